Context: an optimization exercise on an open-source flow, tuned for small area. The choices shown serve that exercise and are no tape-out recipe. At most, simulation tests tie the RTL to the original design; equivalence was not proved. Order is by start time. A run may have started before the one above it ended, and the first run may already hold edits. The series may have gaps, and a smaller design here may also do less where the tests do not look. Function not checked in runs 4 and 5: the RTL went through the layout flow alone.

==> flow/constraint.sdc <==
create_clock -name core_clock -period 10.0 [get_ports {clk}]
set_input_delay 2.0000 -clock core_clock [delete_from_list [all_inputs] [get_ports {clk}]]
set_output_delay 2.0000 -clock core_clock [all_outputs]
set_load 0.01 [all_outputs]
==> flow/design.v <==
module nvj_frm (
    input  wire        clk,
    input  wire        rst,
    input  wire        cmd_valid,
    input  wire [7:0]  cmd_code,
    input  wire [16:0] cmd_arg,
    output wire        cmd_ready,
    output wire        tx_valid,
    output reg  [7:0]  tx_data,
    input  wire        tx_ready,
    output wire        busy,
    output reg         err_code
);
    localparam [7:0] CODE_RESET      = 8'h0C;
    localparam [7:0] CODE_SET_VOLUME = 8'h06;
    localparam [7:0] CODE_PLAY_TRACK = 8'h03;
    reg        f_busy;
    reg [3:0]  f_idx;
    reg [79:0] f_frame;
    wire signed [16:0] arg = cmd_arg;
    reg  [15:0] param;
    always @(*) begin
        case (cmd_code)
            CODE_SET_VOLUME:
                if (arg < 17'sd0)       param = 16'd0;
                else if (arg > 17'sd30) param = 16'd30;
                else                    param = arg[15:0];
            CODE_PLAY_TRACK:
                if (arg < 17'sd1)       param = 16'd1;
                else                    param = arg[15:0];
            default:                    param = 16'd0;
        endcase
    end
    wire [15:0] sum      = 16'h00FF + 16'h0006 + {8'h00, cmd_code} + 16'h0000
                         + {8'h00, param[15:8]} + {8'h00, param[7:0]};
    wire [15:0] checksum = 16'hFFFF - sum + 16'h0001;
    wire [79:0] frame = {8'h7E, 8'hFF, 8'h06, cmd_code, 8'h00,
                         param[15:8], param[7:0], checksum[15:8], checksum[7:0], 8'hEF};
    wire code_ok = (cmd_code == CODE_RESET) || (cmd_code == CODE_SET_VOLUME) ||
                   (cmd_code == CODE_PLAY_TRACK);
    assign cmd_ready = !f_busy;
    assign tx_valid  = f_busy;
    assign busy      = f_busy;
    always @(*) begin
        if (!f_busy) tx_data = 8'h00;
        else case (f_idx)
            4'd0: tx_data = f_frame[79:72];
            4'd1: tx_data = f_frame[71:64];
            4'd2: tx_data = f_frame[63:56];
            4'd3: tx_data = f_frame[55:48];
            4'd4: tx_data = f_frame[47:40];
            4'd5: tx_data = f_frame[39:32];
            4'd6: tx_data = f_frame[31:24];
            4'd7: tx_data = f_frame[23:16];
            4'd8: tx_data = f_frame[15:8];
            4'd9: tx_data = f_frame[7:0];
            default: tx_data = 8'h00;
        endcase
    end
    always @(posedge clk) begin
        if (rst) begin
            f_busy   <= 1'b0;
            f_idx    <= 4'd0;
            f_frame  <= 80'd0;
            err_code <= 1'b0;
        end else if (f_busy) begin
            if (tx_ready) begin
                if (f_idx == 4'd9) begin
                    f_busy <= 1'b0;
                    f_idx  <= 4'd0;
                end else begin
                    f_idx  <= f_idx + 4'd1;
                end
            end
        end else if (cmd_valid) begin
            if (code_ok) begin
                f_frame <= frame;
                f_idx   <= 4'd0;
                f_busy  <= 1'b1;
            end else begin
                err_code <= 1'b1;
            end
        end
    end
endmodule
module nvj_tpd #(
    parameter ID_MAX_BYTES = 10,
    parameter IDW          = 8 * ID_MAX_BYTES
) (
    input  wire           clk,
    input  wire           rst,
    input  wire           smp_valid,
    input  wire           smp_present,
    input  wire [3:0]     smp_len,
    input  wire [IDW-1:0] smp_id,
    output reg            ev_valid,
    output reg            ev_kind,
    output reg  [3:0]     ev_len,
    output reg  [IDW-1:0] ev_id,
    output wire           present,
    output reg            err_len
);
    localparam EV_ARRIVED = 1'b0;
    localparam EV_REMOVED = 1'b1;
    reg           d_present;
    reg [3:0]     d_len;
    reg [IDW-1:0] d_id;
    reg [IDW-1:0] id_masked;
    integer k;
    always @(*) begin
        for (k = 0; k < ID_MAX_BYTES; k = k + 1)
            id_masked[8*k +: 8] = (k < smp_len) ? smp_id[8*k +: 8] : 8'h00;
    end
    wire len_ok  = (smp_len != 4'd0) && (smp_len <= ID_MAX_BYTES);
    wire same_id = (d_len == smp_len) && (d_id == id_masked);
    assign present = d_present;
    always @(posedge clk) begin
        if (rst) begin
            d_present <= 1'b0;
            d_len     <= 4'd0;
            d_id      <= {IDW{1'b0}};
            ev_valid  <= 1'b0;
            ev_kind   <= 1'b0;
            ev_len    <= 4'd0;
            ev_id     <= {IDW{1'b0}};
            err_len   <= 1'b0;
        end else begin
            ev_valid <= 1'b0;
            ev_kind  <= 1'b0;
            ev_len   <= 4'd0;
            ev_id    <= {IDW{1'b0}};
            if (smp_valid) begin
                if (!smp_present) begin
                    if (d_present) begin
                        ev_valid  <= 1'b1;
                        ev_kind   <= EV_REMOVED;
                        ev_len    <= d_len;
                        ev_id     <= d_id;
                        d_present <= 1'b0;
                        d_len     <= 4'd0;
                        d_id      <= {IDW{1'b0}};
                    end
                end else if (!len_ok) begin
                    err_len <= 1'b1;
                end else if (!d_present || !same_id) begin
                    d_present <= 1'b1;
                    d_len     <= smp_len;
                    d_id      <= id_masked;
                    ev_valid  <= 1'b1;
                    ev_kind   <= EV_ARRIVED;
                    ev_len    <= smp_len;
                    ev_id     <= id_masked;
                end
            end
        end
    end
endmodule
module nvj_fd (
    input  wire        clk,
    input  wire        rst,
    input  wire        cmd_valid,
    input  wire [7:0]  cmd_code,
    input  wire [16:0] cmd_arg,
    output wire        cmd_ready,
    output wire        tx_valid,
    output wire [7:0]  tx_data,
    input  wire        tx_ready,
    input  wire        smp_valid,
    input  wire        smp_present,
    input  wire [3:0]  smp_len,
    input  wire [79:0] smp_id,
    output wire        ev_valid,
    output wire        ev_kind,
    output wire [3:0]  ev_len,
    output wire [79:0] ev_id,
    output wire [3:0]  status
);
    wire f_busy, err_code, d_present, err_len;
    nvj_frm u_frm (
        .clk(clk), .rst(rst),
        .cmd_valid(cmd_valid), .cmd_code(cmd_code), .cmd_arg(cmd_arg),
        .cmd_ready(cmd_ready),
        .tx_valid(tx_valid), .tx_data(tx_data), .tx_ready(tx_ready),
        .busy(f_busy), .err_code(err_code)
    );
    nvj_tpd #(.ID_MAX_BYTES(10)) u_tpd (
        .clk(clk), .rst(rst),
        .smp_valid(smp_valid), .smp_present(smp_present),
        .smp_len(smp_len), .smp_id(smp_id),
        .ev_valid(ev_valid), .ev_kind(ev_kind), .ev_len(ev_len), .ev_id(ev_id),
        .present(d_present), .err_len(err_len)
    );
    assign status = {d_present, f_busy, err_len, err_code};
endmodule
==> flow/config.mk <==
export PLATFORM = sky130hd
export DESIGN_NAME = nvj_fd
export DESIGN_NICKNAME = nvj_fd
export VERILOG_FILES = /design/flow/design.v
export SDC_FILE = /design/flow/constraint.sdc
export NUM_CORES = 4
export LEC_CHECK = 0
export CAP_MARGIN = 20
export CORE_MARGIN = 2
export CORE_UTILIZATION = 40
export PLACE_DENSITY = 0.6
export SLEW_MARGIN = 20
==> flow/run.sh <==
#!/bin/bash
# synth_recipe.tcl (not shown) runs the flow's synth.tcl, then flattens the netlist and writes it again
# the make line also repeats each setting of config.mk as NAME=value (left out here)
make -C /OpenROAD-flow-scripts/flow DESIGN_CONFIG=/design/flow/config.mk WORK_HOME=/design/flow/orfs CLKGATE_MAP_FILE= SYNTH_SCRIPT=/design/flow/synth_recipe.tcl finish
==> flow_metrics.env, run 1 <==
export IMPL_synth_main_ff_cell="dfxtp_1"
export IMPL_rsz0062_at_grt="no"
export IMPL_dieWidth_um=171
export IMPL_maxCapViolations=0
export IMPL_synthTopCellsByArea="dfxtp_1 (39%), nand2_1 (8.3%), o21ai_0 (4.9%), or4_1 (4.4%), nand3_1 (4.0%)"
export IMPL_num_rows=61
export IMPL_setup_viol=0
export IMPL_grt_overflow_total=0
export IMPL_core_um2=27600
export IMPL_worstPathMaxFanout=22
export IMPL_relSlewSlack_pct=28.0
export IMPL_clock_sinks=219
export IMPL_worstMarginPinSlew_ps=1080
export IMPL_r2r_start="u_tpd.d_id[78]$_SDFFE_PP0P_"
export IMPL_drt_vias_per_instance=5.53
export IMPL_avgRoutedWirePerCell_um=18.5
export IMPL_synthArstFlopShare_pct=0
export IMPL_period_needed_ps=6990
export IMPL_ys_warn_count=2
export IMPL_cts_tree="built"
export IMPL_synth_edff_count=0
export IMPL_cp_slowest_cell="or4_1"
export IMPL_path_cells="clkdlybuf4s50_1, or4_1, nor4_1, nand2_1, nand2_1, and2_1, ha_1, ha_1, inv_1, fa_1, ha_1, inv_1, fa_1, nor2b_1, o21ai_0, a21oi_1, o21ai_0, a21boi_0, o21ai_0, a2111o_1, o311ai_0"
export IMPL_initial_utilization_pct=40.4
export IMPL_areaGrowthSynthToFinish_pct=29.9
export IMPL_synth_top_area_share_pct=39.2
export IMPL_final_common_cell="nand2_1"
export IMPL_fmax_mhz=143
export IMPL_fin_crit_sh_pct=69.9
export IMPL_end_kind="register"
export IMPL_setup_tns_ps=0
export IMPL_post_cts_buffers=0
export IMPL_timing_critical_path_buf_inv=3
export IMPL_finClkSkew_ps=13.2
export IMPL_crit_path_start="cmd_code[4]"
export IMPL_min_path_type="register to register"
export IMPL_cts_buffers_inserted=26
export IMPL_drv_slew=0
export IMPL_syn_inst=1425
export IMPL_grt_first_pass_wirelength_mm=56.3
export IMPL_vias=11000
export IMPL_fp_dieArea_um2=29300
export IMPL_synth_top_area_cell="dfxtp_1"
export IMPL_die_h_um=171
export IMPL_critPathTopFamily="simple AND/OR/NAND/NOR gates"
export IMPL_route_detailed_drc=0
export IMPL_grt_pass1_vias=10200
export IMPL_drive_above_1_share_pct=5.15
export IMPL_min_from="u_frm.err_code$_SDFFE_PP0P_"
export IMPL_port_buffer_count=214
export IMPL_hold_viol_final=0
export IMPL_grt_use_total_pct=24.5
export IMPL_clkLatencyLatePin_ps=540
export IMPL_grt_max_degree=83
export IMPL_gp_congestion=0.900
export IMPL_path_clk_slew_ps=60
export IMPL_synth_distinct_cells=72
export IMPL_yosysSeqAreaShare_pct=39.2
export IMPL_path_class="input port to register"
export IMPL_cts_root_buf="clkbuf_16"
export IMPL_drtPass1Iterations=6
export IMPL_syn_area_um2=11200
export IMPL_routed_wl_mm=36.8
export IMPL_antenna_left=0
export IMPL_place_hpwl_mm=25.4
export IMPL_fin_nets=1743
export IMPL_worstPathArrival_ps=7420
export IMPL_final_cell_mix="nand2_1 (246), dfxtp_1 (219), clkdlybuf4s50_1 (212)"
export IMPL_status="timing/DRC/antenna clean"
export IMPL_ctsHoldBuffers=0
export IMPL_ios=215
export IMPL_cts_resized=0
export IMPL_critical_path_required_ps=10430
export IMPL_htreeDepth=1
export IMPL_synth_seq_cells=219
export IMPL_drtIter0Drc=1199
export IMPL_utilization_pct=52.5
export IMPL_syn_nets=1577
export IMPL_cp_slowest_stage_delay_ps=670
export IMPL_clock_path_buffers=3
export IMPL_avgSynthCellArea_um2=7.84
export IMPL_startpoint_type="input port"
export IMPL_antenna_found_initial=3
-- cell usage after synthesis, drive strengths merged, types with 5 or more instances --
cell type and number:
nand2 246, nand4 12, nor4bb 17, inv 116, nand2b 13, o32ai 12
clkbuf 72, or4 66, o22ai 14, o31ai 5, o21ai 120, a31oi 26
a21o 9, a22o 10, dfxtp 219, o211ai 5, nor4 10, a2bb2o 7
nand3 90, or3 14, nor2b 5, nor3 13, mux2i 5, and2 7
xnor2 37, a222oi 5, a21oi 66, xor2 5, ha 34, nor2 65
buf 19, and3 13
-- per-stage QoR --
step	area, µm²	hold slack, ps	setup slack (ps)	instances
after global placement	13500	431	2610	1941
after detailed placement	13500	432	2480	1941
after global routing	14500	468	2540	1990
after CTS	14500	445	3020	1989
after floorplan	11200	420	3420	1425
final	14500	444	3010	1991
-- path summary, 6_finish.rpt --
kind | cells past startpoint | to | slack, ps
setup reg to reg | 9 | u_tpd.d_id[24]$_SDFFE_PP0P_ | 6500
hold reg to reg | 2 | u_frm.err_code$_SDFFE_PP0P_ | 440
setup / recovery | 21 | u_frm.f_frame[17]$_SDFFE_PP0P_ | 3010
hold / removal | 2 | u_frm.err_code$_SDFFE_PP0P_ | 440
-- layer usage --
| layer | GRT usage [%] | routed length (µm) |
|---|---|---|
| met1 | 33.1 | 16000 |
| met2 | 39.1 | 16700 |
| met3 | 4.14 | 2850 |
| met4 | 8.88 | 1300 |
| met5 | 0 | 13 |
-- kinds of logic (layout without fill, tap and decap cells) --
family / Yosys count / after routing / share of synthesized area, %
and+or+nand+nor: 582 / 582 / 26.3
adders and majority gates: 37 / 37 / 4.34
other: 0 / 2 / 0
xor gates and xnor gates: 42 / 42 / 3.29
muxes: 7 / 7 / 0.649
AOI/OAI and AO/OA: 330 / 330 / 18.7
DFF: 219 / 219 / 39.2
buffers and inverters: 208 / 394 / 7.47
-- cell type report --
cell class / count / area, µm²
Clock inverter: 14 / 221
Timing Repair Buffer: 229 / 2240
Clock buffer: 34 / 742
Fill cell: 2709 / 13100
Sequential cell: 219 / 4380
Inverter: 117 / 439
Antenna cell: 2 / 5.00
Multi-Input combinational cell: 998 / 6010
Tap cell: 378 / 473
-- registers in the layout, indices dropped and copies added, names as in the netlist --
register	flops
u_frm.err_code	1
u_frm.f_busy	1
u_frm.f_frame	41
u_frm.f_idx	4
u_tpd.d_id	80
u_tpd.d_len	4
u_tpd.d_present	1
u_tpd.err_len	1
u_tpd.ev_id	80
u_tpd.ev_kind	1
u_tpd.ev_len	4
u_tpd.ev_valid	1
-- worst reg2reg max path: stages (launching register included) --
cell      delay, ps
dfxtp_1         420
nor4bb_1        230
a31oi_1          60
o32ai_1         400
nand4_1         220
or4_1           630
nor4_4          430
o31ai_4         300
buf_4           440
o21ai_0         290
Power of run 1 is not shown: the default activity estimate is doubtful for this run.
==> run 2, diff against run 1 <==
==> flow/design.v (replaced) <==
module nvj_frm (
    input  wire        clk,
    input  wire        rst,
    input  wire        cmd_valid,
    input  wire [7:0]  cmd_code,
    input  wire [16:0] cmd_arg,
    output wire        cmd_ready,
    output wire        tx_valid,
    output reg  [7:0]  tx_data,
    input  wire        tx_ready,
    output wire        busy,
    output reg         err_code
);
    localparam [3:0] IDLE = 4'd15;
    reg [3:0]  f_idx;      
    reg        c_rst;      
    reg        c_play;     
    reg [15:0] p;
    wire is_rst  = (cmd_code == 8'h0C);
    wire is_vol  = (cmd_code == 8'h06);
    wire is_play = (cmd_code == 8'h03);
    wire code_ok = is_rst | is_vol | is_play;
    wire f_busy = (f_idx != IDLE);
    assign cmd_ready = !f_busy;
    assign tx_valid  = f_busy;
    assign busy      = f_busy;
    wire        neg   = cmd_arg[16];
    wire        zero  = (cmd_arg[15:0] == 16'd0);
    wire        big   = (cmd_arg[15:5] != 11'd0) || (cmd_arg[4:0] == 5'd31);
    reg  [15:0] param;
    always @(*) begin
        if (is_play)     param = (neg || zero) ? 16'd1 : cmd_arg[15:0];
        else if (is_vol) param = neg ? 16'd0 : big ? 16'd30 : {11'd0, cmd_arg[4:0]};
        else             param = 16'd0;
    end
    wire [7:0] code = {4'h0, c_rst, !c_play, !c_rst, c_play};
    wire [9:0] t    = {2'b01, code + 8'h04} + {2'b00, p[15:8]} + {2'b00, p[7:0]};
    wire [7:0] ch   = {6'b111111, ~t[9:8]};
    wire [7:0] cl   = ~t[7:0];
    always @(*) begin
        case (f_idx)
            4'd0: tx_data = 8'h7E;
            4'd1: tx_data = 8'hFF;
            4'd2: tx_data = 8'h06;
            4'd3: tx_data = code;
            4'd5: tx_data = p[15:8];
            4'd6: tx_data = p[7:0];
            4'd7: tx_data = ch;
            4'd8: tx_data = cl;
            4'd9: tx_data = 8'hEF;
            default: tx_data = 8'h00;
        endcase
    end
    always @(posedge clk) begin
        if (!f_busy) begin
            p      <= param;
            c_rst  <= is_rst;
            c_play <= is_play;
        end
    end
    always @(posedge clk) begin
        if (rst) begin
            f_idx    <= IDLE;
            err_code <= 1'b0;
        end else if (f_busy) begin
            if (tx_ready) f_idx <= (f_idx == 4'd9) ? IDLE : f_idx + 4'd1;
        end else if (cmd_valid) begin
            if (code_ok) f_idx    <= 4'd0;
            else         err_code <= 1'b1;
        end
    end
endmodule
module nvj_tpd #(
    parameter ID_MAX_BYTES = 10,
    parameter IDW          = 8 * ID_MAX_BYTES
) (
    input  wire           clk,
    input  wire           rst,
    input  wire           smp_valid,
    input  wire           smp_present,
    input  wire [3:0]     smp_len,
    input  wire [IDW-1:0] smp_id,
    output wire           ev_valid,
    output wire           ev_kind,
    output wire [3:0]     ev_len,
    output wire [IDW-1:0] ev_id,
    output wire           present,
    output reg            err_len
);
    reg           d_present;
    reg           d_ev;
    reg [3:0]     d_len;
    reg [IDW-1:0] d_id;
    wire len_ok = (smp_len != 4'd0) && (smp_len <= ID_MAX_BYTES);
    reg diff;
    integer k;
    always @(*) begin
        diff = (d_len != smp_len);
        for (k = 0; k < ID_MAX_BYTES; k = k + 1)
            if (k < smp_len && d_id[8*k +: 8] != smp_id[8*k +: 8]) diff = 1'b1;
    end
    wire load = smp_valid && smp_present && len_ok;
    always @(posedge clk) begin
        if (load) begin
            d_len <= smp_len;
            d_id  <= smp_id;
        end
    end
    always @(posedge clk) begin
        if (rst) begin
            d_present <= 1'b0;
            d_ev      <= 1'b0;
            err_len   <= 1'b0;
        end else begin
            d_ev <= smp_valid && (smp_present ? (len_ok && (!d_present || diff)) : d_present);
            if (smp_valid) begin
                if (!smp_present)  d_present <= 1'b0;
                else if (len_ok)   d_present <= 1'b1;
                else               err_len   <= 1'b1;
            end
        end
    end
    assign present  = d_present;
    assign ev_valid = d_ev;
    assign ev_kind  = d_ev && !d_present;
    assign ev_len   = d_ev ? d_len : 4'd0;
    genvar b;
    generate
        for (b = 0; b < ID_MAX_BYTES; b = b + 1) begin : g_out
            wire en = d_ev && (d_len > b);
            assign ev_id[8*b +: 8] = en ? d_id[8*b +: 8] : 8'h00;
        end
    endgenerate
endmodule
module nvj_fd (
    input  wire        clk,
    input  wire        rst,
    input  wire        cmd_valid,
    input  wire [7:0]  cmd_code,
    input  wire [16:0] cmd_arg,
    output wire        cmd_ready,
    output wire        tx_valid,
    output wire [7:0]  tx_data,
    input  wire        tx_ready,
    input  wire        smp_valid,
    input  wire        smp_present,
    input  wire [3:0]  smp_len,
    input  wire [79:0] smp_id,
    output wire        ev_valid,
    output wire        ev_kind,
    output wire [3:0]  ev_len,
    output wire [79:0] ev_id,
    output wire [3:0]  status
);
    wire f_busy, err_code, d_present, err_len;
    nvj_frm u_frm (
        .clk(clk), .rst(rst),
        .cmd_valid(cmd_valid), .cmd_code(cmd_code), .cmd_arg(cmd_arg),
        .cmd_ready(cmd_ready),
        .tx_valid(tx_valid), .tx_data(tx_data), .tx_ready(tx_ready),
        .busy(f_busy), .err_code(err_code)
    );
    nvj_tpd #(.ID_MAX_BYTES(10)) u_tpd (
        .clk(clk), .rst(rst),
        .smp_valid(smp_valid), .smp_present(smp_present),
        .smp_len(smp_len), .smp_id(smp_id),
        .ev_valid(ev_valid), .ev_kind(ev_kind), .ev_len(ev_len), .ev_id(ev_id),
        .present(d_present), .err_len(err_len)
    );
    assign status = {d_present, f_busy, err_len, err_code};
endmodule
==> flow_metrics.env, run 2 <==
export IMPL_fin_nets=882
export IMPL_ys_top_cells_by_count="edfxtp_1 (102), and2_1 (64), xnor2_1 (45), xor2_1 (45), inv_1 (29)"
export IMPL_place_hpwl_mm=13.9
export IMPL_dieWidth_um=128
export IMPL_grt_use_total_pct=21.7
export IMPL_status="timing/DRC/antenna clean"
export IMPL_fp_dieArea_um2=16500
export IMPL_drtPass1Iterations=4
export IMPL_whs_endpoint="u_frm.err_code$_SDFFE_PP0P_"
export IMPL_min_path_type="register to register"
export IMPL_synthTopCellsByArea="edfxtp_1 (49%), and2_1 (6.5%), xnor2_1 (6.4%), xor2_1 (6.4%), ha_1 (3.0%)"
export IMPL_reg_top3="u_tpd.d_id x80, u_frm.p x16"
export IMPL_syn_nets=672
export IMPL_ctsHoldBuffers=0
export IMPL_insertedDiodeCount=0
export IMPL_avgSynthCellArea_um2=11.6
export IMPL_cts_buffers_inserted=9
export IMPL_worstPathArrival_ps=3720
export IMPL_drv_slew=0
export IMPL_drive_above_1_share_pct=3.47
export IMPL_final_common_cell="clkdlybuf4s50_1"
export IMPL_synth_main_ff_cell="edfxtp_1"
export IMPL_htreeDepth=3
export IMPL_areaGrowthSynthToFinish_pct=43.3
export IMPL_critical_path_required_ps=8000
export IMPL_grt_pass1_vias=5043
export IMPL_avgRoutedWirePerCell_um=18.8
export IMPL_r2r_end="u_frm.f_idx[2]$_SDFFE_PP1P_"
export IMPL_routed_wl_mm=17.6
export IMPL_path_class="register to primary output"
export IMPL_fmax_mhz=175
export IMPL_fin_crit_sh_pct=57.2
export IMPL_synth_seq_cells=110
export IMPL_syn_area_um2=6190
export IMPL_clock_path_buffers=2
export IMPL_synthArstFlopShare_pct=0
export IMPL_pre_cts_ws_ps=4670
export IMPL_port_buffer_count=214
export IMPL_route_detailed_drc=0
export IMPL_antenna_found_initial=0
export IMPL_end_kind="primary output"
export IMPL_finClkSkew_ps=3.06
export IMPL_die_h_um=128
export IMPL_drtIter0Drc=318
export IMPL_gp_congestion=0.801
export IMPL_yosysSeqAreaShare_pct=52.1
export IMPL_cts_tree="built"
export IMPL_path_clk_slew_ps=70
export IMPL_relSlewSlack_pct=35.2
export IMPL_initial_utilization_pct=40.9
export IMPL_grt_max_degree=50
export IMPL_min_path_cells=2
export IMPL_fin_ws_ps=4280
export IMPL_min_from="u_frm.err_code$_SDFFE_PP0P_"
export IMPL_setup_viol=0
export IMPL_post_cts_buffers=0
export IMPL_cts_root_buf="clkbuf_16"
export IMPL_synth_edff_count=102
export IMPL_num_rows=45
export IMPL_worstMarginPinSlew_ps=964
export IMPL_rsz0062_at_grt="no"
export IMPL_drt_vias_per_instance=5.13
export IMPL_final_cell_mix="clkdlybuf4s50_1 (214), edfxtp_1 (102), and2_1 (64)"
export IMPL_r2r_cells=7
export IMPL_worstPathMaxFanout=4
export IMPL_clock_sinks=110
export IMPL_antenna_left=0
export IMPL_maxCapViolations=0
export IMPL_ios=215
export IMPL_cts_resized=0
export IMPL_core_um2=15100
export IMPL_hold_viol_final=0
export IMPL_ys_warn_count=2
export IMPL_grt_overflow_total=0
export IMPL_synth_distinct_cells=56
export IMPL_vias=4810
export IMPL_startpoint_type="register"
export IMPL_largest_reg_flops=80
export IMPL_synth_top_area_share_pct=49.5
export IMPL_synth_most_common_cell="edfxtp_1"
export IMPL_syn_inst=535
export IMPL_setup_tns_ps=0
export IMPL_clkLatencyLatePin_ps=360
export IMPL_period_needed_ps=5720
export IMPL_r2r_slack_ps=7500
export IMPL_grt_first_pass_wirelength_mm=27.5
export IMPL_regMostFlops="u_tpd.d_id"
export IMPL_synth_top_area_cell="edfxtp_1"
export IMPL_r2r_start="u_frm.f_idx[0]$_SDFFE_PP1P_"
==> run 2: worst max-delay path by stage <==
| stage | startpoint | endpoint | slack, ps | cells past startpoint |
|---|---|---|---|---|
| after floorplan | smp_len[1] | u_tpd.d_id[0]$_DFFE_PP_ | 4950 | 4 |
| after global routing | u_frm.c_play$_DFFE_PP_ | tx_data[0] | 4110 | 12 |
| after CTS | u_frm.c_play$_DFFE_PP_ | tx_data[0] | 4260 | 12 |
| after global placement | u_frm.c_play$_DFFE_PP_ | tx_data[0] | 4750 | 12 |
| after detailed placement | u_frm.c_play$_DFFE_PP_ | tx_data[0] | 4670 | 12 |
| final | u_frm.c_play$_DFFE_PP_ | tx_data[0] | 4280 | 12 |
==> run 2: cells by family after synthesis <==
kind of cell               synth area share (%)
and+or+nand+nor                            17.8
adders and majority gates                  5.29
DFF                                        52.1
xor gates and xnor gates                   12.7
muxes                                     0.162
AOI/OAI and AO/OA                          8.89
buffers and inverters                      3.03
==> run 2: final cells by class <==
type | instances | area [µm²]
clock buffer | 10 | 229
tap | 188 | 235
timing repair buffer | 215 | 2170
inverter | 30 | 113
clock inverter | 6 | 110
multi-input combinational | 379 | 2790
sequential | 110 | 3220
fill | 1324 | 6270
==> run 2: worst max-delay path, cell delays in order, from the launching register on <==
cell and delay, ps:
edfxtp_1 420, inv_1 100, ha_1 280, inv_1 40, fa_1 470, inv_1 40, ha_1 330, a21oi_1 230
o21bai_1 120, a211o_1 330, a2111o_1 380, nand3_1 90, clkdlybuf4s50_1 530
==> run 2: per-stage QoR <==
| stage | instance area, µm² | utilization (%) | hold slack (ps) | instances |
|---|---|---|---|---|
| 2_1_floorplan | 6190 | - | 438 | 535 |
| 3_3_place_gp | 8500 | 56.1 | 465 | 921 |
| 3_5_place_dp | 8530 | 56.3 | 477 | 922 |
| 5_1_grt | 8870 | 58.6 | 527 | 938 |
| 4_1_cts | 8870 | 58.6 | 494 | 938 |
| 6_report | 8870 | 58.6 | 489 | 938 |
==> run 2: per-layer routing <==
metal | share of wire [%] | vias up | global-route usage, %
met4 | 1.4 | 0 | 6.40
li1 | - | 2330 | -
met5 | 0 | - | 0
met2 | 48 | 153 | 35.4
met3 | 7.9 | 18 | 7.73
met1 | 43 | 2309 | 27.4
Power of run 2 is not shown: the default activity estimate is doubtful for this run.
==> run 3, diff against run 2 <==
==> flow/flow/run.sh (new file) <==
#!/bin/bash
# Standard ORFS layout with small port buffers and a lean clock tree.
set -euo pipefail
bash standard.sh \
  "BUFFER_PORTS_ARGS=-buffer_cell sky130_fd_sc_hd__buf_1" \
  "CTS_ARGS=-sink_clustering_enable -repair_clock_nets -dont_use_dummy_load -buf_list {sky130_fd_sc_hd__clkbuf_4 sky130_fd_sc_hd__clkbuf_8} -sink_clustering_size 30 -sink_clustering_max_diameter 60" \
  finish > standard.log 2>&1
==> flow/standard.sh (new file) <==
#!/bin/bash
# synth_recipe.tcl (not shown) runs the flow's synth.tcl, then flattens the netlist and writes it again
# the make line also repeats each setting of config.mk as NAME=value (left out here)
make -C /OpenROAD-flow-scripts/flow DESIGN_CONFIG=/design/flow/config.mk WORK_HOME=/design/flow/orfs CLKGATE_MAP_FILE= SYNTH_SCRIPT=/design/flow/synth_recipe.tcl "${@:-finish}"
removed: flow/run.sh
==> flow_metrics.env, run 3 <==
export IMPL_status="timing/DRC/antenna clean"
export IMPL_synth_main_ff_cell="edfxtp_1"
export IMPL_final_cell_mix="buf_1 (214), edfxtp_1 (102), and2_1 (64)"
export IMPL_synth_top_area_cell="edfxtp_1"
export IMPL_synthTopCellsByArea="edfxtp_1 (49%), and2_1 (6.5%), xnor2_1 (6.4%), xor2_1 (6.4%), ha_1 (3.0%)"
export IMPL_cpMostUsedCell="inv_1"
export IMPL_hold_viol_final=0
export IMPL_grt_max_degree=86
export IMPL_worstMarginPinSlew_ps=933
export IMPL_route_detailed_drc=0
export IMPL_rsz0062_at_grt="no"
export IMPL_largest_reg_flops=80
export IMPL_fin_nets=882
export IMPL_fin_crit_sh_pct=53.3
export IMPL_drtPass1Iterations=4
export IMPL_cp_slowest_stage_delay_ps=480
export IMPL_ctsHoldBuffers=0
export IMPL_areaGrowthSynthToFinish_pct=18.2
export IMPL_relSlewSlack_pct=37.3
export IMPL_drtIter0Drc=268
export IMPL_gp_congestion=0.867
export IMPL_critPathTopFamily="adder cells"
export IMPL_path_cells="inv_1, ha_1, inv_1, fa_1, inv_1, ha_1, a21oi_1, o21bai_1, a211o_1, a2111o_1, nand3_1, buf_1"
export IMPL_syn_inst=535
export IMPL_synth_distinct_cells=56
export IMPL_worstPathMaxFanout=4
export IMPL_place_hpwl_mm=12.2
export IMPL_cts_tree="built"
export IMPL_routed_wl_mm=15.6
export IMPL_insertedDiodeCount=0
export IMPL_setup_viol=0
export IMPL_drt_vias_per_instance=5.13
export IMPL_die_h_um=128
export IMPL_port_buffer_count=214
export IMPL_synthArstFlopShare_pct=0
export IMPL_worstPathArrival_ps=3330
export IMPL_cts_root_buf="clkbuf_8"
export IMPL_ys_warn_count=2
export IMPL_synth_most_common_cell="edfxtp_1"
export IMPL_syn_nets=672
export IMPL_critical_path_required_ps=8000
export IMPL_period_needed_ps=5330
export IMPL_path_clk_slew_ps=80
export IMPL_htreeDepth=3
export IMPL_cts_buffers_inserted=9
export IMPL_syn_area_um2=6190
export IMPL_synth_top_area_share_pct=49.5
export IMPL_num_rows=45
export IMPL_core_um2=15100
export IMPL_grt_first_pass_wirelength_mm=24.3
export IMPL_avgSynthCellArea_um2=11.6
export IMPL_final_common_cell="buf_1"
export IMPL_ios=215
export IMPL_avgRoutedWirePerCell_um=16.7
export IMPL_yosysSeqAreaShare_pct=52.1
export IMPL_startpoint_type="register"
export IMPL_fp_dieArea_um2=16500
export IMPL_regMostFlops="u_tpd.d_id"
export IMPL_post_cts_buffers=0
export IMPL_grt_pass1_vias=4732
export IMPL_antenna_left=0
export IMPL_clkLatencyLatePin_ps=390
export IMPL_initial_utilization_pct=40.9
export IMPL_synth_seq_cells=110
export IMPL_drv_slew=0
export IMPL_path_class="register to primary output"
export IMPL_cp_slowest_cell="fa_1"
export IMPL_end_kind="primary output"
export IMPL_setup_tns_ps=0
export IMPL_clock_path_buffers=2
export IMPL_maxCapViolations=0
export IMPL_timing_critical_path_buf_inv=4
export IMPL_cts_resized=0
export IMPL_reg_top3="u_tpd.d_id x80, u_frm.p x16"
export IMPL_grt_use_total_pct=19.0
export IMPL_synth_edff_count=102
export IMPL_antenna_found_initial=0
export IMPL_vias=4773
export IMPL_grt_overflow_total=0
export IMPL_ys_top_cells_by_count="edfxtp_1 (102), and2_1 (64), xnor2_1 (45), xor2_1 (45), inv_1 (29)"
export IMPL_dieWidth_um=128
export IMPL_fmax_mhz=188
export IMPL_min_path_type="register to register"
export IMPL_clock_sinks=110
export IMPL_finClkSkew_ps=29.5
export IMPL_drive_above_1_share_pct=2.83
run 3: cell counts after synthesis:
Identical to the previous run, type by type.
run 3: final timing paths:
path / startpoint / end / slack [ps] / cells after the start
max: u_frm.c_play$_DFFE_PP_ / tx_data[0] / 4670 / 12
min: u_frm.err_code$_SDFFE_PP0P_ / u_frm.err_code$_SDFFE_PP0P_ / 490 / 2
max reg2reg: u_frm.f_idx[0]$_SDFFE_PP1P_ / u_frm.f_idx[2]$_SDFFE_PP1P_ / 7550 / 7
min reg2reg: u_frm.err_code$_SDFFE_PP0P_ / u_frm.err_code$_SDFFE_PP0P_ / 490 / 2
run 3: per-stage QoR:
stage	hold WS [ps]	std cells	instance area (µm²)	setup WS (ps)	utilization (%)
finish	493	931	7320	4670	48.3
global route	547	931	7320	4470	48.3
CTS	495	930	7290	4640	48.1
detailed placement	475	921	7170	5070	47.3
global placement	465	921	7160	5150	47.3
floorplan	438	535	6190	4950	-
run 3: logic make-up after synthesis:
logic type / count (synthesis) / synth area share, %
multiplexers: 1 / 0.162
XOR/XNOR: 90 / 12.7
AND/OR/NAND/NOR: 185 / 17.8
AO/OA/AOI/OAI: 81 / 8.89
flip-flops: 110 / 52.1
adder cells (fa/ha/maj): 22 / 5.29
buffers and inverters: 46 / 3.03
run 3: routing by layer:
layer	up-vias	routed length, µm	global-route usage, %
met4	0	304	6.53
met2	158	7450	30.6
met5	-	0	0
li1	2323	-	-
met1	2271	6770	24.6
met3	21	1060	5.74
run 3: worst reg2reg max path, stage by stage (launching register included):
cell and delay (ps):
dfxtp_1 440, ha_1 430, nand3_1 240, inv_2 420, nand2_1 100, a2bb2oi_1 200, or3_1 340, a21o_1 180
run 3: layout make-up:
cell class / count / area [µm²]
repair buffers: 215 / 831
inverters: 30 / 113
clock buffers: 9 / 124
flip-flops and latches: 110 / 3220
well taps: 188 / 235
fillers: 1457 / 7830
multi-input cells: 379 / 2790
Power of run 3 is not shown: the default activity estimate is doubtful for this run.
==> run 4, diff against run 3 <==
--- a/flow/design.v
+++ b/flow/design.v
@@ -92,12 +92,19 @@
     reg [3:0]     d_len;
     reg [IDW-1:0] d_id;
     wire len_ok = (smp_len != 4'd0) && (smp_len <= ID_MAX_BYTES);
+    wire [ID_MAX_BYTES-1:0] below;
+    genvar b;
+    generate
+        for (b = 0; b < ID_MAX_BYTES; b = b + 1) begin : g_below
+            assign below[b] = (d_len > b);
+        end
+    endgenerate
     reg diff;
     integer k;
     always @(*) begin
         diff = (d_len != smp_len);
         for (k = 0; k < ID_MAX_BYTES; k = k + 1)
-            if (k < smp_len && d_id[8*k +: 8] != smp_id[8*k +: 8]) diff = 1'b1;
+            if (below[k] && d_id[8*k +: 8] != smp_id[8*k +: 8]) diff = 1'b1;
     end
     wire load = smp_valid && smp_present && len_ok;
     always @(posedge clk) begin
@@ -124,10 +131,9 @@
     assign ev_valid = d_ev;
     assign ev_kind  = d_ev && !d_present;
     assign ev_len   = d_ev ? d_len : 4'd0;
-    genvar b;
     generate
         for (b = 0; b < ID_MAX_BYTES; b = b + 1) begin : g_out
-            wire en = d_ev && (d_len > b);
+            wire en = d_ev && below[b];
             assign ev_id[8*b +: 8] = en ? d_id[8*b +: 8] : 8'h00;
         end
     endgenerate
==> flow/flow/run.sh (replaced) <==
#!/bin/bash
set -euo pipefail
bash standard.sh \
  "BUFFER_PORTS_ARGS=-buffer_cell sky130_fd_sc_hd__buf_1" \
  "CTS_ARGS=-sink_clustering_enable -repair_clock_nets -dont_use_dummy_load -buf_list {sky130_fd_sc_hd__clkbuf_8} -sink_clustering_size 50 -sink_clustering_max_diameter 100" \
  finish > standard.log 2>&1
==> flow_metrics.env, run 4 <==
export IMPL_dieWidth_um=129
export IMPL_finClkSkew_ps=19.1
export IMPL_yosysSeqAreaShare_pct=51.9
export IMPL_syn_area_um2=6210
export IMPL_use_met3_pct=2.99
export IMPL_avgSynthCellArea_um2=11.5
export IMPL_largest_reg_flops=80
export IMPL_r2r_start="u_frm.f_idx[2]$_SDFFE_PP1P_"
export IMPL_grtUsageMet2_pct=30.3
export IMPL_route_detailed_drc=0
export IMPL_grt_busiest_layer="met2"
export IMPL_path_class="register to primary output"
export IMPL_hold_viol_final=0
export IMPL_regArea_um2=3220
export IMPL_status="timing/DRC/antenna clean"
export IMPL_worstPathArrival_ps=3330
export IMPL_htreeDepth=3
export IMPL_crit_path_start="u_frm.c_play$_DFFE_PP_"
export IMPL_met1_usage_pct=24.7
export IMPL_critical_path_required_ps=8000
export IMPL_fin_crit_sh_pct=53.3
export IMPL_ys_top_cells_by_count="edfxtp_1 (102), and2_1 (70), xnor2_1 (61), inv_1 (29), xor2_1 (29)"
export IMPL_core_um2=15200
export IMPL_synthTopCellsByArea="edfxtp_1 (49%), xnor2_1 (8.6%), and2_1 (7.1%), xor2_1 (4.1%), ha_1 (3.0%)"
export IMPL_worstPathMaxFanout=4
export IMPL_synth_main_ff_cell="edfxtp_1"
export IMPL_cts_root_buf="clkbuf_8"
export IMPL_syn_nets=677
export IMPL_post_cts_buffers=0
export IMPL_synth_most_common_cell="edfxtp_1"
export IMPL_min_path_type="register to register"
export IMPL_routed_wl_mm=15.4
export IMPL_syn_inst=540
export IMPL_grt_overflow_total=0
export IMPL_initial_utilization_pct=40.9
export IMPL_startpoint_type="register"
export IMPL_port_buffer_count=214
export IMPL_r2r_end="u_frm.f_idx[3]$_SDFFE_PP1P_"
export IMPL_drtIter0Drc=285
export IMPL_synthArstFlopShare_pct=0
export IMPL_reg_top3="u_tpd.d_id x80, u_frm.p x16"
export IMPL_setup_viol=0
export IMPL_ios=215
export IMPL_synth_edff_count=102
export IMPL_synth_seq_cells=110
export IMPL_synth_top_area_cell="edfxtp_1"
export IMPL_gp_congestion=0.892
export IMPL_r2r_cells=7
export IMPL_r2r_slack_ps=7210
export IMPL_num_rows=45
export IMPL_fmax_mhz=188
export IMPL_path_clk_slew_ps=90
export IMPL_ctsHoldBuffers=0
export IMPL_synth_distinct_cells=56
export IMPL_relSlewSlack_pct=29.5
export IMPL_vias=4767
export IMPL_grt_use_total_pct=18.5
export IMPL_clkLatencyLatePin_ps=390
export IMPL_grt_pass1_vias=4730
export IMPL_drv_slew=0
export IMPL_antenna_found_initial=0
export IMPL_drive_above_1_share_pct=3.07
export IMPL_fillers=1464
export IMPL_cts_tree="built"
export IMPL_cts_buffers_inserted=9
export IMPL_maxCapViolations=0
export IMPL_synth_top_area_share_pct=49.3
export IMPL_period_needed_ps=5330
export IMPL_place_hpwl_mm=12.2
export IMPL_setup_tns_ps=0
export IMPL_regMostFlops="u_tpd.d_id"
export IMPL_final_common_cell="buf_1"
export IMPL_insertedDiodeCount=0
export IMPL_clock_sinks=110
export IMPL_drtPass1Iterations=4
export IMPL_grt_first_pass_wirelength_mm=23.8
export IMPL_end_kind="primary output"
export IMPL_ys_warn_count=2
export IMPL_fp_dieArea_um2=16500
export IMPL_rsz0062_at_grt="no"
export IMPL_endpoint="tx_data[0]"
export IMPL_multi_input_area_um2=2790
export IMPL_worstMarginPinSlew_ps=1060
export IMPL_avgRoutedWirePerCell_um=16.5
export IMPL_drt_vias_per_instance=5.09
export IMPL_cts_resized=0
export IMPL_die_h_um=129
export IMPL_grt_max_degree=80
export IMPL_antenna_left=0
export IMPL_final_cell_mix="buf_1 (214), edfxtp_1 (102), and2_1 (70)"
export IMPL_areaGrowthSynthToFinish_pct=17.6
export IMPL_clock_path_buffers=2
export IMPL_fin_nets=887
==> run 4: logic make-up after synthesis <==
group / Yosys count / share of synthesized area, %
multiplexers: 1 / 0.161
flip-flops: 110 / 51.9
XOR/XNOR: 90 / 12.7
buffers and inverters: 49 / 3.26
AO/OA/AOI/OAI: 74 / 8.46
AND/OR/NAND/NOR: 194 / 18.3
adder cells (fa/ha/maj): 22 / 5.28
==> run 4: area by class of cell <==
cell class	instances	area share, %
well taps	188	3.22
flip-flops and latches	110	44.1
inverters	33	1.71
repair buffers	215	11.1
clock buffers	9	1.70
multi-input cells	381	38.1
==> run 4: per-stage QoR <==
step | hold slack [ps] | util [%] | worst slack [ps] | instances | cell area, µm²
after CTS | 459 | 48.0 | 4660 | 936 | 7300
after global placement | 437 | 47.2 | 5120 | 927 | 7180
after global routing | 485 | 48.0 | 4490 | 936 | 7300
after detailed placement | 438 | 47.2 | 5050 | 927 | 7180
after floorplan | 420 | - | 5360 | 540 | 6210
final | 454 | 48.0 | 4670 | 936 | 7300
==> run 4: worst max-delay path, stage by stage (launching register included) <==
cell and delay (ps):
edfxtp_1 420, inv_1 100, ha_1 280, inv_1 50, fa_1 470, inv_1 40
ha_1 330, a21oi_1 240, o21bai_1 130, a211o_1 320, a2111o_1 360, nand3_1 90
buf_1 150
==> run 4: worst min-delay path by stage <==
stage / from / to / slack, ps / depth (start not counted)
5_1_grt: u_frm.err_code$_SDFFE_PP0P_ / u_frm.err_code$_SDFFE_PP0P_ / 480 / 2
3_5_place_dp: u_frm.err_code$_SDFFE_PP0P_ / u_frm.err_code$_SDFFE_PP0P_ / 440 / 2
3_3_place_gp: u_frm.err_code$_SDFFE_PP0P_ / u_frm.err_code$_SDFFE_PP0P_ / 440 / 2
2_1_floorplan: u_frm.err_code$_SDFFE_PP0P_ / u_frm.err_code$_SDFFE_PP0P_ / 420 / 2
6_report: u_frm.err_code$_SDFFE_PP0P_ / u_frm.err_code$_SDFFE_PP0P_ / 450 / 2
4_1_cts: u_frm.err_code$_SDFFE_PP0P_ / u_frm.err_code$_SDFFE_PP0P_ / 460 / 2
==> run 4: metal layers <==
layer / wire length [µm] / part of all wire, % / vias to the layer above
li1: - / - / 2327
met1: 6940 / 45 / 2230
met2: 7160 / 46 / 180
met3: 917 / 5.9 / 30
met4: 398 / 2.6 / 0
met5: 0 / 0 / -
Power of run 4 is not shown: the default activity estimate is doubtful for this run.
==> run 5, diff against run 4 <==
==> flow/flow/run.sh (replaced) <==
#!/bin/bash
set -euo pipefail
bash standard.sh \
  "BUFFER_PORTS_ARGS=-buffer_cell sky130_fd_sc_hd__buf_1" \
  "CTS_ARGS=-sink_clustering_enable -repair_clock_nets -dont_use_dummy_load -buf_list {sky130_fd_sc_hd__clkbuf_4 sky130_fd_sc_hd__clkbuf_8 sky130_fd_sc_hd__clkbuf_16} -sink_clustering_size 30 -sink_clustering_max_diameter 100" \
  finish > standard.log 2>&1
==> flow_metrics.env, run 5 <==
export IMPL_areaGrowthSynthToFinish_pct=19.2
export IMPL_drt_vias_per_instance=5.12
export IMPL_insertedDiodeCount=0
export IMPL_largest_reg_flops=80
export IMPL_syn_nets=677
export IMPL_fin_crit_sh_pct=53.0
export IMPL_cp_slowest_cell="fa_1"
export IMPL_cts_root_buf="clkbuf_16"
export IMPL_drtIter0Drc=311
export IMPL_place_hpwl_mm=12.2
export IMPL_final_common_cell="buf_1"
export IMPL_post_cts_buffers=0
export IMPL_status="timing/DRC/antenna clean"
export IMPL_htreeDepth=3
export IMPL_clkLatencyLatePin_ps=350
export IMPL_cts_resized=0
export IMPL_die_h_um=129
export IMPL_fin_nets=887
export IMPL_port_buffer_count=214
export IMPL_reg_top3="u_tpd.d_id x80, u_frm.p x16"
export IMPL_clock_path_buffers=2
export IMPL_yosysSeqAreaShare_pct=51.9
export IMPL_hold_viol_final=0
export IMPL_cpMostUsedCell="inv_1"
export IMPL_r2r_start="u_frm.f_idx[2]$_SDFFE_PP1P_"
export IMPL_synth_seq_cells=110
export IMPL_vias=4790
export IMPL_fmax_mhz=189
export IMPL_cp_slowest_stage_delay_ps=480
export IMPL_gp_congestion=0.892
export IMPL_clock_sinks=110
export IMPL_grt_use_total_pct=18.5
export IMPL_grt_pass1_vias=4732
export IMPL_synth_main_ff_cell="edfxtp_1"
export IMPL_critical_path_required_ps=8000
export IMPL_drive_above_1_share_pct=3.07
export IMPL_setup_viol=0
export IMPL_ys_warn_count=2
export IMPL_min_path_cells=2
export IMPL_path_cells="inv_1, ha_1, inv_1, fa_1, inv_1, ha_1, a21oi_1, o21bai_1, a211o_1, a2111o_1, nand3_1, buf_1"
export IMPL_fillers=1444
export IMPL_final_cells=936
export IMPL_synth_most_common_cell="edfxtp_1"
export IMPL_avgRoutedWirePerCell_um=16.5
export IMPL_antenna_found_initial=0
export IMPL_initial_utilization_pct=40.9
export IMPL_worstMarginPinSlew_ps=1070
export IMPL_synthArstFlopShare_pct=0
export IMPL_drv_slew=0
export IMPL_r2r_end="u_frm.f_idx[3]$_SDFFE_PP1P_"
export IMPL_setup_tns_ps=0
export IMPL_routed_wl_mm=15.4
export IMPL_end_kind="primary output"
export IMPL_drtPass1Iterations=6
export IMPL_synth_top_area_share_pct=49.3
export IMPL_synth_edff_count=102
export IMPL_worstPathArrival_ps=3300
export IMPL_cts_tree="built"
export IMPL_r2r_slack_ps=7190
export IMPL_synthTopCellsByArea="edfxtp_1 (49%), xnor2_1 (8.6%), and2_1 (7.1%), xor2_1 (4.1%), ha_1 (3.0%)"
export IMPL_core_um2=15200
export IMPL_startpoint_type="register"
export IMPL_cts_buffers_inserted=9
export IMPL_timing_critical_path_buf_inv=4
export IMPL_critPathTopFamily="adder cells"
export IMPL_antenna_left=0
export IMPL_grt_first_pass_wirelength_mm=23.9
export IMPL_synth_distinct_cells=56
export IMPL_r2r_cells=7
export IMPL_maxCapViolations=0
export IMPL_relSlewSlack_pct=28.9
export IMPL_route_detailed_drc=0
export IMPL_ys_top_cells_by_count="edfxtp_1 (102), and2_1 (70), xnor2_1 (61), inv_1 (29), xor2_1 (29)"
export IMPL_path_clk_slew_ps=60
export IMPL_rsz0062_at_grt="no"
export IMPL_ctsHoldBuffers=0
export IMPL_grt_max_degree=80
export IMPL_syn_inst=540
export IMPL_grt_overflow_total=0
export IMPL_final_cell_mix="buf_1 (214), edfxtp_1 (102), and2_1 (70)"
export IMPL_regMostFlops="u_tpd.d_id"
export IMPL_syn_area_um2=6210
export IMPL_path_class="register to primary output"
export IMPL_dieWidth_um=129
export IMPL_worstPathMaxFanout=4
export IMPL_min_path_type="register to register"
export IMPL_period_needed_ps=5300
export IMPL_place_inst=927
export IMPL_ios=215
export IMPL_whs_endpoint="u_frm.err_code$_SDFFE_PP0P_"
export IMPL_min_from="u_frm.err_code$_SDFFE_PP0P_"
export IMPL_fp_dieArea_um2=16500
export IMPL_num_rows=45
export IMPL_finClkSkew_ps=13.4
export IMPL_synth_top_area_cell="edfxtp_1"
export IMPL_avgSynthCellArea_um2=11.5
export IMPL_cp_num_cells=12
-- run 5: cell counts after synthesis --
No cell type changed its count.
-- run 5: layout make-up --
class                      count  area (µm²)  area share [%]
clock buffer                   9         225            3.04
inverter                      33         125            1.69
multi-input combinational    381        2790            37.6
sequential                   110        3220            43.5
tap                          188         235            3.18
timing repair buffer         215         811            10.9
-- run 5: logic make-up (layout without fill, tap and decap cells) --
logic type / count (synthesis) / after routing / share of synthesized area (%)
xor gates and xnor gates: 90 / 90 / 12.7
muxes: 1 / 1 / 0.161
and+or+nand+nor: 194 / 194 / 18.3
buffers and inverters: 49 / 257 / 3.26
DFF: 110 / 110 / 51.9
AOI/OAI and AO/OA: 74 / 74 / 8.46
adders and majority gates: 22 / 22 / 5.28
-- run 5: tightest hold or removal path, stage by stage, from the launching register on --
cell and delay [ps]:
dfxtp_1 310, inv_1 40, a21oi_1 50
-- run 5: worst max-delay path by stage --
stage                                      start    endpoint  slack [ps]
final                     u_frm.c_play$_DFFE_PP_  tx_data[0]        4700
after global routing      u_frm.c_play$_DFFE_PP_  tx_data[0]        4520
after CTS                 u_frm.c_play$_DFFE_PP_  tx_data[0]        4690
after detailed placement  u_frm.c_play$_DFFE_PP_  tx_data[0]        5050
after global placement    u_frm.c_play$_DFFE_PP_  tx_data[0]        5120
after floorplan           u_frm.c_play$_DFFE_PP_  tx_data[0]        5360
-- run 5: metrics by stage --
step / cell area [µm²] / hold slack (ps) / setup WS [ps] / utilization [%]
after floorplan: 6210 / 420 / 5360 / -
after global placement: 7180 / 437 / 5120 / 47.2
after detailed placement: 7180 / 438 / 5050 / 47.2
after CTS: 7400 / 455 / 4690 / 48.7
after global routing: 7400 / 480 / 4520 / 48.7
final: 7400 / 450 / 4700 / 48.7
-- run 5: per-layer routing --
layer / vias to the layer above / global-route usage (%) / wire length, µm
li1: 2332 / - / -
met1: 2258 / 24.5 / 7100
met2: 175 / 30.6 / 7170
met3: 25 / 3.16 / 786
met4: 0 / 6.97 / 364
met5: - / 0 / 0
Power of run 5 is not shown: the default activity estimate is doubtful for this run.
==> run 6, diff against run 5 <==
--- a/flow/design.v
+++ b/flow/design.v
@@ -6,13 +6,15 @@
     input  wire [16:0] cmd_arg,
     output wire        cmd_ready,
     output wire        tx_valid,
-    output reg  [7:0]  tx_data,
+    output wire [7:0]  tx_data,
     input  wire        tx_ready,
     output wire        busy,
     output reg         err_code
 );
-    localparam [3:0] IDLE = 4'd15;
-    reg [3:0]  f_idx;      
+    localparam [3:0] B0 = 4'b0000, B1 = 4'b0001, B2 = 4'b0010, B3 = 4'b0011,
+                     B4 = 4'b1000, B5 = 4'b0100, B6 = 4'b0101, B7 = 4'b0110,
+                     B8 = 4'b0111, B9 = 4'b1001, IDLE = 4'b1100;
+    reg [3:0]  st;
     reg        c_rst;      
     reg        c_play;     
     reg [15:0] p;
@@ -20,7 +22,7 @@
     wire is_vol  = (cmd_code == 8'h06);
     wire is_play = (cmd_code == 8'h03);
     wire code_ok = is_rst | is_vol | is_play;
-    wire f_busy = (f_idx != IDLE);
+    wire f_busy = !(st[3] && st[2]);
     assign cmd_ready = !f_busy;
     assign tx_valid  = f_busy;
     assign busy      = f_busy;
@@ -34,23 +36,60 @@
         else             param = 16'd0;
     end
     wire [7:0] code = {4'h0, c_rst, !c_play, !c_rst, c_play};
-    wire [9:0] t    = {2'b01, code + 8'h04} + {2'b00, p[15:8]} + {2'b00, p[7:0]};
-    wire [7:0] ch   = {6'b111111, ~t[9:8]};
-    wire [7:0] cl   = ~t[7:0];
-    always @(*) begin
-        case (f_idx)
-            4'd0: tx_data = 8'h7E;
-            4'd1: tx_data = 8'hFF;
-            4'd2: tx_data = 8'h06;
-            4'd3: tx_data = code;
-            4'd5: tx_data = p[15:8];
-            4'd6: tx_data = p[7:0];
-            4'd7: tx_data = ch;
-            4'd8: tx_data = cl;
-            4'd9: tx_data = 8'hEF;
-            default: tx_data = 8'h00;
-        endcase
-    end
+    wire       c_vol = !c_rst && !c_play;
+    wire [7:0] a = {p[15:12], p[11] | c_rst, p[10], p[9] | c_vol, p[8] | !c_play};
+    wire [8:0] uc;
+    wire [7:0] u;
+    assign uc[0] = 1'b1;
+    genvar i;
+    generate
+        for (i = 0; i < 8; i = i + 1) begin : g_u
+            assign u[i]    = a[i] ^ p[i] ^ uc[i];
+            assign uc[i+1] = (a[i] & p[i]) | (uc[i] & (a[i] ^ p[i]));
+        end
+    endgenerate
+    wire [9:0] c;
+    wire [9:0] t;
+    assign t[0] = u[0];
+    assign t[1] = ~u[1];
+    assign t[2] = ~(u[2] ^ u[1]);
+    assign c[3] = u[2] | u[1];
+    generate
+        for (i = 3; i < 8; i = i + 1) begin : g_t
+            assign t[i]   = u[i] ^ c[i];
+            assign c[i+1] = u[i] & c[i];
+        end
+    endgenerate
+    assign t[8] = ~(uc[8] ^ c[8]);
+    assign t[9] = uc[8] | c[8];
+    wire [7:0] ch = {6'b111111, ~t[9:8]};
+    wire [7:0] cl = ~t[7:0];
+    wire i3 = st[3], i2 = st[2], i1 = st[1], i0 = st[0];
+    wire blk_a = !i3 && !i2;         
+    wire blk_v = !i3 &&  i2;         
+    wire blk_x =  i3 && !i2;         
+    wire s5 = blk_v && !i1 && !i0;
+    wire s6 = blk_v && !i1 &&  i0;
+    wire s7 = blk_v &&  i1 && !i0;
+    wire s8 = blk_v &&  i1 &&  i0;
+    wire s3 = blk_a &&  i1 &&  i0;
+    wire s01 = blk_a && !i1;         
+    wire s9 = blk_x && i0;           
+    wire s2 = blk_a && i1 && !i0;    
+    wire [7:0] cst;
+    assign cst[7] = (s01 && i0) || s9;
+    assign cst[6] = s01 || s9;
+    assign cst[5] = s01 || s9;
+    assign cst[4] = s01;
+    assign cst[3] = s01 || s9 || (s3 && c_rst);
+    assign cst[2] = s01 || s9 || s2 || (s3 && !c_play);
+    assign cst[1] = s01 || s9 || s2 || (s3 && !c_rst);
+    assign cst[0] = (s01 && i0) || s9 || (s3 && c_play);
+    assign tx_data = cst | ({8{s5}} & p[15:8]) | ({8{s6}} & p[7:0]) |
+                     ({8{s7}} & ch) | ({8{s8}} & cl);
+    wire [3:0] nxt = i3        ? {i0, 1'b1, 1'b0, 1'b0} :
+                     (i1 & i0) ? {1'b1, 1'b0, 1'b0, i2} :
+                                 {1'b0, i2, i1 ^ i0, !i0};
     always @(posedge clk) begin
         if (!f_busy) begin
             p      <= param;
@@ -60,12 +99,12 @@
     end
     always @(posedge clk) begin
         if (rst) begin
-            f_idx    <= IDLE;
+            st       <= IDLE;
             err_code <= 1'b0;
         end else if (f_busy) begin
-            if (tx_ready) f_idx <= (f_idx == 4'd9) ? IDLE : f_idx + 4'd1;
+            if (tx_ready) st <= nxt;
         end else if (cmd_valid) begin
-            if (code_ok) f_idx    <= 4'd0;
+            if (code_ok) st       <= B0;
             else         err_code <= 1'b1;
         end
     end
==> flow/flow/run.sh (replaced) <==
#!/bin/bash
set -euo pipefail
bash standard.sh \
  "BUFFER_PORTS_ARGS=-buffer_cell sky130_fd_sc_hd__buf_1" \
  "CTS_ARGS=-sink_clustering_enable -repair_clock_nets -dont_use_dummy_load -buf_list {sky130_fd_sc_hd__clkbuf_8} -sink_clustering_size 50 -sink_clustering_max_diameter 100" \
  finish > standard.log 2>&1
==> flow_metrics.env, run 6 <==
export IMPL_post_cts_buffers=0
export IMPL_cts_resized=0
export IMPL_grt_overflow_total=0
export IMPL_htreeDepth=3
export IMPL_synth_compound_area_share_pct=8.04
export IMPL_yosysSeqAreaShare_pct=53.2
export IMPL_cts_buffers_inserted=9
export IMPL_min_from="u_frm.err_code$_SDFFE_PP0P_"
export IMPL_worstPathMaxFanout=4
export IMPL_path_clk_slew_ps=80
export IMPL_reg_top3="u_tpd.d_id x80, u_frm.p x16"
export IMPL_startpoint_type="register"
export IMPL_path_cells="nor2b_1, ha_1, inv_1, fa_1, inv_1, fa_1, inv_1, fa_1, inv_1, fa_1, inv_1, fa_1, inv_1, fa_1, inv_1, fa_1, ha_1, inv_1, ha_1, mux2i_1, nor3_1, a21oi_1, o21ai_0, buf_1"
export IMPL_grt_use_total_pct=18.1
export IMPL_drtPass1Iterations=5
export IMPL_areaGrowthSynthToFinish_pct=18.2
export IMPL_cp_slowest_cell="edfxtp_1"
export IMPL_fp_dieArea_um2=16100
export IMPL_synth_comb_area_leader="simple AND/OR/NAND/NOR gates"
export IMPL_port_buffer_count=214
export IMPL_insertedDiodeCount=0
export IMPL_r2r_cells=6
export IMPL_drv_slew=0
export IMPL_cts_tree="built"
export IMPL_synth_most_common_cell="edfxtp_1"
export IMPL_clkLatencyLatePin_ps=360
export IMPL_setup_tns_ps=0
export IMPL_synth_edff_count=102
export IMPL_gp_congestion=0.896
export IMPL_fmax_mhz=147
export IMPL_setup_viol=0
export IMPL_end_kind="primary output"
export IMPL_fillers=1391
export IMPL_place_hpwl_mm=11.7
export IMPL_min_path_type="register to register"
export IMPL_ctsHoldBuffers=0
export IMPL_drive_above_1_share_pct=2.99
export IMPL_ys_top_cells_by_count="edfxtp_1 (102), and2_1 (78), xor2_1 (48), xnor2_1 (37), inv_1 (30)"
export IMPL_maxCapViolations=0
export IMPL_regArea_um2=3220
export IMPL_num_rows=44
export IMPL_initial_utilization_pct=41.4
export IMPL_hold_viol_final=0
export IMPL_r2r_slack_ps=7720
export IMPL_cts_root_buf="clkbuf_8"
export IMPL_cpMostUsedCell="inv_1"
export IMPL_grt_max_degree=85
export IMPL_critPathTopFamily="adder cells"
export IMPL_synthMuxAreaShare_pct=0.682
export IMPL_yosys_area_share_simple_pct=18.2
export IMPL_synth_top_area_share_pct=50.6
export IMPL_drt_vias_per_instance=5.10
export IMPL_synthTopCellsByArea="edfxtp_1 (51%), and2_1 (8.1%), xor2_1 (6.9%), xnor2_1 (5.4%), dfxtp_1 (2.6%)"
export IMPL_synth_main_ff_cell="edfxtp_1"
export IMPL_antenna_found_initial=0
export IMPL_die_h_um=127
export IMPL_final_common_cell="buf_1"
export IMPL_avgRoutedWirePerCell_um=16.3
export IMPL_vias=4688
export IMPL_syn_area_um2=6060
export IMPL_clock_path_buffers=2
export IMPL_multi_input_area_um2=2630
export IMPL_finClkSkew_ps=13.5
export IMPL_routed_wl_mm=15.0
export IMPL_period_needed_ps=6800
export IMPL_relSlewSlack_pct=45.2
export IMPL_status="timing/DRC/antenna clean"
export IMPL_rsz0062_at_grt="no"
export IMPL_ys_warn_count=2
export IMPL_grt_first_pass_wirelength_mm=23.1
export IMPL_synth_seq_cells=110
export IMPL_fin_crit_sh_pct=68.0
export IMPL_worstPathArrival_ps=4800
export IMPL_antenna_left=0
export IMPL_dieWidth_um=127
export IMPL_synth_adder_area_share_pct=4.17
export IMPL_r2r_start="u_frm.st[3]$_SDFFE_PP1P_"
export IMPL_synth_distinct_cells=54
export IMPL_core_um2=14600
export IMPL_regMostFlops="u_tpd.d_id"
export IMPL_synth_top_area_cell="edfxtp_1"
export IMPL_critical_path_required_ps=8000
export IMPL_cp_slowest_stage_delay_ps=430
export IMPL_avgSynthCellArea_um2=11.4
export IMPL_largest_reg_flops=80
export IMPL_utilization_pct=48.9
export IMPL_timing_critical_path_buf_inv=9
export IMPL_r2r_end="u_frm.st[2]$_SDFFE_PP1P_"
export IMPL_ios=215
export IMPL_grt_pass1_vias=4568
export IMPL_drtIter0Drc=302
export IMPL_syn_inst=529
export IMPL_route_detailed_drc=0
export IMPL_path_class="register to primary output"
export IMPL_final_cell_mix="buf_1 (214), edfxtp_1 (102), and2_1 (78)"
export IMPL_synthArstFlopShare_pct=0
export IMPL_whs_endpoint="u_frm.err_code$_SDFFE_PP0P_"
export IMPL_syn_nets=660
export IMPL_worstMarginPinSlew_ps=814
export IMPL_synthXorXnorAreaFrac_pct=12.3
export IMPL_clock_sinks=110
export IMPL_min_path_cells=2
export IMPL_fin_nets=868
-- run 6: cell types whose count changed in the layout (fill, tap and decap cells not counted), moves of 7 or more --
cell       delta
xnor2_1      -24
o21ai_0      +14
clkbuf_16     -9
and2_1        +8
xor2_1       +19
clkbuf_8      +9
a21oi_1       +7
nor2b_1       -7
-- run 6: layout make-up --
type | instances | share of cell area, %
Clock buffer | 9 | 1.73
Inverter | 32 | 1.68
Multi-Input combinational cell | 369 | 36.8
Sequential cell | 110 | 45.0
Tap cell | 184 | 3.22
Timing Repair Buffer | 215 | 11.6
-- run 6: through the flow --
| step | hold WS, ps | area (µm²) | std cells | setup slack, ps |
|---|---|---|---|---|
| 2_1_floorplan | 426 | 6060 | 529 | 3920 |
| 3_3_place_gp | 434 | 7010 | 909 | 3640 |
| 3_5_place_dp | 437 | 7010 | 909 | 3600 |
| 4_1_cts | 457 | 7130 | 918 | 3150 |
| 5_1_grt | 498 | 7160 | 919 | 2840 |
| 6_report | 459 | 7160 | 919 | 3200 |
-- run 6: cell families (layout without fill, tap and decap cells) --
group / after synthesis / after routing
simple gates: 187 / 187
flops: 110 / 110
xor+xnor: 85 / 85
compound gates: 77 / 77
buf+inv: 50 / 256
fa+ha+maj: 16 / 16
mux: 4 / 4
-- run 6: worst register-to-register path: stages, from the launching register on --
cell and delay, ps:
dfxtp_1 650, nand2_1 230, inv_1 570, nand2_1 150, o31a_2 350, o21ai_0 170
nand2_1 60
-- run 6: worst max-delay path by stage --
stage                                      start         end  slack (ps)  depth (start not counted)
after floorplan           u_frm.c_play$_DFFE_PP_  tx_data[0]        3920                         23
after global placement    u_frm.c_play$_DFFE_PP_  tx_data[0]        3640                         24
after detailed placement  u_frm.c_play$_DFFE_PP_  tx_data[0]        3600                         24
after CTS                 u_frm.c_play$_DFFE_PP_  tx_data[0]        3150                         24
after global routing      u_frm.c_play$_DFFE_PP_  tx_data[0]        2840                         24
final                     u_frm.c_play$_DFFE_PP_  tx_data[0]        3200                         24
-- run 6: per-layer routing --
layer  vias up  global-route usage (%)  routed length (µm)
met5         -                       0                   0
met4         0                    7.24                 331
met3        25                    3.43                 919
met2       182                    30.1                7140
met1      2211                    23.6                6570
li1       2270                       -                   -
Power of run 6 is not shown: the default activity estimate is doubtful for this run.
==> run 7, diff against run 6 <==
==> flow/flow/run.sh (replaced) <==
#!/bin/bash
set -euo pipefail
bash standard.sh \
  "BUFFER_PORTS_ARGS=-buffer_cell sky130_fd_sc_hd__buf_1" \
  "CTS_ARGS=-sink_clustering_enable -repair_clock_nets -dont_use_dummy_load -root_buf sky130_fd_sc_hd__clkbuf_8 -buf_list {sky130_fd_sc_hd__clkbuf_4} -sink_clustering_size 50 -sink_clustering_max_diameter 100" \
  "RECOVER_POWER=100" \
  finish > standard.log 2>&1
==> flow_metrics.env, run 7 <==
export IMPL_ys_top_cells_by_count="edfxtp_1 (102), and2_1 (78), xor2_1 (48), xnor2_1 (37), inv_1 (30)"
export IMPL_htreeDepth=3
export IMPL_avgSynthCellArea_um2=11.4
export IMPL_clock_sinks=110
export IMPL_cts_tree="built"
export IMPL_synth_main_ff_cell="edfxtp_1"
export IMPL_yosysSeqAreaShare_pct=53.2
export IMPL_maxCapViolations=1
export IMPL_core_um2=14600
export IMPL_synth_top_area_share_pct=50.6
export IMPL_reg_top3="u_tpd.d_id x80, u_frm.p x16"
export IMPL_cts_resized=0
export IMPL_fillers=1401
export IMPL_cts_buffers_inserted=9
export IMPL_final_common_cell="buf_1"
export IMPL_fp_dieArea_um2=16100
export IMPL_min_path_cells=2
export IMPL_clkLatencyLatePin_ps=360
export IMPL_grt_pass1_vias=4568
export IMPL_drtPass1Iterations=4
export IMPL_setup_viol=0
export IMPL_die_h_um=127
export IMPL_drtIter0Drc=271
export IMPL_end_kind="primary output"
export IMPL_synth_edff_count=102
export IMPL_violations="max-capacitance violations, max-slew violations"
export IMPL_avgRoutedWirePerCell_um=16.4
export IMPL_ios=215
export IMPL_areaGrowthSynthToFinish_pct=17.4
export IMPL_cp_slowest_cell="edfxtp_1"
export IMPL_rsz0062_at_grt="no"
export IMPL_cp_num_cells=24
export IMPL_initial_utilization_pct=41.4
export IMPL_setup_tns_ps=0
export IMPL_synth_most_common_cell="edfxtp_1"
export IMPL_drt_vias_per_instance=5.11
export IMPL_fin_crit_sh_pct=68.1
export IMPL_cts_root_buf="clkbuf_8"
export IMPL_route_detailed_drc=0
export IMPL_antenna_found_initial=0
export IMPL_grt_max_degree=85
export IMPL_grt_first_pass_wirelength_mm=23.1
export IMPL_worstPathArrival_ps=4810
export IMPL_finClkSkew_ps=13.2
export IMPL_ctsHoldBuffers=0
export IMPL_synth_seq_cells=110
export IMPL_period_needed_ps=6810
export IMPL_post_cts_buffers=0
export IMPL_synth_distinct_cells=54
export IMPL_critical_path_required_ps=8000
export IMPL_largest_reg_flops=80
export IMPL_grt_busiest_layer="met2"
export IMPL_critPathTopFamily="adder cells"
export IMPL_grt_overflow_total=0
export IMPL_timing_critical_path_buf_inv=9
export IMPL_syn_nets=660
export IMPL_startpoint_type="register"
export IMPL_fin_nets=868
export IMPL_cp_slowest_stage_delay_ps=430
export IMPL_worstPathMaxFanout=4
export IMPL_antenna_left=0
export IMPL_path_clk_slew_ps=80
export IMPL_syn_inst=529
export IMPL_met1_usage_pct=23.6
export IMPL_drv_slew=58
export IMPL_vias=4696
export IMPL_min_path_type="register to register"
export IMPL_use_met3_pct=3.43
export IMPL_routed_wl_mm=15.0
export IMPL_syn_area_um2=6060
export IMPL_path_cells="nor2b_1, ha_1, inv_1, fa_1, inv_1, fa_1, inv_1, fa_1, inv_1, fa_1, inv_1, fa_1, inv_1, fa_1, inv_1, fa_1, ha_1, inv_1, ha_1, mux2i_1, nor3_1, a21oi_1, o21ai_0, buf_1"
export IMPL_hold_viol_final=0
export IMPL_final_cell_mix="buf_1 (214), edfxtp_1 (102), and2_0 (66)"
export IMPL_regMostFlops="u_tpd.d_id"
export IMPL_final_cells=919
export IMPL_gp_congestion=0.896
export IMPL_clock_path_buffers=2
export IMPL_grtUsageMet2_pct=30.1
export IMPL_insertedDiodeCount=0
export IMPL_grt_use_total_pct=18.1
export IMPL_relSlewSlack_pct=-111
export IMPL_place_hpwl_mm=11.7
export IMPL_drive_above_1_share_pct=2.18
export IMPL_path_class="register to primary output"
export IMPL_ys_warn_count=2
export IMPL_fmax_mhz=147
export IMPL_status="complete, but fails checks"
export IMPL_r2r_cells=6
export IMPL_synth_top_area_cell="edfxtp_1"
export IMPL_synthTopCellsByArea="edfxtp_1 (51%), and2_1 (8.1%), xor2_1 (6.9%), xnor2_1 (5.4%), dfxtp_1 (2.6%)"
export IMPL_place_inst=909
export IMPL_worstMarginPinSlew_ps=3170
export IMPL_dieWidth_um=127
export IMPL_num_rows=44
export IMPL_synthArstFlopShare_pct=0
export IMPL_cpMostUsedCell="inv_1"
export IMPL_port_buffer_count=214
==> run 7: cell count changes in the layout (fill, tap and decap cells not counted), sizes merged <==
cell	before	now
clkbuf	9	10
buf	215	214
==> run 7: per-layer routing <==
metal | part of all wire [%] | routed length (µm)
met1 | 44 | 6610
met2 | 48 | 7170
met3 | 6.1 | 924
met4 | 2.1 | 323
met5 | 0 | 0
==> run 7: metrics by stage <==
| stage | utilization (%) | hold WS [ps] | setup slack (ps) | cell area [µm²] |
|---|---|---|---|---|
| floorplan | - | 426 | 3920 | 6060 |
| global placement | 47.9 | 434 | 3640 | 7010 |
| detailed placement | 47.9 | 437 | 3600 | 7010 |
| CTS | 48.7 | 457 | 3150 | 7130 |
| global route | 48.6 | 498 | 2840 | 7110 |
| finish | 48.6 | 459 | 3190 | 7110 |
==> run 7: path summary, 6_finish.rpt <==
check	from	to	slack, ps
setup / recovery	u_frm.c_play$_DFFE_PP_	tx_data[0]	3190
hold / removal	u_frm.err_code$_SDFFE_PP0P_	u_frm.err_code$_SDFFE_PP0P_	460
setup reg to reg	u_frm.st[3]$_SDFFE_PP1P_	u_frm.st[2]$_SDFFE_PP1P_	7720
hold reg to reg	u_frm.err_code$_SDFFE_PP0P_	u_frm.err_code$_SDFFE_PP0P_	460
==> run 7: layout make-up <==
type                    count  area, µm²  area share (%)
flip-flops and latches    110       3220            45.3
multi-input cells         369       2610            36.7
repair buffers            215        807            11.3
well taps                 184        230            3.24
clock buffers               9        124            1.74
inverters                  32        120            1.69
==> run 7: tightest hold or removal path, cell delays in order, from the launching register on <==
cell	delay (ps)
dfxtp_1	320
inv_1	50
a21oi_1	50
==> run 7: cell families (layout without fill, tap and decap cells) <==
logic type      count (synthesis)  count (layout)  share of synthesized area [%]
simple gates                  187             187                           18.2
flops                         110             110                           53.2
xor+xnor                       85              85                           12.3
compound gates                 77              77                           8.04
mux                             4               4                          0.682
buf+inv                        50             256                           3.41
fa+ha+maj                      16              16                           4.17
Power of run 7 is not shown: the default activity estimate is doubtful for this run.
==> run 8, diff against run 7 <==
--- a/flow/design.v
+++ b/flow/design.v
@@ -131,13 +131,18 @@
     reg [3:0]     d_len;
     reg [IDW-1:0] d_id;
     wire len_ok = (smp_len != 4'd0) && (smp_len <= ID_MAX_BYTES);
+    wire [3:0] l = d_len;
     wire [ID_MAX_BYTES-1:0] below;
-    genvar b;
-    generate
-        for (b = 0; b < ID_MAX_BYTES; b = b + 1) begin : g_below
-            assign below[b] = (d_len > b);
-        end
-    endgenerate
+    assign below[0] = 1'b1;
+    assign below[1] = l[3] | l[2] | l[1];
+    assign below[2] = l[3] | l[2] | (l[1] & l[0]);
+    assign below[3] = l[3] | l[2];
+    assign below[4] = l[3] | (l[2] & (l[1] | l[0]));
+    assign below[5] = l[3] | (l[2] & l[1]);
+    assign below[6] = l[3] | (l[2] & l[1] & l[0]);
+    assign below[7] = l[3];
+    assign below[8] = l[3] & (l[1] | l[0]);
+    assign below[9] = l[3] & l[1];
     reg diff;
     integer k;
     always @(*) begin
@@ -170,6 +175,7 @@
     assign ev_valid = d_ev;
     assign ev_kind  = d_ev && !d_present;
     assign ev_len   = d_ev ? d_len : 4'd0;
+    genvar b;
     generate
         for (b = 0; b < ID_MAX_BYTES; b = b + 1) begin : g_out
             wire en = d_ev && below[b];
==> flow/flow/run.sh (replaced) <==
#!/bin/bash
set -euo pipefail
bash standard.sh \
  "BUFFER_PORTS_ARGS=-buffer_cell sky130_fd_sc_hd__buf_1" \
  "CTS_ARGS=-repair_clock_nets -dont_use_dummy_load -buf_list {sky130_fd_sc_hd__clkbuf_8} -distance_between_buffers 500 -branching_point_buffers_distance 500" \
  finish > standard.log 2>&1
==> flow_metrics.env, run 8 <==
export IMPL_status="timing/DRC/antenna clean"
export IMPL_antenna_left=0
export IMPL_ctsHoldBuffers=0
export IMPL_regMostFlops="u_tpd.d_id"
export IMPL_min_path_cells=2
export IMPL_post_cts_buffers=0
export IMPL_path_clk_slew_ps=100
export IMPL_hold_viol_final=0
export IMPL_syn_inst=515
export IMPL_final_cell_mix="buf_1 (214), edfxtp_1 (102), and2_1 (79)"
export IMPL_place_hpwl_mm=11.6
export IMPL_reg_top3="u_tpd.d_id x80, u_frm.p x16"
export IMPL_cts_resized=0
export IMPL_drt_vias_per_instance=5.02
export IMPL_r2r_cells=6
export IMPL_cts_tree="built"
export IMPL_routed_wl_mm=14.8
export IMPL_syn_nets=646
export IMPL_avgRoutedWirePerCell_um=16.4
export IMPL_utilization_pct=48.6
export IMPL_avgSynthCellArea_um2=11.7
export IMPL_synthTopCellsByArea="edfxtp_1 (51%), xnor2_1 (8.3%), and2_1 (8.2%), xor2_1 (3.9%), dfxtp_1 (2.7%)"
export IMPL_drtPass1Iterations=4
export IMPL_ios=215
export IMPL_final_common_cell="buf_1"
export IMPL_gp_congestion=0.842
export IMPL_dieWidth_um=127
export IMPL_grt_first_pass_wirelength_mm=23.1
export IMPL_synth_most_common_cell="edfxtp_1"
export IMPL_clock_path_buffers=2
export IMPL_htreeDepth=3
export IMPL_drv_slew=0
export IMPL_die_h_um=127
export IMPL_synth_top_area_share_pct=50.7
export IMPL_cp_slowest_cell="edfxtp_1"
export IMPL_path_class="register to primary output"
export IMPL_areaGrowthSynthToFinish_pct=17.8
export IMPL_min_from="u_tpd.err_len$_SDFFE_PP0P_"
export IMPL_setup_viol=0
export IMPL_worstMarginPinSlew_ps=805
export IMPL_rsz0062_at_grt="no"
export IMPL_relSlewSlack_pct=46.3
export IMPL_fin_nets=853
export IMPL_largest_reg_flops=80
export IMPL_synth_main_ff_cell="edfxtp_1"
export IMPL_r2r_end="u_tpd.d_ev$_SDFF_PP0_"
export IMPL_drive_above_1_share_pct=3.19
export IMPL_grt_use_total_pct=18.4
export IMPL_path_cells="nor2b_1, ha_1, inv_1, fa_1, inv_1, fa_1, inv_1, fa_1, inv_1, fa_1, inv_1, fa_1, inv_1, fa_1, inv_1, fa_1, ha_1, inv_1, ha_1, mux2_1, a22o_1, a22oi_1, o22ai_1, buf_1"
export IMPL_maxCapViolations=0
export IMPL_yosysSeqAreaShare_pct=53.4
export IMPL_setup_tns_ps=0
export IMPL_drtIter0Drc=161
export IMPL_synth_edff_count=102
export IMPL_initial_utilization_pct=41.2
export IMPL_finClkSkew_ps=26.4
export IMPL_core_um2=14600
export IMPL_fp_dieArea_um2=16100
export IMPL_end_kind="primary output"
export IMPL_critical_path_required_ps=8000
export IMPL_synthArstFlopShare_pct=0
export IMPL_syn_area_um2=6040
export IMPL_cts_root_buf="clkbuf_8"
export IMPL_whs_endpoint="u_tpd.err_len$_SDFFE_PP0P_"
export IMPL_vias=4540
export IMPL_clock_sinks=110
export IMPL_route_detailed_drc=0
export IMPL_r2r_slack_ps=7760
export IMPL_antenna_found_initial=0
export IMPL_min_path_type="register to register"
export IMPL_ys_top_cells_by_count="edfxtp_1 (102), and2_1 (79), xnor2_1 (57), xor2_1 (27), inv_1 (26)"
export IMPL_period_needed_ps=7200
export IMPL_grt_overflow_total=0
export IMPL_cts_buffers_inserted=9
export IMPL_synth_distinct_cells=56
export IMPL_num_rows=44
export IMPL_fin_crit_sh_pct=72.0
export IMPL_insertedDiodeCount=0
export IMPL_cp_slowest_stage_delay_ps=440
export IMPL_fmax_mhz=139
export IMPL_worstPathMaxFanout=4
export IMPL_ys_warn_count=2
export IMPL_synth_seq_cells=110
export IMPL_cpMostUsedCell="inv_1"
export IMPL_synth_top_area_cell="edfxtp_1"
export IMPL_grt_pass1_vias=4531
export IMPL_timing_critical_path_buf_inv=9
export IMPL_grt_max_degree=61
export IMPL_r2r_start="u_tpd.d_len[0]$_DFFE_PP_"
export IMPL_worstPathArrival_ps=5200
export IMPL_clkLatencyLatePin_ps=370
export IMPL_port_buffer_count=214
export IMPL_startpoint_type="register"
export IMPL_critPathTopFamily="adder cells"
## run 8: cell types whose count changed in the layout (fill, tap and decap cells not counted), sizes merged, moves of 4 or more
cell   change
a31oi      +5
inv        -4
nor4       -4
xor2      -20
xnor2     +20
nor3       -5
a21oi      -9
nand4      +4
nor2       -4
## run 8: worst max path at each step
stage / start / endpoint / cells past startpoint
final: u_frm.c_play$_DFFE_PP_ / tx_data[0] / 24
after global routing: u_frm.c_play$_DFFE_PP_ / tx_data[0] / 24
after CTS: u_frm.c_play$_DFFE_PP_ / tx_data[0] / 24
after detailed placement: u_frm.c_play$_DFFE_PP_ / tx_data[0] / 24
after global placement: u_frm.c_play$_DFFE_PP_ / tx_data[0] / 24
after floorplan: u_frm.c_play$_DFFE_PP_ / tx_data[0] / 23
## run 8: area by class of cell
type,count,area (µm²)
fillers,1431,7530
flip-flops and latches,110,3220
multi-input cells,358,2620
repair buffers,216,818
well taps,184,230
clock buffers,9,124
inverters,27,101
## run 8: per-stage QoR
stage	setup WS, ps	hold slack [ps]	cells	instance area, µm²
6_report	2800	491	904	7110
5_1_grt	2430	529	904	7110
4_1_cts	2720	494	904	7110
3_5_place_dp	3120	459	895	6980
3_3_place_gp	3220	454	895	6980
2_1_floorplan	3550	438	515	6040
## run 8: kinds of logic (layout without fill, tap and decap cells)
kind of cell | count (synthesis) | after routing | synth area share (%)
fa+ha+maj | 16 | 16 | 4.19
simple gates | 184 | 184 | 18.0
flops | 110 | 110 | 53.4
mux | 7 | 7 | 1.22
buf+inv | 47 | 252 | 3.48
xor+xnor | 85 | 85 | 12.5
compound gates | 66 | 66 | 7.23
## run 8: routing by layer
layer  vias up  part of all wire, %  GRT usage (%)
li1       2218                    -              -
met1      2145                   46           24.0
met2       153                   46           29.7
met3        24                  5.6           3.88
met4         0                  2.6           7.82
met5         -                    0              0
## run 8: tightest hold or removal path, cell delays in order, from the launching register on
cell     delay, ps
dfxtp_1        350
a31oi_1         40
nor2_1          70
Power of run 8 is not shown: the default activity estimate is doubtful for this run.
==> run 9, diff against run 8 <==
==> flow/flow/run.sh (replaced) <==
#!/bin/bash
set -euo pipefail
bash standard.sh \
  "BUFFER_PORTS_ARGS=-buffer_cell sky130_fd_sc_hd__buf_1" \
  "CTS_ARGS=-sink_clustering_enable -repair_clock_nets -dont_use_dummy_load -buf_list {sky130_fd_sc_hd__clkbuf_8} -sink_clustering_size 40 -sink_clustering_max_diameter 200 -sink_clustering_levels 1" \
  finish > standard.log 2>&1
==> flow_metrics.env, run 9 <==
export IMPL_use_met3_pct=3.88
export IMPL_drive_above_1_share_pct=3.19
export IMPL_areaGrowthSynthToFinish_pct=17.8
export IMPL_path_class="register to primary output"
export IMPL_multi_input_area_um2=2620
export IMPL_grt_max_degree=61
export IMPL_setup_viol=0
export IMPL_syn_inst=515
export IMPL_ios=215
export IMPL_core_um2=14600
export IMPL_avgRoutedWirePerCell_um=16.4
export IMPL_ctsHoldBuffers=0
export IMPL_grt_use_total_pct=18.4
export IMPL_status="timing/DRC/antenna clean"
export IMPL_utilization_pct=48.6
export IMPL_final_common_cell="buf_1"
export IMPL_syn_nets=646
export IMPL_maxCapViolations=0
export IMPL_drt_vias_per_instance=5.02
export IMPL_path_clk_slew_ps=100
export IMPL_synth_most_common_cell="edfxtp_1"
export IMPL_cts_buffers_inserted=9
export IMPL_fp_dieArea_um2=16100
export IMPL_port_buffer_count=214
export IMPL_min_path_type="register to register"
export IMPL_dieWidth_um=127
export IMPL_gp_congestion=0.842
export IMPL_cts_root_buf="clkbuf_8"
export IMPL_routed_wl_mm=14.8
export IMPL_hold_viol_final=0
export IMPL_cts_tree="built"
export IMPL_grt_first_pass_wirelength_mm=23.1
export IMPL_critical_path_required_ps=8000
export IMPL_yosysSeqAreaShare_pct=53.4
export IMPL_post_cts_buffers=0
export IMPL_synthArstFlopShare_pct=0
export IMPL_antenna_found_initial=0
export IMPL_largest_reg_flops=80
export IMPL_synth_edff_count=102
export IMPL_fin_nets=853
export IMPL_synth_distinct_cells=56
export IMPL_synth_seq_cells=110
export IMPL_clock_sinks=110
export IMPL_clock_path_buffers=2
export IMPL_hold_ws_ps=491
export IMPL_drtIter0Drc=161
export IMPL_die_h_um=127
export IMPL_synth_top_area_cell="edfxtp_1"
export IMPL_htreeDepth=3
export IMPL_initial_utilization_pct=41.2
export IMPL_met1_usage_pct=24.0
export IMPL_startpoint_type="register"
export IMPL_fin_crit_sh_pct=72.0
export IMPL_synth_main_ff_cell="edfxtp_1"
export IMPL_setup_tns_ps=0
export IMPL_vias=4540
export IMPL_worstPathMaxFanout=4
export IMPL_syn_area_um2=6040
export IMPL_num_rows=44
export IMPL_cts_resized=0
export IMPL_worstPathArrival_ps=5200
export IMPL_place_hpwl_mm=11.6
export IMPL_ys_warn_count=2
export IMPL_period_needed_ps=7200
export IMPL_grt_pass1_vias=4531
export IMPL_synth_top_area_share_pct=50.7
export IMPL_finClkSkew_ps=26.4
export IMPL_synthTopCellsByArea="edfxtp_1 (51%), xnor2_1 (8.3%), and2_1 (8.2%), xor2_1 (3.9%), dfxtp_1 (2.7%)"
export IMPL_insertedDiodeCount=0
export IMPL_worstMarginPinSlew_ps=805
export IMPL_fillers=1431
export IMPL_ys_top_cells_by_count="edfxtp_1 (102), and2_1 (79), xnor2_1 (57), xor2_1 (27), inv_1 (26)"
export IMPL_grt_overflow_total=0
export IMPL_final_cell_mix="buf_1 (214), edfxtp_1 (102), and2_1 (79)"
export IMPL_drv_slew=0
export IMPL_grt_busiest_layer="met2"
export IMPL_clkLatencyLatePin_ps=370
export IMPL_avgSynthCellArea_um2=11.7
export IMPL_end_kind="primary output"
export IMPL_route_detailed_drc=0
export IMPL_drtPass1Iterations=4
export IMPL_grtUsageMet2_pct=29.7
export IMPL_relSlewSlack_pct=46.3
export IMPL_fmax_mhz=139
export IMPL_rsz0062_at_grt="no"
export IMPL_regMostFlops="u_tpd.d_id"
export IMPL_antenna_left=0
export IMPL_reg_top3="u_tpd.d_id x80, u_frm.p x16"
export IMPL_regArea_um2=3220
## run 9: cell counts after synthesis
Identical to the previous run, type by type.
## run 9: cells by family (layout without fill, tap and decap cells)
group / Yosys count / count (layout) / synth area share (%)
AO/OA/AOI/OAI: 66 / 66 / 7.23
XOR/XNOR: 85 / 85 / 12.5
adder cells (fa/ha/maj): 16 / 16 / 4.19
buffers and inverters: 47 / 252 / 3.48
flip-flops: 110 / 110 / 53.4
multiplexers: 7 / 7 / 1.22
AND/OR/NAND/NOR: 184 / 184 / 18.0
## run 9: worst max-delay path, cell delays in order, from the launching register on
cell and delay, ps:
edfxtp_1 440, nor2b_1 170, ha_1 190, inv_1 80, fa_1 190, inv_1 60
fa_1 400, inv_1 80, fa_1 170, inv_1 60, fa_1 400, inv_1 90
fa_1 170, inv_1 50, fa_1 410, inv_1 90, fa_1 390, ha_1 200
inv_1 50, ha_1 210, mux2_1 280, a22o_1 230, a22oi_1 170, o22ai_1 100
buf_1 150
## run 9: metal layers
| layer | vias up | share of wire (%) |
|---|---|---|
| li1 | 2218 | - |
| met1 | 2145 | 46 |
| met2 | 153 | 46 |
| met3 | 24 | 5.6 |
| met4 | 0 | 2.6 |
| met5 | - | 0 |
## run 9: path summary, 6_finish.rpt
kind | cells past startpoint | to | slack, ps | start
worst max-delay path | 24 | tx_data[0] | 2800 | u_frm.c_play$_DFFE_PP_
worst min-delay path | 2 | u_tpd.err_len$_SDFFE_PP0P_ | 490 | u_tpd.err_len$_SDFFE_PP0P_
worst max register to register | 6 | u_tpd.d_ev$_SDFF_PP0_ | 7760 | u_tpd.d_len[0]$_DFFE_PP_
worst min register to register | 2 | u_tpd.err_len$_SDFFE_PP0P_ | 490 | u_tpd.err_len$_SDFFE_PP0P_
## run 9: cell type report
cell class                      count  area share (%)
Inverter                           27            1.42
Tap cell                          184            3.24
Timing Repair Buffer              216            11.5
Multi-Input combinational cell    358            36.8
Sequential cell                   110            45.3
Clock buffer                        9            1.74
## run 9: per-stage QoR
stage	setup slack [ps]	area, µm²	std cells
after floorplan	3550	6040	515
after detailed placement	3120	6980	895
after CTS	2720	7110	904
after global placement	3220	6980	895
final	2800	7110	904
after global routing	2430	7110	904
Power of run 9 is not shown: the default activity estimate is doubtful for this run.
==> run 10, diff against run 9 <==
==> flow/flow/run.sh (replaced) <==
#!/bin/bash
set -euo pipefail
bash standard.sh \
  "BUFFER_PORTS_ARGS=-buffer_cell sky130_fd_sc_hd__buf_1" \
  "CTS_ARGS=-sink_clustering_enable -repair_clock_nets -dont_use_dummy_load -buf_list {sky130_fd_sc_hd__clkbuf_8} -sink_clustering_size 50 -sink_clustering_max_diameter 100" \
  finish > standard.log 2>&1
==> flow_metrics.env, run 10 <==
export IMPL_core_um2=14600
export IMPL_fp_dieArea_um2=16100
export IMPL_grt_first_pass_wirelength_mm=23.1
export IMPL_place_inst=895
export IMPL_wl_met1_mm=6.75
export IMPL_dieWidth_um=127
export IMPL_synth_distinct_cells=56
export IMPL_synth_seq_cells=110
export IMPL_fin_crit_sh_pct=72.0
export IMPL_r2r_cells=6
export IMPL_dr_wl_met2_mm=6.82
export IMPL_drive_above_1_share_pct=3.19
export IMPL_final_common_cell="buf_1"
export IMPL_synthTopCellsByArea="edfxtp_1 (51%), xnor2_1 (8.3%), and2_1 (8.2%), xor2_1 (3.9%), dfxtp_1 (2.7%)"
export IMPL_cp_slowest_stage_delay_ps=440
export IMPL_fillers=1431
export IMPL_largest_reg_flops=80
export IMPL_place_hpwl_mm=11.6
export IMPL_grt_use_total_pct=18.4
export IMPL_critical_path_required_ps=8000
export IMPL_synth_most_common_cell="edfxtp_1"
export IMPL_worstPathMaxFanout=4
export IMPL_vias=4540
export IMPL_worstMarginPinSlew_ps=805
export IMPL_clkLatencyLatePin_ps=370
export IMPL_final_cell_area_um2=7110
export IMPL_setup_viol=0
export IMPL_syn_inst=515
export IMPL_ys_warn_count=2
export IMPL_synth_top_area_cell="edfxtp_1"
export IMPL_grt_overflow_total=0
export IMPL_fmax_mhz=139
export IMPL_min_path_type="register to register"
export IMPL_final_cells=904
export IMPL_synth_main_ff_cell="edfxtp_1"
export IMPL_fin_nets=853
export IMPL_dpl_cell_area_um2=6980
export IMPL_drv_slew=0
export IMPL_regMostFlops="u_tpd.d_id"
export IMPL_clock_sinks=110
export IMPL_cp_slowest_cell="edfxtp_1"
export IMPL_syn_area_um2=6040
export IMPL_reg_top3="u_tpd.d_id x80, u_frm.p x16"
export IMPL_path_class="register to primary output"
export IMPL_avgRoutedWirePerCell_um=16.4
export IMPL_gp_congestion=0.842
export IMPL_path_clk_slew_ps=100
export IMPL_cts_buffers_inserted=9
export IMPL_htreeDepth=3
export IMPL_period_needed_ps=7200
export IMPL_post_cts_buffers=0
export IMPL_final_cell_mix="buf_1 (214), edfxtp_1 (102), and2_1 (79)"
export IMPL_syn_nets=646
export IMPL_num_rows=44
export IMPL_insertedDiodeCount=0
export IMPL_worstPathArrival_ps=5200
export IMPL_port_buffer_count=214
export IMPL_route_detailed_drc=0
export IMPL_areaGrowthSynthToFinish_pct=17.8
export IMPL_yosysSeqAreaShare_pct=53.4
export IMPL_path_cells="nor2b_1, ha_1, inv_1, fa_1, inv_1, fa_1, inv_1, fa_1, inv_1, fa_1, inv_1, fa_1, inv_1, fa_1, inv_1, fa_1, ha_1, inv_1, ha_1, mux2_1, a22o_1, a22oi_1, o22ai_1, buf_1"
export IMPL_ios=215
export IMPL_wl_met3_um=834
export IMPL_status="timing/DRC/antenna clean"
export IMPL_synthArstFlopShare_pct=0
export IMPL_grt_pass1_vias=4531
export IMPL_ctsHoldBuffers=0
export IMPL_ys_top_cells_by_count="edfxtp_1 (102), and2_1 (79), xnor2_1 (57), xor2_1 (27), inv_1 (26)"
export IMPL_initial_utilization_pct=41.2
export IMPL_synth_top_area_share_pct=50.7
export IMPL_synth_edff_count=102
export IMPL_cts_tree="built"
export IMPL_antenna_found_initial=0
export IMPL_drtPass1Iterations=4
export IMPL_startpoint_type="register"
export IMPL_drtIter0Drc=161
export IMPL_antenna_left=0
export IMPL_min_path_cells=2
export IMPL_hold_viol_final=0
export IMPL_cts_resized=0
export IMPL_cpMostUsedCell="inv_1"
export IMPL_rsz0062_at_grt="no"
export IMPL_setup_tns_ps=0
export IMPL_cts_root_buf="clkbuf_8"
export IMPL_relSlewSlack_pct=46.3
export IMPL_drt_vias_per_instance=5.02
export IMPL_routed_wl_mm=14.8
export IMPL_finClkSkew_ps=26.4
export IMPL_avgSynthCellArea_um2=11.7
export IMPL_clock_path_buffers=2
export IMPL_maxCapViolations=0
export IMPL_die_h_um=127
export IMPL_grt_max_degree=61
export IMPL_end_kind="primary output"
export IMPL_routed_top_layer="met4"
==> run 10: cell counts after synthesis <==
No cell type changed its count.
==> run 10: layout make-up <==
class | count | area (µm²) | share of cell area [%]
multi-input combinational | 358 | 2620 | 36.8
tap | 184 | 230 | 3.24
sequential | 110 | 3220 | 45.3
clock buffer | 9 | 124 | 1.74
inverter | 27 | 101 | 1.42
timing repair buffer | 216 | 818 | 11.5
==> run 10: logic make-up after synthesis <==
logic type | Yosys count | share of synthesized area [%]
fa+ha+maj | 16 | 4.19
simple gates | 184 | 18.0
xor+xnor | 85 | 12.5
compound gates | 66 | 7.23
buf+inv | 47 | 3.48
mux | 7 | 1.22
flops | 110 | 53.4
==> run 10: worst paths after layout <==
check | start | to | slack [ps]
worst max-delay path | u_frm.c_play$_DFFE_PP_ | tx_data[0] | 2800
worst min-delay path | u_tpd.err_len$_SDFFE_PP0P_ | u_tpd.err_len$_SDFFE_PP0P_ | 490
worst max register to register | u_tpd.d_len[0]$_DFFE_PP_ | u_tpd.d_ev$_SDFF_PP0_ | 7760
worst min register to register | u_tpd.err_len$_SDFFE_PP0P_ | u_tpd.err_len$_SDFFE_PP0P_ | 490
==> run 10: per-stage QoR <==
step | setup slack [ps] | util (%) | hold WS (ps)
final | 2800 | 48.6 | 491
after floorplan | 3550 | - | 438
after global routing | 2430 | 48.6 | 529
after detailed placement | 3120 | 47.7 | 459
after CTS | 2720 | 48.5 | 494
after global placement | 3220 | 47.7 | 454
==> run 10: routing by layer <==
layer  track usage (%)  vias up
li1                  -     2218
met1              24.0     2145
met2              29.7      153
met3              3.88       24
met4              7.82        0
met5                 0        -
==> run 10: critical path: cells and delay by family, from the launching register on <==
| kind | cells | cell delay (ps) |
|---|---|---|
| adders and majority gates | 10 | 2730 |
| buffers and inverters | 9 | 710 |
| AOI/OAI and AO/OA | 3 | 500 |
| DFF | 1 | 440 |
| muxes | 1 | 280 |
| and+or+nand+nor | 1 | 170 |
Power of run 10 is not shown: the default activity estimate is doubtful for this run.
==> run 11, diff against run 10 <==
==> flow/flow/run.sh (replaced) <==
#!/bin/bash
# Layout flow: the standard synthesis; an area re-mapping of its
# combinational logic (the registers, their names and cell types are kept;
# the result is used only if Yosys proves it equivalent to the standard
# netlist and it is smaller); then the standard ORFS layout with 1x port
# buffers and a clock tree without dummy loads.
# Each tool's output goes to a log of its own in this folder.
set -euo pipefail
HERE=$(pwd)
F=$HERE/flow
LIB=$FLOW_HOME/platforms/sky130hd/lib/sky130_fd_sc_hd__tt_025C_1v80.lib
R=$HERE/orfs/results/sky130hd/nvj_fd/base
YOSYS=$FLOW_HOME/../tools/install/yosys/bin/yosys
command -v yosys > /dev/null && YOSYS=$(command -v yosys)
KNOBS=(
  "BUFFER_PORTS_ARGS=-buffer_cell sky130_fd_sc_hd__buf_1"
  "CTS_ARGS=-sink_clustering_enable -repair_clock_nets -dont_use_dummy_load -buf_list {sky130_fd_sc_hd__clkbuf_8} -sink_clustering_size 50 -sink_clustering_max_diameter 100"
)

bash standard.sh "${KNOBS[@]}" synth > synth.log 2>&1

D=$HERE/resyn
mkdir -p $D
python3 $F/libfilt.py $LIB $D > libfilt.log 2>&1
cp $R/1_2_yosys.v $D/std.v

area() { awk '/Chip area/ {print $NF}' "$1"; }

# Area of the standard netlist.
cat > $D/std.ys <<EOF
read_liberty -lib $LIB
read_verilog $D/std.v
hierarchy -top nvj_fd
tee -o $D/std.stat stat -liberty $LIB
EOF
$YOSYS -s $D/std.ys > resyn_std.log 2>&1
best=$D/std.v
best_area=$(area $D/std.stat)

cur=$D/std.v
for i in 1 2; do
  cat > $D/r$i.ys <<EOF
read_liberty $D/comb.lib
read_liberty -lib -ignore_redef $LIB
read_verilog $cur
hierarchy -top nvj_fd
flatten
rename -hide w:_*_.*
opt_clean -purge
abc -liberty $D/small.lib -script $F/area.abc
setundef -zero
splitnets
opt_clean -purge
hilomap -singleton -hicell sky130_fd_sc_hd__conb_1 HI -locell sky130_fd_sc_hd__conb_1 LO
insbuf -buf sky130_fd_sc_hd__buf_1 A X
check -assert -mapped
tee -o $D/r$i.stat stat -liberty $LIB
write_verilog -noattr -nohex -nodec $D/r$i.v
EOF
  if ! $YOSYS -s $D/r$i.ys > resyn_r$i.log 2>&1; then break; fi
  # Prove the re-mapped netlist equivalent to the standard one.
  cat > $D/e$i.ys <<EOF
read_liberty -ignore_miss_func $LIB
read_verilog $D/std.v
rename nvj_fd gold
read_verilog $D/r$i.v
rename nvj_fd gate
hierarchy -check
flatten gold gate
opt_clean
equiv_make gold gate equiv
hierarchy -top equiv
equiv_simple -seq 2
equiv_induct -seq 2
equiv_status -assert
EOF
  if ! $YOSYS -s $D/e$i.ys > resyn_e$i.log 2>&1; then break; fi
  a=$(area $D/r$i.stat)
  if awk -v a="$a" -v b="$best_area" 'BEGIN { exit !(a < b) }'; then
    best=$D/r$i.v
    best_area=$a
  fi
  cur=$D/r$i.v
done
echo "netlist: $best ($best_area um2)" > resyn.log

if [ "$best" != "$D/std.v" ]; then
  cp $best $R/1_2_yosys.v
  touch $R/1_2_yosys.v
fi

bash standard.sh "${KNOBS[@]}" finish > finish.log 2>&1
==> flow/flow/area.abc (new file) <==
strash
&get -n
&st
&dch -f
&nf -a -R 1000
&put
==> flow/flow/libfilt.py (new file) <==
import re, sys
# usage: libfilt.py in.lib outdir
# Writes outdir/comb.lib (plain combinational logic cells, used as functional
# models) and outdir/small.lib (their smallest drive strengths, the cells
# the area re-mapping may use). Sequential, clock, delay, tap and
# low-power cells are left out.
src = open(sys.argv[1]).read()
keep_re = re.compile(r'^sky130_fd_sc_hd__(a\d+[a-z0-9]*|o\d+[a-z0-9]*|and\d[a-z]*|or\d[a-z]*|nand\d[a-z]*|nor\d[a-z]*|xor\d|xnor\d|inv|buf|mux2i?|mux4|maj3|fa|ha)_\d+$')
m = re.search(r'\n\s*cell\s*\(', src)
head = src[:m.start()]
rx = re.compile(r'\n\s*cell\s*\(\s*"?([A-Za-z0-9_]+)"?\s*\)\s*\{')
cells = []
pos = m.start()
while True:
    m = rx.search(src, pos)
    if not m:
        break
    depth = 0
    j = m.end() - 1
    while True:
        c = src[j]
        if c == '{':
            depth += 1
        elif c == '}':
            depth -= 1
            if depth == 0:
                break
        j += 1
    block = src[m.start():j + 1]
    name = m.group(1)
    if keep_re.match(name) and not re.search(r'\b(ff|latch|statetable)\s*\(', block) \
            and 'dont_use : true' not in block:
        cells.append((name, block))
    pos = j + 1
def write(fn, keep):
    with open(fn, 'w') as f:
        f.write(head + ''.join(b for n, b in cells if keep(n)) + '\n}\n')
write(sys.argv[2] + '/comb.lib', lambda n: True)
write(sys.argv[2] + '/small.lib',
      lambda n: re.search(r'_(0|1)$', n) and not re.search(r'__(fa|ha)_', n))
print(len(cells), 'combinational cells')
==> flow_metrics.env, run 11 <==
export IMPL_min_path_type="register to register"
export IMPL_cts_root_buf="clkbuf_8"
export IMPL_regMostFlops="u_tpd.d_id"
export IMPL_pre_cts_ws_ps=3120
export IMPL_areaGrowthSynthToFinish_pct=17.8
export IMPL_syn_inst=515
export IMPL_hold_viol_final=0
export IMPL_fillers=1431
export IMPL_fin_crit_sh_pct=72.0
export IMPL_synthTopCellsByArea="edfxtp_1 (51%), xnor2_1 (8.3%), and2_1 (8.2%), xor2_1 (3.9%), dfxtp_1 (2.7%)"
export IMPL_status="timing/DRC/antenna clean"
export IMPL_worstMarginPinSlew_ps=805
export IMPL_synthArstFlopShare_pct=0
export IMPL_grt_use_total_pct=18.4
export IMPL_routed_wl_mm=14.8
export IMPL_r2r_cells=6
export IMPL_worstPathMaxFanout=4
export IMPL_die_h_um=127
export IMPL_r2r_slack_ps=7760
export IMPL_endpoint="tx_data[0]"
export IMPL_end_kind="primary output"
export IMPL_num_rows=44
export IMPL_ctsHoldBuffers=0
export IMPL_synth_top_area_cell="edfxtp_1"
export IMPL_place_hpwl_mm=11.6
export IMPL_largest_reg_flops=80
export IMPL_drt_vias_per_instance=5.02
export IMPL_route_detailed_drc=0
export IMPL_initial_utilization_pct=41.2
export IMPL_path_class="register to primary output"
export IMPL_r2r_start="u_tpd.d_len[0]$_DFFE_PP_"
export IMPL_syn_area_um2=6040
export IMPL_drtPass1Iterations=4
export IMPL_drive_above_1_share_pct=3.19
export IMPL_setup_tns_ps=0
export IMPL_synth_top_area_share_pct=50.7
export IMPL_worstPathArrival_ps=5200
export IMPL_port_buffer_count=214
export IMPL_fin_ws_ps=2800
export IMPL_ios=215
export IMPL_dieWidth_um=127
export IMPL_rsz0062_at_grt="no"
export IMPL_startpoint_type="register"
export IMPL_period_needed_ps=7200
export IMPL_final_cell_mix="buf_1 (214), edfxtp_1 (102), and2_1 (79)"
export IMPL_yosysSeqAreaShare_pct=53.4
export IMPL_ys_warn_count=2
export IMPL_core_um2=14600
export IMPL_post_cts_buffers=0
export IMPL_syn_nets=646
export IMPL_cts_buffers_inserted=9
export IMPL_cts_resized=0
export IMPL_synth_distinct_cells=56
export IMPL_grt_pass1_vias=4531
export IMPL_critical_path_required_ps=8000
export IMPL_cts_tree="built"
export IMPL_utilization_pct=48.6
export IMPL_maxCapViolations=0
export IMPL_relSlewSlack_pct=46.3
export IMPL_synth_main_ff_cell="edfxtp_1"
export IMPL_reg_top3="u_tpd.d_id x80, u_frm.p x16"
export IMPL_synth_seq_cells=110
export IMPL_crit_path_start="u_frm.c_play$_DFFE_PP_"
export IMPL_vias=4540
export IMPL_fin_nets=853
export IMPL_gp_congestion=0.842
export IMPL_fmax_mhz=139
export IMPL_final_common_cell="buf_1"
export IMPL_htreeDepth=3
export IMPL_clock_path_buffers=2
export IMPL_antenna_left=0
export IMPL_clkLatencyLatePin_ps=370
export IMPL_r2r_end="u_tpd.d_ev$_SDFF_PP0_"
export IMPL_finClkSkew_ps=26.4
export IMPL_min_from="u_tpd.err_len$_SDFFE_PP0P_"
export IMPL_drv_slew=0
export IMPL_grt_max_degree=61
export IMPL_ys_top_cells_by_count="edfxtp_1 (102), and2_1 (79), xnor2_1 (57), xor2_1 (27), inv_1 (26)"
export IMPL_avgSynthCellArea_um2=11.7
export IMPL_clock_sinks=110
export IMPL_path_clk_slew_ps=100
export IMPL_grt_first_pass_wirelength_mm=23.1
export IMPL_grt_overflow_total=0
export IMPL_fp_dieArea_um2=16100
export IMPL_insertedDiodeCount=0
export IMPL_drtIter0Drc=161
export IMPL_synth_most_common_cell="edfxtp_1"
export IMPL_antenna_found_initial=0
export IMPL_avgRoutedWirePerCell_um=16.4
export IMPL_setup_viol=0
export IMPL_synth_edff_count=102
==> run 11: cell counts after synthesis <==
No cell type changed its count.
==> run 11: area by class of cell <==
cell class	count	area, µm²	share of cell area, %
flip-flops and latches	110	3220	45.3
multi-input cells	358	2620	36.8
repair buffers	216	818	11.5
well taps	184	230	3.24
clock buffers	9	124	1.74
inverters	27	101	1.42
==> run 11: how the worst min path moves through the flow <==
stage / to / slack [ps] / depth (start not counted)
after floorplan: u_frm.err_code$_SDFFE_PP0P_ / 440 / 2
after global placement: u_frm.err_code$_SDFFE_PP0P_ / 450 / 2
after detailed placement: u_frm.err_code$_SDFFE_PP0P_ / 460 / 2
after CTS: u_tpd.err_len$_SDFFE_PP0P_ / 490 / 2
after global routing: u_frm.err_code$_SDFFE_PP0P_ / 530 / 2
final: u_tpd.err_len$_SDFFE_PP0P_ / 490 / 2
==> run 11: critical path, stage by stage, from the launching register on <==
cell and delay, ps:
edfxtp_1 440, nor2b_1 170, ha_1 190, inv_1 80
fa_1 190, inv_1 60, fa_1 400, inv_1 80
fa_1 170, inv_1 60, fa_1 400, inv_1 90
fa_1 170, inv_1 50, fa_1 410, inv_1 90
fa_1 390, ha_1 200, inv_1 50, ha_1 210
mux2_1 280, a22o_1 230, a22oi_1 170, o22ai_1 100
buf_1 150
==> run 11: cells by family (layout without fill, tap and decap cells) <==
family,after synthesis,count (layout),synth area share [%]
AOI/OAI and AO/OA,66,66,7.23
xor gates and xnor gates,85,85,12.5
adders and majority gates,16,16,4.19
buffers and inverters,47,252,3.48
DFF,110,110,53.4
muxes,7,7,1.22
and+or+nand+nor,184,184,18.0
==> run 11: per-stage QoR <==
step	std cells	hold slack, ps	cell area, µm²
after global placement	895	454	6980
after CTS	904	494	7110
after detailed placement	895	459	6980
after global routing	904	529	7110
final	904	491	7110
after floorplan	515	438	6040
==> run 11: routing by layer <==
layer / share of wire [%] / vias up / track usage [%] / wire length, µm
met1: 46 / 2145 / 24.0 / 6750
met2: 46 / 153 / 29.7 / 6820
met4: 2.6 / 0 / 7.82 / 379
li1: - / 2218 / - / -
met5: 0 / - / 0 / 0
met3: 5.6 / 24 / 3.88 / 834
Power of run 11 is not shown: the default activity estimate is doubtful for this run.
==> run 12, diff against run 11 <==
--- a/flow/flow/run.sh
+++ b/flow/flow/run.sh
@@ -48,6 +48,7 @@
 rename -hide w:_*_.*
 opt_clean -purge
 abc -liberty $D/small.lib -script $F/area.abc
+read_liberty -lib -ignore_redef $LIB
 setundef -zero
 splitnets
 opt_clean -purge
--- a/flow/config.mk
+++ b/flow/config.mk
@@ -7,6 +7,6 @@
 export LEC_CHECK = 0
 export CAP_MARGIN = 20
 export CORE_MARGIN = 2
-export CORE_UTILIZATION = 40
-export PLACE_DENSITY = 0.6
+export CORE_UTILIZATION = 65
+export PLACE_DENSITY = 0.75
 export SLEW_MARGIN = 20
==> flow_metrics.env, run 12 <==
export IMPL_setup_viol=0
export IMPL_period_needed_ps=6940
export IMPL_drt_vias_per_instance=5.63
export IMPL_ctsHoldBuffers=0
export IMPL_ios=215
export IMPL_initial_utilization_pct=67.4
export IMPL_hold_viol_final=0
export IMPL_avgRoutedWirePerCell_um=16.5
export IMPL_rsz0062_at_grt="no"
export IMPL_grt_first_pass_wirelength_mm=22.2
export IMPL_wl_met1_mm=5.66
export IMPL_post_cts_buffers=0
export IMPL_cts_buffers_inserted=9
export IMPL_drive_above_1_share_pct=1.48
export IMPL_antenna_found_initial=0
export IMPL_critical_path_required_ps=8000
export IMPL_final_cell_mix="buf_1 (214), edfxtp_1 (102), and2_0 (79)"
export IMPL_avgSynthCellArea_um2=11.0
export IMPL_grt_overflow_total=0
export IMPL_clock_sinks=110
export IMPL_die_h_um=99.3
export IMPL_gp_congestion=0.910
export IMPL_regMostFlops="u_tpd.d_id"
export IMPL_final_common_cell="buf_1"
export IMPL_relSlewSlack_pct=38.6
export IMPL_insertedDiodeCount=0
export IMPL_path_class="register to primary output"
export IMPL_fmax_mhz=144
export IMPL_syn_inst=536
export IMPL_port_buffer_count=214
export IMPL_end_kind="primary output"
export IMPL_syn_area_um2=5910
export IMPL_cts_tree="built"
export IMPL_r2r_start="u_tpd.d_len[0]$_DFFE_PP_"
export IMPL_worstMarginPinSlew_ps=914
export IMPL_fin_nets=859
export IMPL_cts_root_buf="clkbuf_8"
export IMPL_drv_slew=0
export IMPL_vias=4782
export IMPL_fin_crit_sh_pct=69.4
export IMPL_min_from="u_frm.err_code$_SDFFE_PP0P_"
export IMPL_grt_pass1_vias=4605
export IMPL_antenna_left=0
export IMPL_drtIter0Drc=323
export IMPL_crit_path_start="u_frm.c_play$_DFFE_PP_"
export IMPL_grt_use_total_pct=28.5
export IMPL_drtPass1Iterations=5
export IMPL_dieWidth_um=99.3
export IMPL_startpoint_type="register"
export IMPL_routed_wl_mm=14.0
export IMPL_cts_resized=0
export IMPL_grt_max_degree=85
export IMPL_worstPathMaxFanout=4
export IMPL_wl_met3_mm=1.24
export IMPL_dr_wl_met2_mm=6.84
export IMPL_setup_tns_ps=0
export IMPL_fp_dieArea_um2=9870
export IMPL_routed_top_layer="met4"
export IMPL_status="timing/DRC/antenna clean"
export IMPL_largest_reg_flops=80
export IMPL_route_detailed_drc=0
export IMPL_reg_top3="u_tpd.d_id x80, u_frm.p x16"
export IMPL_finClkSkew_ps=27.7
export IMPL_min_path_type="register to register"
export IMPL_core_um2=8760
export IMPL_areaGrowthSynthToFinish_pct=17.2
export IMPL_maxCapViolations=0
export IMPL_path_clk_slew_ps=90
export IMPL_num_rows=34
export IMPL_syn_nets=651
export IMPL_clock_path_buffers=2
export IMPL_place_hpwl_mm=10.6
export IMPL_clkLatencyLatePin_ps=360
export IMPL_htreeDepth=3
export IMPL_ys_warn_count=2
export IMPL_worstPathArrival_ps=4940
run 12: stage by stage:
stage,utilization (%),std cells,hold slack (ps),worst slack [ps],instance area (µm²)
finish,79.0,850,507,3060,6920
global route,79.0,850,530,2750,6920
CTS,78.8,849,509,3080,6900
detailed placement,77.4,840,490,3470,6780
global placement,77.4,840,455,3620,6780
floorplan,-,536,435,3880,5910
run 12: critical path, stage by stage, from the launching register on:
cell and delay (ps):
edfxtp_1 390, inv_1 70, or4_1 540, o21a_1 170, maj3_1 390, nor3_1 240
nor2_1 140, maj3_1 410, maj3_1 420, maj3_1 410, maj3_1 400, xnor2_1 150
a21oi_1 90, a2111oi_0 460, or3_1 180, buf_1 140
run 12: area by class of cell:
type / count / area (µm²)
clock buffer: 9 / 124
multi-input combinational: 390 / 2550
inverter: 18 / 67.6
sequential: 110 / 3220
timing repair buffer: 215 / 823
tap: 108 / 135
fill: 580 / 1840
run 12: routing by layer:
layer | vias up | global-route usage, %
met3 | 20 | 5.20
met1 | 2204 | 37.6
met2 | 239 | 48.2
met5 | - | 0
li1 | 2319 | -
met4 | 0 | 8.96
run 12: worst paths after layout:
check	to	slack [ps]	depth (start not counted)
max	tx_data[0]	3060	15
min	u_frm.err_code$_SDFFE_PP0P_	510	2
max reg2reg	u_tpd.d_ev$_SDFF_PP0_	7810	7
min reg2reg	u_frm.err_code$_SDFFE_PP0P_	510	2
Power of run 12 is not shown: the default activity estimate is doubtful for this run.
==> run 13, diff against run 12 <==
--- a/flow/config.mk
+++ b/flow/config.mk
@@ -7,6 +7,6 @@
 export LEC_CHECK = 0
 export CAP_MARGIN = 20
 export CORE_MARGIN = 2
-export CORE_UTILIZATION = 65
-export PLACE_DENSITY = 0.75
+export CORE_UTILIZATION = 40
+export PLACE_DENSITY = 0.6
 export SLEW_MARGIN = 20
==> flow_metrics.env, run 13 <==
export IMPL_clkLatencyLatePin_ps=380
export IMPL_worstMarginPinSlew_ps=861
export IMPL_ios=215
export IMPL_grt_max_degree=85
export IMPL_setup_tns_ps=0
export IMPL_status="timing/DRC/antenna clean"
export IMPL_place_hpwl_mm=11.3
export IMPL_fp_dieArea_um2=15800
export IMPL_ys_warn_count=2
export IMPL_gp_congestion=0.812
export IMPL_rsz0062_at_grt="no"
export IMPL_grt_use_total_pct=18.4
export IMPL_critical_path_required_ps=8000
export IMPL_final_cell_mix="buf_1 (214), edfxtp_1 (102), and2_0 (79)"
export IMPL_grt_overflow_total=0
export IMPL_syn_nets=651
export IMPL_drv_slew=0
export IMPL_drtPass1Iterations=5
export IMPL_num_rows=44
export IMPL_path_clk_slew_ps=110
export IMPL_worstPathArrival_ps=4850
export IMPL_regMostFlops="u_tpd.d_id"
export IMPL_hold_viol_final=0
export IMPL_drive_above_1_share_pct=1.48
export IMPL_largest_reg_flops=80
export IMPL_avgSynthCellArea_um2=11.0
export IMPL_avgRoutedWirePerCell_um=15.8
export IMPL_fin_crit_sh_pct=68.5
export IMPL_setup_viol=0
export IMPL_hold_ws_ps=482
export IMPL_dieWidth_um=126
export IMPL_fin_ws_ps=3150
export IMPL_relSlewSlack_pct=42.2
export IMPL_grt_pass1_vias=4504
export IMPL_cp_slowest_stage_delay_ps=550
export IMPL_core_um2=14500
export IMPL_min_path_cells=2
export IMPL_cts_root_buf="clkbuf_8"
export IMPL_maxCapViolations=0
export IMPL_clock_path_buffers=2
export IMPL_htreeDepth=3
export IMPL_cp_slowest_cell="or4_1"
export IMPL_final_common_cell="buf_1"
export IMPL_cts_tree="built"
export IMPL_port_buffer_count=214
export IMPL_routed_wl_mm=14.6
export IMPL_finClkSkew_ps=34.9
export IMPL_period_needed_ps=6850
export IMPL_drtIter0Drc=351
export IMPL_startpoint_type="register"
export IMPL_pre_cts_ws_ps=3530
export IMPL_antenna_left=0
export IMPL_vias=4678
export IMPL_syn_area_um2=5910
export IMPL_cpMostUsedCell="maj3_1"
export IMPL_grt_first_pass_wirelength_mm=22.9
export IMPL_route_detailed_drc=0
export IMPL_syn_inst=536
export IMPL_reg_top3="u_tpd.d_id x80, u_frm.p x16"
export IMPL_cp_num_cells=15
export IMPL_multi_input_area_um2=2550
export IMPL_fmax_mhz=146
export IMPL_cts_buffers_inserted=9
export IMPL_path_class="register to primary output"
export IMPL_end_kind="primary output"
export IMPL_antenna_found_initial=0
export IMPL_r2r_cells=7
export IMPL_ctsHoldBuffers=0
export IMPL_min_path_type="register to register"
export IMPL_regArea_um2=3220
export IMPL_areaGrowthSynthToFinish_pct=18.9
export IMPL_critPathTopFamily="adder cells"
export IMPL_timing_critical_path_buf_inv=2
export IMPL_fin_nets=859
export IMPL_fillers=1422
export IMPL_initial_utilization_pct=40.8
export IMPL_drt_vias_per_instance=5.05
export IMPL_die_h_um=126
export IMPL_worstPathMaxFanout=4
export IMPL_insertedDiodeCount=0
export IMPL_post_cts_buffers=0
export IMPL_cts_resized=0
export IMPL_clock_sinks=110
export IMPL_path_cells="inv_1, or4_1, o21a_1, maj3_1, nor3_1, nor2_1, maj3_1, maj3_1, maj3_1, maj3_1, xnor2_1, a21oi_1, a2111oi_0, or3_1, buf_1"
==> run 13: cell count changes in the layout (fill, tap and decap cells not counted) <==
cell,change
buf_16,+1
buf_12,-1
==> run 13: final timing paths <==
check	slack, ps	to	from
setup / recovery	3150	tx_data[0]	u_frm.c_play$_DFFE_PP_
hold / removal	480	u_tpd.err_len$_SDFFE_PP0P_	u_tpd.err_len$_SDFFE_PP0P_
setup reg to reg	7870	u_tpd.d_ev$_SDFF_PP0_	u_tpd.d_id[50]$_DFFE_PP_
hold reg to reg	480	u_tpd.err_len$_SDFFE_PP0P_	u_tpd.err_len$_SDFFE_PP0P_
==> run 13: tightest hold or removal path, cell delays in order (launching register included) <==
cell and delay (ps):
dfxtp_1 350, a31oi_1 40, nor2_1 70
==> run 13: per-stage QoR <==
stage | std cells | instance area [µm²] | util, %
floorplan | 536 | 5910 | -
global placement | 916 | 6880 | 47.5
detailed placement | 916 | 6880 | 47.5
CTS | 925 | 7000 | 48.3
global route | 926 | 7030 | 48.5
finish | 926 | 7030 | 48.5
==> run 13: cell type report <==
class | instances | area share, %
Multi-Input combinational cell | 390 | 36.3
Inverter | 18 | 0.962
Tap cell | 184 | 3.28
Timing Repair Buffer | 215 | 11.8
Clock buffer | 9 | 1.76
Sequential cell | 110 | 45.9
==> run 13: per-layer routing <==
| metal | routed length, µm | part of all wire [%] | vias up | global-route usage, % |
|---|---|---|---|---|
| met5 | 0 | 0 | - | 0 |
| met4 | 186 | 1.3 | 0 | 5.03 |
| met3 | 922 | 6.3 | 16 | 4.75 |
| met2 | 7040 | 48 | 168 | 30.3 |
| met1 | 6440 | 44 | 2185 | 24.2 |
| li1 | - | - | 2309 | - |
Power of run 13 is not shown: the default activity estimate is doubtful for this run.
==> run 14, diff against run 13 <==
==> flow/config.mk (replaced) <==
export PLATFORM = sky130hd
export DESIGN_NAME = nvj_fd
export DESIGN_NICKNAME = nvj_fd
export VERILOG_FILES = /design/flow/design.v
export SDC_FILE = /design/flow/constraint.sdc
export NUM_CORES = 4
export LEC_CHECK = 0
export CAP_MARGIN = 0
export CORE_MARGIN = 2
export CORE_UTILIZATION = 65
export PLACE_DENSITY = 0.75
export SLEW_MARGIN = 0
==> flow_metrics.env, run 14 <==
export IMPL_grt_pass1_vias=4605
export IMPL_gp_congestion=0.910
export IMPL_final_common_cell="buf_1"
export IMPL_maxCapViolations=0
export IMPL_place_hpwl_mm=10.6
export IMPL_drive_above_1_share_pct=1.35
export IMPL_num_rows=34
export IMPL_startpoint_type="register"
export IMPL_setup_viol=0
export IMPL_path_class="register to primary output"
export IMPL_clkLatencyLatePin_ps=360
export IMPL_worstPathMaxFanout=4
export IMPL_fin_crit_sh_pct=69.3
export IMPL_cts_buffers_inserted=9
export IMPL_fin_nets=858
export IMPL_die_h_um=99.3
export IMPL_reg_top3="u_tpd.d_id x80, u_frm.p x16"
export IMPL_cts_root_buf="clkbuf_8"
export IMPL_syn_nets=651
export IMPL_drtPass1Iterations=6
export IMPL_antenna_left=0
export IMPL_worstMarginPinSlew_ps=1140
export IMPL_ctsHoldBuffers=0
export IMPL_critical_path_required_ps=8000
export IMPL_clock_sinks=110
export IMPL_fmax_mhz=144
export IMPL_relSlewSlack_pct=23.8
export IMPL_use_met3_pct=5.20
export IMPL_syn_area_um2=5910
export IMPL_fp_dieArea_um2=9870
export IMPL_grt_busiest_layer="met2"
export IMPL_avgRoutedWirePerCell_um=16.4
export IMPL_antenna_found_initial=0
export IMPL_clock_path_buffers=2
export IMPL_min_path_type="register to register"
export IMPL_finClkSkew_ps=29.2
export IMPL_vias=4778
export IMPL_regMostFlops="u_tpd.d_id"
export IMPL_drtIter0Drc=362
export IMPL_period_needed_ps=6930
export IMPL_port_buffer_count=214
export IMPL_rsz0062_at_grt="no"
export IMPL_cts_tree="built"
export IMPL_initial_utilization_pct=67.4
export IMPL_dieWidth_um=99.3
export IMPL_hold_viol_final=0
export IMPL_end_kind="primary output"
export IMPL_ios=215
export IMPL_ys_warn_count=2
export IMPL_final_cell_mix="buf_1 (214), edfxtp_1 (102), and2_0 (79)"
export IMPL_drv_slew=0
export IMPL_drt_vias_per_instance=5.63
export IMPL_grt_use_total_pct=28.5
export IMPL_status="timing/DRC/antenna clean"
export IMPL_htreeDepth=3
export IMPL_syn_inst=536
export IMPL_grt_first_pass_wirelength_mm=22.2
export IMPL_route_detailed_drc=0
export IMPL_worstPathArrival_ps=4930
export IMPL_setup_tns_ps=0
export IMPL_largest_reg_flops=80
export IMPL_core_um2=8760
export IMPL_grt_max_degree=85
export IMPL_routed_wl_mm=13.9
export IMPL_path_clk_slew_ps=90
export IMPL_areaGrowthSynthToFinish_pct=16.9
export IMPL_post_cts_buffers=0
export IMPL_grt_overflow_total=0
export IMPL_avgSynthCellArea_um2=11.0
export IMPL_cts_resized=0
export IMPL_met1_usage_pct=37.6
export IMPL_grtUsageMet2_pct=48.2
export IMPL_insertedDiodeCount=0
[run 14: final timing paths]
kind                               start                     endpoint  slack [ps]  cells past startpoint
max               u_frm.c_play$_DFFE_PP_                   tx_data[0]        3070                     15
min          u_frm.err_code$_SDFFE_PP0P_  u_frm.err_code$_SDFFE_PP0P_         500                      2
max reg2reg     u_tpd.d_len[0]$_DFFE_PP_        u_tpd.d_ev$_SDFF_PP0_        7810                      7
min reg2reg  u_frm.err_code$_SDFFE_PP0P_  u_frm.err_code$_SDFFE_PP0P_         500                      2
[run 14: critical path: stages, from the launching register on]
cell,delay (ps)
edfxtp_1,390
inv_1,70
or4_1,540
o21a_1,170
maj3_1,390
nor3_1,240
nor2_1,140
maj3_1,410
maj3_1,420
maj3_1,410
maj3_1,400
xnor2_1,150
a21oi_1,80
a2111oi_0,460
or3_1,180
buf_1,140
[run 14: metal layers]
metal  share of wire, %  up-vias  wire (µm)
li1                   -     2316          -
met5                  0        -          0
met2                 49      231       6760
met3                8.4       24       1170
met4                2.1        0        286
met1                 41     2207       5710
[run 14: layout make-up]
class                           instances  area, µm²
Multi-Input combinational cell        390       2550
Sequential cell                       110       3220
Timing Repair Buffer                  214        803
Clock buffer                            9        124
Fill cell                             583       1860
Tap cell                              108        135
Inverter                               18       67.6
[run 14: through the flow]
step / utilization (%) / hold slack, ps / cell area [µm²] / setup WS [ps] / std cells
final: 78.8 / 501 / 6900 / 3070 / 849
after global routing: 78.8 / 530 / 6900 / 2750 / 849
after CTS: 78.8 / 509 / 6900 / 3080 / 849
after detailed placement: 77.4 / 490 / 6780 / 3470 / 840
after global placement: 77.4 / 455 / 6780 / 3620 / 840
after floorplan: - / 435 / 5910 / 3880 / 536
Power of run 14 is not shown: the default activity estimate is doubtful for this run.
==> run 15, diff against run 14 <==
--- a/flow/flow/run.sh
+++ b/flow/flow/run.sh
@@ -37,9 +37,11 @@
 best=$D/std.v
 best_area=$(area $D/std.stat)
 
+for S in area area2 area3; do
 cur=$D/std.v
-for i in 1 2; do
-  cat > $D/r$i.ys <<EOF
+for i in 1 2 3; do
+  n=${S}_$i
+  cat > $D/$n.ys <<EOF
 read_liberty $D/comb.lib
 read_liberty -lib -ignore_redef $LIB
 read_verilog $cur
@@ -47,7 +49,7 @@
 flatten
 rename -hide w:_*_.*
 opt_clean -purge
-abc -liberty $D/small.lib -script $F/area.abc
+abc -liberty $D/small.lib -script $F/$S.abc
 read_liberty -lib -ignore_redef $LIB
 setundef -zero
 splitnets
@@ -55,16 +57,16 @@
 hilomap -singleton -hicell sky130_fd_sc_hd__conb_1 HI -locell sky130_fd_sc_hd__conb_1 LO
 insbuf -buf sky130_fd_sc_hd__buf_1 A X
 check -assert -mapped
-tee -o $D/r$i.stat stat -liberty $LIB
-write_verilog -noattr -nohex -nodec $D/r$i.v
+tee -o $D/$n.stat stat -liberty $LIB
+write_verilog -noattr -nohex -nodec $D/$n.v
 EOF
-  if ! $YOSYS -s $D/r$i.ys > resyn_r$i.log 2>&1; then break; fi
+  if ! $YOSYS -s $D/$n.ys > resyn_$n.log 2>&1; then break; fi
   # Prove the re-mapped netlist equivalent to the standard one.
-  cat > $D/e$i.ys <<EOF
+  cat > $D/e_$n.ys <<EOF
 read_liberty -ignore_miss_func $LIB
 read_verilog $D/std.v
 rename nvj_fd gold
-read_verilog $D/r$i.v
+read_verilog $D/$n.v
 rename nvj_fd gate
 hierarchy -check
 flatten gold gate
@@ -75,13 +77,14 @@
 equiv_induct -seq 2
 equiv_status -assert
 EOF
-  if ! $YOSYS -s $D/e$i.ys > resyn_e$i.log 2>&1; then break; fi
-  a=$(area $D/r$i.stat)
+  if ! $YOSYS -s $D/e_$n.ys > resyn_e_$n.log 2>&1; then break; fi
+  a=$(area $D/$n.stat)
   if awk -v a="$a" -v b="$best_area" 'BEGIN { exit !(a < b) }'; then
-    best=$D/r$i.v
+    best=$D/$n.v
     best_area=$a
   fi
-  cur=$D/r$i.v
+  cur=$D/$n.v
+done
 done
 echo "netlist: $best ($best_area um2)" > resyn.log
 
==> flow/flow/area2.abc (new file) <==
strash
drwsat
&get -n
&st
&dch -f
&nf -a -R 1000
&put
==> flow/flow/area3.abc (new file) <==
&get -n; &st; &dch; &nf -R 1000; &put; topo; dnsize
--- a/flow/flow/libfilt.py
+++ b/flow/flow/libfilt.py
@@ -5,7 +5,7 @@
 # the area re-mapping may use). Sequential, clock, delay, tap and
 # low-power cells are left out.
 src = open(sys.argv[1]).read()
-keep_re = re.compile(r'^sky130_fd_sc_hd__(a\d+[a-z0-9]*|o\d+[a-z0-9]*|and\d[a-z]*|or\d[a-z]*|nand\d[a-z]*|nor\d[a-z]*|xor\d|xnor\d|inv|buf|mux2i?|mux4|maj3|fa|ha)_\d+$')
+keep_re = re.compile(r'^sky130_fd_sc_hd__(a\d+[a-z0-9]*|o\d+[a-z0-9]*|and\d[a-z]*|or\d[a-z]*|nand\d[a-z]*|nor\d[a-z]*|xor\d|xnor\d|inv|buf|clkbuf|clkinv|mux2i?|mux4|maj3|fa|ha)_\d+$')
 m = re.search(r'\n\s*cell\s*\(', src)
 head = src[:m.start()]
 rx = re.compile(r'\n\s*cell\s*\(\s*"?([A-Za-z0-9_]+)"?\s*\)\s*\{')
==> flow_metrics.env, run 15 <==
export IMPL_status="timing/DRC/antenna clean"
export IMPL_r2r_start="u_tpd.d_len[0]$_DFFE_PP_"
export IMPL_fin_crit_sh_pct=71.9
export IMPL_ys_top_cells_by_count="edfxtp_1 (102), and2_1 (79), xnor2_1 (57), xor2_1 (27), inv_1 (26)"
export IMPL_synthTopCellsByArea="edfxtp_1 (51%), xnor2_1 (8.3%), and2_1 (8.2%), xor2_1 (3.9%), dfxtp_1 (2.7%)"
export IMPL_synth_most_common_cell="edfxtp_1"
export IMPL_drt_vias_per_instance=5.52
export IMPL_drtPass1Iterations=5
export IMPL_num_rows=35
export IMPL_syn_inst=515
export IMPL_ios=215
export IMPL_port_buffer_count=214
export IMPL_reg_top3="u_tpd.d_id x80, u_frm.p x16"
export IMPL_min_from="u_frm.err_code$_SDFFE_PP0P_"
export IMPL_setup_viol=0
export IMPL_cts_tree="built"
export IMPL_relSlewSlack_pct=21.9
export IMPL_largest_reg_flops=80
export IMPL_avgRoutedWirePerCell_um=16.4
export IMPL_maxCapViolations=0
export IMPL_clock_path_buffers=2
export IMPL_setup_tns_ps=0
export IMPL_synth_edff_count=102
export IMPL_r2r_slack_ps=7750
export IMPL_path_class="register to primary output"
export IMPL_r2r_cells=6
export IMPL_ys_warn_count=2
export IMPL_path_clk_slew_ps=100
export IMPL_crit_path_start="u_frm.c_play$_DFFE_PP_"
export IMPL_drtIter0Drc=241
export IMPL_critPathTopFamily="adder cells"
export IMPL_final_cell_mix="buf_1 (214), edfxtp_1 (102), and2_1 (79)"
export IMPL_clock_sinks=110
export IMPL_multi_input_area_um2=2610
export IMPL_avgSynthCellArea_um2=11.7
export IMPL_antenna_found_initial=0
export IMPL_r2r_end="u_tpd.d_ev$_SDFF_PP0_"
export IMPL_grt_max_degree=85
export IMPL_regArea_um2=3220
export IMPL_drv_slew=0
export IMPL_worstPathArrival_ps=5190
export IMPL_period_needed_ps=7190
export IMPL_clkLatencyLatePin_ps=370
export IMPL_cpMostUsedCell="inv_1"
export IMPL_ctsHoldBuffers=0
export IMPL_routed_wl_mm=13.6
export IMPL_dpl_cell_area_um2=6880
export IMPL_core_um2=9110
export IMPL_rsz0062_at_grt="no"
export IMPL_whs_endpoint="u_frm.err_code$_SDFFE_PP0P_"
export IMPL_worstMarginPinSlew_ps=1160
export IMPL_vias=4575
export IMPL_fmax_mhz=139
export IMPL_syn_area_um2=6040
export IMPL_fillers=659
export IMPL_htreeDepth=3
export IMPL_hold_viol_final=0
export IMPL_cts_buffers_inserted=9
export IMPL_cp_slowest_stage_delay_ps=430
export IMPL_end_kind="primary output"
export IMPL_min_path_type="register to register"
export IMPL_min_path_cells=2
export IMPL_cts_resized=0
export IMPL_critical_path_required_ps=8000
export IMPL_timing_critical_path_buf_inv=9
export IMPL_worstPathMaxFanout=4
export IMPL_synth_top_area_cell="edfxtp_1"
export IMPL_drive_above_1_share_pct=2.79
export IMPL_gp_congestion=0.860
export IMPL_areaGrowthSynthToFinish_pct=15.9
export IMPL_place_hpwl_mm=10.5
export IMPL_dieWidth_um=100
export IMPL_insertedDiodeCount=0
export IMPL_route_detailed_drc=0
export IMPL_hold_ws_ps=493
export IMPL_path_cells="nor2b_1, ha_1, inv_1, fa_1, inv_1, fa_1, inv_1, fa_1, inv_1, fa_1, inv_1, fa_1, inv_1, fa_1, inv_1, fa_1, ha_1, inv_1, ha_1, mux2_1, a22o_1, a22oi_1, o22ai_1, buf_1"
export IMPL_die_h_um=100
export IMPL_syn_nets=646
export IMPL_regMostFlops="u_tpd.d_id"
export IMPL_final_cell_area_um2=7000
export IMPL_grt_use_total_pct=26.9
export IMPL_antenna_left=0
export IMPL_synthArstFlopShare_pct=0
export IMPL_fin_nets=851
export IMPL_final_common_cell="buf_1"
export IMPL_cts_root_buf="clkbuf_8"
export IMPL_finClkSkew_ps=25.6
export IMPL_grt_pass1_vias=4316
export IMPL_grt_first_pass_wirelength_mm=21.0
export IMPL_synth_distinct_cells=56
export IMPL_synth_main_ff_cell="edfxtp_1"
export IMPL_post_cts_buffers=0
export IMPL_synth_top_area_share_pct=50.7
export IMPL_initial_utilization_pct=66.3
export IMPL_fp_dieArea_um2=10100
export IMPL_cp_slowest_cell="edfxtp_1"
export IMPL_yosysSeqAreaShare_pct=53.4
export IMPL_startpoint_type="register"
export IMPL_grt_overflow_total=0
export IMPL_synth_seq_cells=110
==> run 15: changes by cell type in the layout (fill, tap and decap cells not counted), sizes merged, moves of 10 or more <==
cell,change
xor2,-19
o21ai,-16
nor3,-11
xnor2,+10
==> run 15: layout make-up <==
| type | instances | share of cell area (%) |
|---|---|---|
| Sequential cell | 110 | 46.0 |
| Multi-Input combinational cell | 358 | 37.3 |
| Timing Repair Buffer | 214 | 11.5 |
| Tap cell | 111 | 1.98 |
| Clock buffer | 9 | 1.77 |
| Inverter | 27 | 1.45 |
==> run 15: how the worst max path moves through the flow <==
| stage | endpoint | cells past startpoint |
|---|---|---|
| after floorplan | tx_data[0] | 23 |
| after global placement | tx_data[0] | 24 |
| after detailed placement | tx_data[0] | 24 |
| after CTS | tx_data[0] | 24 |
| after global routing | tx_data[0] | 24 |
| final | tx_data[0] | 24 |
==> run 15: cell families (layout without fill, tap and decap cells) <==
group,after synthesis,count (layout),synth area share (%)
compound gates,66,66,7.23
buf+inv,47,250,3.48
xor+xnor,85,85,12.5
simple gates,184,184,18.0
mux,7,7,1.22
flops,110,110,53.4
fa+ha+maj,16,16,4.19
==> run 15: routing by layer <==
layer / vias up / global-route usage (%) / wire [µm]
met2: 203 / 44.4 / 6550
met3: 20 / 6.82 / 1220
li1: 2224 / - / -
met1: 2128 / 35.2 / 5620
met5: - / 0 / 0
met4: 0 / 8.54 / 246
==> run 15: tightest hold or removal path, delay by kind of cell (launching register included) <==
kind | cells | cell delay [ps]
DFF | 1 | 350
and+or+nand+nor | 1 | 70
AOI/OAI and AO/OA | 1 | 50
==> run 15: through the flow <==
stage	instances	util, %	setup WS, ps
2_1_floorplan	515	-	3550
3_3_place_gp	820	75.5	3270
3_5_place_dp	820	75.5	3180
4_1_cts	829	76.9	2790
5_1_grt	829	76.9	2500
6_report	829	76.9	2810
Power of run 15 is not shown: the default activity estimate is doubtful for this run.
==> run 16, diff against run 15 <==
--- a/flow/flow/run.sh
+++ b/flow/flow/run.sh
@@ -70,6 +70,7 @@
 rename nvj_fd gate
 hierarchy -check
 flatten gold gate
+rename -hide w:_*
 opt_clean
 equiv_make gold gate equiv
 hierarchy -top equiv
==> flow_metrics.env, run 16 <==
export IMPL_die_h_um=98.3
export IMPL_antenna_found_initial=0
export IMPL_fin_crit_sh_pct=65.3
export IMPL_final_cell_mix="buf_1 (214), edfxtp_1 (102), and2_0 (71)"
export IMPL_drt_vias_per_instance=5.69
export IMPL_num_rows=34
export IMPL_drv_slew=0
export IMPL_cts_tree="built"
export IMPL_maxCapViolations=0
export IMPL_ys_warn_count=2
export IMPL_period_needed_ps=6530
export IMPL_ios=215
export IMPL_critical_path_required_ps=8000
export IMPL_path_clk_slew_ps=70
export IMPL_gp_congestion=0.868
export IMPL_route_detailed_drc=0
export IMPL_cts_resized=0
export IMPL_grt_overflow_total=0
export IMPL_grt_max_degree=85
export IMPL_fin_nets=844
export IMPL_final_cells=835
export IMPL_worstPathArrival_ps=4530
export IMPL_whs_endpoint="u_tpd.err_len$_SDFFE_PP0P_"
export IMPL_worstPathMaxFanout=4
export IMPL_htreeDepth=3
export IMPL_drtIter0Drc=283
export IMPL_syn_nets=623
export IMPL_clkLatencyLatePin_ps=360
export IMPL_rsz0062_at_grt="no"
export IMPL_areaGrowthSynthToFinish_pct=18.2
export IMPL_hold_viol_final=0
export IMPL_final_common_cell="buf_1"
export IMPL_core_um2=8680
export IMPL_insertedDiodeCount=0
export IMPL_cts_buffers_inserted=9
export IMPL_min_path_type="register to register"
export IMPL_largest_reg_flops=80
export IMPL_grt_pass1_vias=4787
export IMPL_grt_first_pass_wirelength_mm=22.2
export IMPL_initial_utilization_pct=66.7
export IMPL_syn_area_um2=5790
export IMPL_clock_path_buffers=2
export IMPL_reg_top3="u_tpd.d_id x80, u_frm.p x16"
export IMPL_min_path_cells=2
export IMPL_ctsHoldBuffers=0
export IMPL_place_hpwl_mm=10.5
export IMPL_setup_tns_ps=0
export IMPL_finClkSkew_ps=19.2
export IMPL_vias=4750
export IMPL_relSlewSlack_pct=24.1
export IMPL_worstMarginPinSlew_ps=1140
export IMPL_dieWidth_um=98.3
export IMPL_setup_viol=0
export IMPL_grt_use_total_pct=28.6
export IMPL_avgSynthCellArea_um2=11.4
export IMPL_routed_wl_mm=13.7
export IMPL_drtPass1Iterations=5
export IMPL_avgRoutedWirePerCell_um=16.4
export IMPL_status="timing/DRC/antenna clean"
export IMPL_clock_sinks=110
export IMPL_drive_above_1_share_pct=1.38
export IMPL_path_class="register to primary output"
export IMPL_r2r_slack_ps=7730
export IMPL_r2r_cells=8
export IMPL_antenna_left=0
export IMPL_fmax_mhz=153
export IMPL_syn_inst=508
export IMPL_r2r_end="u_tpd.d_ev$_SDFF_PP0_"
export IMPL_end_kind="primary output"
export IMPL_post_cts_buffers=0
export IMPL_startpoint_type="register"
export IMPL_min_from="u_tpd.err_len$_SDFFE_PP0P_"
export IMPL_place_inst=826
export IMPL_fp_dieArea_um2=9670
export IMPL_regMostFlops="u_tpd.d_id"
export IMPL_r2r_start="u_tpd.d_len[3]$_DFFE_PP_"
export IMPL_port_buffer_count=214
export IMPL_cts_root_buf="clkbuf_8"
==> run 16: worst max-delay path by stage <==
stage	endpoint	from	cells past startpoint	slack, ps
3_3_place_gp	tx_data[0]	u_frm.p[8]$_SDFFCE_PP0P_	16	4040
5_1_grt	tx_data[0]	u_frm.c_play$_DFFE_PP_	16	3140
6_report	tx_data[0]	u_frm.c_rst$_DFFE_PP_	16	3470
2_1_floorplan	tx_data[0]	u_frm.p[8]$_SDFFCE_PP0P_	15	4330
3_5_place_dp	tx_data[0]	u_frm.p[8]$_SDFFCE_PP0P_	16	3940
4_1_cts	tx_data[0]	u_frm.c_rst$_DFFE_PP_	16	3510
==> run 16: routing by layer <==
metal	GRT usage, %	up-vias	part of all wire, %
li1	-	2282	-
met5	0	-	0
met1	35.9	2201	39
met2	49.8	241	51
met4	10.4	0	2.6
met3	4.94	26	8.0
==> run 16: through the flow <==
step / setup WS, ps / cell area [µm²] / util [%] / hold WS, ps
after detailed placement: 3940 / 6710 / 77.4 / 487
after CTS: 3510 / 6840 / 78.8 / 523
final: 3470 / 6840 / 78.8 / 526
after floorplan: 4330 / 5790 / - / 435
after global placement: 4040 / 6710 / 77.4 / 452
after global routing: 3140 / 6840 / 78.8 / 563
==> run 16: final cells by class <==
class / count / area (µm²)
Clock buffer: 9 / 124
Fill cell: 596 / 1840
Inverter: 5 / 18.8
Multi-Input combinational cell: 389 / 2530
Sequential cell: 110 / 3220
Tap cell: 108 / 135
Timing Repair Buffer: 214 / 803
==> run 16: worst max-delay path, cell delays in order, from the launching register on <==
cell and delay (ps):
edfxtp_1 410, nor2_1 90, o21ai_0 240, a21oi_1 160, maj3_1 420, nor2_1 150
a21oi_1 100, maj3_1 440, maj3_1 430, maj3_1 410, maj3_1 390, o21bai_1 180
a21oi_1 80, o211ai_1 180, a21oi_1 90, a211o_1 280, buf_1 140
Power of run 16 is not shown: the default activity estimate is doubtful for this run.
==> run 17, diff against run 16 <==
--- a/flow/design.v
+++ b/flow/design.v
@@ -15,9 +15,8 @@
                      B4 = 4'b1000, B5 = 4'b0100, B6 = 4'b0101, B7 = 4'b0110,
                      B8 = 4'b0111, B9 = 4'b1001, IDLE = 4'b1100;
     reg [3:0]  st;
-    reg        c_rst;      
     reg        c_play;     
-    reg [15:0] p;
+    reg [15:0] p;          
     wire is_rst  = (cmd_code == 8'h0C);
     wire is_vol  = (cmd_code == 8'h06);
     wire is_play = (cmd_code == 8'h03);
@@ -35,9 +34,11 @@
         else if (is_vol) param = neg ? 16'd0 : big ? 16'd30 : {11'd0, cmd_arg[4:0]};
         else             param = 16'd0;
     end
+    wire       c_rst = p[15] && !c_play;
+    wire [7:0] ph    = {p[15] && c_play, p[14:8]};
     wire [7:0] code = {4'h0, c_rst, !c_play, !c_rst, c_play};
     wire       c_vol = !c_rst && !c_play;
-    wire [7:0] a = {p[15:12], p[11] | c_rst, p[10], p[9] | c_vol, p[8] | !c_play};
+    wire [7:0] a = {ph[7:4], ph[3] | c_rst, ph[2], ph[1] | c_vol, ph[0] | !c_play};
     wire [8:0] uc;
     wire [7:0] u;
     assign uc[0] = 1'b1;
@@ -85,15 +86,14 @@
     assign cst[2] = s01 || s9 || s2 || (s3 && !c_play);
     assign cst[1] = s01 || s9 || s2 || (s3 && !c_rst);
     assign cst[0] = (s01 && i0) || s9 || (s3 && c_play);
-    assign tx_data = cst | ({8{s5}} & p[15:8]) | ({8{s6}} & p[7:0]) |
+    assign tx_data = cst | ({8{s5}} & ph) | ({8{s6}} & p[7:0]) |
                      ({8{s7}} & ch) | ({8{s8}} & cl);
     wire [3:0] nxt = i3        ? {i0, 1'b1, 1'b0, 1'b0} :
                      (i1 & i0) ? {1'b1, 1'b0, 1'b0, i2} :
                                  {1'b0, i2, i1 ^ i0, !i0};
     always @(posedge clk) begin
         if (!f_busy) begin
-            p      <= param;
-            c_rst  <= is_rst;
+            p      <= {param[15] | is_rst, param[14:0]};
             c_play <= is_play;
         end
     end
==> flow_metrics.env, run 17 <==
export IMPL_drive_above_1_share_pct=1.37
export IMPL_finClkSkew_ps=38.5
export IMPL_final_common_cell="buf_1"
export IMPL_routed_wl_mm=13.9
export IMPL_fin_nets=848
export IMPL_hold_ws_ps=520
export IMPL_grt_use_total_pct=28.5
export IMPL_avgRoutedWirePerCell_um=16.6
export IMPL_drtIter0Drc=266
export IMPL_syn_nets=627
export IMPL_grt_pass1_vias=4596
export IMPL_largest_reg_flops=80
export IMPL_core_um2=8640
export IMPL_antenna_found_initial=0
export IMPL_period_needed_ps=7020
export IMPL_critical_path_required_ps=8000
export IMPL_fin_crit_sh_pct=70.2
export IMPL_reg_top3="u_tpd.d_id x80, u_frm.p x16"
export IMPL_grt_max_degree=85
export IMPL_cts_root_buf="clkbuf_8"
export IMPL_grt_overflow_total=0
export IMPL_antenna_left=0
export IMPL_cts_buffers_inserted=9
export IMPL_areaGrowthSynthToFinish_pct=18.3
export IMPL_ctsHoldBuffers=0
export IMPL_fp_dieArea_um2=9630
export IMPL_path_clk_slew_ps=80
export IMPL_clkLatencyLatePin_ps=360
export IMPL_grt_first_pass_wirelength_mm=21.8
export IMPL_initial_utilization_pct=66.7
export IMPL_end_kind="primary output"
export IMPL_worstPathArrival_ps=5020
export IMPL_hold_viol_final=0
export IMPL_setup_tns_ps=0
export IMPL_worstPathMaxFanout=6
export IMPL_regMostFlops="u_tpd.d_id"
export IMPL_htreeDepth=3
export IMPL_utilization_pct=78.9
export IMPL_status="timing/DRC/antenna clean"
export IMPL_avgSynthCellArea_um2=11.2
export IMPL_maxCapViolations=0
export IMPL_die_h_um=98.1
export IMPL_clock_sinks=109
export IMPL_syn_area_um2=5760
export IMPL_drv_slew=0
export IMPL_relSlewSlack_pct=24.0
export IMPL_port_buffer_count=214
export IMPL_ys_warn_count=2
export IMPL_ios=215
export IMPL_route_detailed_drc=0
export IMPL_gp_congestion=0.934
export IMPL_min_path_type="register to register"
export IMPL_place_hpwl_mm=10.8
export IMPL_path_class="register to primary output"
export IMPL_cts_resized=0
export IMPL_insertedDiodeCount=0
export IMPL_num_rows=34
export IMPL_clock_path_buffers=2
export IMPL_rsz0062_at_grt="no"
export IMPL_dieWidth_um=98.1
export IMPL_cts_tree="built"
export IMPL_final_cell_mix="buf_1 (214), edfxtp_1 (101), and2_0 (63)"
export IMPL_fmax_mhz=143
export IMPL_syn_inst=512
export IMPL_vias=4766
export IMPL_worstMarginPinSlew_ps=1140
export IMPL_drt_vias_per_instance=5.68
export IMPL_startpoint_type="register"
export IMPL_drtPass1Iterations=5
export IMPL_setup_viol=0
export IMPL_post_cts_buffers=0
run 17: worst paths after layout:
| path | startpoint | slack [ps] | end | cells after the start |
|---|---|---|---|---|
| min reg2reg | u_tpd.err_len$_SDFFE_PP0P_ | 520 | u_tpd.err_len$_SDFFE_PP0P_ | 2 |
| max reg2reg | u_tpd.d_id[18]$_DFFE_PP_ | 7630 | u_tpd.d_ev$_SDFF_PP0_ | 7 |
| min | u_tpd.err_len$_SDFFE_PP0P_ | 520 | u_tpd.err_len$_SDFFE_PP0P_ | 2 |
| max | u_frm.c_play$_DFFE_PP_ | 2980 | tx_data[1] | 18 |
run 17: critical path, cell delays in order, from the launching register on:
cell,delay (ps)
edfxtp_1,450
clkinv_1,110
or3_1,390
or3_1,340
o21ai_0,170
a21oi_1,170
nor3_1,330
nor2_1,130
maj3_1,410
maj3_1,420
maj3_1,400
nor2_1,130
nand2b_1,140
xnor2_1,140
or2_0,220
nor2b_1,180
a31oi_1,100
a221oi_1,280
buf_1,190
run 17: layout make-up:
class / count / area, µm²
repair buffers: 214 / 803
flip-flops and latches: 109 / 3190
fillers: 580 / 1820
clock buffers: 9 / 124
inverters: 8 / 30.0
well taps: 108 / 135
multi-input cells: 391 / 2530
run 17: per-layer routing:
layer	global-route usage (%)	up-vias	share of wire, %
li1	-	2302	-
met1	36.0	2216	40
met2	49.3	219	50
met3	5.65	29	7.7
met4	10.2	0	2.5
met5	0	-	0
run 17: metrics by stage:
stage / setup slack, ps / cell area, µm² / instances
final: 2980 / 6810 / 839
after global routing: 2580 / 6810 / 839
after CTS: 2990 / 6810 / 839
after detailed placement: 3350 / 6690 / 830
after global placement: 3560 / 6690 / 830
after floorplan: 3750 / 5760 / 512
Power of run 17 is not shown: the default activity estimate is doubtful for this run.
==> run 18, diff against run 17 <==
--- a/flow/config.mk
+++ b/flow/config.mk
@@ -7,6 +7,6 @@
 export LEC_CHECK = 0
 export CAP_MARGIN = 0
 export CORE_MARGIN = 2
-export CORE_UTILIZATION = 65
-export PLACE_DENSITY = 0.75
+export CORE_UTILIZATION = 80
+export PLACE_DENSITY = 0.88
 export SLEW_MARGIN = 0
==> flow_metrics.env, run 18 <==
export IMPL_port_buffer_count=214
export IMPL_status="stopped before the end"
export IMPL_syn_area_um2=5760
export IMPL_failed_stage="global placement (3_3_place_gp)"
export IMPL_initial_utilization_pct=83.8
export IMPL_dieWidth_um=88.8
export IMPL_num_rows=30
export IMPL_die_h_um=88.8
export IMPL_error="[ERROR GPL-0301] Utilization 103.075 % exceeds 100%."
export IMPL_ys_warn_count=2
export IMPL_syn_inst=512
export IMPL_ios=215
export IMPL_syn_nets=627
export IMPL_avgSynthCellArea_um2=11.2
==> run 19, diff against run 18 <==
--- a/flow/config.mk
+++ b/flow/config.mk
@@ -7,6 +7,6 @@
 export LEC_CHECK = 0
 export CAP_MARGIN = 0
 export CORE_MARGIN = 2
-export CORE_UTILIZATION = 80
-export PLACE_DENSITY = 0.88
+export CORE_UTILIZATION = 72
+export PLACE_DENSITY = 0.8
 export SLEW_MARGIN = 0
==> flow_metrics.env, run 19 <==
export IMPL_worstPathMaxFanout=6
export IMPL_reg_top3="u_tpd.d_id x80, u_frm.p x16"
export IMPL_cts_buffers_inserted=9
export IMPL_drtIter0Drc=433
export IMPL_finClkSkew_ps=25.5
export IMPL_vias=4958
export IMPL_worstMarginPinSlew_ps=1130
export IMPL_path_cells="clkinv_1, or3_1, or3_1, o21ai_0, a21oi_1, nor3_1, nor2_1, maj3_1, maj3_1, maj3_1, o21ai_0, nand2_1, or2_0, xor2_1, o21ai_0, a21oi_1, o21ai_0, buf_1"
export IMPL_fmax_mhz=139
export IMPL_grt_overflow_total=0
export IMPL_grt_pass1_vias=4762
export IMPL_core_um2=7730
export IMPL_num_rows=32
export IMPL_largest_reg_flops=80
export IMPL_drive_above_1_share_pct=1.37
export IMPL_place_hpwl_mm=11.0
export IMPL_post_cts_buffers=0
export IMPL_regMostFlops="u_tpd.d_id"
export IMPL_routed_wl_mm=15.0
export IMPL_worstPathArrival_ps=5210
export IMPL_gp_congestion=0.927
export IMPL_end_kind="primary output"
export IMPL_fin_nets=848
export IMPL_timing_critical_path_buf_inv=2
export IMPL_areaGrowthSynthToFinish_pct=18.1
export IMPL_antenna_left=0
export IMPL_drt_vias_per_instance=5.95
export IMPL_port_buffer_count=214
export IMPL_grt_max_degree=85
export IMPL_ios=215
export IMPL_critPathTopFamily="simple AND/OR/NAND/NOR gates"
export IMPL_initial_utilization_pct=74.5
export IMPL_htreeDepth=3
export IMPL_syn_area_um2=5760
export IMPL_fin_crit_sh_pct=72.1
export IMPL_setup_tns_ps=0
export IMPL_path_clk_slew_ps=90
export IMPL_path_class="register to primary output"
export IMPL_grt_use_total_pct=34.5
export IMPL_maxCapViolations=0
export IMPL_cts_resized=0
export IMPL_cp_slowest_stage_delay_ps=460
export IMPL_cpMostUsedCell="o21ai_0"
export IMPL_dieWidth_um=93.4
export IMPL_r2r_slack_ps=7690
export IMPL_status="timing/DRC/antenna clean"
export IMPL_syn_nets=627
export IMPL_final_common_cell="buf_1"
export IMPL_avgRoutedWirePerCell_um=18.0
export IMPL_clock_path_buffers=2
export IMPL_fp_dieArea_um2=8730
export IMPL_avgSynthCellArea_um2=11.2
export IMPL_hold_ws_ps=487
export IMPL_rsz0062_at_grt="no"
export IMPL_clock_sinks=109
export IMPL_fillers=410
export IMPL_antenna_found_initial=0
export IMPL_period_needed_ps=7210
export IMPL_drv_slew=0
export IMPL_regArea_um2=3190
export IMPL_min_path_type="register to register"
export IMPL_startpoint_type="register"
export IMPL_grt_first_pass_wirelength_mm=23.2
export IMPL_drtPass1Iterations=5
export IMPL_setup_viol=0
export IMPL_die_h_um=93.4
export IMPL_syn_inst=512
export IMPL_relSlewSlack_pct=24.9
export IMPL_ys_warn_count=2
export IMPL_cts_tree="built"
export IMPL_cts_root_buf="clkbuf_8"
export IMPL_critical_path_required_ps=8000
export IMPL_clkLatencyLatePin_ps=380
export IMPL_multi_input_area_um2=2530
export IMPL_insertedDiodeCount=0
export IMPL_hold_viol_final=0
export IMPL_route_detailed_drc=0
export IMPL_cp_slowest_cell="edfxtp_1"
export IMPL_final_cell_mix="buf_1 (214), edfxtp_1 (101), and2_0 (63)"
export IMPL_ctsHoldBuffers=0
[run 19: worst paths after layout]
kind,cells past startpoint,startpoint,end
worst max-delay path,18,u_frm.c_play$_DFFE_PP_,tx_data[0]
worst min-delay path,2,u_tpd.err_len$_SDFFE_PP0P_,u_tpd.err_len$_SDFFE_PP0P_
worst max register to register,6,u_tpd.d_len[3]$_DFFE_PP_,u_tpd.d_ev$_SDFF_PP0_
worst min register to register,2,u_tpd.err_len$_SDFFE_PP0P_,u_tpd.err_len$_SDFFE_PP0P_
[run 19: cell type report]
cell class                 count  share of cell area, %
multi-input combinational    391                   37.1
clock buffer                   9                   1.82
timing repair buffer         214                   11.8
inverter                       8                  0.441
tap                          102                   1.88
sequential                   109                   46.9
[run 19: per-stage QoR]
step | util, % | setup WS (ps) | std cells | cell area, µm²
2_1_floorplan | - | 3750 | 512 | 5760
3_3_place_gp | 86.4 | 3550 | 824 | 6680
5_1_grt | 88.1 | 2400 | 833 | 6800
4_1_cts | 88.1 | 2860 | 833 | 6800
3_5_place_dp | 86.4 | 3260 | 824 | 6680
6_report | 88.1 | 2790 | 833 | 6800
[run 19: worst reg2reg max path, cell delays in order (launching register included)]
cell and delay [ps]:
edfxtp_1 650, nor3_1 390, a21oi_1 100, or4_1 600
o22ai_1 170, nand4_1 100, and3_1 180
[run 19: routing by layer]
layer / wire length, µm / GRT usage, % / vias up / share of wire [%]
li1: - / - / 2301 / -
met1: 5630 / 42.2 / 2298 / 38
met2: 7500 / 60.3 / 318 / 50
met3: 1400 / 6.77 / 41 / 9.4
met4: 444 / 13.2 / 0 / 3.0
met5: 0 / 0 / - / 0
Power of run 19 is not shown: the default activity estimate is doubtful for this run.

==> port drivers added, routing unchanged <==
How much do the figures lean on ideal ports? The routed layouts below were timed once more, with nothing changed but the port constraints.
Step 1, drivers: a clkbuf_16 drives clk and a buf_2 each remaining input, both assumed.
Step 2 times the ports against the registers' clock, not the clock port: input delays grow and output delays shrink by t, the midpoint of the rising clock arrivals with the driver on.
Three values: no drivers, after step 1, after step 2; two values: the first two.
| run | shift t [ns] | setup WS [ns] | worst data-port slew with drivers (ns) |
|---|---|---|---|
| run 1 | 0.584 | 3.009 / 3.039 / 2.455 | 0.09 |
| run 2 | 0.394 | 4.279 / 4.237 / 4.631 | 0.06 |
| run 3 | 0.411 | 4.667 / 4.631 / 5.042 | 0.06 |
| run 4 | 0.403 | 4.674 / 4.637 / 5.041 | 0.06 |
| run 5 | 0.380 | 4.700 / 4.659 / 5.038 | 0.06 |
| run 6 | 0.398 | 3.195 / 3.157 / 3.555 | 0.07 |
| run 7 | 0.397 | 3.188 / 3.150 / 3.470 | 0.06 |
| run 8 | 0.401 | 2.802 / 2.764 / 3.165 | 0.07 |
| run 9 | 0.401 | 2.802 / 2.764 / 3.165 | 0.07 |
| run 10 | 0.401 | 2.802 / 2.764 / 3.165 | 0.07 |
| run 11 | 0.401 | 2.802 / 2.764 / 3.165 | 0.07 |
| run 12 | 0.382 | 3.065 / 3.028 / 3.410 | 0.06 |
| run 13 | 0.397 | 3.150 / 3.116 / 3.513 | 0.07 |
| run 14 | 0.381 | 3.072 / 3.036 / 3.416 | 0.06 |
| run 15 | 0.388 | 2.806 / 2.774 / 3.162 | 0.06 |
| run 16 | 0.376 | 3.470 / 3.439 / 3.814 | 0.06 |
| run 17 | 0.383 | 2.983 / 2.949 / 3.332 | 0.06 |
| run 19 | 0.396 | 2.790 / 2.755 / 3.151 | 0.06 |
The setup slack of run 1, which loses most, moves by +0.030 ns with the drivers and by -0.554 ns with both steps.
